What follows belongs to an exercise in optimizing a design on an open flow for small area and a short achievable clock period; a production flow would make more cautious choices.
At most, simulation tests tie the RTL to the original design; equivalence was not proved.
The runs stand in the order in which they began. Some may have run side by side, so a run need not build on the results above it, and the first need not be the original design.
Some runs may be left out. An edit can pass the tests and still lose a function that they never use.
Function not checked in runs 3 and 28: the RTL went through the layout flow alone.

$ cat flow/design.v
module rqp_rq_lane (
    input  wire [7:0] s,
    input  wire [2:0] rot,     
    input  wire [7:0] m,       
    input  wire [7:0] c,       
    output wire [7:0] r
);
    wire [7:0] r1 = rot[0] ? {s[6:0],  s[7]}     : s;
    wire [7:0] r2 = rot[1] ? {r1[5:0], r1[7:6]}  : r1;
    wire [7:0] R  = rot[2] ? {r2[3:0], r2[7:4]}  : r2;
    wire [8:0] pc;
    wire [7:0] p;
    assign pc[0] = 1'b0;
    genvar i;
    generate
        for (i = 0; i < 8; i = i + 1) begin : add
            assign p[i]    = R[i] ^ c[i] ^ pc[i];
            assign pc[i+1] = (R[i] & c[i]) | (pc[i] & (R[i] ^ c[i]));
        end
    endgenerate
    wire p8 = pc[8];
    wire [8:0] cc;
    assign cc[0] = p8;
    generate
        for (i = 0; i < 8; i = i + 1) begin : cmp
            assign cc[i+1] = (p[i] & ~s[i]) | (cc[i] & (p[i] | ~s[i]));
        end
    endgenerate
    wire cout = cc[8];
    wire inc = p8 & cout;
    wire dec = ~p8 & ~cout;
    wire [7:0] h = R & m;
    wire [7:0] flip;
    assign flip[0] = inc | dec;
    generate
        for (i = 1; i < 8; i = i + 1) begin : id
            assign flip[i] = flip[i-1] & (h[i-1] ^ dec);
        end
    endgenerate
    assign r = h ^ flip;
endmodule
module rqp_vprng (
    input  wire         clk,
    input  wire         rst,
    input  wire         load,       
    input  wire [7:0]   seed,
    input  wire         step,       
    output wire [127:0] lanes       
);
    function [7:0] t753(input [7:0] x);
        reg [7:0] y;
        begin
            y = x ^ (x << 7);
            y = y ^ (y >> 5);
            y = y ^ (y << 3);
            t753 = y;
        end
    endfunction
    function [7:0] t771(input [7:0] x);
        reg [7:0] y;
        begin
            y = x ^ (x << 7);
            y = y ^ (y >> 7);
            y = y ^ (y << 1);
            t771 = y;
        end
    endfunction
    function [127:0] vec_init(input [7:0] sd);
        reg [7:0] y;
        integer i;
        begin
            y = sd;
            for (i = 0; i < 16; i = i + 1) begin
                vec_init[8*i +: 8] = y;
                y = t771(y);
            end
        end
    endfunction
    reg [127:0] pv;
    reg [127:0] pv_next;
    integer k;
    always @(*) begin
        for (k = 0; k < 16; k = k + 1)
            pv_next[8*k +: 8] = t753(pv[8*k +: 8]);
    end
    wire       ld = rst | load;
    wire [7:0] sd = rst ? 8'd128 : seed;
    always @(posedge clk) begin
        if (ld)
            pv <= vec_init(sd);
        else if (step)
            pv <= pv_next;
    end
    assign lanes = pv;
endmodule
module rqp_colq (
    input  wire         clk,
    input  wire         rst,         
    input  wire         seed_load,   
    input  wire [7:0]   seed,        
    input  wire         in_valid,
    input  wire [127:0] in_data,     
    input  wire [3:0]   in_bits,     
    input  wire         in_prob,     
    input  wire [31:0]  in_mult,
    output reg          out_valid,
    output reg  [127:0] out_data,
    output wire [31:0]  out_sum
);
    wire         draw = in_valid & in_prob & ~in_bits[3];
    wire [127:0] lanes;
    rqp_vprng u_prng (
        .clk   (clk),
        .rst   (rst),
        .load  (seed_load),
        .seed  (seed),
        .step  (draw),
        .lanes (lanes)
    );
    wire [7:0] mask = in_bits[3] ? 8'hFF : ((8'd1 << in_bits[2:0]) - 8'd1);
    wire [127:0] q;
    genvar g;
    generate
        for (g = 0; g < 16; g = g + 1) begin : lane
            wire [7:0] c = in_prob ? lanes[8*g +: 8] : 8'd128;
            rqp_rq_lane u_lane (
                .s    (in_data[8*g +: 8]),
                .rot  (in_bits[2:0]),
                .m    (mask),
                .c    (c),
                .r    (q[8*g +: 8])
            );
        end
    endgenerate
    reg [11:0] colsum;
    integer i;
    always @(*) begin
        colsum = 12'd0;
        for (i = 0; i < 16; i = i + 1)
            colsum = colsum + {4'd0, q[8*i +: 8]};
    end
    reg [11:0] r_sum;
    reg [31:0] r_mult;
    always @(posedge clk) begin
        if (rst)
            out_valid <= 1'b0;
        else
            out_valid <= in_valid;
        out_data <= q;
        r_sum    <= colsum;
        r_mult   <= in_mult;
    end
    assign out_sum = r_mult * {20'd0, r_sum};
endmodule
$ cat flow/run.sh
#!/bin/bash
# synth_recipe.tcl (not shown) runs the flow's synth.tcl, then flattens the netlist and writes it again
# the make line also repeats each setting of config.mk as NAME=value (left out here)
make -C /OpenROAD-flow-scripts/flow DESIGN_CONFIG=/design/flow/config.mk WORK_HOME=/design/flow/orfs CLKGATE_MAP_FILE= SYNTH_SCRIPT=/design/flow/synth_recipe.tcl finish
$ cat flow/config.mk
export PLATFORM = sky130hd
export DESIGN_NAME = rqp_colq
export DESIGN_NICKNAME = rqp_colq
export VERILOG_FILES = /design/flow/design.v
export SDC_FILE = /design/flow/constraint.sdc
export NUM_CORES = 4
export LEC_CHECK = 0
export CAP_MARGIN = 20
export CORE_MARGIN = 2
export CORE_UTILIZATION = 40
export SLEW_MARGIN = 20
$ cat flow/constraint.sdc
create_clock -name core_clock -period 22.0 [get_ports {clk}]
set_input_delay 4.4000 -clock core_clock [delete_from_list [all_inputs] [get_ports {clk}]]
set_output_delay 4.4000 -clock core_clock [all_outputs]
set_load 0.01 [all_outputs]
==> metrics.md, run 1 <==
| Metric | Value |
|---|---|
| Outcome | finished clean |
| Hold Startpoint | u_prng.pv[34] |
| Slowest cell delay on critical path | 0.62 ns |
| Detailed Route Iter0 Violations | 2,276 |
| GRT Resource Usage Total | 24.6% |
| Post-synthesis adder-cell area fraction | 30.3% |
| GP Congestion | 0.929 |
| Crit share post-route | 80.2% |
| TritonRoute pass-1 iters | 5 |
| Slew Viols, Final | 0 |
| Ys Warns | 2 |
| Area leader, netlist | fa_1 |
| Number of gates resized after cts | 0 |
| Syn-to-layout area delta | 15.0% |
| Hold_buf cts | 0 |
| Synth Instances | 3,770 |
| Top-count cell post-synth | inv_1 |
| Mux cell area share after synthesis | 12.0% |
| Top_reg_cell synth | dfxtp_1 |
| Maximum buffer depth of the clock tree | 3 |
| Number of nets in the layout | 4,732 |
| Initial Util | 40.2% |
| Area of the core | 0.0929 mm^2 |
| Ports | 338 |
| XOR/XNOR Fraction of Synth Area | 12.1% |
| Largest net degree at the start of global routing | 130 |
| Register-to-register setup slack | 9.43 ns |
| CP arrival | 18.18 ns |
| CP Capture Type | flip-flop |
| Initial antenna violation count | 14 |
| Startpoint Class | input port |
| Worst skew pair latency | 0.61 ns |
| Worst slack, placed | 3.82 ns |
| Max_cap viols | 0 |
| Reg-to-Reg Start | u_prng.pv[32] |
| Setup TNS | 0 ns |
| Clk_skew | 0.0279 ns |
| DRC Markers | 0 |
| Fraction of layout cells with a size suffix above 1 | 10.3% |
| Core Rows | 112 |
| Distinct cells, synth | 84 |
| Remaining Overflow, GRT | 0 |
| FF-to-FF End | r_sum[11] |
| Final setup vio count | 0 |
| Synth async-reset ratio | 0% |
| Compound-gate portion of the synthesized area | 5.32% |
| Die height | 309 um |
| Synth top area share | 24.6% |
| CP Data Required Time | 22.54 ns |
| Seq/Total Area, Yosys | 19.6% |
| Measured slew at the worst slew-check pin | 1.09 ns |
| Avg Cell Area, Syn | 9.90 um^2 |
| Post-synth EDFFs | 128 |
| Worst path most repeated cell | fa_1 |
| Relative slew slack | 27.4% |
| Area share of and/or/nand/nor cells after synthesis | 12.8% |
| Largest family of logic cells by synthesized area | adder cells |
| FILL cells | 8,814 |
| Worst-path maximum fanout | 60 |
| Critical Path Source | in_bits[0] |
| Register bit count reported by yosys | 301 |
| Crit path to | r_sum[11] |
| Setup CP Type | in2reg |
| FF-to-FF path depth | 44 |
| Port bufs | 337 |
| Die area | 0.0958 mm^2 |
| Slowest CP cell | fa_1 |
| Die Wd | 309 um |
| Seq. cell area | 0.00731 mm^2 |
| Final min period | 17.63 ns |
| Hold Path Class | reg2reg |
| Post-CTS Setup Repair Bufs | 0 |
| Area taken by multi-input logic gates | 0.0271 mm^2 |
| Antenna Violating Nets Remaining | 0 |
| Syn nets | 4,509 |
| Vias in the first global route | 27,826 |
| Worst setup margin | 4.37 ns |
| Max Clk Rate | 0.0567 GHz |
| Post-DP HPWL | 96.0 mm |
| Final hold viol count | 0 |
| Vias per Instance | 5.23 |
| Via count | 27,635 |
| Number of CTS-inserted buffers | 40 |
| Clock-pin slew on the worst setup and hold paths | 0.05 ns |
| Main area contributors after synthesis | fa_1, edfxtp_1, dfxtp_1 |
| Post-Route WL | 117 mm |
| H-tree depth | 2 |
| CTS tree | done |
| CTS Sinks | 301 |
| Synthesized area | 0.0373 mm^2 |
| Synth top cells by count | inv_1, fa_1, nand2_1, xnor2_1, xor2_1 |
| Root Buffer | clkbuf_16 |
| RSZ-0062 raised after global routing | false |
| Wirelength per Cell | 22.1 um |
| First-pass GRT wire length | 176 mm |
[kinds of logic (layout without fill, tap and decap cells)]
kind of cell | after synthesis | after routing
flip-flops | 301 | 301
AND/OR/NAND/NOR | 1005 | 1005
buffers and inverters | 736 | 989
adder cells (fa/ha/maj) | 639 | 639
other | 0 | 10
XOR/XNOR | 498 | 498
multiplexers | 272 | 272
AO/OA/AOI/OAI | 319 | 319
[worst max-delay path: cells and delay by family]
family	cells	cell delay, ns
fa+ha+maj	19	7.99
compound gates	13	2.53
mux	2	1.18
buf+inv	8	1.01
simple gates	3	0.70
xor+xnor	2	0.34
[state kept, by name (all words and copies together), names as in the netlist]
name and flops:
out_data 128, out_valid 1, r_mult 32, r_sum 12, u_prng.pv 128
[per-stage QoR]
step | cell area, um^2 | instances | hold WS, ns | util (%)
final | 42900 | 5287 | 0.695 | 46.2
after global routing | 42900 | 5283 | 0.738 | 46.2
after CTS | 42900 | 5277 | 0.696 | 46.2
after detailed placement | 41600 | 5205 | 0.678 | 44.8
after global placement | 41600 | 5205 | 0.677 | 44.8
after floorplan | 37300 | 3770 | 0.642 | -
[placed cells by master (no fill, tap or decap), types with 11 or more instances in the layout]
cell | synthesis | layout
and3_1 | 13 | 13
mux2_2 | 100 | 100
edfxtp_1 | 128 | 128
nand2b_1 | 29 | 29
dfxtp_1 | 173 | 173
inv_1 | 549 | 549
a21oi_1 | 87 | 86
clkbuf_16 | 0 | 40
a21o_1 | 14 | 14
mux4_2 | 128 | 128
clkdlybuf4s50_1 | 0 | 331
xor2_1 | 207 | 207
o22ai_1 | 11 | 11
o21bai_1 | 13 | 13
o21ai_0 | 96 | 96
and2_1 | 197 | 197
nand2_1 | 420 | 420
buf_4 | 16 | 29
o21a_1 | 19 | 19
nor2_1 | 198 | 197
ha_1 | 103 | 103
or3_1 | 16 | 16
nand3_1 | 15 | 15
mux2i_1 | 43 | 43
nor2b_1 | 51 | 51
nor3_1 | 24 | 24
maj3_2 | 48 | 48
xnor2_1 | 278 | 278
fa_1 | 459 | 459
maj3_1 | 29 | 29
[worst min-delay path by stage]
| stage | depth (start not counted) | slack, ns | end |
|---|---|---|---|
| floorplan | 2 | 0.64 | u_prng.pv[58] |
| global placement | 2 | 0.68 | u_prng.pv[34] |
| detailed placement | 2 | 0.68 | u_prng.pv[34] |
| CTS | 2 | 0.70 | u_prng.pv[34] |
| global route | 2 | 0.74 | u_prng.pv[34] |
| finish | 2 | 0.70 | u_prng.pv[34] |
[metal layers]
layer / wire (um) / share of wire, % / vias up / global-route usage, %
met3: 9210 / 7.9 / 155 / 4.50
met2: 54400 / 47 / 1049 / 39.7
met1: 49500 / 42 / 13932 / 33.7
li1: - / - / 12489 / -
met4: 3430 / 2.9 / 10 / 7.43
met5: 61 / 0.052 / - / 0
[final cells by class]
cell class                      count  share of cell area [%]
Inverter                          550                    4.81
Sequential cell                   301                    17.0
Tap cell                         1254                    3.66
Clock inverter                     20                   0.490
Multi-Input combinational cell   2733                    63.1
Antenna cell                       10                  0.0583
Clock buffer                       52                    2.48
Timing Repair Buffer              367                    8.40
Power of run 1 is not shown: default switching activity piles up to over one toggle a cycle in this logic, so the estimate is an artifact.
==> inputs of run 2 (changes only) <==
--- a/flow/design.v
+++ b/flow/design.v
@@ -8,36 +8,35 @@
     wire [7:0] r1 = rot[0] ? {s[6:0],  s[7]}     : s;
     wire [7:0] r2 = rot[1] ? {r1[5:0], r1[7:6]}  : r1;
     wire [7:0] R  = rot[2] ? {r2[3:0], r2[7:4]}  : r2;
-    wire [8:0] pc;
-    wire [7:0] p;
-    assign pc[0] = 1'b0;
-    genvar i;
+    wire [7:0] ns = ~s;
+    wire [7:0] S  = R ^ c ^ ns;
+    wire [7:0] C  = (R & c) | (R & ns) | (c & ns);    
+    wire [7:1] g = S[7:1] & C[6:0];
+    wire [7:1] p = S[7:1] | C[6:0];
+    reg gg, pp;
+    integer i;
+    always @(*) begin
+        gg = 1'b0;
+        pp = 1'b1;
+        for (i = 1; i < 8; i = i + 1) begin
+            gg = g[i] | (p[i] & gg);
+            pp = pp & p[i];
+        end
+    end
+    wire dec = ~C[7] & ~gg;
+    wire inc = C[7] & (gg | (pp & S[0]));
+    wire [7:0] h = R & m;
+    wire [7:0] ones, zeros;
+    assign ones[0]  = 1'b1;
+    assign zeros[0] = 1'b1;
+    genvar j;
     generate
-        for (i = 0; i < 8; i = i + 1) begin : add
-            assign p[i]    = R[i] ^ c[i] ^ pc[i];
-            assign pc[i+1] = (R[i] & c[i]) | (pc[i] & (R[i] ^ c[i]));
+        for (j = 1; j < 8; j = j + 1) begin : pre
+            assign ones[j]  = ones[j-1]  &  h[j-1];
+            assign zeros[j] = zeros[j-1] & ~h[j-1];
         end
     endgenerate
-    wire p8 = pc[8];
-    wire [8:0] cc;
-    assign cc[0] = p8;
-    generate
-        for (i = 0; i < 8; i = i + 1) begin : cmp
-            assign cc[i+1] = (p[i] & ~s[i]) | (cc[i] & (p[i] | ~s[i]));
-        end
-    endgenerate
-    wire cout = cc[8];
-    wire inc = p8 & cout;
-    wire dec = ~p8 & ~cout;
-    wire [7:0] h = R & m;
-    wire [7:0] flip;
-    assign flip[0] = inc | dec;
-    generate
-        for (i = 1; i < 8; i = i + 1) begin : id
-            assign flip[i] = flip[i-1] & (h[i-1] ^ dec);
-        end
-    endgenerate
-    assign r = h ^ flip;
+    assign r = h ^ ((ones & {8{inc}}) | (zeros & {8{dec}}));
 endmodule
 module rqp_vprng (
     input  wire         clk,
@@ -105,50 +104,89 @@
     input  wire [31:0]  in_mult,
     output reg          out_valid,
     output reg  [127:0] out_data,
-    output wire [31:0]  out_sum
+    output reg  [31:0]  out_sum
 );
-    wire         draw = in_valid & in_prob & ~in_bits[3];
+    reg         v0;
+    reg [127:0] d0;
+    reg [3:0]   b0;
+    reg         p0;
+    reg [31:0]  m0;
+    reg         sl0;
+    reg [7:0]   sd0;
+    always @(posedge clk) begin
+        if (rst)
+            v0 <= 1'b0;
+        else
+            v0 <= in_valid;
+        d0  <= in_data;
+        b0  <= in_bits;
+        p0  <= in_prob;
+        m0  <= in_mult;
+        sl0 <= seed_load;     
+        sd0 <= seed;
+    end
+    wire         draw = v0 & p0 & ~b0[3];
     wire [127:0] lanes;
     rqp_vprng u_prng (
         .clk   (clk),
         .rst   (rst),
-        .load  (seed_load),
-        .seed  (seed),
+        .load  (sl0),
+        .seed  (sd0),
         .step  (draw),
         .lanes (lanes)
     );
-    wire [7:0] mask = in_bits[3] ? 8'hFF : ((8'd1 << in_bits[2:0]) - 8'd1);
+    wire [7:0] mask = b0[3] ? 8'hFF : ((8'd1 << b0[2:0]) - 8'd1);
     wire [127:0] q;
     genvar g;
     generate
         for (g = 0; g < 16; g = g + 1) begin : lane
-            wire [7:0] c = in_prob ? lanes[8*g +: 8] : 8'd128;
+            wire [7:0] c = p0 ? lanes[8*g +: 8] : 8'd128;
             rqp_rq_lane u_lane (
-                .s    (in_data[8*g +: 8]),
-                .rot  (in_bits[2:0]),
+                .s    (d0[8*g +: 8]),
+                .rot  (b0[2:0]),
                 .m    (mask),
                 .c    (c),
                 .r    (q[8*g +: 8])
             );
         end
     endgenerate
+    reg         v1;
+    reg [127:0] q1;
+    reg [31:0]  m1;
+    always @(posedge clk) begin
+        if (rst)
+            v1 <= 1'b0;
+        else
+            v1 <= v0;
+        q1 <= q;
+        m1 <= m0;
+    end
     reg [11:0] colsum;
     integer i;
     always @(*) begin
         colsum = 12'd0;
         for (i = 0; i < 16; i = i + 1)
-            colsum = colsum + {4'd0, q[8*i +: 8]};
+            colsum = colsum + {4'd0, q1[8*i +: 8]};
     end
-    reg [11:0] r_sum;
-    reg [31:0] r_mult;
+    reg         v2;
+    reg [127:0] q2;
+    reg [31:0]  m2;
+    reg [11:0]  s2;
+    always @(posedge clk) begin
+        if (rst)
+            v2 <= 1'b0;
+        else
+            v2 <= v1;
+        q2 <= q1;
+        m2 <= m1;
+        s2 <= colsum;
+    end
     always @(posedge clk) begin
         if (rst)
             out_valid <= 1'b0;
         else
-            out_valid <= in_valid;
-        out_data <= q;
-        r_sum    <= colsum;
-        r_mult   <= in_mult;
+            out_valid <= v2;
+        out_data <= q2;
+        out_sum  <= m2 * {20'd0, s2};
     end
-    assign out_sum = r_mult * {20'd0, r_sum};
 endmodule
==> run 2 against run 1 <==
Setup slack better by 11 ns. Routed wire length grew 15%. Maximum frequency grew to 2.5 times the previous value. Still clean. Via count up 15%. Global-route usage fell by 2.4 points. Register-to-register slack better by 5.8 ns. Synthesized cell count grew 14%. Highest routed layer unchanged. Count of clock-buffer cells in the layout increased by 62. Core utilization increased by 0.85 points.
==> metrics.md, run 2 <==
| Metric | Value |
|---|---|
| Outcome | finished clean |
| FF-to-FF path depth | 18 (-59%) |
| Area of the core | 0.116 mm^2 (+25%) |
| GP Congestion | 0.920 (-0.95%) |
| CP Capture Type | flip-flop |
| Synth async-reset ratio | 0% (unchanged) |
| Port bufs | 337 (unchanged) |
| Worst slack, placed | 14.39 ns (+10.57 ns) |
| Worst-path maximum fanout | 69 (+15%) |
| Wirelength per Cell | 21.6 um (-2.1%) |
| Measured slew at the worst slew-check pin | 1.09 ns (+0.00273 ns) |
| Seq. cell area | 0.0173 mm^2 (+140%) |
| Vias in the first global route | 32,671 (+17%) |
| Top-count cell post-synth | dfxtp_1 |
| Highest metal used | met5 |
| Hold_buf cts | 0 (unchanged) |
| Register-to-register setup slack | 15.27 ns (+5.84 ns) |
| Most frequent cells in the layout | dfxtp_1, nand2_1, fa_1 |
| Max Clk Rate | 0.142 GHz (+150%) |
| Hold endpoint | out_data[96] |
| Final core area utilization | 47.0% (+0.85 points) |
| H-tree depth | 3 (+1) |
| Slowest CP cell | xnor2_1 |
| Post-synth EDFFs | 128 (unchanged) |
| Maximum buffer depth of the clock tree | 3 (unchanged) |
| Post-Route WL | 134 mm (+15%) |
| Synth Instances | 4,298 (+14%) |
| Most common cell after layout, fill and taps aside | dfxtp_1 |
| Final min period | 7.03 ns (-10.61 ns) |
| Area taken by multi-input logic gates | 0.0271 mm^2 (+0.19%) |
| RSZ-0062 raised after global routing | false |
| Fraction of layout cells with a size suffix above 1 | 8.82% (-1.5 points) |
| Hold Path Stages | 0 (-2) |
| Core Rows | 125 (+12%) |
| GRT Resource Usage Total | 22.2% (-2.4 points) |
| Die height | 346 um (+12%) |
| Worst path most repeated cell | xor2_1 |
| Slowest cell delay on critical path | 0.89 ns (+0.27 ns) |
| Slew Viols, Final | 0 (unchanged) |
| Reg-to-Reg Start | s2[6] |
| CP arrival | 7.39 ns (-10.79 ns) |
| Worst setup margin | 14.97 ns (+10.61 ns) |
| Ys Warns | 3 (+1) |
| Syn nets | 5,021 (+11%) |
| Number of nets in the layout | 5,311 (+12%) |
| Die Wd | 346 um (+12%) |
| FF-to-FF End | out_sum[31] |
| TritonRoute pass-1 iters | 8 (+3) |
| CTS Sinks | 798 (+170%) |
| Hold Path Class | reg2reg |
| Setup TNS | 0 ns (unchanged) |
| Number of gates resized after cts | 0 (unchanged) |
| Synth top cells by count | dfxtp_1, nand2_1, fa_1, inv_1, nor2_1 |
| Die area | 0.120 mm^2 (+25%) |
| Main area contributors after synthesis | dfxtp_1, fa_1, edfxtp_1 |
| Final hold viol count | 0 (unchanged) |
| Seq/Total Area, Yosys | 36.8% (+17 points) |
| CTS tree | done |
| Initial antenna violation count | 10 (-4) |
| Final setup vio count | 0 (unchanged) |
| Root Buffer | clkbuf_16 |
| Largest net degree at the start of global routing | 80 (-38%) |
| Hold Startpoint | q2[96] |
| Via count | 31,841 (+15%) |
| Remaining Overflow, GRT | 0 (unchanged) |
| Relative slew slack | 26.7% (-0.71 points) |
| CP Data Required Time | 22.37 ns (-0.17 ns) |
| ANT cells | 0 (-10) |
| WL met2 | 65.6 mm (+21%) |
| Synthesized area | 0.0469 mm^2 (+26%) |
| Delay-heaviest family, CP | XOR/XNOR gates |
| First-pass GRT wire length | 201 mm (+14%) |
| Ports | 338 (unchanged) |
| Post-CTS Setup Repair Bufs | 0 (unchanged) |
| Crit share post-route | 31.9% (-48 points) |
| Max_cap viols | 0 (unchanged) |
| Top_reg_cell synth | dfxtp_1 |
| Post-DP HPWL | 105 mm (+9.1%) |
| Startpoint Class | input port |
| Area leader, netlist | dfxtp_1 |
| Syn-to-layout area delta | 16.6% |
| DRC Markers | 0 (unchanged) |
| Antenna Violating Nets Remaining | 0 (unchanged) |
| Synth top area share | 28.6% (+4.0 points) |
| Clock-pin slew on the worst setup and hold paths | 0.07 ns (+0.02 ns) |
| Initial Util | 40.3% (+0.18 points) |
| Placed cell area | 0.0517 mm^2 (+24%) |
| Distinct cells, synth | 84 (unchanged) |
| Critical-path cell list | buf_2 > buf_4 > nor2_1 > xnor2_1 > xor2_1 > xor2_1 > xnor2_1 > xor2_1 > nor2_1 > a21oi_1 |
| WL met1 | 54.5 mm (+10%) |
| Layout Cell Area excl Fill | 0.0547 mm^2 (+27%) |
| Register bit count reported by yosys | 798 (+170%) |
| Detailed Route Iter0 Violations | 2,137 (-6.1%) |
| Crit path buf inv count | 2 (-6) |
| FILL cells | 10,705 (+21%) |
| Setup CP Type | in2reg |
| Critical Path Source | rst |
| Avg Cell Area, Syn | 10.9 um^2 (+10%) |
| Clk_skew | 0.0494 ns (+0.0215 ns) |
| Vias per Instance | 5.15 (-1.5%) |
| Number of CTS-inserted buffers | 86 (+110%) |
| Worst skew pair latency | 0.69 ns (+0.08 ns) |
| Met3 Wirelength | 9.15 mm (-0.67%) |
==> run 2: cell types whose count changed in the layout (fill, tap and decap cells not counted), sizes merged, moves of 42 or more <==
cell	change
inv	-75
clkbuf	+61
maj3	-59
or2	+42
dfxtp	+497
xor2	-42
mux2	-82
nand2	+80
mux2i	+100
nor2	+62
and2	-74
==> run 2: worst reg2reg max path, cell delays in order, from the launching register on <==
cell	delay, ns
dfxtp_1	1.03
nand2_1	0.21
fa_1	0.59
inv_1	0.06
fa_1	0.55
fa_1	0.43
fa_1	0.50
inv_1	0.05
fa_1	0.48
inv_1	0.04
ha_1	0.38
nand2_1	0.12
nor3_1	0.24
a21oi_1	0.19
or4b_2	0.75
a41oi_1	0.54
a211o_1	0.25
a21oi_1	0.09
xnor2_1	0.12
==> run 2: through the flow <==
step,instances,hold slack (ns)
detailed placement,6024,0.312
finish,6184,0.306
CTS,6184,0.316
global route,6184,0.323
global placement,6024,0.311
floorplan,4298,0.310
==> run 2: logic make-up (layout without fill, tap and decap cells) <==
group / after synthesis / in the layout / share of synthesized area (%)
XOR/XNOR: 421 / 421 / 7.96
multiplexers: 290 / 290 / 9.72
flip-flops: 798 / 798 / 36.8
buffers and inverters: 633 / 995 / 5.42
AO/OA/AOI/OAI: 459 / 459 / 6.35
adder cells (fa/ha/maj): 564 / 564 / 22.6
AND/OR/NAND/NOR: 1133 / 1133 / 11.2
==> run 2: routing by layer <==
layer,GRT usage (%),vias to the layer above
met3,4.09,202
met1,28.3,15928
li1,-,14668
met2,38.0,1037
met5,0,-
met4,7.29,6
==> run 2: layout make-up <==
type	count	share of cell area, %
clock inverters	46	0.941
well taps	1524	3.49
multi-input cells	2867	49.6
inverters	465	3.20
clock buffers	114	4.53
repair buffers	370	6.62
flip-flops and latches	798	31.6
==> run 2: worst max path at each step <==
stage	slack [ns]	cells past startpoint	to
finish	14.97	10	u_prng.pv[87]
global route	14.77	10	u_prng.pv[87]
CTS	15.09	10	u_prng.pv[87]
detailed placement	14.39	10	u_prng.pv[87]
global placement	14.45	10	u_prng.pv[87]
floorplan	10.77	6	u_prng.pv[0]
Power of run 2 is left out for the same reason.
==> inputs of run 3 (changes only) <==
--- a/flow/design.v
+++ b/flow/design.v
@@ -125,11 +125,13 @@
         sl0 <= seed_load;     
         sd0 <= seed;
     end
+    reg rst0;
+    always @(posedge clk) rst0 <= rst;
     wire         draw = v0 & p0 & ~b0[3];
     wire [127:0] lanes;
     rqp_vprng u_prng (
         .clk   (clk),
-        .rst   (rst),
+        .rst   (rst0),
         .load  (sl0),
         .seed  (sd0),
         .step  (draw),
@@ -171,22 +173,49 @@
     reg         v2;
     reg [127:0] q2;
     reg [31:0]  m2;
+    reg [31:0]  m32;
     reg [11:0]  s2;
     always @(posedge clk) begin
         if (rst)
             v2 <= 1'b0;
         else
             v2 <= v1;
-        q2 <= q1;
-        m2 <= m1;
-        s2 <= colsum;
-    end
+        q2  <= q1;
+        m2  <= m1;
+        m32 <= m1 + {m1[30:0], 1'b0};    
+        s2  <= colsum;
+    end
+    wire [14:0] x = {3'b000, s2};
+    reg  [31:0] row [0:4];
+    reg  [3:0]  neg;
+    reg  [31:0] sel;
+    reg  [2:0]  a;
+    reg         e, n;
+    integer j;
+    always @(*) begin
+        for (j = 0; j < 5; j = j + 1) begin
+            e = (j == 0) ? 1'b0 : x[3*j-1];
+            n = x[3*j+2];
+            a = {x[3*j+2], x[3*j+1], x[3*j]} ^ {3{n}};
+            e = e ^ n;
+            case ({a[1], a[0], e})
+                3'b001, 3'b010: sel = m2;
+                3'b011, 3'b100: sel = {m2[30:0], 1'b0};
+                3'b101, 3'b110: sel = m32;
+                3'b111:         sel = {m2[29:0], 2'b00};
+                default:        sel = 32'd0;
+            endcase
+            row[j] = (sel ^ {32{n}}) << (3*j);
+            if (j < 4) neg[j] = n;
+        end
+    end
+    wire [31:0] negs = {20'd0, neg[3], 2'b00, neg[2], 2'b00, neg[1], 2'b00, neg[0]};
     always @(posedge clk) begin
         if (rst)
             out_valid <= 1'b0;
         else
             out_valid <= v2;
         out_data <= q2;
-        out_sum  <= m2 * {20'd0, s2};
+        out_sum  <= row[0] + row[1] + row[2] + row[3] + row[4] + negs;
     end
 endmodule
==> run 3 against run 2 <==
Count of clock-buffer cells in the layout increased by 8. Via count increased by 4.5%. Highest routed layer is now met4. Non-clock buffer count increased by 10. Synthesized cell count decreased by 0.54%. First-iteration DRC count increased by 41%. Register-to-register slack got worse by 0.31 ns. Core utilization increased by 0.14 points. Clock skew decreased by 0.0091 ns. Sequential cell count increased by 32. Critical path depth increased by 9.
==> metrics.md, run 3 <==
| Metric | Value |
|---|---|
| Die area | 0.120 mm^2 (-0.26%) |
| Hold_buf cts | 0 (unchanged) |
| DRC Markers | 0 (unchanged) |
| Initial Util | 40.3% (-0.052 points) |
| CTS tree | done |
| Port bufs | 337 (unchanged) |
| CP Capture Type | flip-flop |
| Critical-path cell list | or4b_2 > nand2_1 > a22o_1 > a221oi_1 > xnor2_1 > fa_1 > inv_1 > fa_1 > inv_1 > ha_1 > ha_1 > a21o_1 > a2111oi_0 > a211oi_1 > a21oi_1 > o21ai_0 > a31oi_1 > nor2_1 > o311ai_0 |
| Post-synth EDFFs | 128 (unchanged) |
| Detailed Route Iter0 Violations | 3,015 (+41%) |
| Clk_skew | 0.0403 ns (-0.00906 ns) |
| Final setup vio count | 0 (unchanged) |
| Slowest CP cell | dfxtp_1 |
| Fraction of layout cells with a size suffix above 1 | 9.28% (+0.46 points) |
| Slowest cell delay on critical path | 0.86 ns (-0.03 ns) |
| Root Buffer | clkbuf_16 |
| Final hold viol count | 0 (unchanged) |
| Crit share post-route | 32.0% (+0.049 points) |
| Worst-path maximum fanout | 24 (-65%) |
| Clock-pin slew on the worst setup and hold paths | 0.07 ns (about the same) |
| Synth Instances | 4,275 (-0.54%) |
| GP Congestion | 0.940 (+2.2%) |
| Delay-heaviest family, CP | compound AO/OA/AOI/OAI gates |
| Number of nets in the layout | 5,127 (-3.5%) |
| Die height | 346 um (-0.13%) |
| Top_reg_cell synth | dfxtp_1 |
| Synth async-reset ratio | 0% (unchanged) |
| Ys Warns | 4 (+1) |
| Syn-to-layout area delta | 17.1% |
| Seq/Total Area, Yosys | 38.3% (+1.5 points) |
| Main area contributors after synthesis | dfxtp_1, fa_1, edfxtp_1 |
| Worst skew pair latency | 0.70 ns (about the same) |
| TritonRoute pass-1 iters | 8 (unchanged) |
| Measured slew at the worst slew-check pin | 1.11 ns (+0.0154 ns) |
| H-tree depth | 3 (unchanged) |
| Largest net degree at the start of global routing | 91 (+14%) |
| CTS Sinks | 830 (+4.0%) |
| Post-CTS Setup Repair Bufs | 0 (unchanged) |
| Most frequent cells in the layout | dfxtp_1, nand2_1, xnor2_1 |
| Syn nets | 4,855 (-3.3%) |
| Most common cell after layout, fill and taps aside | dfxtp_1 |
| CP Data Required Time | 22.57 ns (+0.20 ns) |
| Synth top cells by count | dfxtp_1, nand2_1, xnor2_1, fa_1, inv_1 |
| Ports | 338 (unchanged) |
| Die Wd | 346 um (-0.13%) |
| Setup CP Type | reg2reg |
| Hold Path Class | reg2reg |
| Maximum buffer depth of the clock tree | 3 (unchanged) |
| Avg Cell Area, Syn | 10.9 um^2 (+0.27%) |
| Via count | 33,276 (+4.5%) |
| Area of the core | 0.116 mm^2 (-0.13%) |
| Synth top area share | 30.1% (+1.4 points) |
| Post-Route WL | 141 mm (+5.6%) |
| RSZ-0062 raised after global routing | false |
| Outcome | finished clean |
| Final min period | 7.04 ns (+0.0107 ns) |
| Top-count cell post-synth | dfxtp_1 |
| First-pass GRT wire length | 210 mm (+4.4%) |
| Number of gates resized after cts | 0 (unchanged) |
| Vias per Instance | 5.41 (+5.1%) |
| Antenna Violating Nets Remaining | 0 (unchanged) |
| Remaining Overflow, GRT | 0 (unchanged) |
| Core Rows | 125 (unchanged) |
| Register bit count reported by yosys | 830 (+4.0%) |
| CP arrival | 7.61 ns (+0.22 ns) |
| Vias in the first global route | 32,764 (+0.28%) |
| Max_cap viols | 0 (unchanged) |
| Area leader, netlist | dfxtp_1 |
| Startpoint Class | flip-flop |
| Crit path buf inv count | 2 (unchanged) |
| Relative slew slack | 26.2% (-0.50 points) |
| Number of CTS-inserted buffers | 91 (+5.8%) |
| Wirelength per Cell | 22.9 um (+6.1%) |
| Setup TNS | 0 ns (unchanged) |
| GRT Resource Usage Total | 23.1% (+0.84 points) |
| Max Clk Rate | 0.142 GHz (-0.15%) |
| Post-DP HPWL | 108 mm (+3.4%) |
| Initial antenna violation count | 9 (-1) |
| Distinct cells, synth | 85 (+1.2%) |
| Synthesized area | 0.0468 mm^2 (-0.26%) |
| Slew Viols, Final | 0 (unchanged) |
run 3: cell types whose count changed in the layout (fill, tap and decap cells not counted), sizes merged, moves of 32 or more:
cell and change:
xnor2 +91, a221oi +74, dfxtp +32, and2 -70
a22o +75, xor2 +34, a21oi +37, nand2 -159
fa -170, inv -179
run 3: cell type report:
| class | instances | area [um^2] |
|---|---|---|
| repair buffers | 380 | 3700 |
| diodes | 4 | 10.0 |
| flip-flops and latches | 830 | 17900 |
| inverters | 289 | 1080 |
| clock buffers | 122 | 2650 |
| well taps | 1524 | 1910 |
| fillers | 10681 | 61300 |
| clock inverters | 48 | 571 |
| multi-input cells | 2955 | 26900 |
run 3: final timing paths:
check / cells after the start / slack (ns) / from / endpoint
setup / recovery: 19 / 14.96 / s2[8] / out_sum[30]
hold / removal: 0 / 0.31 / q2[68] / out_data[68]
setup reg to reg: 19 / 14.96 / s2[8] / out_sum[30]
hold reg to reg: 0 / 0.31 / q2[68] / out_data[68]
run 3: layer usage:
| layer | up-vias | global-route usage [%] | part of all wire [%] | wire length, um |
|---|---|---|---|---|
| met2 | 1322 | 37.9 | 47 | 66700 |
| met3 | 235 | 3.89 | 7.6 | 10700 |
| li1 | 15419 | - | - | - |
| met5 | - | 0 | 0 | 0 |
| met4 | 0 | 8.72 | 3.8 | 5300 |
| met1 | 16300 | 30.4 | 41 | 58400 |
run 3: kinds of logic (layout without fill, tap and decap cells):
family / Yosys count / after routing / synth area share (%)
buf+inv: 490 / 839 / 4.35
mux: 301 / 301 / 10.1
compound gates: 684 / 684 / 10.4
simple gates: 1003 / 1003 / 10.3
flops: 830 / 830 / 38.3
other cells: 0 / 4 / 0
xor+xnor: 555 / 555 / 10.8
fa+ha+maj: 412 / 412 / 15.9
run 3: stage by stage:
step	instance area, um^2	setup slack [ns]	hold slack, ns	std cells	utilization, %
after global routing	54700	14.51	0.318	6148	47.2
after detailed placement	51500	15.06	0.312	5978	44.4
after floorplan	46800	11.67	0.310	4275	-
after CTS	54700	15.00	0.309	6148	47.2
after global placement	51500	15.13	0.311	5978	44.4
final	54700	14.96	0.310	6152	47.2
Power of run 3 is left out for the same reason.
==> inputs of run 4 (changes only) <==
--- a/flow/design.v
+++ b/flow/design.v
@@ -173,49 +173,22 @@
     reg         v2;
     reg [127:0] q2;
     reg [31:0]  m2;
-    reg [31:0]  m32;
     reg [11:0]  s2;
     always @(posedge clk) begin
         if (rst)
             v2 <= 1'b0;
         else
             v2 <= v1;
-        q2  <= q1;
-        m2  <= m1;
-        m32 <= m1 + {m1[30:0], 1'b0};    
-        s2  <= colsum;
+        q2 <= q1;
+        m2 <= m1;
+        s2 <= colsum;
     end
-    wire [14:0] x = {3'b000, s2};
-    reg  [31:0] row [0:4];
-    reg  [3:0]  neg;
-    reg  [31:0] sel;
-    reg  [2:0]  a;
-    reg         e, n;
-    integer j;
-    always @(*) begin
-        for (j = 0; j < 5; j = j + 1) begin
-            e = (j == 0) ? 1'b0 : x[3*j-1];
-            n = x[3*j+2];
-            a = {x[3*j+2], x[3*j+1], x[3*j]} ^ {3{n}};
-            e = e ^ n;
-            case ({a[1], a[0], e})
-                3'b001, 3'b010: sel = m2;
-                3'b011, 3'b100: sel = {m2[30:0], 1'b0};
-                3'b101, 3'b110: sel = m32;
-                3'b111:         sel = {m2[29:0], 2'b00};
-                default:        sel = 32'd0;
-            endcase
-            row[j] = (sel ^ {32{n}}) << (3*j);
-            if (j < 4) neg[j] = n;
-        end
-    end
-    wire [31:0] negs = {20'd0, neg[3], 2'b00, neg[2], 2'b00, neg[1], 2'b00, neg[0]};
     always @(posedge clk) begin
         if (rst)
             out_valid <= 1'b0;
         else
             out_valid <= v2;
         out_data <= q2;
-        out_sum  <= row[0] + row[1] + row[2] + row[3] + row[4] + negs;
+        out_sum  <= m2 * {20'd0, s2};
     end
 endmodule
==> run 4 against run 3 <==
Still clean. Register-to-register slack better by 0.20 ns. Hold slack better by 0.00054 ns. Via count down 5.7%. Critical endpoint is now out_sum[31]. Global-route usage down 0.71 points. Synthesized cell count up 0.23%. Non-clock buffer count down 15. Final cell count up 0.15%. First-iteration DRC count down 23%. Synthesized area up 0.39%. Maximum frequency up 3.0%.
==> metrics.md, run 4 <==
| Metric | Value |
|---|---|
| Startpoint Class | flip-flop |
| First-pass GRT wire length | 201 mm (-4.3%) |
| ANT cells | 0 (-4) |
| Most common cell after layout, fill and taps aside | dfxtp_1 |
| Syn nets | 5,008 (+3.2%) |
| Outcome | finished clean |
| Reg-to-Reg Start | s2[4] |
| CP arrival | 7.38 ns (-0.23 ns) |
| Measured slew at the worst slew-check pin | 1.09 ns (-0.0185 ns) |
| Die height | 347 um (+0.19%) |
| Avg Cell Area, Syn | 11.0 um^2 (+0.15%) |
| Core Rows | 125 (unchanged) |
| FF-to-FF End | out_sum[31] |
| Remaining Overflow, GRT | 0 (unchanged) |
| Hold Path Class | reg2reg |
| Worst-path maximum fanout | 28 (+17%) |
| Wirelength per Cell | 21.9 um (-4.6%) |
| Number of CTS-inserted buffers | 90 (-1.1%) |
| Port bufs | 337 (unchanged) |
| Largest net degree at the start of global routing | 78 (-14%) |
| CP Capture Type | flip-flop |
| Relative slew slack | 27.3% (+1.1 points) |
| Register bit count reported by yosys | 799 (-3.7%) |
| Area leader, netlist | dfxtp_1 |
| Final min period | 6.83 ns (-0.205 ns) |
| Maximum buffer depth of the clock tree | 3 (unchanged) |
| Number of gates resized after cts | 0 (unchanged) |
| Vias per Instance | 5.09 (-5.8%) |
| GRT Resource Usage Total | 22.4% (-0.71 points) |
| Hold endpoint | m2[29] |
| H-tree depth | 3 (unchanged) |
| GR peak layer | met2 |
| Synth top area share | 28.6% (-1.4 points) |
| Number of nets in the layout | 5,289 (+3.2%) |
| DRC Markers | 0 (unchanged) |
| Hold_buf cts | 0 (unchanged) |
| Ports | 338 (unchanged) |
| Top_reg_cell synth | dfxtp_1 |
| Synth top cells by count | dfxtp_1, inv_1, nand2_1, fa_1, nor2_1 |
| Root Buffer | clkbuf_16 |
| CP Data Required Time | 22.55 ns (-0.02 ns) |
| CTS Sinks | 799 (-3.7%) |
| Clock-pin slew on the worst setup and hold paths | 0.06 ns (about the same) |
| Top-count cell post-synth | dfxtp_1 |
| Crit share post-route | 31.1% (-0.93 points) |
| Met1 usage | 27.6% (-2.8 points) |
| Initial antenna violation count | 6 (-3) |
| Clk_skew | 0.0534 ns (+0.0131 ns) |
| Fraction of layout cells with a size suffix above 1 | 8.91% (-0.37 points) |
| Final setup vio count | 0 (unchanged) |
| Seq/Total Area, Yosys | 36.8% (-1.5 points) |
| Initial Util | 40.3% (+0.047 points) |
| Max_cap viols | 0 (unchanged) |
| Vias in the first global route | 32,127 (-1.9%) |
| Hold Path Stages | 0 (unchanged) |
| Setup CP Type | reg2reg |
| Synthesized area | 0.0469 mm^2 (+0.39%) |
| Register-to-register setup slack | 15.17 ns (+0.20 ns) |
| Post-Route WL | 135 mm (-4.4%) |
| GR Layer Usage met3 | 6.52% (+2.6 points) |
| GP Congestion | 0.903 (-3.9%) |
| Synth Instances | 4,285 (+0.23%) |
| Area of the core | 0.116 mm^2 (+0.27%) |
| FILL cells | 10,753 (+0.67%) |
| Via count | 31,384 (-5.7%) |
| Hold Startpoint | m1[29] |
| Distinct cells, synth | 84 (-1.2%) |
| Setup TNS | 0 ns (unchanged) |
| Post-synth EDFFs | 128 (unchanged) |
| CTS tree | done |
| RSZ-0062 raised after global routing | false |
| Most frequent cells in the layout | dfxtp_1, inv_1, nand2_1 |
| FF-to-FF path depth | 17 (-2) |
| Detailed Route Iter0 Violations | 2,336 (-23%) |
| Post-CTS Setup Repair Bufs | 0 (unchanged) |
| Die area | 0.120 mm^2 (+0.38%) |
| Final hold viol count | 0 (unchanged) |
| Ys Warns | 3 (-1) |
| Antenna Violating Nets Remaining | 0 (unchanged) |
| TritonRoute pass-1 iters | 5 (-3) |
| Synth async-reset ratio | 0% (unchanged) |
| Max Clk Rate | 0.146 GHz (+3.0%) |
| GR Layer Usage met2 | 37.5% (-0.46 points) |
| Worst skew pair latency | 0.70 ns (about the same) |
| Die Wd | 347 um (+0.19%) |
| Main area contributors after synthesis | dfxtp_1, fa_1, edfxtp_1 |
| Slew Viols, Final | 0 (unchanged) |
| Syn-to-layout area delta | 16.8% |
| Post-DP HPWL | 107 mm (-1.5%) |
## run 4: routing by layer
metal,part of all wire (%),vias up
li1,-,14503
met1,40,15556
met2,48,1139
met3,8.7,186
met4,3.5,0
met5,0,-
## run 4: kinds of logic after synthesis
family                     after synthesis  synth area share, %
buffers and inverters                  663                 5.65
xor gates and xnor gates               422                 8.42
muxes                                  288                 9.59
AOI/OAI and AO/OA                      426                 6.00
and+or+nand+nor                       1126                 11.1
DFF                                    799                 36.8
adders and majority gates              561                 22.5
## run 4: area by class of cell
class,count,area [um^2],share of cell area (%)
flip-flops and latches,799,17300,31.6
clock buffers,113,2550,4.66
repair buffers,365,3580,6.54
clock inverters,50,601,1.10
inverters,487,1830,3.34
well taps,1524,1910,3.48
multi-input cells,2823,27100,49.3
## run 4: per-stage QoR
stage               setup WS (ns)  instance area, um^2  util [%]  hold WS (ns)  instances
finish                      15.17                54800      47.1         0.310       6161
global route                14.86                54800      47.1         0.327       6161
CTS                         15.06                54800      47.1         0.319       6161
detailed placement          15.10                51700      44.4         0.312       5998
global placement            15.11                51700      44.4         0.311       5998
floorplan                   11.67                46900         -         0.310       4285
## run 4: how the worst max path moves through the flow
stage / start / end / slack [ns] / cells after the start
2_1_floorplan: p0 / u_prng.pv[0] / 11.67 / 3
3_3_place_gp: s2[3] / out_sum[31] / 15.11 / 17
3_5_place_dp: s2[3] / out_sum[31] / 15.10 / 17
4_1_cts: s2[3] / out_sum[31] / 15.06 / 17
5_1_grt: s2[4] / out_sum[31] / 14.86 / 17
6_report: s2[4] / out_sum[31] / 15.17 / 17
## run 4: worst max-delay path: stages, from the launching register on
cell	delay [ns]
dfxtp_1	1.03
nand2_1	0.17
fa_1	0.53
fa_1	0.40
inv_1	0.08
fa_1	0.44
fa_1	0.54
inv_1	0.05
fa_1	0.47
inv_1	0.04
ha_1	0.21
a2111oi_0	0.80
o311ai_0	0.45
a211oi_1	0.75
o211ai_1	0.23
a31o_2	0.27
a21oi_1	0.16
xnor2_1	0.08
Power of run 4 is left out for the same reason.
==> inputs of run 5 (changes only) <==
--- a/flow/config.mk
+++ b/flow/config.mk
@@ -5,7 +5,7 @@
 export SDC_FILE = /design/flow/constraint.sdc
 export NUM_CORES = 4
 export LEC_CHECK = 0
-export CAP_MARGIN = 20
+export CAP_MARGIN = 40
 export CORE_MARGIN = 2
 export CORE_UTILIZATION = 40
-export SLEW_MARGIN = 20
+export SLEW_MARGIN = 60
==> run 5 against run 4 <==
Still clean. Synthesized area unchanged. Final cell count is 0.15% higher. Global-route usage about the same. Hold slack improved by 0.0012 ns.
==> metrics.md, run 5 <==
| Metric | Value |
|---|---|
| Number of nets in the layout | 5,295 (+0.11%) |
| Top_reg_cell synth | dfxtp_1 |
| Register-to-register setup slack | 15.89 ns (+0.72 ns) |
| FF-to-FF path depth | 18 (+1) |
| Vias in the first global route | 32,205 (+0.24%) |
| Remaining Overflow, GRT | 0 (unchanged) |
| Number of CTS-inserted buffers | 88 (-2.2%) |
| Root Buffer | clkbuf_16 |
| Clk_skew | 0.0594 ns (+0.00599 ns) |
| Initial antenna violation count | 6 (unchanged) |
| Via count | 31,586 (+0.64%) |
| Synthesized area | 0.0469 mm^2 (unchanged) |
| Setup CP Type | reg2out |
| Syn nets | 5,008 (unchanged) |
| Maximum buffer depth of the clock tree | 3 (unchanged) |
| Hold Path Stages | 0 (unchanged) |
| Antenna Violating Nets Remaining | 0 (unchanged) |
| Reg-to-Reg Start | s2[6] |
| Synth async-reset ratio | 0% (unchanged) |
| DRC Markers | 0 (unchanged) |
| Post-synth EDFFs | 128 (unchanged) |
| Detailed Route Iter0 Violations | 2,513 (+7.6%) |
| Slowest CP cell | clkdlybuf4s50_1 |
| Final hold viol count | 0 (unchanged) |
| CTS tree | done |
| Avg Cell Area, Syn | 11.0 um^2 (unchanged) |
| Hold endpoint | m1[7] |
| Vias per Instance | 5.12 (+0.50%) |
| Die Wd | 347 um (unchanged) |
| Core Rows | 125 (unchanged) |
| Area of the core | 0.116 mm^2 (unchanged) |
| Seq/Total Area, Yosys | 36.8% (unchanged) |
| FF-to-FF End | out_sum[30] |
| Post-DP HPWL | 107 mm (+0.58%) |
| ANT cells | 0 (unchanged) |
| Startpoint Class | flip-flop |
| CP arrival | 1.76 ns (-5.62 ns) |
| First-pass GRT wire length | 202 mm (+0.47%) |
| Most common cell after layout, fill and taps aside | dfxtp_1 |
| CP Data Required Time | 17.60 ns (-4.95 ns) |
| H-tree depth | 3 (unchanged) |
| Wirelength per Cell | 21.9 um (about the same) |
| Synth top area share | 28.6% (unchanged) |
| Final setup vio count | 0 (unchanged) |
| Largest net degree at the start of global routing | 78 (unchanged) |
| GP Congestion | 0.903 (unchanged) |
| FILL cells | 10,664 (-0.83%) |
| Hold Path Class | reg2reg |
| Hold Startpoint | m0[7] |
| Final min period | 6.16 ns (-0.677 ns) |
| Hold_buf cts | 0 (unchanged) |
| Relative slew slack | 56.0% (+29 points) |
| Slowest cell delay on critical path | 0.60 ns (-0.43 ns) |
| Distinct cells, synth | 84 (unchanged) |
| Slew Viols, Final | 0 (unchanged) |
| Crit share post-route | 28.0% (-3.1 points) |
| Worst-path maximum fanout | 1 (-96%) |
| RSZ-0062 raised after global routing | false |
| Ports | 338 (unchanged) |
| Measured slew at the worst slew-check pin | 0.655 ns (-0.434 ns) |
| CTS Sinks | 799 (unchanged) |
| Outcome | finished clean |
| Fraction of layout cells with a size suffix above 1 | 10.0% (+1.1 points) |
| Top-count cell post-synth | dfxtp_1 |
| Ys Warns | 3 (unchanged) |
| Register bit count reported by yosys | 799 (unchanged) |
| Post-CTS Setup Repair Bufs | 0 (unchanged) |
| Port bufs | 337 (unchanged) |
| Syn-to-layout area delta | 17.9% |
| Initial Util | 40.3% (unchanged) |
| Main area contributors after synthesis | dfxtp_1, fa_1, edfxtp_1 |
| Post-Route WL | 135 mm (+0.11%) |
| Max_cap viols | 0 (unchanged) |
| Max Clk Rate | 0.162 GHz (+11%) |
| Setup TNS | 0 ns (unchanged) |
| Synth Instances | 4,285 (unchanged) |
| Clock-pin slew on the worst setup and hold paths | 0.08 ns (+0.02 ns) |
| Critical-path cell list | clkdlybuf4s50_1 |
| Synth top cells by count | dfxtp_1, inv_1, nand2_1, fa_1, nor2_1 |
| Cell count along the critical path | 1 (-16) |
| Worst skew pair latency | 0.69 ns (about the same) |
| Area leader, netlist | dfxtp_1 |
| Die height | 347 um (unchanged) |
| CP Capture Type | output pin |
| Most frequent cells in the layout | dfxtp_1, inv_1, nand2_1 |
| GRT Resource Usage Total | 22.4% (about the same) |
| Delay-heaviest family, CP | buffers and inverters |
| Die area | 0.120 mm^2 (unchanged) |
| Crit path buf inv count | 1 (-2) |
| TritonRoute pass-1 iters | 6 (+1) |
| Number of gates resized after cts | 0 (unchanged) |
-- run 5: worst max path at each step --
| stage | end | start | slack (ns) |
|---|---|---|---|
| after floorplan | u_prng.pv[0] | p0 | 11.67 |
| after global placement | out_sum[31] | s2[3] | 15.11 |
| after detailed placement | out_sum[30] | s2[6] | 15.93 |
| after CTS | out_sum[31] | out_sum[31] | 15.80 |
| after global routing | out_sum[30] | s2[6] | 15.68 |
| final | out_data[18] | out_data[18] | 15.84 |
-- run 5: logic make-up after synthesis --
family / count (synthesis) / share of synthesized area [%]
flops: 799 / 36.8
fa+ha+maj: 561 / 22.5
mux: 288 / 9.59
buf+inv: 663 / 5.65
simple gates: 1126 / 11.1
xor+xnor: 422 / 8.42
compound gates: 426 / 6.00
-- run 5: per-stage QoR --
| stage | setup WS (ns) | std cells | cell area [um^2] | utilization [%] | hold slack, ns |
|---|---|---|---|---|---|
| final | 15.84 | 6170 | 55400 | 47.6 | 0.311 |
| after global placement | 15.11 | 5998 | 51700 | 44.4 | 0.311 |
| after floorplan | 11.67 | 4285 | 46900 | - | 0.310 |
| after detailed placement | 15.93 | 6005 | 52100 | 44.7 | 0.312 |
| after CTS | 15.80 | 6169 | 55300 | 47.5 | 0.313 |
| after global routing | 15.68 | 6170 | 55400 | 47.6 | 0.326 |
-- run 5: layout make-up --
cell class / instances / area (um^2) / area share, %
inverter: 487 / 1830 / 3.31
clock buffer: 121 / 2610 / 4.71
multi-input combinational: 2823 / 27300 / 49.3
timing repair buffer: 373 / 3790 / 6.84
tap: 1524 / 1910 / 3.45
sequential: 799 / 17300 / 31.3
clock inverter: 43 / 614 / 1.11
-- run 5: worst reg2reg max path, stage by stage (launching register included) --
cell and delay [ns]:
dfxtp_2 0.70, nand2_1 0.17, fa_1 0.56, inv_1 0.06, fa_1 0.55, fa_1 0.42
fa_1 0.51, inv_1 0.05, fa_1 0.48, inv_1 0.04, ha_1 0.34, a21o_1 0.23
or4_1 0.42, o21ai_0 0.18, a31oi_1 0.11, a211oi_1 0.52, o21ai_0 0.27, a311o_1 0.31
o211ai_1 0.09
-- run 5: metal layers --
metal	vias to the layer above	GRT usage, %	routed length (um)
li1	14533	-	-
met1	15721	28.6	54900
met2	1128	38.0	65500
met3	204	4.93	10600
met4	0	6.52	4110
met5	-	0	0
Power of run 5 is left out for the same reason.
==> inputs of run 6 (changes only) <==
==> flow/flow/run.sh (new file) <==
#!/bin/bash
set -e
cp standard.sh standard_sh.txt
cat >> config.mk <<EOC
export SETUP_SLACK_MARGIN = 15.8
export BUFFER_PORTS_ARGS = -buffer_cell sky130_fd_sc_hd__buf_4
EOC
bash standard.sh > standard.log 2>&1
==> flow/standard.sh (new file) <==
#!/bin/bash
# synth_recipe.tcl (not shown) runs the flow's synth.tcl, then flattens the netlist and writes it again
# the make line also repeats each setting of config.mk as NAME=value (left out here)
make -C /OpenROAD-flow-scripts/flow DESIGN_CONFIG=/design/flow/config.mk WORK_HOME=/design/flow/orfs CLKGATE_MAP_FILE= SYNTH_SCRIPT=/design/flow/synth_recipe.tcl "${@:-finish}"
--- a/flow/config.mk
+++ b/flow/config.mk
@@ -5,7 +5,9 @@
 export SDC_FILE = /design/flow/constraint.sdc
 export NUM_CORES = 4
 export LEC_CHECK = 0
-export CAP_MARGIN = 40
+export CAP_MARGIN = 20
 export CORE_MARGIN = 2
 export CORE_UTILIZATION = 40
-export SLEW_MARGIN = 60
+export SLEW_MARGIN = 20
+export SETUP_SLACK_MARGIN = 15.8
+export BUFFER_PORTS_ARGS = -buffer_cell sky130_fd_sc_hd__buf_4
removed: flow/run.sh
==> run 6 against run 5 <==
Still clean on timing, DRC and antenna. Final area is 2.4% lower. Critical path depth is 17 higher. Sequential share of layout area increased by 0.74 points. Maximum frequency rose by 4.3%. Routed wire length increased by 0.36%. Final cell count shrank 0.16%. Critical endpoint is now out_sum[30].
==> metrics.md, run 6 <==
| Metric | Value |
|---|---|
| Avg Cell Area, Syn | 11.0 um^2 (unchanged) |
| Top_reg_cell synth | dfxtp_1 |
| TritonRoute pass-1 iters | 6 (unchanged) |
| Post-Route WL | 135 mm (+0.36%) |
| Register bit count reported by yosys | 799 (unchanged) |
| Synth top area share | 28.6% (unchanged) |
| Vias in the first global route | 32,195 (-0.031%) |
| Startpoint Class | flip-flop |
| Main area contributors after synthesis | dfxtp_1, fa_1, edfxtp_1 |
| Crit path buf inv count | 3 (+2) |
| Area of the core | 0.116 mm^2 (unchanged) |
| Slew Viols, Final | 0 (unchanged) |
| Root Buffer | clkbuf_16 |
| Register-to-register setup slack | 16.10 ns (+0.21 ns) |
| Syn-to-layout area delta | 15.1% |
| Cell count along the critical path | 18 (+17) |
| Critical Path Source | s2[3] |
| Final setup vio count | 0 (unchanged) |
| Outcome | finished clean |
| Setup TNS | 0 ns (unchanged) |
| GRT Resource Usage Total | 22.5% (+0.17 points) |
| Largest net degree at the start of global routing | 119 (+53%) |
| Slowest CP cell | dfxtp_4 |
| Area leader, netlist | dfxtp_1 |
| FF-to-FF path depth | 18 (unchanged) |
| Syn nets | 5,008 (unchanged) |
| Worst-path maximum fanout | 29 (+28) |
| CTS tree | done |
| Ys Warns | 3 (unchanged) |
| CP Capture Type | flip-flop |
| Number of nets in the layout | 5,286 (-0.17%) |
| CP arrival | 6.51 ns (+4.75 ns) |
| Seq/Total Area, Yosys | 36.8% (unchanged) |
| Max Clk Rate | 0.169 GHz (+4.3%) |
| Synth top cells by count | dfxtp_1, inv_1, nand2_1, fa_1, nor2_1 |
| Maximum buffer depth of the clock tree | 3 (unchanged) |
| Setup CP Type | reg2reg |
| Port bufs | 337 (unchanged) |
| Post-DP HPWL | 107 mm (-0.30%) |
| Delay-heaviest family, CP | adder cells |
| Die height | 347 um (unchanged) |
| CTS Sinks | 799 (unchanged) |
| Most common cell after layout, fill and taps aside | dfxtp_1 |
| Worst skew pair latency | 0.70 ns (about the same) |
| DRC Markers | 0 (unchanged) |
| Distinct cells, synth | 84 (unchanged) |
| First-pass GRT wire length | 203 mm (+0.73%) |
| Ports | 338 (unchanged) |
| Crit share post-route | 26.8% (-1.2 points) |
| Synth Instances | 4,285 (unchanged) |
| Final hold viol count | 0 (unchanged) |
| Critical-path cell list | nand2_1 > fa_1 > fa_1 > inv_1 > fa_1 > fa_1 > inv_1 > fa_1 > inv_1 > ha_1 > a21o_1 > or4_1 > o21ai_0 > a31oi_1 > a211oi_1 > o21ai_0 > a311o_1 > o211ai_1 |
| Final min period | 5.90 ns (-0.254 ns) |
| Post-synth EDFFs | 128 (unchanged) |
| H-tree depth | 3 (unchanged) |
| Vias per Instance | 5.12 (about the same) |
| Die Wd | 347 um (unchanged) |
| Top-count cell post-synth | dfxtp_1 |
| GP Congestion | 0.904 (about the same) |
| Initial Util | 40.3% (unchanged) |
| Detailed Route Iter0 Violations | 2,312 (-8.0%) |
| Clock-pin slew on the worst setup and hold paths | 0.06 ns (-0.02 ns) |
| Wirelength per Cell | 22.0 um (+0.52%) |
| Worst path most repeated cell | fa_1 |
| Via count | 31,543 (-0.14%) |
| RSZ-0062 raised after global routing | false |
| Die area | 0.120 mm^2 (unchanged) |
| Core Rows | 125 (unchanged) |
| Synthesized area | 0.0469 mm^2 (unchanged) |
| CP Data Required Time | 22.61 ns (+5.01 ns) |
| Crit path to | out_sum[30] |
| Initial antenna violation count | 7 (+1) |
| Synth async-reset ratio | 0% (unchanged) |
| Relative slew slack | 34.0% (-22 points) |
| Hold Path Class | reg2reg |
| Remaining Overflow, GRT | 0 (unchanged) |
| Measured slew at the worst slew-check pin | 0.982 ns (+0.328 ns) |
| Reg-to-Reg Start | s2[3] |
| FF-to-FF End | out_sum[30] |
| Clk_skew | 0.0401 ns (-0.0193 ns) |
| Fraction of layout cells with a size suffix above 1 | 16.2% (+6.2 points) |
| Number of CTS-inserted buffers | 86 (-2.3%) |
| Most frequent cells in the layout | dfxtp_1, inv_1, nand2_1 |
| Max_cap viols | 0 (unchanged) |
| Slowest cell delay on critical path | 0.58 ns (-0.02 ns) |
| Antenna Violating Nets Remaining | 0 (unchanged) |
==> run 6: routing by layer <==
metal / GRT usage, % / share of wire, % / up-vias
met3: 5.23 / 7.5 / 222
met1: 28.3 / 40 / 15675
met4: 8.44 / 4.0 / 4
li1: - / - / 14509
met5: 0 / 0.017 / -
met2: 37.8 / 49 / 1133
==> run 6: how the worst min path moves through the flow <==
stage               startpoint           end  slack, ns  cells past startpoint
floorplan                m0[0]         m1[0]       0.31                      0
global placement        m1[20]        m2[20]       0.31                      0
detailed placement      m0[19]        m1[19]       0.31                      0
CTS                     q2[59]  out_data[59]       0.32                      0
global route            q2[59]  out_data[59]       0.32                      0
finish                  q2[59]  out_data[59]       0.31                      0
==> run 6: cell families (layout without fill, tap and decap cells) <==
group                    Yosys count  count (layout)  share of synthesized area, %
other                              0               1                             0
buffers and inverters            663            1013                          5.65
multiplexers                     288             288                          9.59
adder cells (fa/ha/maj)          561             561                          22.5
flip-flops                       799             799                          36.8
AND/OR/NAND/NOR                 1126            1126                          11.1
AO/OA/AOI/OAI                    426             426                          6.00
XOR/XNOR                         422             422                          8.42
==> run 6: through the flow <==
| step | cells | utilization, % | hold slack (ns) | setup slack (ns) | cell area, um^2 |
|---|---|---|---|---|---|
| floorplan | 4285 | - | 0.310 | 16.27 | 46900 |
| global placement | 5998 | 43.7 | 0.311 | 15.13 | 50800 |
| detailed placement | 5998 | 43.7 | 0.312 | 15.01 | 50800 |
| CTS | 6158 | 46.4 | 0.318 | 15.82 | 54000 |
| global route | 6159 | 46.4 | 0.322 | 15.83 | 54000 |
| finish | 6160 | 46.4 | 0.305 | 16.10 | 54000 |
==> run 6: what timing repair did <==
action / in CTS / in global routing
hold buffers: 0 / 0
pin swaps: 0 / 1
resized for setup: 11 / 7
setup buffers: 0 / 1
setup endpoints to repair: 9 / 7
==> run 6: final cells by class <==
cell class,instances,area [um^2]
Sequential cell,799,17300
Antenna cell,1,2.50
Inverter,487,1830
Clock buffer,116,2540
Fill cell,10869,62300
Clock inverter,44,589
Tap cell,1524,1910
Multi-Input combinational cell,2823,27100
Timing Repair Buffer,366,2770
Power of run 6 is left out for the same reason.
==> inputs of run 7 (changes only) <==
==> flow/flow/run.sh (replaced) <==
#!/bin/bash
set -e
cp standard.sh standard_sh.txt
cat >> config.mk <<EOC
export SETUP_SLACK_MARGIN = 16.3
export BUFFER_PORTS_ARGS = -buffer_cell sky130_fd_sc_hd__buf_4
EOC
bash standard.sh > standard.log 2>&1
--- a/flow/config.mk
+++ b/flow/config.mk
@@ -9,5 +9,5 @@
 export CORE_MARGIN = 2
 export CORE_UTILIZATION = 40
 export SLEW_MARGIN = 20
-export SETUP_SLACK_MARGIN = 15.8
+export SETUP_SLACK_MARGIN = 16.3
 export BUFFER_PORTS_ARGS = -buffer_cell sky130_fd_sc_hd__buf_4
==> run 7 against run 6 <==
Clock skew grew 0.0043 ns. Via count grew 0.38%. Critical path depth shrank 17. Non-clock buffer count grew 17. Core utilization grew 0.22 points. Final area grew 0.46%. Critical path type is now reg2out. Largest cell class unchanged. Highest routed layer is now met4.
==> metrics.md, run 7 <==
| Metric | Value |
|---|---|
| Ports | 338 (unchanged) |
| Seq. cell area | 0.0174 mm^2 (+0.44%) |
| Final core area utilization | 46.6% (+0.22 points) |
| Final hold viol count | 0 (unchanged) |
| Startpoint Class | flip-flop |
| Vias in the first global route | 31,975 (-0.68%) |
| Synth top area share | 28.6% (unchanged) |
| Port bufs | 337 (unchanged) |
| Slowest cell delay on critical path | 0.41 ns (-0.17 ns) |
| Avg Cell Area, Syn | 11.0 um^2 (unchanged) |
| Top-count cell post-synth | dfxtp_1 |
| Main area contributors after synthesis | dfxtp_1, fa_1, edfxtp_1 |
| Outcome | finished clean |
| Relative slew slack | 36.1% (+2.1 points) |
| Area leader, netlist | dfxtp_1 |
| Final setup vio count | 0 (unchanged) |
| H-tree depth | 3 (unchanged) |
| First-pass GRT wire length | 201 mm (-0.95%) |
| Final min period | 5.66 ns (-0.241 ns) |
| Crit path buf inv count | 1 (-2) |
| Hold_buf cts | 0 (unchanged) |
| Remaining Overflow, GRT | 0 (unchanged) |
| Synth async-reset ratio | 0% (unchanged) |
| Syn nets | 5,008 (unchanged) |
| Clk_skew | 0.0443 ns (+0.00427 ns) |
| Top_reg_cell synth | dfxtp_1 |
| FILL cells | 10,818 (-0.47%) |
| Hold Path Class | reg2reg |
| Initial antenna violation count | 7 (unchanged) |
| Setup CP Type | reg2out |
| Crit share post-route | 25.7% (-1.1 points) |
| Die Wd | 347 um (unchanged) |
| Core Rows | 125 (unchanged) |
| Area of the core | 0.116 mm^2 (unchanged) |
| Seq/Total Area, Yosys | 36.8% (unchanged) |
| RSZ-0062 raised after global routing | false |
| CP Capture Type | output pin |
| Die area | 0.120 mm^2 (unchanged) |
| TritonRoute pass-1 iters | 5 (-1) |
| Max_cap viols | 0 (unchanged) |
| Area taken by multi-input logic gates | 0.0271 mm^2 (+0.31%) |
| FF-to-FF path depth | 19 (+1) |
| Syn-to-layout area delta | 15.6% |
| Register bit count reported by yosys | 799 (unchanged) |
| GRT Resource Usage Total | 22.4% (-0.17 points) |
| Hold Path Stages | 0 (unchanged) |
| Most common cell after layout, fill and taps aside | dfxtp_1 |
| Ys Warns | 3 (unchanged) |
| GP Congestion | 0.920 (+1.8%) |
| Wirelength per Cell | 22.0 um (about the same) |
| Clock-pin slew on the worst setup and hold paths | 0.06 ns (about the same) |
| Die height | 347 um (unchanged) |
| Number of CTS-inserted buffers | 88 (+2.3%) |
| Max Clk Rate | 0.177 GHz (+4.2%) |
| Distinct cells, synth | 84 (unchanged) |
| Reg-to-Reg Start | s2[8] |
| Delay-heaviest family, CP | flip-flops |
| Register-to-register setup slack | 16.50 ns (+0.40 ns) |
| Worst skew pair latency | 0.71 ns (about the same) |
| Measured slew at the worst slew-check pin | 0.958 ns (-0.0241 ns) |
| Hold Startpoint | q2[72] |
| Synth Instances | 4,285 (unchanged) |
| Detailed Route Iter0 Violations | 2,341 (+1.3%) |
| Post-DP HPWL | 107 mm (+0.43%) |
| Number of nets in the layout | 5,305 (+0.36%) |
| Post-route insts no fill | 6,179 (+0.31%) |
| Placed cells | 6,004 (+0.10%) |
| CP arrival | 1.26 ns (-5.25 ns) |
| Most frequent cells in the layout | dfxtp_1, inv_1, nand2_1 |
| FF-to-FF End | out_sum[30] |
| Synth top cells by count | dfxtp_1, inv_1, nand2_1, fa_1, nor2_1 |
| Post-Route WL | 136 mm (+0.24%) |
| CTS Sinks | 799 (unchanged) |
| Hold endpoint | out_data[72] |
| Synthesized area | 0.0469 mm^2 (unchanged) |
| CP Data Required Time | 17.60 ns (-5.01 ns) |
| Largest net degree at the start of global routing | 74 (-38%) |
| Vias per Instance | 5.12 (about the same) |
| Setup TNS | 0 ns (unchanged) |
| Root Buffer | clkbuf_16 |
| Critical-path cell list | buf_4 |
| Maximum buffer depth of the clock tree | 3 (unchanged) |
| Slowest CP cell | dfxtp_2 |
| Fraction of layout cells with a size suffix above 1 | 17.9% (+1.6 points) |
| Via count | 31,664 (+0.38%) |
| Antenna Violating Nets Remaining | 0 (unchanged) |
| Worst-path maximum fanout | 1 (-97%) |
| Initial Util | 40.3% (unchanged) |
| DRC Markers | 0 (unchanged) |
| Slew Viols, Final | 0 (unchanged) |
| Post-synth EDFFs | 128 (unchanged) |
| CTS tree | done |
-- run 7: cell counts after synthesis --
No cell type changed its count.
-- run 7: cell families (layout without fill, tap and decap cells) --
kind of cell	count (synthesis)	in the layout	synth area share, %
other	0	1	0
AO/OA/AOI/OAI	426	426	6.00
multiplexers	288	288	9.59
AND/OR/NAND/NOR	1126	1126	11.1
XOR/XNOR	422	422	8.42
flip-flops	799	799	36.8
buffers and inverters	663	1032	5.65
adder cells (fa/ha/maj)	561	561	22.5
-- run 7: how the worst max path moves through the flow --
stage	from	end	slack, ns	cells past startpoint
final	out_data[82]	out_data[82]	16.34	1
after global routing	m2[10]	out_sum[30]	16.29	20
after CTS	out_data[82]	out_data[82]	16.30	1
after detailed placement	s2[3]	out_sum[31]	15.23	17
after global placement	s2[3]	out_sum[31]	15.34	17
after floorplan	s2[3]	out_sum[31]	16.37	21
-- run 7: cell type report --
cell class	count	area share [%]
multi-input combinational	2823	50.0
sequential	799	32.1
clock inverter	42	0.938
antenna	1	0.00461
clock buffer	120	4.67
timing repair buffer	383	5.43
tap	1524	3.51
inverter	487	3.37
-- run 7: routing by layer --
metal	up-vias	GRT usage (%)	part of all wire (%)	wire length [um]
li1	14562	-	-	-
met1	15744	28.6	40	54700
met2	1137	37.7	49	66100
met3	221	4.39	7.6	10300
met4	0	7.95	3.5	4750
met5	-	0	0	0
-- run 7: stage by stage --
stage	worst slack (ns)	hold slack, ns	area [um^2]
6_report	16.34	0.303	54300
5_1_grt	16.29	0.313	54300
4_1_cts	16.30	0.303	54000
3_5_place_dp	15.23	0.312	50900
3_3_place_gp	15.34	0.311	50900
2_1_floorplan	16.37	0.310	46900
-- run 7: timing repair --
action	4_1_cts	5_1_grt
setup buffers	3	9
pin swaps	1	2
setup endpoints to repair	57	29
resized for setup	61	39
Power of run 7 is left out for the same reason.
==> inputs of run 8 (changes only) <==
==> flow/flow/run.sh (replaced) <==
#!/bin/bash
set -e
cp standard.sh standard_sh.txt
cat >> config.mk <<EOC
export SETUP_SLACK_MARGIN = 16.7
export BUFFER_PORTS_ARGS = -buffer_cell sky130_fd_sc_hd__buf_4
EOC
bash standard.sh > standard.log 2>&1
--- a/flow/config.mk
+++ b/flow/config.mk
@@ -9,5 +9,5 @@
 export CORE_MARGIN = 2
 export CORE_UTILIZATION = 40
 export SLEW_MARGIN = 20
-export SETUP_SLACK_MARGIN = 16.3
+export SETUP_SLACK_MARGIN = 16.7
 export BUFFER_PORTS_ARGS = -buffer_cell sky130_fd_sc_hd__buf_4
==> run 8 against run 7 <==
Non-clock buffer count is 42 higher. Final area is 3.2% higher. Global-route usage rose by 0.38 points. Synthesized cell count is the same. Sequential cell count did not move.
==> metrics.md, run 8 <==
| Metric | Value |
|---|---|
| Outcome | finished clean |
| TritonRoute pass-1 iters | 6 (+1) |
| First-pass GRT wire length | 204 mm (+1.4%) |
| Via count | 32,032 (+1.2%) |
| Crit share post-route | 25.3% (-0.41 points) |
| GP Congestion | 0.925 (+0.60%) |
| Worst skew pair latency | 0.67 ns (-0.04 ns) |
| Die height | 347 um (unchanged) |
| Measured slew at the worst slew-check pin | 1.07 ns (+0.109 ns) |
| CTS tree | done |
| Top_reg_cell synth | dfxtp_1 |
| Antenna Violating Nets Remaining | 0 (unchanged) |
| Final min period | 5.57 ns (-0.0903 ns) |
| Die area | 0.120 mm^2 (unchanged) |
| Hold Path Class | reg2reg |
| Most common cell after layout, fill and taps aside | nand2_1 |
| Slew Viols, Final | 0 (unchanged) |
| Area of the core | 0.116 mm^2 (unchanged) |
| GRT Resource Usage Total | 22.7% (+0.38 points) |
| Relative slew slack | 28.7% (-7.4 points) |
| Worst slack, placed | 15.56 ns (+0.331 ns) |
| Distinct cells, synth | 84 (unchanged) |
| Vias in the first global route | 32,362 (+1.2%) |
| Critical Path Source | out_data[6] |
| Worst-path maximum fanout | 1 (unchanged) |
| Initial antenna violation count | 9 (+2) |
| H-tree depth | 3 (unchanged) |
| Avg Cell Area, Syn | 11.0 um^2 (unchanged) |
| Register bit count reported by yosys | 799 (unchanged) |
| Max Clk Rate | 0.179 GHz (+1.6%) |
| Seq. cell area | 0.0177 mm^2 (+1.9%) |
| Port bufs | 337 (unchanged) |
| Vias per Instance | 5.15 (+0.51%) |
| Most frequent cells in the layout | nand2_1, inv_1, dfxtp_1 |
| Synth async-reset ratio | 0% (unchanged) |
| Worst setup margin | 16.43 ns (+0.0903 ns) |
| Main area contributors after synthesis | dfxtp_1, fa_1, edfxtp_1 |
| Final hold viol count | 0 (unchanged) |
| Final setup vio count | 0 (unchanged) |
| Top-count cell post-synth | dfxtp_1 |
| Hold Startpoint | q2[107] |
| FF-to-FF path depth | 21 (+2) |
| Ys Warns | 3 (unchanged) |
| Synth Instances | 4,285 (unchanged) |
| Max_cap viols | 0 (unchanged) |
| Root Buffer | clkbuf_16 |
| CP Data Required Time | 17.60 ns (about the same) |
| Synth top cells by count | dfxtp_1, inv_1, nand2_1, fa_1, nor2_1 |
| Maximum buffer depth of the clock tree | 3 (unchanged) |
| Clock-pin slew on the worst setup and hold paths | 0.06 ns (about the same) |
| Hold Path Stages | 0 (unchanged) |
| Core Rows | 125 (unchanged) |
| Synth top area share | 28.6% (unchanged) |
| FILL cells | 10,678 (-1.3%) |
| Number of CTS-inserted buffers | 86 (-2.3%) |
| Largest net degree at the start of global routing | 87 (+18%) |
| CP Capture Type | output pin |
| Fraction of layout cells with a size suffix above 1 | 22.3% (+4.5 points) |
| Post-synth EDFFs | 128 (unchanged) |
| Delay-heaviest family, CP | flip-flops |
| Ports | 338 (unchanged) |
| Final core area utilization | 48.1% (+1.5 points) |
| Setup CP Type | reg2out |
| Critical-path cell list | buf_6 |
| Die Wd | 347 um (unchanged) |
| Crit path buf inv count | 1 (unchanged) |
| Reg-to-Reg Start | q1[65] |
| RSZ-0062 raised after global routing | true |
| Initial Util | 40.3% (unchanged) |
| DRC Markers | 0 (unchanged) |
| Post-DP HPWL | 108 mm (+0.52%) |
| Wirelength per Cell | 22.3 um (+1.5%) |
| Area leader, netlist | dfxtp_1 |
| Hold_buf cts | 0 (unchanged) |
| Number of nets in the layout | 5,345 (+0.75%) |
| Area taken by multi-input logic gates | 0.0274 mm^2 (+0.84%) |
| Syn-to-layout area delta | 19.3% |
| Setup TNS | 0 ns (unchanged) |
| Seq/Total Area, Yosys | 36.8% (unchanged) |
| Post-Route WL | 139 mm (+2.2%) |
| CTS Sinks | 799 (unchanged) |
| Clk_skew | 0.0295 ns (-0.0148 ns) |
| CP arrival | 1.17 ns (-0.09 ns) |
| Syn nets | 5,008 (unchanged) |
| Synthesized area | 0.0469 mm^2 (unchanged) |
| Detailed Route Iter0 Violations | 2,434 (+4.0%) |
| Startpoint Class | flip-flop |
| Cell count along the critical path | 1 (unchanged) |
| Slowest CP cell | dfxtp_4 |
| Slowest cell delay on critical path | 0.39 ns (-0.02 ns) |
| Remaining Overflow, GRT | 0 (unchanged) |
[run 8: cell counts after synthesis]
Identical to the previous run, type by type.
[run 8: cell type report]
class	instances	share of cell area, %
antenna	2	0.00894
clock buffer	108	4.30
clock inverter	51	1.18
inverter	487	3.27
multi-input combinational	2823	48.9
sequential	799	31.6
tap	1524	3.40
timing repair buffer	425	7.33
[run 8: per-stage QoR]
stage | std cells | hold slack, ns | area [um^2]
after floorplan | 4285 | 0.310 | 47000
after global placement | 5998 | 0.311 | 50800
after detailed placement | 5998 | 0.312 | 50800
after CTS | 6186 | 0.321 | 55300
after global routing | 6218 | 0.326 | 56000
final | 6219 | 0.319 | 56000
[run 8: metal layers]
metal  global-route usage (%)  vias to the layer above  share of wire [%]
li1                         -                    14645                  -
met1                     28.8                    15939                 40
met2                     38.5                     1185                 49
met3                     4.19                      263                6.9
met4                     8.85                        0                4.5
met5                        0                        -                  0
[run 8: cell families (layout without fill, tap and decap cells)]
| family | after synthesis | count (layout) | synth area share, % |
|---|---|---|---|
| AOI/OAI and AO/OA | 426 | 426 | 6.00 |
| and+or+nand+nor | 1126 | 1126 | 11.1 |
| muxes | 288 | 288 | 9.59 |
| DFF | 799 | 799 | 36.8 |
| xor gates and xnor gates | 422 | 422 | 8.42 |
| buffers and inverters | 663 | 1071 | 5.65 |
| other | 0 | 2 | 0 |
| adders and majority gates | 561 | 561 | 22.5 |
[run 8: timing repair]
action | CTS | global route
gates resized for setup | 424 | 108
setup buffers | 29 | 28
hold endpoints to repair | 0 | 0
endpoints found under the setup margin | 206 | 203
pin swaps | 16 | 44
gates cloned | 0 | 3
[run 8: worst reg2reg max path, delay by kind of cell (launching register included)]
family | cells | cell delay, ns
simple gates | 2 | 0.20
xor+xnor | 1 | 0.09
compound gates | 1 | 0.21
buf+inv | 9 | 0.73
fa+ha+maj | 8 | 3.70
flops | 1 | 0.43
[run 8: final timing paths]
check	endpoint	slack [ns]
worst min-delay path	out_data[107]	0.32
worst min register to register	out_data[107]	0.32
worst max register to register	s2[6]	16.56
worst max-delay path	out_data[6]	16.43
Power of run 8 is left out for the same reason.
==> inputs of run 9 (changes only) <==
==> flow/flow/run.sh (replaced) <==
#!/bin/bash
set -e
cp standard.sh standard_sh.txt
cat >> config.mk <<EOC
export SETUP_SLACK_MARGIN = 16.35
export BUFFER_PORTS_ARGS = -buffer_cell sky130_fd_sc_hd__buf_2
EOC
bash standard.sh > standard.log 2>&1
--- a/flow/config.mk
+++ b/flow/config.mk
@@ -9,5 +9,5 @@
 export CORE_MARGIN = 2
 export CORE_UTILIZATION = 40
 export SLEW_MARGIN = 20
-export SETUP_SLACK_MARGIN = 16.7
-export BUFFER_PORTS_ARGS = -buffer_cell sky130_fd_sc_hd__buf_4
+export SETUP_SLACK_MARGIN = 16.35
+export BUFFER_PORTS_ARGS = -buffer_cell sky130_fd_sc_hd__buf_2
==> run 9 against run 8 <==
Die area unchanged. Highest routed layer unchanged. Critical path depth unchanged. Final area decreased by 3.5%.
==> metrics.md, run 9 <==
| Metric | Value |
|---|---|
| H-tree depth | 3 (unchanged) |
| Vias per Instance | 5.16 (about the same) |
| CTS tree | done |
| Setup CP Type | reg2out |
| Area share of and/or/nand/nor cells after synthesis | 11.1% (unchanged) |
| Compound-gate portion of the synthesized area | 6.00% (unchanged) |
| Fraction of layout cells with a size suffix above 1 | 18.5% (-3.9 points) |
| Slowest CP cell | dfxtp_4 |
| FILL cells | 10,830 (+1.4%) |
| Top_reg_cell synth | dfxtp_1 |
| RSZ-0062 raised after global routing | true |
| Crit share post-route | 25.6% (+0.28 points) |
| Synth Instances | 4,285 (unchanged) |
| Measured slew at the worst slew-check pin | 0.979 ns (-0.0880 ns) |
| Startpoint Class | flip-flop |
| Hold Path Stages | 0 (unchanged) |
| Slew Viols, Final | 0 (unchanged) |
| Detailed Route Iter0 Violations | 2,459 (+1.0%) |
| GP Congestion | 0.924 (about the same) |
| Initial Util | 40.3% (unchanged) |
| Reg-to-Reg Start | m2[7] |
| Most frequent cells in the layout | dfxtp_1, inv_1, nand2_1 |
| Placed cell area | 0.0500 mm^2 (-1.6%) |
| XOR/XNOR Fraction of Synth Area | 8.42% (unchanged) |
| Top-count cell post-synth | dfxtp_1 |
| Number of nets in the layout | 5,307 (-0.71%) |
| Max_cap viols | 0 (unchanged) |
| Final hold viol count | 0 (unchanged) |
| Worst-path maximum fanout | 1 (unchanged) |
| Die height | 347 um (unchanged) |
| Synth top cells by count | dfxtp_1, inv_1, nand2_1, fa_1, nor2_1 |
| Slowest cell delay on critical path | 0.40 ns (about the same) |
| Port bufs | 337 (unchanged) |
| Vias in the first global route | 32,013 (-1.1%) |
| Crit path buf inv count | 1 (unchanged) |
| Via count | 31,866 (-0.52%) |
| CP arrival | 1.23 ns (+0.06 ns) |
| Post-Route WL | 136 mm (-2.0%) |
| Distinct cells, synth | 84 (unchanged) |
| Post-synthesis adder-cell area fraction | 22.5% (unchanged) |
| Area taken by multi-input logic gates | 0.0272 mm^2 (-0.77%) |
| Clock-pin slew on the worst setup and hold paths | 0.06 ns (about the same) |
| CTS Sinks | 799 (unchanged) |
| First-pass GRT wire length | 201 mm (-1.5%) |
| Max Clk Rate | 0.178 GHz (-1.1%) |
| Syn-to-layout area delta | 15.1% |
| Main area contributors after synthesis | dfxtp_1, fa_1, edfxtp_1 |
| Root Buffer | clkbuf_16 |
| Die Wd | 347 um (unchanged) |
| Remaining Overflow, GRT | 0 (unchanged) |
| Synth async-reset ratio | 0% (unchanged) |
| Area leader, netlist | dfxtp_1 |
| Final setup vio count | 0 (unchanged) |
| TritonRoute pass-1 iters | 7 (+1) |
| Setup TNS | 0 ns (unchanged) |
| FF-to-FF End | out_sum[30] |
| Syn nets | 5,008 (unchanged) |
| Die area | 0.120 mm^2 (unchanged) |
| Most common cell after layout, fill and taps aside | dfxtp_1 |
| Hold endpoint | out_data[60] |
| Avg Cell Area, Syn | 11.0 um^2 (unchanged) |
| Mux cell area share after synthesis | 9.59% (unchanged) |
| Post-synth EDFFs | 128 (unchanged) |
| Antenna Violating Nets Remaining | 0 (unchanged) |
| Seq/Total Area, Yosys | 36.8% (unchanged) |
| Critical Path Source | out_data[82] |
| Register-to-register setup slack | 16.54 ns (-0.02 ns) |
| Hold Path Class | reg2reg |
| Hold Startpoint | q2[60] |
| CP Data Required Time | 17.60 ns (about the same) |
| Ports | 338 (unchanged) |
| Seq. cell area | 0.0175 mm^2 (-1.0%) |
| GRT Resource Usage Total | 22.4% (-0.38 points) |
| Core Rows | 125 (unchanged) |
| Ys Warns | 3 (unchanged) |
| Maximum buffer depth of the clock tree | 3 (unchanged) |
| CP Capture Type | output pin |
| Largest family of logic cells by synthesized area | adder cells |
| Number of CTS-inserted buffers | 88 (+2.3%) |
| Clk_skew | 0.0483 ns (+0.0187 ns) |
| Synth top area share | 28.6% (unchanged) |
| Area of the core | 0.116 mm^2 (unchanged) |
| Post-DP HPWL | 107 mm (-1.4%) |
| Wirelength per Cell | 22.0 um (-1.4%) |
| FF-to-FF path depth | 19 (-9.5%) |
| DRC Markers | 0 (unchanged) |
| Layout Cell Area excl Fill | 0.0540 mm^2 (-3.5%) |
| Largest net degree at the start of global routing | 77 (-11%) |
| Initial antenna violation count | 11 (+2) |
| Worst skew pair latency | 0.74 ns (+0.07 ns) |
| Synthesized area | 0.0469 mm^2 (unchanged) |
| Relative slew slack | 34.3% (+5.6 points) |
| Hold_buf cts | 0 (unchanged) |
| Final min period | 5.63 ns (+0.0624 ns) |
| Register bit count reported by yosys | 799 (unchanged) |
| Delay-heaviest family, CP | flip-flops |
| Outcome | finished clean |
| Critical-path cell list | buf_6 |
## run 9: layer usage
metal  vias to the layer above  global-route usage (%)  share of wire, %  routed length [um]
met5                         -                       0                 0                   0
met4                         0                    8.20               3.7                5080
met3                       217                    3.88               6.8                9300
met2                      1204                    37.5                49               66300
met1                     15895                    29.0                41               55300
li1                      14550                       -                 -                   -
## run 9: cell families (layout without fill, tap and decap cells)
group | count (synthesis) | after routing
AOI/OAI and AO/OA | 426 | 426
xor gates and xnor gates | 422 | 422
adders and majority gates | 561 | 561
buffers and inverters | 663 | 1033
DFF | 799 | 799
muxes | 288 | 288
other | 0 | 2
and+or+nand+nor | 1126 | 1126
## run 9: stage by stage
step	hold WS, ns	cells	util [%]	setup WS (ns)
floorplan	0.310	4285	-	16.37
global placement	0.311	6001	43.0	15.33
detailed placement	0.312	6001	43.0	15.23
CTS	0.298	6165	46.2	16.31
global route	0.308	6179	46.4	16.32
finish	0.300	6181	46.4	16.37
## run 9: timing repair
item | 4_1_cts | 5_1_grt
pin swaps | 2 | 6
resized for setup | 190 | 47
setup endpoints to repair | 94 | 53
setup buffers | 3 | 14
## run 9: how the worst max path moves through the flow
stage	slack [ns]	end	cells past startpoint
2_1_floorplan	16.37	out_sum[31]	21
3_3_place_gp	15.33	out_sum[31]	17
3_5_place_dp	15.23	out_sum[31]	17
4_1_cts	16.31	out_data[82]	1
5_1_grt	16.32	out_data[13]	1
6_report	16.37	out_data[82]	1
## run 9: cell type report
class	instances	area share, %
flip-flops and latches	799	32.5
clock buffers	120	4.71
diodes	2	0.00926
clock inverters	41	1.11
well taps	1524	3.53
inverters	487	3.38
repair buffers	385	4.53
multi-input cells	2823	50.3
Power of run 9 is left out for the same reason.
==> inputs of run 10 (changes only) <==
--- a/flow/config.mk
+++ b/flow/config.mk
@@ -7,7 +7,8 @@
 export LEC_CHECK = 0
 export CAP_MARGIN = 20
 export CORE_MARGIN = 2
-export CORE_UTILIZATION = 40
+export CORE_UTILIZATION = 60
+export CTS_BUF_LIST = sky130_fd_sc_hd__clkbuf_8
 export SLEW_MARGIN = 20
 export SETUP_SLACK_MARGIN = 16.35
 export BUFFER_PORTS_ARGS = -buffer_cell sky130_fd_sc_hd__buf_2
==> run 10 against run 9 <==
Still clean on timing, DRC and antenna. Die area shrank 33%. Sequential share of layout area grew 0.42 points. Non-clock buffer count grew 6. Final area shrank 1.2%. Hold slack is essentially flat. Critical path depth is the same.
==> metrics.md, run 10 <==
| Metric | Value |
|---|---|
| Outcome | finished clean |
| Vias per Instance | 5.55 (+7.6%) |
| Most frequent cells in the layout | dfxtp_1, inv_1, nand2_1 |
| Worst skew pair latency | 0.80 ns (+0.06 ns) |
| Die area | 0.0805 mm^2 (-33%) |
| Final min period | 5.68 ns (+0.0459 ns) |
| Syn-to-layout area delta | 13.7% |
| Synth top cells by count | dfxtp_1, inv_1, nand2_1, fa_1, nor2_1 |
| Number of CTS-inserted buffers | 131 (+49%) |
| Layout Cell Area excl Fill | 0.0534 mm^2 (-1.2%) |
| Synth top area share | 28.6% (unchanged) |
| Synthesized area | 0.0469 mm^2 (unchanged) |
| Critical Path Source | out_data[16] |
| Ports | 338 (unchanged) |
| Clk_skew | 0.0403 ns (-0.00792 ns) |
| First-pass GRT wire length | 193 mm (-4.2%) |
| Syn nets | 5,008 (unchanged) |
| Synth async-reset ratio | 0% (unchanged) |
| Area leader, netlist | dfxtp_1 |
| CP Data Required Time | 17.60 ns (about the same) |
| Placed cell area | 0.0494 mm^2 (-1.3%) |
| GRT Resource Usage Total | 31.7% (+9.4 points) |
| Final setup vio count | 0 (unchanged) |
| Post-synth EDFFs | 128 (unchanged) |
| Reg-to-Reg Start | m2[0] |
| Root Buffer | clkbuf_8 |
| Seq/Total Area, Yosys | 36.8% (unchanged) |
| CP Capture Type | output pin |
| Most common cell after layout, fill and taps aside | dfxtp_1 |
| Delay-heaviest family, CP | flip-flops |
| Register-to-register setup slack | 16.49 ns (-0.05 ns) |
| Slowest cell delay on critical path | 0.36 ns (-0.04 ns) |
| Avg Cell Area, Syn | 11.0 um^2 (unchanged) |
| Hold Path Class | reg2reg |
| Main area contributors after synthesis | dfxtp_1, fa_1, edfxtp_1 |
| Number of nets in the layout | 5,356 (+0.92%) |
| Critical-path cell list | buf_6 |
| DRC Markers | 0 (unchanged) |
| Initial antenna violation count | 14 (+3) |
| Setup TNS | 0 ns (unchanged) |
| Die Wd | 284 um (-18%) |
| Die height | 284 um (-18%) |
| Measured slew at the worst slew-check pin | 1.12 ns (+0.138 ns) |
| TritonRoute pass-1 iters | 6 (-1) |
| Ys Warns | 3 (unchanged) |
| Crit share post-route | 25.8% (+0.21 points) |
| Top-count cell post-synth | dfxtp_1 |
| Startpoint Class | flip-flop |
| Via count | 32,072 (+0.65%) |
| Remaining Overflow, GRT | 0 (unchanged) |
| Maximum buffer depth of the clock tree | 3 (unchanged) |
| CTS Sinks | 799 (unchanged) |
| Synth Instances | 4,285 (unchanged) |
| Area of the core | 0.0775 mm^2 (-33%) |
| Largest net degree at the start of global routing | 89 (+16%) |
| Distinct cells, synth | 84 (unchanged) |
| Crit path buf inv count | 1 (unchanged) |
| Hold Startpoint | q2[85] |
| Post-DP HPWL | 98.0 mm (-8.0%) |
| Clock-pin slew on the worst setup and hold paths | 0.07 ns (about the same) |
| FILL cells | 5,928 (-45%) |
| Max Clk Rate | 0.176 GHz (-0.81%) |
| Core Rows | 102 (-18%) |
| Worst-path maximum fanout | 1 (unchanged) |
| Post-Route WL | 128 mm (-5.9%) |
| Worst slack, placed | 15.27 ns (+0.0465 ns) |
| Slew Viols, Final | 0 (unchanged) |
| Slowest CP cell | dfxtp_2 |
| Worst setup margin | 16.32 ns (-0.0459 ns) |
| Port bufs | 337 (unchanged) |
| Relative slew slack | 25.4% (-8.9 points) |
| Worst hold slack | 0.301 ns (+0.000244 ns) |
| Final hold viol count | 0 (unchanged) |
| Wirelength per Cell | 22.1 um (+0.62%) |
| Max_cap viols | 0 (unchanged) |
| CTS tree | done |
| Antenna Violating Nets Remaining | 0 (unchanged) |
| Hold_buf cts | 0 (unchanged) |
| Detailed Route Iter0 Violations | 2,532 (+3.0%) |
| Initial Util | 60.6% (+20 points) |
| CP arrival | 1.28 ns (+0.05 ns) |
| Top_reg_cell synth | dfxtp_1 |
| GP Congestion | 0.916 (-0.89%) |
| Setup CP Type | reg2out |
| Vias in the first global route | 32,577 (+1.8%) |
| RSZ-0062 raised after global routing | true |
| H-tree depth | 4 (+1) |
| Register bit count reported by yosys | 799 (unchanged) |
| Fraction of layout cells with a size suffix above 1 | 20.4% (+1.9 points) |
-- run 10: cells by family after synthesis --
logic type / synth area share [%]
and+or+nand+nor: 11.1
DFF: 36.8
AOI/OAI and AO/OA: 6.00
muxes: 9.59
buffers and inverters: 5.65
adders and majority gates: 22.5
xor gates and xnor gates: 8.42
-- run 10: path summary, 6_finish.rpt --
check                                     to  cells after the start
worst max register to register   out_sum[31]                     20
worst max-delay path            out_data[16]                      1
worst min-delay path            out_data[85]                      0
worst min register to register  out_data[85]                      0
-- run 10: per-layer routing --
layer  global-route usage (%)  routed length, um  up-vias
met5                        0                  0        -
met4                     11.1               4230        0
met3                     6.33               9350      247
met2                     53.1              62900     1193
met1                     41.3              51500    15963
li1                         -                  -    14669
-- run 10: what timing repair did --
item / 4_1_cts / 5_1_grt
gates resized for setup: 224 / 82
hold endpoints to repair: 0 / 0
pin swaps: 2 / 2
endpoints found under the setup margin: 175 / 188
gates cloned: 0 / 0
setup buffers: 2 / 23
-- run 10: final cells by class --
type / count / area, um^2 / share of cell area (%)
multi-input combinational: 2823 / 27100 / 50.8
antenna: 3 / 7.51 / 0.0141
clock buffer: 162 / 2230 / 4.18
inverter: 487 / 1830 / 3.43
clock inverter: 74 / 499 / 0.935
tap: 1040 / 1300 / 2.44
timing repair buffer: 391 / 2840 / 5.31
sequential: 799 / 17600 / 32.9
-- run 10: stage by stage --
stage / utilization (%) / std cells
6_report: 68.9 / 5779
4_1_cts: 68.3 / 5753
3_3_place_gp: 63.8 / 5515
3_5_place_dp: 63.8 / 5515
5_1_grt: 68.9 / 5777
2_1_floorplan: - / 4285
Power of run 10 is left out for the same reason.
==> inputs of run 11 (changes only) <==
--- a/flow/config.mk
+++ b/flow/config.mk
@@ -8,7 +8,7 @@
 export CAP_MARGIN = 20
 export CORE_MARGIN = 2
 export CORE_UTILIZATION = 60
-export CTS_BUF_LIST = sky130_fd_sc_hd__clkbuf_8
+export CTS_BUF_LIST = sky130_fd_sc_hd__clkbuf_4 sky130_fd_sc_hd__clkbuf_8
 export SLEW_MARGIN = 20
 export SETUP_SLACK_MARGIN = 16.35
 export BUFFER_PORTS_ARGS = -buffer_cell sky130_fd_sc_hd__buf_2
==> run 11 against run 10 <==
Register-to-register slack barely moved. Final area rose by 0.25%. Sequential cell count did not move. Setup slack improved by 0.0017 ns. Non-clock buffer count fell by 2. Largest cell class unchanged. Still clean on timing, DRC and antenna. Via count fell by 0.22%. Clock skew rose by 0.0026 ns. Maximum frequency barely moved. Sequential share of layout area fell by 0.077 points. Core utilization rose by 0.17 points. First-iteration DRC count rose by 0.28%. Routed wire length barely moved.
==> metrics.md, run 11 <==
| Metric | Value |
|---|---|
| Slowest CP cell | dfxtp_2 |
| Initial antenna violation count | 15 (+1) |
| Delay-heaviest family, CP | flip-flops |
| Die area | 0.0805 mm^2 (unchanged) |
| Setup CP Type | reg2out |
| CP arrival | 1.28 ns (about the same) |
| Final min period | 5.68 ns (-0.00170 ns) |
| Vias per Instance | 5.54 (-0.22%) |
| Vias in the first global route | 32,638 (+0.19%) |
| Ys Warns | 3 (unchanged) |
| Hold Path Stages | 0 (unchanged) |
| Synthesized area | 0.0469 mm^2 (unchanged) |
| Top_reg_cell synth | dfxtp_1 |
| Max_cap viols | 0 (unchanged) |
| GP Congestion | 0.916 (unchanged) |
| Core Rows | 102 (unchanged) |
| Synth Instances | 4,285 (unchanged) |
| Outcome | finished clean |
| Post-Route WL | 128 mm (about the same) |
| Detailed Route Iter0 Violations | 2,539 (+0.28%) |
| Avg Cell Area, Syn | 11.0 um^2 (unchanged) |
| Number of CTS-inserted buffers | 131 (unchanged) |
| RSZ-0062 raised after global routing | true |
| Synth top area share | 28.6% (unchanged) |
| Synth async-reset ratio | 0% (unchanged) |
| Critical-path cell list | buf_6 |
| Post-synth EDFFs | 128 (unchanged) |
| Area leader, netlist | dfxtp_1 |
| Main area contributors after synthesis | dfxtp_1, fa_1, edfxtp_1 |
| GRT Resource Usage Total | 31.8% (about the same) |
| Root Buffer | clkbuf_8 |
| H-tree depth | 4 (unchanged) |
| Via count | 32,003 (-0.22%) |
| Crit path buf inv count | 1 (unchanged) |
| Final setup vio count | 0 (unchanged) |
| Worst skew pair latency | 0.80 ns (about the same) |
| Worst-path maximum fanout | 1 (unchanged) |
| Worst hold slack | 0.300 ns (-0.000368 ns) |
| Max Clk Rate | 0.176 GHz (about the same) |
| Largest net degree at the start of global routing | 89 (unchanged) |
| Most common cell after layout, fill and taps aside | dfxtp_1 |
| DRC Markers | 0 (unchanged) |
| FF-to-FF path depth | 20 (unchanged) |
| Maximum buffer depth of the clock tree | 3 (unchanged) |
| Cell count along the critical path | 1 (unchanged) |
| Layout Cell Area excl Fill | 0.0535 mm^2 (+0.25%) |
| FILL cells | 5,908 (-0.34%) |
| Crit share post-route | 25.8% (about the same) |
| CTS Sinks | 799 (unchanged) |
| Initial Util | 60.6% (unchanged) |
| Placed cells | 5,515 (unchanged) |
| Final hold viol count | 0 (unchanged) |
| Relative slew slack | 25.2% (-0.15 points) |
| Die Wd | 284 um (unchanged) |
| Register bit count reported by yosys | 799 (unchanged) |
| First-pass GRT wire length | 193 mm (about the same) |
| Clk_skew | 0.0430 ns (+0.00264 ns) |
| Top-count cell post-synth | dfxtp_1 |
| Distinct cells, synth | 84 (unchanged) |
| Syn-to-layout area delta | 14.0% |
| Placed cell area | 0.0494 mm^2 (unchanged) |
| Hold Path Class | reg2reg |
| CP Data Required Time | 17.60 ns (about the same) |
| CP Capture Type | output pin |
| Post-DP HPWL | 98.0 mm (unchanged) |
| Slowest cell delay on critical path | 0.36 ns (about the same) |
| Setup TNS | 0 ns (unchanged) |
| Fraction of layout cells with a size suffix above 1 | 21.1% (+0.68 points) |
| Port bufs | 337 (unchanged) |
| Antenna Violating Nets Remaining | 0 (unchanged) |
| Slew Viols, Final | 0 (unchanged) |
| Area of the core | 0.0775 mm^2 (unchanged) |
| Measured slew at the worst slew-check pin | 1.12 ns (+0.00221 ns) |
| Synth top cells by count | dfxtp_1, inv_1, nand2_1, fa_1, nor2_1 |
| Register-to-register setup slack | 16.49 ns (about the same) |
| Startpoint Class | flip-flop |
| Wirelength per Cell | 22.2 um (about the same) |
| Seq/Total Area, Yosys | 36.8% (unchanged) |
| Post-route insts no fill | 5,779 (unchanged) |
| Remaining Overflow, GRT | 0 (unchanged) |
| Ports | 338 (unchanged) |
| TritonRoute pass-1 iters | 8 (+2) |
| Clock-pin slew on the worst setup and hold paths | 0.07 ns (about the same) |
| Syn nets | 5,008 (unchanged) |
| Most frequent cells in the layout | dfxtp_1, inv_1, nand2_1 |
| CTS tree | done |
| Die height | 284 um (unchanged) |
| Number of nets in the layout | 5,354 (-0.037%) |
[run 11: cell types whose count changed in the layout (fill, tap and decap cells not counted), sizes merged]
cell | previous run | this run
inv | 528 | 494
clkbuf | 162 | 196
buf | 391 | 389
diode | 3 | 5
[run 11: metal layers]
layer	GRT usage (%)	vias to the layer above	share of wire, %
met1	41.5	15854	40
li1	-	14663	-
met4	11.3	2	3.5
met5	0	-	0.0055
met3	6.13	251	7.1
met2	53.0	1233	49
[run 11: path summary, 6_finish.rpt]
| kind | from | to |
|---|---|---|
| worst max-delay path | out_data[16] | out_data[16] |
| worst min-delay path | q2[85] | out_data[85] |
| worst max register to register | m2[0] | out_sum[31] |
| worst min register to register | q2[85] | out_data[85] |
[run 11: cell families (layout without fill, tap and decap cells)]
group / count (synthesis) / count (layout) / synth area share [%]
and+or+nand+nor: 1126 / 1126 / 11.1
DFF: 799 / 799 / 36.8
buffers and inverters: 663 / 1112 / 5.65
adders and majority gates: 561 / 561 / 22.5
AOI/OAI and AO/OA: 426 / 426 / 6.00
xor gates and xnor gates: 422 / 422 / 8.42
muxes: 288 / 288 / 9.59
other: 0 / 5 / 0
[run 11: layout make-up]
| class | count | area (um^2) | area share, % |
|---|---|---|---|
| Clock buffer | 196 | 2480 | 4.64 |
| Sequential cell | 799 | 17600 | 32.8 |
| Timing Repair Buffer | 389 | 2830 | 5.29 |
| Multi-Input combinational cell | 2823 | 27100 | 50.7 |
| Clock inverter | 40 | 372 | 0.694 |
| Tap cell | 1040 | 1300 | 2.43 |
| Antenna cell | 5 | 12.5 | 0.0234 |
| Inverter | 487 | 1830 | 3.42 |
[run 11: repair_timing]
item	CTS	global route
setup buffers	2	21
resized for setup	224	83
hold buffers	0	0
setup endpoints to repair	175	188
pin swaps	2	2
[run 11: metrics by stage]
| stage | setup slack (ns) | utilization (%) |
|---|---|---|
| after global placement | 15.33 | 63.8 |
| after floorplan | 16.37 | - |
| final | 16.32 | 69.1 |
| after detailed placement | 15.27 | 63.8 |
| after CTS | 16.25 | 68.4 |
| after global routing | 16.27 | 69.1 |
Power of run 11 is left out for the same reason.
==> inputs of run 12 (changes only) <==
--- a/flow/config.mk
+++ b/flow/config.mk
@@ -8,7 +8,6 @@
 export CAP_MARGIN = 20
 export CORE_MARGIN = 2
 export CORE_UTILIZATION = 60
-export CTS_BUF_LIST = sky130_fd_sc_hd__clkbuf_4 sky130_fd_sc_hd__clkbuf_8
 export SLEW_MARGIN = 20
 export SETUP_SLACK_MARGIN = 16.35
 export BUFFER_PORTS_ARGS = -buffer_cell sky130_fd_sc_hd__buf_2
==> run 12 against run 11 <==
Sequential cell count did not move. Count of clock-buffer cells in the layout shrank 97. Die area unchanged. Synthesized area unchanged. Clock skew fell by 0.0090 ns. Final cell count down 1.6%. Hold slack gained 0.0016 ns. First-iteration DRC count grew 1.6%. Routed wire length shrank 1.2%. Critical path depth stayed put. Register-to-register slack better by 0.05 ns. Via count down 0.96%.
==> metrics.md, run 12 <==
| Metric | Value |
|---|---|
| Initial antenna violation count | 15 (unchanged) |
| Via count | 31,697 (-0.96%) |
| RSZ-0062 raised after global routing | true |
| Antenna Violating Nets Remaining | 0 (unchanged) |
| Die height | 284 um (unchanged) |
| Synth Instances | 4,285 (unchanged) |
| Worst hold slack | 0.302 ns (+0.00160 ns) |
| First-pass GRT wire length | 191 mm (-0.82%) |
| Area of the core | 0.0775 mm^2 (unchanged) |
| Ports | 338 (unchanged) |
| Maximum buffer depth of the clock tree | 3 (unchanged) |
| Wirelength per Cell | 22.2 um (+0.43%) |
| Outcome | finished clean |
| CP Capture Type | output pin |
| DRC Markers | 0 (unchanged) |
| Final hold viol count | 0 (unchanged) |
| Synth top cells by count | dfxtp_1, inv_1, nand2_1, fa_1, nor2_1 |
| Max Clk Rate | 0.178 GHz (+0.87%) |
| Die area | 0.0805 mm^2 (unchanged) |
| Main area contributors after synthesis | dfxtp_1, fa_1, edfxtp_1 |
| Port bufs | 337 (unchanged) |
| Final core area utilization | 68.0% (-1.1 points) |
| Syn nets | 5,008 (unchanged) |
| Top_reg_cell synth | dfxtp_1 |
| GP Congestion | 0.916 (unchanged) |
| Crit share post-route | 25.6% (-0.22 points) |
| Worst skew pair latency | 0.66 ns (-0.14 ns) |
| Relative slew slack | 24.5% (-0.76 points) |
| Slew Viols, Final | 0 (unchanged) |
| Most common cell after layout, fill and taps aside | dfxtp_1 |
| Startpoint Class | flip-flop |
| Clk_skew | 0.0340 ns (-0.00903 ns) |
| Clock-pin slew on the worst setup and hold paths | 0.07 ns (about the same) |
| Synthesized area | 0.0469 mm^2 (unchanged) |
| Area leader, netlist | dfxtp_1 |
| Register bit count reported by yosys | 799 (unchanged) |
| Final min period | 5.63 ns (-0.0488 ns) |
| Setup CP Type | reg2out |
| H-tree depth | 3 (-1) |
| Avg Cell Area, Syn | 11.0 um^2 (unchanged) |
| Crit path buf inv count | 1 (unchanged) |
| Vias per Instance | 5.57 (+0.63%) |
| Post-Route WL | 127 mm (-1.2%) |
| Number of CTS-inserted buffers | 80 (-39%) |
| Final setup vio count | 0 (unchanged) |
| Most frequent cells in the layout | dfxtp_1, inv_1, nand2_1 |
| Post-synth EDFFs | 128 (unchanged) |
| Slowest cell delay on critical path | 0.40 ns (+0.04 ns) |
| Die Wd | 284 um (unchanged) |
| Worst-path maximum fanout | 1 (unchanged) |
| Synth top area share | 28.6% (unchanged) |
| Synth async-reset ratio | 0% (unchanged) |
| Root Buffer | clkbuf_16 |
| TritonRoute pass-1 iters | 7 (-1) |
| Largest net degree at the start of global routing | 89 (unchanged) |
| Vias in the first global route | 32,059 (-1.8%) |
| Delay-heaviest family, CP | flip-flops |
| Syn-to-layout area delta | 12.2% |
| Number of nets in the layout | 5,304 (-0.93%) |
| CP Data Required Time | 17.60 ns (about the same) |
| Max_cap viols | 0 (unchanged) |
| Post-DP HPWL | 98.0 mm (unchanged) |
| Fraction of layout cells with a size suffix above 1 | 17.2% (-3.8 points) |
| Hold Path Class | reg2reg |
| Critical-path cell list | buf_2 |
| Initial Util | 60.6% (unchanged) |
| Top-count cell post-synth | dfxtp_1 |
| Hold_buf cts | 0 (unchanged) |
| FILL cells | 6,025 (+2.0%) |
| CP arrival | 1.23 ns (-0.05 ns) |
| GRT Resource Usage Total | 31.4% (-0.36 points) |
| Core Rows | 102 (unchanged) |
| Seq/Total Area, Yosys | 36.8% (unchanged) |
| Remaining Overflow, GRT | 0 (unchanged) |
| Measured slew at the worst slew-check pin | 1.13 ns (+0.0114 ns) |
| CTS tree | done |
| Setup TNS | 0 ns (unchanged) |
| Distinct cells, synth | 84 (unchanged) |
| Ys Warns | 3 (unchanged) |
| Slowest CP cell | dfxtp_1 |
| CTS Sinks | 799 (unchanged) |
| Detailed Route Iter0 Violations | 2,579 (+1.6%) |
## run 12: repair_timing
action                     in CTS  in global routing
resized for setup              35                 40
setup buffers                   3                 21
setup endpoints to repair      19                 28
pin swaps                       2                  1
## run 12: per-layer routing
layer | vias to the layer above | global-route usage (%) | share of wire, %
li1 | 14543 | - | -
met3 | 210 | 5.56 | 7.3
met5 | - | 0 | 0.0055
met2 | 1200 | 53.0 | 49
met4 | 2 | 9.75 | 3.1
met1 | 15742 | 41.5 | 40
## run 12: area by class of cell
| cell class | count | area [um^2] | area share [%] |
|---|---|---|---|
| Clock buffer | 99 | 2190 | 4.17 |
| Tap cell | 1040 | 1300 | 2.47 |
| Inverter | 487 | 1830 | 3.47 |
| Multi-Input combinational cell | 2823 | 27100 | 51.5 |
| Timing Repair Buffer | 390 | 2160 | 4.10 |
| Clock inverter | 49 | 648 | 1.23 |
| Sequential cell | 799 | 17400 | 33.0 |
| Antenna cell | 1 | 2.50 | 0.00475 |
## run 12: per-stage QoR
| stage | setup WS (ns) | instances | instance area, um^2 |
|---|---|---|---|
| 2_1_floorplan | 16.37 | 4285 | 46900 |
| 3_3_place_gp | 15.33 | 5515 | 49400 |
| 3_5_place_dp | 15.27 | 5515 | 49400 |
| 4_1_cts | 16.30 | 5666 | 52300 |
| 5_1_grt | 16.31 | 5687 | 52600 |
| 6_report | 16.37 | 5688 | 52600 |
## run 12: kinds of logic after synthesis
family / Yosys count / synth area share (%)
adders and majority gates: 561 / 22.5
DFF: 799 / 36.8
buffers and inverters: 663 / 5.65
and+or+nand+nor: 1126 / 11.1
xor gates and xnor gates: 422 / 8.42
AOI/OAI and AO/OA: 426 / 6.00
muxes: 288 / 9.59
## run 12: path summary, 6_finish.rpt
| check | start | to | slack, ns | cells past startpoint |
|---|---|---|---|---|
| setup / recovery | out_data[59] | out_data[59] | 16.37 | 1 |
| hold / removal | q2[40] | out_data[40] | 0.30 | 0 |
| setup reg to reg | s2[6] | out_sum[30] | 16.54 | 19 |
| hold reg to reg | q2[40] | out_data[40] | 0.30 | 0 |
Power of run 12 is left out for the same reason.
==> inputs of run 13 (changes only) <==
--- a/flow/design.v
+++ b/flow/design.v
@@ -183,12 +183,32 @@
         m2 <= m1;
         s2 <= colsum;
     end
+    wire [14:0] bx = {2'b00, s2, 1'b0};
+    reg  [31:0] brow [0:6];
+    reg  [6:0]  bneg;
+    reg  [31:0] bsel;
+    integer j;
+    always @(*) begin
+        for (j = 0; j < 7; j = j + 1) begin
+            case (bx[2*j +: 3])
+                3'b001, 3'b010, 3'b101, 3'b110: bsel = m2;
+                3'b011, 3'b100:                 bsel = {m2[30:0], 1'b0};
+                default:                        bsel = 32'd0;
+            endcase
+            bneg[j] = bx[2*j+2] & ~(bx[2*j+1] & bx[2*j]);
+            brow[j] = (bsel ^ {32{bneg[j]}}) << (2*j);
+        end
+    end
+    wire [31:0] negs = {18'd0, bneg[6], 1'b0, bneg[5], 1'b0, bneg[4], 1'b0,
+                        bneg[3], 1'b0, bneg[2], 1'b0, bneg[1], 1'b0, bneg[0]};
+    wire [31:0] prod = brow[0] + brow[1] + brow[2] + brow[3] + brow[4] + brow[5]
+                     + brow[6] + negs;
     always @(posedge clk) begin
         if (rst)
             out_valid <= 1'b0;
         else
             out_valid <= v2;
         out_data <= q2;
-        out_sum  <= m2 * {20'd0, s2};
+        out_sum  <= prod;
     end
 endmodule
==> run 13 against run 12 <==
Critical path depth unchanged. Count of clock-buffer cells in the layout up 11. Critical path type unchanged. Highest routed layer unchanged. Synthesized cell count down 4.9%. Final area down 2.0%. Non-clock buffer count up 12.
==> metrics.md, run 13 <==
| Metric | Value |
|---|---|
| FF-to-FF path depth | 20 (+1) |
| Hold_buf cts | 0 (unchanged) |
| WL met1 | 50.5 mm (-1.2%) |
| GP Congestion | 0.951 (+3.8%) |
| Die area | 0.0777 mm^2 (-3.5%) |
| CP Data Required Time | 17.60 ns (about the same) |
| Main area contributors after synthesis | dfxtp_1, fa_1, edfxtp_1 |
| Slew Viols, Final | 0 (unchanged) |
| Root Buffer | clkbuf_16 |
| Avg Cell Area, Syn | 11.1 um^2 (+1.5%) |
| Post-DP HPWL | 96.4 mm (-1.5%) |
| Met3 Wirelength | 10.8 mm (+17%) |
| Vias in the first global route | 32,036 (-0.072%) |
| Seq/Total Area, Yosys | 38.2% (+1.4 points) |
| CP Capture Type | output pin |
| Most frequent cells in the layout | dfxtp_1, xnor2_1, fa_1 |
| Syn nets | 4,682 (-6.5%) |
| Critical-path cell list | buf_2 |
| FF-to-FF End | out_sum[28] |
| Seq. cell area | 0.0173 mm^2 (-0.40%) |
| Top-count cell post-synth | dfxtp_1 |
| Max Clk Rate | 0.178 GHz (about the same) |
| Setup CP Type | reg2out |
| Post-Route WL | 130 mm (+3.0%) |
| Top_reg_cell synth | dfxtp_1 |
| Synth async-reset ratio | 0% (unchanged) |
| H-tree depth | 3 (unchanged) |
| Final min period | 5.63 ns (+0.00120 ns) |
| Final setup vio count | 0 (unchanged) |
| Vias per Instance | 5.96 (+6.9%) |
| Area leader, netlist | dfxtp_1 |
| Reg-to-Reg Start | s2[5] |
| Die Wd | 279 um (-1.8%) |
| Slowest CP cell | dfxtp_1 |
| Clk_skew | 0.0390 ns (+0.00505 ns) |
| Setup TNS | 0 ns (unchanged) |
| Ports | 338 (unchanged) |
| Die height | 279 um (-1.8%) |
| CTS Sinks | 799 (unchanged) |
| Initial Util | 60.7% (+0.11 points) |
| Post-synth EDFFs | 128 (unchanged) |
| GRT Resource Usage Total | 32.9% (+1.5 points) |
| Synth top area share | 29.7% (+1.1 points) |
| Number of nets in the layout | 4,979 (-6.1%) |
| Final hold viol count | 0 (unchanged) |
| Area taken by multi-input logic gates | 0.0267 mm^2 (-1.6%) |
| Crit share post-route | 25.6% (about the same) |
| Max_cap viols | 0 (unchanged) |
| Register bit count reported by yosys | 799 (unchanged) |
| Antenna Violating Nets Remaining | 0 (unchanged) |
| TritonRoute pass-1 iters | 6 (-1) |
| Port bufs | 337 (unchanged) |
| Synthesized area | 0.0453 mm^2 (-3.6%) |
| Measured slew at the worst slew-check pin | 0.971 ns (-0.159 ns) |
| Syn-to-layout area delta | 14.0% |
| Hold Path Class | reg2reg |
| RSZ-0062 raised after global routing | false |
| Via count | 32,236 (+1.7%) |
| Relative slew slack | 35.2% (+11 points) |
| Maximum buffer depth of the clock tree | 3 (unchanged) |
| Crit path to | out_data[12] |
| WL met2 | 63.9 mm (+2.7%) |
| Core Rows | 100 (-2.0%) |
| Largest net degree at the start of global routing | 70 (-21%) |
| Delay-heaviest family, CP | flip-flops |
| Startpoint Class | flip-flop |
| Number of CTS-inserted buffers | 85 (+6.3%) |
| Outcome | finished clean |
| Fraction of layout cells with a size suffix above 1 | 18.7% (+1.5 points) |
| DRC Markers | 0 (unchanged) |
| First-pass GRT wire length | 192 mm (about the same) |
| Ys Warns | 4 (+1) |
| Most common cell after layout, fill and taps aside | dfxtp_1 |
| Worst-path maximum fanout | 1 (unchanged) |
| Wirelength per Cell | 24.1 um (+8.3%) |
| Synth top cells by count | dfxtp_1, xnor2_1, fa_1, nor2_1, nand2_1 |
| Critical Path Source | out_data[12] |
| CTS tree | done |
| Area of the core | 0.0746 mm^2 (-3.7%) |
| Cell count along the critical path | 1 (unchanged) |
| Clock-pin slew on the worst setup and hold paths | 0.06 ns (about the same) |
| Slowest cell delay on critical path | 0.41 ns (about the same) |
| Crit path buf inv count | 1 (unchanged) |
| Register-to-register setup slack | 16.55 ns (about the same) |
| Highest metal used | met5 |
| Distinct cells, synth | 80 (-4.8%) |
| FILL cells | 5,659 (-6.1%) |
| Initial antenna violation count | 17 (+2) |
| CP arrival | 1.23 ns (about the same) |
| Remaining Overflow, GRT | 0 (unchanged) |
| Worst skew pair latency | 0.65 ns (about the same) |
| Detailed Route Iter0 Violations | 2,912 (+13%) |
| Synth Instances | 4,073 (-4.9%) |
run 13: changes by cell type after synthesis, moves of 80 or more:
cell | previous run | this run
a22oi_1 | 32 | 153
inv_1 | 485 | 269
and2_1 | 135 | 55
xnor2_1 | 255 | 376
nand2_1 | 482 | 281
fa_1 | 475 | 354
run 13: layout make-up:
| cell class | instances | area share, % |
|---|---|---|
| repair buffers | 402 | 4.58 |
| flip-flops and latches | 799 | 33.6 |
| inverters | 271 | 1.98 |
| diodes | 1 | 0.00485 |
| clock buffers | 110 | 4.67 |
| clock inverters | 47 | 1.11 |
| well taps | 969 | 2.35 |
| multi-input cells | 2811 | 51.7 |
run 13: what timing repair did:
action | CTS | global route
endpoints found under the setup margin | 49 | 58
cloned | 2 | 8
pin swaps | 6 | 32
setup buffers | 10 | 13
gates resized for setup | 30 | 93
hold endpoints to repair | 0 | 0
run 13: worst register-to-register path, stage by stage (launching register included):
cell and delay [ns]:
dfxtp_4 0.40, inv_2 0.08, ha_4 0.19, mux2_2 0.34
a22oi_2 0.18, xnor2_1 0.18, fa_1 0.49, fa_1 0.51
fa_1 0.51, inv_1 0.05, fa_1 0.47, inv_1 0.04
ha_2 0.30, a21o_1 0.20, a21oi_2 0.19, nor3b_4 0.29
a21oi_4 0.13, a221oi_4 0.34, o21bai_2 0.13, a221oi_2 0.26
xnor2_1 0.14
run 13: per-layer routing:
metal  track usage (%)  up-vias
li1                  -    14537
met1              42.6    15982
met4              12.1        4
met2              55.8     1413
met5                 0        -
met3              5.63      300
run 13: cell families (layout without fill, tap and decap cells):
family          count (synthesis)  in the layout  share of synthesized area (%)
mux                           322            330                           10.7
compound gates                633            633                           9.51
simple gates                  862            862                           8.71
fa+ha+maj                     441            441                           18.0
other cells                     0              1                              0
flops                         799            799                           38.2
xor+xnor                      545            545                           10.7
buf+inv                       471            830                           4.21
run 13: how the worst min path moves through the flow:
stage | cells past startpoint | from | slack [ns] | endpoint
finish | 0 | q2[74] | 0.32 | out_data[74]
global route | 0 | m0[1] | 0.33 | m1[1]
CTS | 0 | q2[106] | 0.32 | out_data[106]
detailed placement | 0 | m0[5] | 0.31 | m1[5]
global placement | 0 | m1[28] | 0.31 | m2[28]
floorplan | 0 | m0[0] | 0.31 | m1[0]
run 13: per-stage QoR:
step / setup WS [ns] / area (um^2) / hold slack (ns) / instances / util [%]
floorplan: 16.38 / 45300 / 0.310 / 4073 / -
global placement: 15.26 / 47700 / 0.310 / 5219 / 64.0
finish: 16.37 / 51600 / 0.323 / 5410 / 69.2
global route: 16.31 / 51600 / 0.325 / 5409 / 69.2
detailed placement: 15.19 / 47700 / 0.312 / 5219 / 64.0
CTS: 16.30 / 50900 / 0.320 / 5388 / 68.3
Power of run 13 is left out for the same reason.
==> inputs of run 14 (changes only) <==
--- a/flow/flow/run.sh
+++ b/flow/flow/run.sh
@@ -5,4 +5,8 @@
 export SETUP_SLACK_MARGIN = 16.35
 export BUFFER_PORTS_ARGS = -buffer_cell sky130_fd_sc_hd__buf_2
 EOC
+R=$PWD/orfs/results/sky130hd/rqp_colq/base
+bash standard.sh $R/1_2_yosys.v > synth.log 2>&1
+cp $R/1_2_yosys.v $PWD/yosys_standard.v
+python3 flow/polarity.py $PWD/yosys_standard.v $R/1_2_yosys.v > polarity.log 2>&1
 bash standard.sh > standard.log 2>&1
==> flow/flow/polarity.py (new file) <==
#!/usr/bin/env python3
"""Inverter clean-up between full adders in a flat sky130hd netlist.

A full adder is self-dual: FA(~a, ~b, ~c) = (~sum, ~cout). Yosys's adder
extraction leaves inverters between many adder cells. This pass chooses, for
each fa cell, whether its wires carry true or complemented values so that as
few inverters as possible are needed, then rewires the netlist: every net
that must be seen complemented by some loads gets one inverter; all other
loads connect to the net directly. Cells other than inverters are never
changed (only which net an fa input pin reads); the function of every cell
output that is not an fa output, and of every port, stays the same.

usage: polarity.py IN.v OUT.v
"""
import re
import sys
import collections

OUT_PINS = {"X", "Y", "Q", "Q_N", "SUM", "COUT", "HI", "LO"}
INV_TYPES = {"sky130_fd_sc_hd__inv_1", "sky130_fd_sc_hd__inv_2",
             "sky130_fd_sc_hd__clkinv_1"}
FA = "sky130_fd_sc_hd__fa_1"
FA_IN = ("A", "B", "CIN")

src_text = open(sys.argv[1]).read()
cell_re = re.compile(r'^(\s*)(sky130_fd_sc_hd__\w+)\s+(\S+)\s*\((.*?)\);\n', re.S | re.M)
pin_re = re.compile(r'\.(\w+)\(([^()]*)\)')

cells = []
for m in cell_re.finditer(src_text):
    typ, name, body = m.group(2), m.group(3), m.group(4)
    pins = [(p, n.strip()) for p, n in pin_re.findall(body)]
    cells.append({"typ": typ, "name": name, "pins": pins, "span": m.span(), "indent": m.group(1)})

ports = set()
hdr = re.search(r'module\s+\w+\s*\((.*?)\);', src_text, re.S)
for d in re.findall(r'^\s*(?:input|output)\s*(\[\d+:\d+\])?\s*(\S+);', src_text, re.M):
    if d[0]:
        hi, lo = map(int, d[0][1:-1].split(':'))
        for i in range(min(hi, lo), max(hi, lo) + 1):
            ports.add(f"{d[1]}[{i}]")
    else:
        ports.add(d[1])

driver = {}
loads = collections.defaultdict(list)   # net -> [(cell index, pin)]
for ci, c in enumerate(cells):
    for p, n in c["pins"]:
        if p in OUT_PINS:
            driver[n] = (ci, p)
        else:
            loads[n].append((ci, p))

# inverters we may remove: input driven by a cell that is not an inverter,
# output not a port, output loads not inverters
removable = set()
for ci, c in enumerate(cells):
    if c["typ"] not in INV_TYPES:
        continue
    pins = dict(c["pins"])
    a, y = pins["A"], pins["Y"]
    if y in ports or a not in driver:
        continue
    if cells[driver[a][0]]["typ"] in INV_TYPES:
        continue
    if any(cells[l]["typ"] in INV_TYPES for l, _ in loads[y]):
        continue
    removable.add(ci)

# demands per source net: list of (load cell, pin, parity vs original source)
demands = collections.defaultdict(list)
for net, ls in loads.items():
    if net in driver and driver[net][0] in removable:
        continue
    for l, p in ls:
        if l in removable:
            continue
        demands[net].append((l, p, 0))
for ci in removable:
    pins = dict(cells[ci]["pins"])
    for l, p in loads[pins["Y"]]:
        demands[pins["A"]].append((l, p, 1))
    if pins["Y"] in ports:
        raise SystemExit("port on removable inverter")

is_fa = [c["typ"] == FA for c in cells]
x = [0] * len(cells)

def src_x(net):
    d = driver.get(net)
    return x[d[0]] if d and is_fa[d[0]] else 0

def net_cost(net):
    sx = src_x(net)
    for l, p, par in demands[net]:
        need = par ^ sx ^ (x[l] if is_fa[l] and p in FA_IN else 0)
        if need:
            return 1
    return 0

# nets touching each fa: its outputs and the sources of its inputs
touch = collections.defaultdict(set)
for net, ds in demands.items():
    d = driver.get(net)
    if d and is_fa[d[0]]:
        touch[d[0]].add(net)
    for l, p, par in ds:
        if is_fa[l] and p in FA_IN:
            touch[l].add(net)

def total():
    return sum(net_cost(n) for n in demands)

before = total()
changed = True
rounds = 0
while changed and rounds < 50:
    changed = False
    rounds += 1
    for f in range(len(cells)):
        if not is_fa[f]:
            continue
        nets = touch[f]
        c0 = sum(net_cost(n) for n in nets)
        x[f] ^= 1
        c1 = sum(net_cost(n) for n in nets)
        if c1 < c0:
            changed = True
        else:
            x[f] ^= 1
after = total()

# rewrite
newpin = {}          # (cell, pin) -> net
new_cells = []
new_wires = []
k = 0
for net, ds in demands.items():
    sx = src_x(net)
    comp = []
    for l, p, par in ds:
        need = par ^ sx ^ (x[l] if is_fa[l] and p in FA_IN else 0)
        if need:
            comp.append((l, p))
        else:
            newpin[(l, p)] = net
    if comp:
        w = f"pol_{k}_"
        k += 1
        new_wires.append(w)
        new_cells.append(f"  sky130_fd_sc_hd__inv_1 pol_inv_{k}_ (\n    .A({net} ),\n    .Y({w})\n  );\n"
                         if net.startswith('\\') else
                         f"  sky130_fd_sc_hd__inv_1 pol_inv_{k}_ (\n    .A({net}),\n    .Y({w})\n  );\n")
        for l, p in comp:
            newpin[(l, p)] = w

def fmt(net):
    return net + " " if net.startswith('\\') else net

out = []
pos = 0
first_cell = cells[0]["span"][0] if cells else len(src_text)
out.append(src_text[:first_cell])
out.append("".join(f"  wire {w};\n" for w in new_wires))
pos = first_cell
for ci, c in enumerate(cells):
    s, e = c["span"]
    out.append(src_text[pos:s])
    pos = e
    if ci in removable:
        continue
    lines = []
    for p, n in c["pins"]:
        n2 = newpin.get((ci, p), n)
        lines.append(f"    .{p}({fmt(n2)})")
    out.append(f"{c['indent']}{c['typ']} {c['name']} (\n" + ",\n".join(lines) + "\n  );\n")
rest = src_text[pos:]
i = rest.rindex("endmodule")
out.append(rest[:i] + "".join(new_cells) + rest[i:])
open(sys.argv[2], "w").write("".join(out))
print(f"polarity: {len(removable)} removable inverters, cost {before} -> {after}, "
      f"{sum(x)} fa cells flipped, {len(new_cells)} inverters written, {rounds} rounds")
--- a/flow/config.mk
+++ b/flow/config.mk
@@ -7,7 +7,7 @@
 export LEC_CHECK = 0
 export CAP_MARGIN = 20
 export CORE_MARGIN = 2
-export CORE_UTILIZATION = 60
+export CORE_UTILIZATION = 40
 export SLEW_MARGIN = 20
 export SETUP_SLACK_MARGIN = 16.35
 export BUFFER_PORTS_ARGS = -buffer_cell sky130_fd_sc_hd__buf_2
==> run 14 against run 13 <==
Synthesized area shrank 1.4%. Count of clock-buffer cells in the layout decreased by 4. Setup slack better by 0.0056 ns. Register-to-register slack got worse by 0.04 ns. Hold slack got worse by 0.016 ns. Clock skew grew 0.0024 ns. Final area shrank 0.21%. Core utilization fell by 23 points. Non-clock buffer count is 10 lower. Sequential share of layout area increased by 0.20 points. Routed wire length rose by 3.3%. Via count fell by 3.5%. Critical endpoint is now out_data[58]. Largest cell class unchanged.
==> metrics.md, run 14 <==
| Metric | Value |
|---|---|
| GRT Resource Usage Total | 23.1% (-9.8 points) |
| GP Congestion | 0.923 (-2.9%) |
| Vias per Instance | 5.41 (-9.2%) |
| Slew Viols, Final | 0 (unchanged) |
| Clk_skew | 0.0414 ns (+0.00239 ns) |
| Final core area utilization | 46.5% (-23 points) |
| Largest net degree at the start of global routing | 72 (+2.9%) |
| Most frequent cells in the layout | dfxtp_1, xnor2_1, fa_1 |
| Avg Cell Area, Syn | 11.4 um^2 (+2.9%) |
| Initial antenna violation count | 12 (-5) |
| RSZ-0062 raised after global routing | true |
| Antenna Violating Nets Remaining | 0 (unchanged) |
| Fraction of layout cells with a size suffix above 1 | 19.5% (+0.84 points) |
| Vias in the first global route | 30,950 (-3.4%) |
| CP Capture Type | output pin |
| Delay-heaviest family, CP | flip-flops |
| Port bufs | 337 (unchanged) |
| Critical-path cell list | buf_2 |
| Wirelength per Cell | 23.4 um (-2.8%) |
| FILL cells | 10,097 (+78%) |
| Setup CP Type | reg2out |
| Slowest cell delay on critical path | 0.38 ns (-0.03 ns) |
| CP arrival | 1.22 ns (about the same) |
| Core Rows | 122 (+22%) |
| Final hold viol count | 0 (unchanged) |
| Worst-path maximum fanout | 1 (unchanged) |
| Via count | 31,116 (-3.5%) |
| H-tree depth | 3 (unchanged) |
| Measured slew at the worst slew-check pin | 1.08 ns (+0.113 ns) |
| DRC Markers | 0 (unchanged) |
| Worst skew pair latency | 0.69 ns (+0.04 ns) |
| Ports | 338 (unchanged) |
| Syn-to-layout area delta | 15.3% |
| Outcome | finished clean |
| Final setup vio count | 0 (unchanged) |
| First-pass GRT wire length | 196 mm (+2.5%) |
| Syn nets | 4,513 (-3.6%) |
| Number of CTS-inserted buffers | 85 (unchanged) |
| Placed cells | 5,570 (+6.7%) |
| Clock-pin slew on the worst setup and hold paths | 0.06 ns (about the same) |
| Layout Cell Area excl Fill | 0.0515 mm^2 (-0.21%) |
| Crit path buf inv count | 1 (unchanged) |
| Seq. cell area | 0.0174 mm^2 (+0.38%) |
| Root Buffer | clkbuf_16 |
| TritonRoute pass-1 iters | 6 (unchanged) |
| Area taken by multi-input logic gates | 0.0265 mm^2 (-0.68%) |
| CP Data Required Time | 17.60 ns (about the same) |
| Remaining Overflow, GRT | 0 (unchanged) |
| Max_cap viols | 0 (unchanged) |
| Setup TNS | 0 ns (unchanged) |
| Area of the core | 0.111 mm^2 (+48%) |
| Detailed Route Iter0 Violations | 2,999 (+3.0%) |
| CTS Sinks | 799 (unchanged) |
| Number of nets in the layout | 4,798 (-3.6%) |
| Post-Route WL | 135 mm (+3.3%) |
| Crit share post-route | 25.6% (about the same) |
| Max Clk Rate | 0.178 GHz (+0.10%) |
| Placed cell area | 0.0477 mm^2 (about the same) |
| Ys Warns | 4 (unchanged) |
| Initial Util | 40.3% (-20 points) |
| Relative slew slack | 27.7% (-7.5 points) |
| Final min period | 5.62 ns (-0.00560 ns) |
| Hold Path Class | reg2reg |
| Startpoint Class | flip-flop |
| Die Wd | 338 um (+21%) |
| Slowest CP cell | dfxtp_2 |
| Hold_buf cts | 0 (unchanged) |
| CTS tree | done |
| Synth Instances | 3,904 (-4.1%) |
| Post-route insts no fill | 5,748 (+6.2%) |
| Maximum buffer depth of the clock tree | 3 (unchanged) |
| Most common cell after layout, fill and taps aside | dfxtp_1 |
| Die area | 0.114 mm^2 (+47%) |
| Die height | 338 um (+21%) |
| Synthesized area | 0.0446 mm^2 (-1.4%) |
| Post-DP HPWL | 101 mm (+5.0%) |
-- run 14: path summary, 6_finish.rpt --
kind | cells after the start | slack (ns) | startpoint | endpoint
worst max register to register | 18 | 16.51 | s2[5] | out_sum[31]
worst min-delay path | 0 | 0.31 | m1[19] | m2[19]
worst max-delay path | 1 | 16.38 | out_data[58] | out_data[58]
worst min register to register | 0 | 0.31 | m1[19] | m2[19]
-- run 14: per-stage QoR --
step | setup WS (ns) | hold WS [ns]
final | 16.38 | 0.307
after CTS | 16.26 | 0.313
after detailed placement | 15.61 | 0.312
after global routing | 16.29 | 0.323
after global placement | 15.72 | 0.311
after floorplan | 16.40 | 0.310
-- run 14: per-layer routing --
metal	track usage, %	vias up	wire [um]
li1	-	14172	-
met1	29.6	15445	54300
met2	39.8	1265	66400
met3	4.04	226	9770
met4	7.11	8	4080
met5	0	-	52
-- run 14: layout make-up --
cell class,instances,share of cell area [%]
Clock inverter,51,1.30
Tap cell,1488,3.62
Sequential cell,799,33.8
Clock buffer,106,4.66
Multi-Input combinational cell,2809,51.5
Antenna cell,1,0.00486
Timing Repair Buffer,392,4.41
Inverter,102,0.754
-- run 14: what timing repair did --
item	in CTS	in global routing
setup buffers	3	10
pin swaps	2	16
resized for setup	69	66
setup endpoints to repair	61	25
endpoints found under the hold margin	0	0
gates cloned	2	5
-- run 14: worst reg2reg max path: stages, from the launching register on --
cell and delay, ns:
dfxtp_4 0.38, inv_1 0.09, ha_2 0.24, mux2_2 0.40, a22oi_1 0.21, xnor2_1 0.18, fa_1 0.48, fa_1 0.57
fa_1 0.43, fa_1 0.45, ha_1 0.29, a21oi_1 0.17, o21ai_1 0.11, a211o_1 0.30, a21o_1 0.21, a221oi_4 0.37
o21ai_2 0.12, o41ai_2 0.27, xnor2_1 0.15
Power of run 14 is left out for the same reason.
==> inputs of run 15 (changes only) <==
--- a/flow/config.mk
+++ b/flow/config.mk
@@ -7,7 +7,7 @@
 export LEC_CHECK = 0
 export CAP_MARGIN = 20
 export CORE_MARGIN = 2
-export CORE_UTILIZATION = 40
+export CORE_UTILIZATION = 60
 export SLEW_MARGIN = 20
 export SETUP_SLACK_MARGIN = 16.35
 export BUFFER_PORTS_ARGS = -buffer_cell sky130_fd_sc_hd__buf_2
==> run 15 against run 14 <==
Register-to-register slack worse by 0.09 ns. Final cell count down 9.2%. Critical path depth unchanged. Count of clock-buffer cells in the layout down 3. Die area down 33%. First-iteration DRC count decreased by 1.7%. Clock skew down 0.013 ns. Global-route usage up 9.9 points. Maximum frequency down 0.18%. Critical endpoint is now out_data[50]. Non-clock buffer count down 5. Sequential share of layout area up 0.49 points. Setup slack got worse by 0.010 ns.
==> metrics.md, run 15 <==
| Metric | Value |
|---|---|
| Slowest CP cell | dfxtp_1 |
| Antenna Violating Nets Remaining | 0 (unchanged) |
| CP Capture Type | output pin |
| Vias per Instance | 5.97 (+10%) |
| Worst hold slack | 0.300 ns (-0.00734 ns) |
| First-pass GRT wire length | 191 mm (-3.0%) |
| Die Wd | 277 um (-18%) |
| Root Buffer | clkbuf_16 |
| CP Data Required Time | 17.60 ns (about the same) |
| Final min period | 5.63 ns (+0.0103 ns) |
| RSZ-0062 raised after global routing | true |
| Most frequent cells in the layout | dfxtp_1, xnor2_1, fa_1 |
| FF-to-FF path depth | 18 (unchanged) |
| TritonRoute pass-1 iters | 5 (-1) |
| GP Congestion | 0.934 (+1.2%) |
| Syn-to-layout area delta | 13.2% |
| CP arrival | 1.23 ns (about the same) |
| Critical-path cell list | buf_2 |
| GRT Resource Usage Total | 33.0% (+9.9 points) |
| H-tree depth | 3 (unchanged) |
| Hold Path Class | reg2reg |
| Delay-heaviest family, CP | flip-flops |
| Area of the core | 0.0741 mm^2 (-33%) |
| Slowest cell delay on critical path | 0.42 ns (+0.04 ns) |
| Final setup vio count | 0 (unchanged) |
| Core Rows | 100 (-18%) |
| Post-DP HPWL | 96.7 mm (-4.5%) |
| CTS tree | done |
| Vias in the first global route | 30,857 (-0.30%) |
| Synth Instances | 3,904 (unchanged) |
| Startpoint Class | flip-flop |
| Ys Warns | 4 (unchanged) |
| Crit path buf inv count | 1 (unchanged) |
| Number of CTS-inserted buffers | 83 (-2.4%) |
| Wirelength per Cell | 24.6 um (+5.2%) |
| Setup TNS | 0 ns (unchanged) |
| Remaining Overflow, GRT | 0 (unchanged) |
| Largest net degree at the start of global routing | 78 (+8.3%) |
| Seq. cell area | 0.0173 mm^2 (-0.42%) |
| DRC Markers | 0 (unchanged) |
| Hold Path Stages | 0 (unchanged) |
| ANT cells | 0 (-1) |
| Synthesized area | 0.0446 mm^2 (unchanged) |
| Most common cell after layout, fill and taps aside | dfxtp_1 |
| Worst-path maximum fanout | 1 (unchanged) |
| Area taken by multi-input logic gates | 0.0265 mm^2 (-0.10%) |
| Maximum buffer depth of the clock tree | 3 (unchanged) |
| Port bufs | 337 (unchanged) |
| Die area | 0.0766 mm^2 (-33%) |
| Max Clk Rate | 0.177 GHz (-0.18%) |
| CTS Sinks | 799 (unchanged) |
| Syn nets | 4,513 (unchanged) |
| Detailed Route Iter0 Violations | 2,949 (-1.7%) |
| Worst skew pair latency | 0.65 ns (-0.04 ns) |
| Cell count along the critical path | 1 (unchanged) |
| Relative slew slack | 25.4% (-2.3 points) |
| Clock-pin slew on the worst setup and hold paths | 0.07 ns (about the same) |
| Final hold viol count | 0 (unchanged) |
| Via count | 31,153 (+0.12%) |
| Die height | 277 um (-18%) |
| Avg Cell Area, Syn | 11.4 um^2 (unchanged) |
| Post-Route WL | 129 mm (-4.5%) |
| Slew Viols, Final | 0 (unchanged) |
| Initial Util | 60.3% (+20 points) |
| Measured slew at the worst slew-check pin | 1.12 ns (+0.0318 ns) |
| Number of nets in the layout | 4,790 (-0.17%) |
| Initial antenna violation count | 5 (-7) |
| Hold_buf cts | 0 (unchanged) |
| Clk_skew | 0.0285 ns (-0.0129 ns) |
| Max_cap viols | 0 (unchanged) |
| Fraction of layout cells with a size suffix above 1 | 18.1% (-1.4 points) |
| Crit share post-route | 25.6% (+0.047 points) |
| Ports | 338 (unchanged) |
| Setup CP Type | reg2out |
| Outcome | finished clean |
| FILL cells | 5,664 (-44%) |
run 15: cell types whose count changed in the layout (fill, tap and decap cells not counted), moves of 5 or more:
cell,change
clkbuf_8,-9
dfxtp_4,-13
clkinv_4,-5
clkbuf_1,+8
dfxtp_1,+33
dfxtp_2,-20
run 15: metal layers:
metal	vias to the layer above	track usage [%]	share of wire [%]
met5	-	0	0.023
met4	4	11.8	4.1
met3	271	6.08	7.8
met2	1355	55.2	48
li1	14142	-	-
met1	15381	43.4	40
run 15: metrics by stage:
stage          setup slack (ns)  instance area [um^2]  instances  util [%]
2_1_floorplan             16.40                 44700       3904         -
3_3_place_gp              15.45                 47000       5047      63.5
3_5_place_dp              15.41                 47000       5047      63.5
4_1_cts                   16.22                 50200       5212      67.8
5_1_grt                   16.15                 50500       5220      68.2
6_report                  16.37                 50500       5220      68.2
run 15: final timing paths:
check                       to  slack (ns)         start
setup / recovery  out_data[50]       16.37  out_data[50]
hold reg to reg   out_data[40]        0.30        q2[40]
setup reg to reg   out_sum[31]       16.42         s2[5]
hold / removal    out_data[40]        0.30        q2[40]
run 15: timing repair:
item                       CTS  global route
setup buffers               10             3
pin swaps                    4             6
gates cloned                 0             5
gates resized for setup     21            50
setup endpoints to repair   31            34
run 15: area by class of cell:
class / instances / share of cell area (%)
timing repair buffer: 387 / 4.24
clock inverter: 52 / 1.48
sequential: 799 / 34.3
multi-input combinational: 2808 / 52.4
inverter: 102 / 0.773
tap: 969 / 2.40
clock buffer: 103 / 4.43
run 15: worst reg2reg max path, cell delays in order (launching register included):
cell and delay [ns]:
dfxtp_2 0.39, inv_1 0.10, ha_2 0.25, mux2_4 0.34, a22oi_1 0.19, xnor2_1 0.18
fa_1 0.48, fa_1 0.57, fa_1 0.43, fa_1 0.45, ha_1 0.36, a21oi_2 0.18
nand2_1 0.13, nor4_4 0.38, o31ai_4 0.15, a221oi_4 0.29, o21ai_1 0.15, o41ai_2 0.33
xnor2_1 0.10
Power of run 15 is left out for the same reason.
==> inputs of run 16 (changes only) <==
--- a/flow/config.mk
+++ b/flow/config.mk
@@ -7,7 +7,7 @@
 export LEC_CHECK = 0
 export CAP_MARGIN = 20
 export CORE_MARGIN = 2
-export CORE_UTILIZATION = 60
+export CORE_UTILIZATION = 72
 export SLEW_MARGIN = 20
 export SETUP_SLACK_MARGIN = 16.35
 export BUFFER_PORTS_ARGS = -buffer_cell sky130_fd_sc_hd__buf_2
==> run 16 against run 15 <==
Still clean. Count of clock-buffer cells in the layout rose by 3. Die area fell by 16%. Sequential cell count did not move. Register-to-register slack got worse by 0.16 ns. Critical endpoint is now s2[10].
==> metrics.md, run 16 <==
| Metric | Value |
|---|---|
| Outcome | finished clean |
| Via count | 33,378 (+7.1%) |
| Die area | 0.0640 mm^2 (-16%) |
| Startpoint Class | flip-flop |
| Syn nets | 4,513 (unchanged) |
| Root Buffer | clkbuf_16 |
| Most frequent cells in the layout | dfxtp_1, xnor2_1, fa_1 |
| H-tree depth | 3 (unchanged) |
| Synth Instances | 3,904 (unchanged) |
| Post-DP HPWL | 96.4 mm (-0.33%) |
| Initial antenna violation count | 12 (+7) |
| GRT Resource Usage Total | 42.0% (+9.0 points) |
| Ports | 338 (unchanged) |
| Register-to-register setup slack | 16.26 ns (-0.16 ns) |
| GP Congestion | 0.978 (+4.6%) |
| Final hold viol count | 0 (unchanged) |
| Final min period | 5.74 ns (+0.103 ns) |
| Detailed Route Iter0 Violations | 4,710 (+60%) |
| Setup TNS | 0 ns (unchanged) |
| Ys Warns | 4 (unchanged) |
| CTS Sinks | 799 (unchanged) |
| Reg-to-Reg Start | q1[50] |
| CP Capture Type | flip-flop |
| Setup CP Type | reg2reg |
| Delay-heaviest family, CP | adder cells |
| FF-to-FF path depth | 17 (-1) |
| Initial Util | 72.6% (+12 points) |
| CP arrival | 6.32 ns (+5.09 ns) |
| Hold Path Stages | 0 (unchanged) |
| Core Rows | 91 (-9.0%) |
| Layout Cell Area excl Fill | 0.0504 mm^2 (-0.17%) |
| Worst path most repeated cell | fa_1 |
| Hold Startpoint | q2[75] |
| DRC Markers | 0 (unchanged) |
| Crit share post-route | 26.1% (+0.47 points) |
| Remaining Overflow, GRT | 0 (unchanged) |
| Post-Route WL | 138 mm (+7.6%) |
| Avg Cell Area, Syn | 11.4 um^2 (unchanged) |
| Measured slew at the worst slew-check pin | 1.08 ns (-0.0318 ns) |
| Crit path buf inv count | 1 (unchanged) |
| Max Clk Rate | 0.174 GHz (-1.8%) |
| Final setup vio count | 0 (unchanged) |
| Most common cell after layout, fill and taps aside | dfxtp_1 |
| CP Data Required Time | 22.58 ns (+4.98 ns) |
| Slew Viols, Final | 0 (unchanged) |
| Wirelength per Cell | 27.5 um (+12%) |
| Antenna Violating Nets Remaining | 0 (unchanged) |
| Port bufs | 337 (unchanged) |
| Final core area utilization | 82.0% (+14 points) |
| Largest net degree at the start of global routing | 81 (+3.8%) |
| Critical Path Source | q1[50] |
| Max_cap viols | 0 (unchanged) |
| Slowest CP cell | fa_1 |
| Hold endpoint | out_data[75] |
| Number of CTS-inserted buffers | 78 (-6.0%) |
| Relative slew slack | 27.7% (+2.3 points) |
| Worst-path maximum fanout | 2 (+1) |
| Slowest cell delay on critical path | 0.64 ns (+0.22 ns) |
| Die height | 253 um (-8.6%) |
| Worst skew pair latency | 0.66 ns (about the same) |
| Number of nets in the layout | 4,782 (-0.17%) |
| Critical-path cell list | fa_1 > fa_1 > fa_1 > fa_1 > fa_1 > fa_1 > ha_1 > fa_1 > inv_1 > nor2b_1 > o21ai_1 > a21boi_0 > o21a_1 > o21ai_0 > nand2b_1 > a21oi_1 > xnor2_1 |
| Hold Path Class | reg2reg |
| CTS tree | done |
| Worst slack, placed | 15.50 ns (+0.0878 ns) |
| Syn-to-layout area delta | 13.0% |
| Vias in the first global route | 32,930 (+6.7%) |
| Worst setup margin | 16.26 ns (-0.103 ns) |
| Clk_skew | 0.0486 ns (+0.0202 ns) |
| Synthesized area | 0.0446 mm^2 (unchanged) |
| Cell count along the critical path | 17 (+16) |
| Clock-pin slew on the worst setup and hold paths | 0.06 ns (about the same) |
| First-pass GRT wire length | 200 mm (+4.9%) |
| Fraction of layout cells with a size suffix above 1 | 18.8% (+0.67 points) |
| FF-to-FF End | s2[10] |
| Placed cell area | 0.0467 mm^2 (-0.59%) |
| Die Wd | 253 um (-8.6%) |
| RSZ-0062 raised after global routing | true |
| Vias per Instance | 6.64 (+11%) |
| Area of the core | 0.0615 mm^2 (-17%) |
| Maximum buffer depth of the clock tree | 3 (unchanged) |
| TritonRoute pass-1 iters | 7 (+2) |
[run 16: worst max-delay path by stage]
stage | slack, ns | to
finish | 16.26 | s2[10]
global route | 16.06 | out_sum[15]
CTS | 16.31 | out_sum[27]
detailed placement | 15.50 | out_sum[27]
global placement | 15.57 | out_sum[27]
floorplan | 16.40 | out_sum[31]
[run 16: metal layers]
layer | track usage [%] | wire length [um] | vias to the layer above
met5 | 0 | 77 | -
met4 | 20.9 | 9160 | 12
met3 | 13.5 | 17700 | 660
met2 | 65.9 | 62400 | 2403
met1 | 52.8 | 49000 | 16162
li1 | - | - | 14141
[run 16: repair_timing]
action / CTS / global route
hold endpoints to repair: 0 / 0
hold buffers: 0 / 0
setup buffers: 4 / 7
pin swaps: 4 / 21
resized for setup: 33 / 99
setup endpoints to repair: 41 / 43
cloned: 4 / 7
[run 16: through the flow]
| stage | hold WS [ns] | std cells |
|---|---|---|
| after floorplan | 0.310 | 3904 |
| after global placement | 0.311 | 4861 |
| after detailed placement | 0.312 | 4861 |
| after CTS | 0.286 | 5013 |
| after global routing | 0.294 | 5028 |
| final | 0.283 | 5030 |
[run 16: area by class of cell]
class | count | area, um^2
inverters | 102 | 390
repair buffers | 380 | 2220
flip-flops and latches | 799 | 17300
fillers | 3497 | 11000
clock buffers | 106 | 2250
multi-input cells | 2812 | 26700
clock inverters | 38 | 587
diodes | 3 | 7.51
well taps | 790 | 988
[run 16: worst reg2reg max path, delay by kind of cell, from the launching register on]
kind | cells | cell delay (ns)
adder cells (fa/ha/maj) | 8 | 3.84
AO/OA/AOI/OAI | 5 | 1.02
flip-flops | 1 | 0.37
AND/OR/NAND/NOR | 2 | 0.20
XOR/XNOR | 1 | 0.13
buffers and inverters | 1 | 0.12
Power of run 16 is left out for the same reason.
==> inputs of run 17 (changes only) <==
--- a/flow/config.mk
+++ b/flow/config.mk
@@ -7,7 +7,9 @@
 export LEC_CHECK = 0
 export CAP_MARGIN = 20
 export CORE_MARGIN = 2
-export CORE_UTILIZATION = 72
+export CORE_UTILIZATION = 60
+export CTS_CLUSTER_DIAMETER = 60
+export CTS_CLUSTER_SIZE = 24
 export SLEW_MARGIN = 20
 export SETUP_SLACK_MARGIN = 16.35
 export BUFFER_PORTS_ARGS = -buffer_cell sky130_fd_sc_hd__buf_2
==> run 17 against run 16 <==
Global-route usage decreased by 9.2 points. Core utilization decreased by 15 points. Synthesized area unchanged. Sequential cell count unchanged. Setup slack improved by 0.13 ns. Hold slack improved by 0.011 ns. Largest cell class unchanged.
==> metrics.md, run 17 <==
| Metric | Value |
|---|---|
| Outcome | finished clean |
| Max_cap viols | 0 (unchanged) |
| First-pass GRT wire length | 189 mm (-5.5%) |
| RSZ-0062 raised after global routing | true |
| CP arrival | 1.20 ns (-5.12 ns) |
| Post-DP HPWL | 96.7 mm (+0.33%) |
| Measured slew at the worst slew-check pin | 1.11 ns (+0.0281 ns) |
| CP Capture Type | output pin |
| CTS Sinks | 799 (unchanged) |
| Avg Cell Area, Syn | 11.4 um^2 (unchanged) |
| Maximum buffer depth of the clock tree | 3 (unchanged) |
| Core Rows | 100 (+9.9%) |
| Vias per Instance | 6.00 (-9.6%) |
| Post-Route WL | 128 mm (-7.4%) |
| Die Wd | 277 um (+9.4%) |
| Setup TNS | 0 ns (unchanged) |
| Ys Warns | 4 (unchanged) |
| Ports | 338 (unchanged) |
| Crit share post-route | 25.5% (-0.61 points) |
| Slew Viols, Final | 0 (unchanged) |
| Max Clk Rate | 0.178 GHz (+2.4%) |
| Port bufs | 337 (unchanged) |
| Hold Path Class | reg2reg |
| Root Buffer | clkbuf_16 |
| Layout Cell Area excl Fill | 0.0500 mm^2 (-0.93%) |
| Remaining Overflow, GRT | 0 (unchanged) |
| Die height | 277 um (+9.4%) |
| Wirelength per Cell | 24.7 um (-10%) |
| Initial antenna violation count | 6 (-6) |
| DRC Markers | 0 (unchanged) |
| Synthesized area | 0.0446 mm^2 (unchanged) |
| Slowest CP cell | dfxtp_1 |
| Worst-path maximum fanout | 1 (-1) |
| Die area | 0.0766 mm^2 (+20%) |
| TritonRoute pass-1 iters | 6 (-1) |
| Clock-pin slew on the worst setup and hold paths | 0.09 ns (+0.03 ns) |
| GP Congestion | 0.934 (-4.4%) |
| Vias in the first global route | 30,643 (-6.9%) |
| Crit path buf inv count | 1 (unchanged) |
| Relative slew slack | 25.7% (-2.0 points) |
| Initial Util | 60.3% (-12 points) |
| Startpoint Class | flip-flop |
| Worst skew pair latency | 0.65 ns (about the same) |
| Placed cell area | 0.0470 mm^2 (+0.60%) |
| Clk_skew | 0.0440 ns (-0.00462 ns) |
| GRT Resource Usage Total | 32.8% (-9.2 points) |
| CTS tree | done |
| Syn nets | 4,513 (unchanged) |
| Most frequent cells in the layout | dfxtp_1, xnor2_1, fa_1 |
| Syn-to-layout area delta | 12.0% |
| CP Data Required Time | 17.60 ns (-4.98 ns) |
| Most common cell after layout, fill and taps aside | dfxtp_1 |
| Via count | 31,080 (-6.9%) |
| Area of the core | 0.0741 mm^2 (+20%) |
| Placed cells | 5,047 (+3.8%) |
| Hold_buf cts | 0 (unchanged) |
| Fraction of layout cells with a size suffix above 1 | 17.8% (-1.0 points) |
| Antenna Violating Nets Remaining | 0 (unchanged) |
| Critical-path cell list | buf_2 |
| Slowest cell delay on critical path | 0.41 ns (-0.23 ns) |
| Final min period | 5.60 ns (-0.134 ns) |
| Final setup vio count | 0 (unchanged) |
| FILL cells | 5,739 (+64%) |
| H-tree depth | 3 (unchanged) |
| Synth Instances | 3,904 (unchanged) |
| Setup CP Type | reg2out |
| Final hold viol count | 0 (unchanged) |
| Largest net degree at the start of global routing | 78 (-3.7%) |
| Detailed Route Iter0 Violations | 2,921 (-38%) |
| Post-route insts no fill | 5,183 (+3.0%) |
| Number of CTS-inserted buffers | 66 (-15%) |
| Delay-heaviest family, CP | flip-flops |
| Number of nets in the layout | 4,776 (-0.13%) |
| Worst hold slack | 0.294 ns (+0.0111 ns) |
==> run 17: metrics by stage <==
| stage | util, % | worst slack (ns) |
|---|---|---|
| detailed placement | 63.5 | 15.41 |
| global placement | 63.5 | 15.45 |
| global route | 67.5 | 16.25 |
| floorplan | - | 16.40 |
| finish | 67.5 | 16.40 |
| CTS | 66.9 | 16.24 |
==> run 17: final cells by class <==
type	instances	area [um^2]	share of cell area, %
clock buffers	70	1720	3.44
repair buffers	388	2160	4.31
flip-flops and latches	799	17300	34.6
multi-input cells	2810	26500	53.1
diodes	2	5.00	0.0100
inverters	102	388	0.776
clock inverters	43	662	1.32
well taps	969	1210	2.43
==> run 17: worst reg2reg max path: stages, from the launching register on <==
cell      delay (ns)
dfxtp_2         0.41
inv_1           0.13
ha_4            0.44
buf_6           0.23
a22oi_1         0.13
xnor2_1         0.20
fa_1            0.46
fa_1            0.57
fa_1            0.44
fa_1            0.41
ha_2            0.27
a21oi_1         0.16
o21ai_0         0.14
a211o_1         0.32
a21o_1          0.22
a221oi_4        0.32
o21ai_1         0.15
o41ai_2         0.33
xnor2_1         0.09
==> run 17: timing repair <==
item / in CTS / in global routing
setup buffers: 10 / 4
cloned: 0 / 7
gates resized for setup: 20 / 55
endpoints found under the setup margin: 31 / 35
pin swaps: 4 / 8
==> run 17: final timing paths <==
path | from | endpoint | slack, ns | cells after the start
max | out_data[50] | out_data[50] | 16.40 | 1
min | q2[40] | out_data[40] | 0.29 | 0
max reg2reg | s2[3] | out_sum[31] | 16.44 | 18
min reg2reg | q2[40] | out_data[40] | 0.29 | 0
==> run 17: layer usage <==
layer	up-vias	part of all wire [%]	GRT usage, %
met2	1441	48	54.2
met5	-	0.010	0
met3	268	8.2	5.93
met1	15268	40	43.4
li1	14101	-	-
met4	2	4.3	12.4
Power of run 17 is left out for the same reason.
==> inputs of run 18 (changes only) <==
==> flow/config.mk (replaced) <==
export PLATFORM = sky130hd
export DESIGN_NAME = rqp_colq
export DESIGN_NICKNAME = rqp_colq
export VERILOG_FILES = /design/flow/design.v
export SDC_FILE = /design/flow/constraint.sdc
export NUM_CORES = 4
export LEC_CHECK = 0
export ABC_AREA = 1
export CAP_MARGIN = 20
export CORE_MARGIN = 2
export CORE_UTILIZATION = 60
export CTS_CLUSTER_DIAMETER = 45
export CTS_CLUSTER_SIZE = 32
export SLEW_MARGIN = 20
export SETUP_SLACK_MARGIN = 16.35
export BUFFER_PORTS_ARGS = -buffer_cell sky130_fd_sc_hd__buf_2
==> run 18 against run 17 <==
Still clean on timing, DRC and antenna. First-iteration DRC count increased by 38%. Hold slack better by 0.014 ns. Final area rose by 0.39%. Die area down 1.1%. Register-to-register slack better by 0.10 ns. Synthesized area fell by 1.1%. Setup slack worse by 0.035 ns. Core utilization up 1.4 points. Final cell count up 21%. Count of clock-buffer cells in the layout up 26. Critical path type unchanged. Critical endpoint is now out_data[112].
==> metrics.md, run 18 <==
| Metric | Value |
|---|---|
| Final min period | 5.64 ns (+0.0347 ns) |
| Worst slack, placed | 15.02 ns (-0.386 ns) |
| Clock-pin slew on the worst setup and hold paths | 0.07 ns (-0.02 ns) |
| Ys Warns | 4 (unchanged) |
| GR Layer Usage met3 | 9.07% (+3.1 points) |
| Final setup vio count | 0 (unchanged) |
| Syn-to-layout area delta | 13.7% |
| Maximum buffer depth of the clock tree | 3 (unchanged) |
| Largest net degree at the start of global routing | 95 (+22%) |
| Antenna Violating Nets Remaining | 0 (unchanged) |
| Vias per Instance | 5.70 (-5.0%) |
| Measured slew at the worst slew-check pin | 1.07 ns (-0.0407 ns) |
| Worst setup margin | 16.36 ns (-0.0347 ns) |
| Synthesized area | 0.0441 mm^2 (-1.1%) |
| Delay-heaviest family, CP | flip-flops |
| TritonRoute pass-1 iters | 8 (+2) |
| First-pass GRT wire length | 202 mm (+7.1%) |
| Ports | 338 (unchanged) |
| Number of CTS-inserted buffers | 87 (+32%) |
| Hold Path Class | reg2reg |
| FILL cells | 5,796 (+0.99%) |
| CTS tree | done |
| Crit share post-route | 25.6% (+0.16 points) |
| Remaining Overflow, GRT | 0 (unchanged) |
| GRT Resource Usage Total | 35.7% (+2.9 points) |
| Avg Cell Area, Syn | 8.92 um^2 (-22%) |
| Outcome | finished clean |
| Area of the core | 0.0728 mm^2 (-1.7%) |
| Root Buffer | clkbuf_16 |
| CP arrival | 1.24 ns (+0.04 ns) |
| Die area | 0.0757 mm^2 (-1.1%) |
| Worst skew pair latency | 0.68 ns (+0.03 ns) |
| Slowest cell delay on critical path | 0.41 ns (about the same) |
| CTS Sinks | 799 (unchanged) |
| Slew Viols, Final | 0 (unchanged) |
| Hold_buf cts | 0 (unchanged) |
| Worst-path maximum fanout | 1 (unchanged) |
| Vias in the first global route | 33,189 (+8.3%) |
| Clk_skew | 0.0469 ns (+0.00291 ns) |
| GR Layer Usage met2 | 51.0% (-3.2 points) |
| Relative slew slack | 28.6% (+2.9 points) |
| CP Capture Type | output pin |
| Slowest CP cell | dfxtp_1 |
| Most frequent cells in the layout | nand2_1, dfxtp_1, o21ai_0 |
| Placed cell area | 0.0466 mm^2 (-0.92%) |
| Post-DP HPWL | 106 mm (+9.8%) |
| H-tree depth | 3 (unchanged) |
| RSZ-0062 raised after global routing | true |
| DRC Markers | 0 (unchanged) |
| Most common cell after layout, fill and taps aside | nand2_1 |
| Max Clk Rate | 0.177 GHz (-0.62%) |
| Number of nets in the layout | 5,834 (+22%) |
| Met1 usage | 53.0% (+9.6 points) |
| Synth Instances | 4,947 (+27%) |
| Core Rows | 99 (-1.0%) |
| Max_cap viols | 0 (unchanged) |
| GP Congestion | 1.00 (+7.3%) |
| Final hold viol count | 0 (unchanged) |
| Detailed Route Iter0 Violations | 4,043 (+38%) |
| GR peak layer | met1 |
| Layout Cell Area excl Fill | 0.0502 mm^2 (+0.39%) |
| Startpoint Class | flip-flop |
| Via count | 35,688 (+15%) |
| Fraction of layout cells with a size suffix above 1 | 13.3% (-4.5 points) |
| Initial antenna violation count | 14 (+8) |
| Setup CP Type | reg2out |
| Syn nets | 5,556 (+23%) |
| Critical-path cell list | buf_2 |
| Initial Util | 60.6% (+0.34 points) |
| CP Data Required Time | 17.60 ns (about the same) |
| Setup TNS | 0 ns (unchanged) |
| Die Wd | 275 um (-0.55%) |
| Post-Route WL | 137 mm (+6.7%) |
| Die height | 275 um (-0.55%) |
| Crit path buf inv count | 1 (unchanged) |
| Wirelength per Cell | 21.8 um (-12%) |
| Port bufs | 337 (unchanged) |
run 18: routing by layer:
metal	share of wire, %	up-vias
met5	0.030	-
met4	3.3	6
met3	12	269
met2	41	1992
met1	44	16796
li1	-	16625
run 18: path summary, 6_finish.rpt:
kind | start | to | slack [ns] | cells past startpoint
min reg2reg | q2[7] | out_data[7] | 0.31 | 0
max | out_data[112] | out_data[112] | 16.36 | 1
max reg2reg | q1[51] | s2[11] | 16.54 | 19
min | q2[7] | out_data[7] | 0.31 | 0
run 18: area by class of cell:
type / instances / area [um^2] / area share [%]
clock inverter: 65 / 917 / 1.83
antenna: 6 / 15.0 / 0.0299
inverter: 328 / 1260 / 2.52
timing repair buffer: 384 / 2120 / 4.24
clock buffer: 96 / 2310 / 4.61
sequential: 799 / 17300 / 34.5
multi-input combinational: 3622 / 25000 / 49.8
tap: 959 / 1200 / 2.39
timing repair inverter: 3 / 20.0 / 0.0399
run 18: stage by stage:
stage | utilization, % | instances | hold slack, ns
after floorplan | - | 4947 | 0.310
after global placement | 64.0 | 6081 | 0.310
after detailed placement | 64.0 | 6081 | 0.312
after CTS | 68.6 | 6249 | 0.299
after global routing | 68.9 | 6257 | 0.303
final | 68.9 | 6262 | 0.308
run 18: repair_timing:
action	CTS	global route
cloned	3	3
setup buffers	4	4
gates resized for setup	25	45
setup endpoints to repair	29	31
pin swaps	0	5
Power of run 18 is left out for the same reason.
==> inputs of run 19 (changes only) <==
--- a/flow/config.mk
+++ b/flow/config.mk
@@ -9,8 +9,6 @@
 export CAP_MARGIN = 20
 export CORE_MARGIN = 2
 export CORE_UTILIZATION = 60
-export CTS_CLUSTER_DIAMETER = 45
-export CTS_CLUSTER_SIZE = 32
 export SLEW_MARGIN = 20
 export SETUP_SLACK_MARGIN = 16.35
 export BUFFER_PORTS_ARGS = -buffer_cell sky130_fd_sc_hd__buf_2
==> run 19 against run 18 <==
Still clean. Maximum frequency barely moved. Final area is 0.89% lower. Global-route usage rose by 0.19 points. Largest cell class unchanged.
==> metrics.md, run 19 <==
| Metric | Value |
|---|---|
| CP Data Required Time | 17.60 ns (about the same) |
| Synthesized area | 0.0441 mm^2 (unchanged) |
| Antenna Violating Nets Remaining | 0 (unchanged) |
| H-tree depth | 3 (unchanged) |
| Fraction of layout cells with a size suffix above 1 | 12.8% (-0.41 points) |
| Crit share post-route | 25.6% (about the same) |
| Vias per Instance | 5.71 (+0.16%) |
| First-pass GRT wire length | 203 mm (+0.49%) |
| GRT Resource Usage Total | 35.9% (+0.19 points) |
| RSZ-0062 raised after global routing | true |
| Ports | 338 (unchanged) |
| Measured slew at the worst slew-check pin | 1.06 ns (-0.00852 ns) |
| Initial antenna violation count | 8 (-6) |
| Wirelength per Cell | 21.9 um (+0.31%) |
| Avg Cell Area, Syn | 8.92 um^2 (unchanged) |
| Via count | 35,653 (-0.098%) |
| Number of nets in the layout | 5,828 (-0.10%) |
| Syn nets | 5,556 (unchanged) |
| CTS Sinks | 799 (unchanged) |
| Met1 usage | 53.9% (+0.89 points) |
| TritonRoute pass-1 iters | 6 (-2) |
| Worst setup margin | 16.36 ns (+0.000600 ns) |
| Largest net degree at the start of global routing | 95 (unchanged) |
| Core Rows | 99 (unchanged) |
| Setup TNS | 0 ns (unchanged) |
| Port bufs | 337 (unchanged) |
| Crit path buf inv count | 1 (unchanged) |
| Startpoint Class | flip-flop |
| DRC Markers | 0 (unchanged) |
| Clock-pin slew on the worst setup and hold paths | 0.06 ns (about the same) |
| Vias in the first global route | 33,242 (+0.16%) |
| Setup CP Type | reg2out |
| Relative slew slack | 29.0% (+0.49 points) |
| Die height | 275 um (unchanged) |
| Maximum buffer depth of the clock tree | 3 (unchanged) |
| Clk_skew | 0.0630 ns (+0.0161 ns) |
| Final hold viol count | 0 (unchanged) |
| Hold Path Class | reg2reg |
| Ys Warns | 4 (unchanged) |
| Area of the core | 0.0728 mm^2 (unchanged) |
| Worst slack, placed | 15.02 ns (unchanged) |
| CTS tree | done |
| GR Layer Usage met3 | 8.77% (-0.30 points) |
| Die Wd | 275 um (unchanged) |
| Outcome | finished clean |
| Remaining Overflow, GRT | 0 (unchanged) |
| Worst-path maximum fanout | 1 (unchanged) |
| Synth Instances | 4,947 (unchanged) |
| Hold_buf cts | 0 (unchanged) |
| Max_cap viols | 0 (unchanged) |
| Slew Viols, Final | 0 (unchanged) |
| Root Buffer | clkbuf_16 |
| Most common cell after layout, fill and taps aside | nand2_1 |
| Detailed Route Iter0 Violations | 3,832 (-5.2%) |
| Most frequent cells in the layout | nand2_1, dfxtp_1, o21ai_0 |
| Post-Route WL | 137 mm (about the same) |
| Delay-heaviest family, CP | flip-flops |
| Critical-path cell list | buf_2 |
| Max Clk Rate | 0.177 GHz (about the same) |
| CP Capture Type | output pin |
| GR Layer Usage met2 | 51.6% (+0.63 points) |
| Final min period | 5.64 ns (-0.000600 ns) |
| FF-to-FF path depth | 17 (-2) |
| Slowest CP cell | dfxtp_1 |
| Initial Util | 60.6% (unchanged) |
| Die area | 0.0757 mm^2 (unchanged) |
| Post-DP HPWL | 106 mm (unchanged) |
| Final setup vio count | 0 (unchanged) |
| Worst skew pair latency | 0.68 ns (about the same) |
| CP arrival | 1.24 ns (about the same) |
| Slowest cell delay on critical path | 0.41 ns (about the same) |
| GR peak layer | met1 |
| Number of CTS-inserted buffers | 81 (-6.9%) |
| Hold Path Stages | 0 (unchanged) |
| GP Congestion | 1.00 (unchanged) |
| Worst hold slack | 0.305 ns (-0.00237 ns) |
| Cell count along the critical path | 1 (unchanged) |
| Syn-to-layout area delta | 12.6% |
[run 19: routing by layer]
| metal | share of wire [%] | up-vias |
|---|---|---|
| met5 | 0.023 | - |
| met4 | 2.9 | 6 |
| met3 | 12 | 246 |
| met2 | 42 | 1967 |
| met1 | 44 | 16840 |
| li1 | - | 16594 |
[run 19: timing repair]
item	4_1_cts	5_1_grt
setup endpoints to repair	24	31
gates resized for setup	22	52
pin swaps	0	5
gates cloned	4	1
setup buffers	4	5
[run 19: area by class of cell]
class / count / area (um^2)
multi-input combinational: 3622 / 25000
clock inverter: 43 / 499
tap: 959 / 1200
inverter: 328 / 1260
antenna: 2 / 5.00
clock buffer: 106 / 2270
timing repair inverter: 3 / 20.0
timing repair buffer: 384 / 2120
fill: 5817 / 23100
sequential: 799 / 17300
[run 19: metrics by stage]
stage	cell area [um^2]	util [%]	instances
detailed placement	46600	64.0	6081
finish	49700	68.3	6246
global route	49700	68.3	6244
floorplan	44200	-	4947
CTS	49500	68.0	6238
global placement	46600	64.0	6081
[run 19: worst paths after layout]
kind,startpoint,end,slack (ns)
worst max-delay path,out_data[112],out_data[112],16.36
worst min-delay path,q2[106],out_data[106],0.31
worst max register to register,q1[50],s2[10],16.52
worst min register to register,q2[106],out_data[106],0.31
[run 19: worst reg2reg max path, stage by stage (launching register included)]
cell	delay (ns)
dfxtp_1	0.34
fa_1	0.60
fa_1	0.49
fa_1	0.63
fa_1	0.49
fa_1	0.55
fa_1	0.44
ha_1	0.23
fa_1	0.42
inv_1	0.10
o21ai_0	0.16
a21oi_1	0.19
o21ai_0	0.11
and2_1	0.16
nor2_1	0.09
nor2_1	0.04
nor2_1	0.13
xor2_1	0.21
Power of run 19 is left out for the same reason.
==> inputs of run 20 (changes only) <==
--- a/flow/config.mk
+++ b/flow/config.mk
@@ -9,6 +9,8 @@
 export CAP_MARGIN = 20
 export CORE_MARGIN = 2
 export CORE_UTILIZATION = 60
+export CTS_CLUSTER_DIAMETER = 60
+export CTS_CLUSTER_SIZE = 24
 export SLEW_MARGIN = 20
 export SETUP_SLACK_MARGIN = 16.35
 export BUFFER_PORTS_ARGS = -buffer_cell sky130_fd_sc_hd__buf_2
==> run 20 against run 19 <==
Non-clock buffer count fell by 2. Maximum frequency increased by 0.62%. Still clean on timing, DRC and antenna. Setup slack gained 0.035 ns. Via count shrank 1.1%. Critical path depth stayed put. Hold slack better by 0.0082 ns. Largest cell class unchanged. Clock skew decreased by 0.027 ns. Global-route usage fell by 0.57 points. First-iteration DRC count fell by 1.7%. Routed wire length decreased by 1.3%. Critical endpoint is now out_data[7]. Synthesized area unchanged. Sequential cell count stayed put.
==> metrics.md, run 20 <==
| Metric | Value |
|---|---|
| DRC Markers | 0 (unchanged) |
| Die area | 0.0757 mm^2 (unchanged) |
| Maximum buffer depth of the clock tree | 3 (unchanged) |
| Detailed Route Iter0 Violations | 3,765 (-1.7%) |
| H-tree depth | 2 (-1) |
| Post-DP HPWL | 106 mm (unchanged) |
| Final core area utilization | 67.2% (-1.1 points) |
| Setup TNS | 0 ns (unchanged) |
| Core Rows | 99 (unchanged) |
| Setup CP Type | reg2out |
| Most frequent cells in the layout | nand2_1, dfxtp_1, o21ai_0 |
| Hold_buf cts | 0 (unchanged) |
| Vias in the first global route | 32,677 (-1.7%) |
| GR Layer Usage met2 | 50.4% (-1.2 points) |
| Port bufs | 337 (unchanged) |
| Clock-pin slew on the worst setup and hold paths | 0.09 ns (+0.03 ns) |
| Ys Warns | 4 (unchanged) |
| GP Congestion | 1.00 (unchanged) |
| Number of nets in the layout | 5,801 (-0.46%) |
| Final hold viol count | 0 (unchanged) |
| Max Clk Rate | 0.178 GHz (+0.62%) |
| Avg Cell Area, Syn | 8.92 um^2 (unchanged) |
| Synth Instances | 4,947 (unchanged) |
| TritonRoute pass-1 iters | 6 (unchanged) |
| Worst skew pair latency | 0.68 ns (about the same) |
| Final setup vio count | 0 (unchanged) |
| RSZ-0062 raised after global routing | true |
| Largest net degree at the start of global routing | 95 (unchanged) |
| Via count | 35,261 (-1.1%) |
| Number of CTS-inserted buffers | 56 (-31%) |
| Met1 usage | 53.3% (-0.57 points) |
| CTS Sinks | 799 (unchanged) |
| Slowest cell delay on critical path | 0.38 ns (-0.03 ns) |
| Syn-to-layout area delta | 10.8% |
| Worst-path maximum fanout | 1 (unchanged) |
| Relative slew slack | 28.3% (-0.76 points) |
| Crit share post-route | 25.5% (-0.16 points) |
| Post-Route WL | 135 mm (-1.3%) |
| GR peak layer | met1 |
| Critical-path cell list | buf_2 |
| Fraction of layout cells with a size suffix above 1 | 12.2% (-0.61 points) |
| Hold Path Class | reg2reg |
| Synthesized area | 0.0441 mm^2 (unchanged) |
| CP arrival | 1.20 ns (-0.04 ns) |
| Worst setup margin | 16.40 ns (+0.0345 ns) |
| GR Layer Usage met3 | 8.36% (-0.41 points) |
| Outcome | finished clean |
| Antenna Violating Nets Remaining | 0 (unchanged) |
| Die Wd | 275 um (unchanged) |
| Clk_skew | 0.0360 ns (-0.0270 ns) |
| Max_cap viols | 0 (unchanged) |
| Area of the core | 0.0728 mm^2 (unchanged) |
| CTS tree | done |
| GRT Resource Usage Total | 35.4% (-0.57 points) |
| Remaining Overflow, GRT | 0 (unchanged) |
| Ports | 338 (unchanged) |
| Syn nets | 5,556 (unchanged) |
| Wirelength per Cell | 21.8 um (-0.43%) |
| Measured slew at the worst slew-check pin | 1.07 ns (+0.0114 ns) |
| Die height | 275 um (unchanged) |
| Initial antenna violation count | 8 (unchanged) |
| CP Capture Type | output pin |
| Most common cell after layout, fill and taps aside | nand2_1 |
| Delay-heaviest family, CP | flip-flops |
| Slew Viols, Final | 0 (unchanged) |
| Slowest CP cell | dfxtp_1 |
| Startpoint Class | flip-flop |
| Worst slack, placed | 15.02 ns (unchanged) |
| Root Buffer | clkbuf_16 |
| Final min period | 5.60 ns (-0.0345 ns) |
| CP Data Required Time | 17.60 ns (about the same) |
| Initial Util | 60.6% (unchanged) |
| Crit path buf inv count | 1 (unchanged) |
| First-pass GRT wire length | 200 mm (-1.5%) |
| Vias per Instance | 5.70 (-0.22%) |
-- run 20: what timing repair did --
item | in CTS | in global routing
setup endpoints to repair | 31 | 31
gates resized for setup | 26 | 47
pin swaps | 0 | 6
setup buffers | 5 | 4
cloned | 3 | 0
-- run 20: through the flow --
step	instances	cell area [um^2]	hold WS, ns
6_report	6191	48900	0.313
5_1_grt	6189	48900	0.314
4_1_cts	6185	48700	0.306
3_5_place_dp	6081	46600	0.312
3_3_place_gp	6081	46600	0.310
2_1_floorplan	4947	44200	0.310
-- run 20: worst paths after layout --
check,slack [ns],cells past startpoint,endpoint,from
setup / recovery,16.40,1,out_data[7],out_data[7]
hold / removal,0.31,0,out_data[7],q2[7]
setup reg to reg,16.59,17,s2[10],q1[98]
hold reg to reg,0.31,0,out_data[7],q2[7]
-- run 20: area by class of cell --
type | instances | area [um^2]
fill | 5940 | 23900
clock buffer | 58 | 1410
antenna | 2 | 5.00
multi-input combinational | 3622 | 25000
timing repair buffer | 382 | 2100
inverter | 328 | 1260
tap | 959 | 1200
timing repair inverter | 3 | 20.0
clock inverter | 38 | 599
sequential | 799 | 17300
-- run 20: per-layer routing --
layer | vias up | routed length, um
met3 | 247 | 15000
met1 | 16637 | 59700
met2 | 1846 | 55700
met4 | 6 | 4440
met5 | - | 36
li1 | 16525 | -
Power of run 20 is left out for the same reason.
==> inputs of run 21 (changes only) <==
--- a/flow/config.mk
+++ b/flow/config.mk
@@ -9,8 +9,8 @@
 export CAP_MARGIN = 20
 export CORE_MARGIN = 2
 export CORE_UTILIZATION = 60
-export CTS_CLUSTER_DIAMETER = 60
-export CTS_CLUSTER_SIZE = 24
+export CTS_CLUSTER_DIAMETER = 80
+export CTS_CLUSTER_SIZE = 20
 export SLEW_MARGIN = 20
 export SETUP_SLACK_MARGIN = 16.35
 export BUFFER_PORTS_ARGS = -buffer_cell sky130_fd_sc_hd__buf_2
==> run 21 against run 20 <==
Core utilization fell by 0.28 points. Clock skew fell by 0.010 ns. Final area fell by 0.42%. Highest routed layer unchanged. Critical path depth did not move. First-iteration DRC count rose by 7.6%. Setup slack got worse by 0.024 ns. Largest cell class unchanged. Synthesized cell count did not move. Die area did not move. Critical endpoint is now out_data[23].
==> metrics.md, run 21 <==
| Metric | Value |
|---|---|
| Final min period | 5.63 ns (+0.0237 ns) |
| Initial antenna violation count | 9 (+1) |
| Final setup vio count | 0 (unchanged) |
| CTS tree | done |
| Crit share post-route | 25.6% (+0.11 points) |
| CP Capture Type | output pin |
| Outcome | finished clean |
| Max_cap viols | 0 (unchanged) |
| CP Data Required Time | 17.60 ns (about the same) |
| Die Wd | 275 um (unchanged) |
| Ys Warns | 4 (unchanged) |
| GRT Resource Usage Total | 35.3% (-0.094 points) |
| Measured slew at the worst slew-check pin | 1.06 ns (-0.0147 ns) |
| CTS Sinks | 799 (unchanged) |
| Remaining Overflow, GRT | 0 (unchanged) |
| Root Buffer | clkbuf_16 |
| Avg Cell Area, Syn | 8.92 um^2 (unchanged) |
| Via count | 35,207 (-0.15%) |
| Slew Viols, Final | 0 (unchanged) |
| Final hold viol count | 0 (unchanged) |
| Post-DP HPWL | 106 mm (unchanged) |
| Hold Path Class | reg2reg |
| Setup TNS | 0 ns (unchanged) |
| Largest net degree at the start of global routing | 95 (unchanged) |
| Critical-path cell list | buf_2 |
| TritonRoute pass-1 iters | 6 (unchanged) |
| FILL cells | 5,967 (+0.45%) |
| Slowest CP cell | dfxtp_1 |
| Number of CTS-inserted buffers | 55 (-1.8%) |
| Detailed Route Iter0 Violations | 4,053 (+7.6%) |
| First-pass GRT wire length | 200 mm (-0.16%) |
| Worst skew pair latency | 0.65 ns (-0.03 ns) |
| Most frequent cells in the layout | nand2_1, dfxtp_1, o21ai_0 |
| Ports | 338 (unchanged) |
| Die area | 0.0757 mm^2 (unchanged) |
| Clk_skew | 0.0257 ns (-0.0103 ns) |
| DRC Markers | 0 (unchanged) |
| Antenna Violating Nets Remaining | 0 (unchanged) |
| Startpoint Class | flip-flop |
| RSZ-0062 raised after global routing | false |
| Most common cell after layout, fill and taps aside | nand2_1 |
| H-tree depth | 2 (unchanged) |
| Worst-path maximum fanout | 1 (unchanged) |
| Maximum buffer depth of the clock tree | 3 (unchanged) |
| Synthesized area | 0.0441 mm^2 (unchanged) |
| Core Rows | 99 (unchanged) |
| Slowest cell delay on critical path | 0.41 ns (+0.03 ns) |
| Vias per Instance | 5.69 (about the same) |
| Vias in the first global route | 32,689 (+0.037%) |
| Wirelength per Cell | 21.9 um (+0.31%) |
| Hold_buf cts | 0 (unchanged) |
| Relative slew slack | 29.3% (+0.98 points) |
| Delay-heaviest family, CP | flip-flops |
| Initial Util | 60.6% (unchanged) |
| Area of the core | 0.0728 mm^2 (unchanged) |
| Post-Route WL | 135 mm (+0.21%) |
| Die height | 275 um (unchanged) |
| Syn-to-layout area delta | 10.4% |
| Syn nets | 5,556 (unchanged) |
| Fraction of layout cells with a size suffix above 1 | 12.0% (-0.25 points) |
| Synth Instances | 4,947 (unchanged) |
| Clock-pin slew on the worst setup and hold paths | 0.08 ns (about the same) |
| Port bufs | 337 (unchanged) |
| Setup CP Type | reg2out |
| Max Clk Rate | 0.178 GHz (-0.42%) |
| CP arrival | 1.23 ns (+0.03 ns) |
| GP Congestion | 1.00 (unchanged) |
| Number of nets in the layout | 5,803 (+0.034%) |
| Crit path buf inv count | 1 (unchanged) |
-- run 21: per-stage QoR --
step                instances  util (%)  cell area (um^2)  hold slack [ns]  setup slack [ns]
global route             6182      66.9             48700            0.323             16.35
detailed placement       6081      64.0             46600            0.312             15.02
CTS                      6173      66.5             48500            0.316             16.36
floorplan                4947         -             44200            0.310             16.43
finish                   6185      66.9             48700            0.315             16.37
global placement         6081      64.0             46600            0.310             15.16
-- run 21: worst paths after layout --
check                                   from           end  slack (ns)  depth (start not counted)
worst max-delay path            out_data[23]  out_data[23]       16.37                          1
worst min-delay path                  m0[23]        m1[23]        0.31                          0
worst max register to register        q1[98]        s2[10]       16.54                         17
worst min register to register        m0[23]        m1[23]        0.31                          0
-- run 21: what timing repair did --
action                     CTS  global route
gates cloned                 3             2
setup endpoints to repair   28            32
hold endpoints to repair     0             0
setup buffers                5             5
resized for setup           26            50
pin swaps                    0             2
-- run 21: area by class of cell --
class | count | area (um^2) | share of cell area (%)
multi-input cells | 3622 | 25000 | 51.3
clock buffers | 59 | 1400 | 2.88
inverters | 328 | 1260 | 2.59
diodes | 5 | 12.5 | 0.0257
clock inverters | 25 | 339 | 0.696
repair inverters | 3 | 20.0 | 0.0411
repair buffers | 385 | 2160 | 4.44
flip-flops and latches | 799 | 17300 | 35.5
well taps | 959 | 1200 | 2.46
-- run 21: layer usage --
layer | track usage, % | wire length, um
met1 | 53.2 | 59600
met2 | 50.6 | 56100
met3 | 8.38 | 15500
met4 | 9.97 | 4030
met5 | 0 | 12
Power of run 21 is left out for the same reason.
==> inputs of run 22 (changes only) <==
--- a/flow/config.mk
+++ b/flow/config.mk
@@ -9,8 +9,8 @@
 export CAP_MARGIN = 20
 export CORE_MARGIN = 2
 export CORE_UTILIZATION = 60
-export CTS_CLUSTER_DIAMETER = 80
-export CTS_CLUSTER_SIZE = 20
+export CTS_CLUSTER_DIAMETER = 130
+export CTS_CLUSTER_SIZE = 16
 export SLEW_MARGIN = 20
 export SETUP_SLACK_MARGIN = 16.35
 export BUFFER_PORTS_ARGS = -buffer_cell sky130_fd_sc_hd__buf_2
==> run 22 against run 21 <==
Still clean. Critical path depth stayed put. Maximum frequency increased by 0.59%. Synthesized cell count stayed put. Routed wire length hardly changed. Setup slack better by 0.033 ns. Clock skew up 0.0047 ns. Global-route usage is 0.11 points higher. Register-to-register slack improved by 0.02 ns. Final area down 0.44%. Sequential cell count stayed put. Die area stayed put. Critical endpoint is now out_data[15]. Largest cell class unchanged.
==> metrics.md, run 22 <==
| Metric | Value |
|---|---|
| Outcome | finished clean |
| Die Wd | 275 um (unchanged) |
| Crit path buf inv count | 1 (unchanged) |
| Post-Route WL | 135 mm (about the same) |
| Post-DP HPWL | 106 mm (unchanged) |
| CTS tree | done |
| Number of nets in the layout | 5,806 (+0.052%) |
| Worst-path maximum fanout | 1 (unchanged) |
| Maximum buffer depth of the clock tree | 3 (unchanged) |
| Clk_skew | 0.0304 ns (+0.00473 ns) |
| Root Buffer | clkbuf_16 |
| Vias per Instance | 5.71 (+0.32%) |
| GP Congestion | 1.00 (unchanged) |
| Die area | 0.0757 mm^2 (unchanged) |
| Antenna Violating Nets Remaining | 0 (unchanged) |
| CTS Sinks | 799 (unchanged) |
| Most common cell after layout, fill and taps aside | nand2_1 |
| TritonRoute pass-1 iters | 7 (+1) |
| Detailed Route Iter0 Violations | 3,961 (-2.3%) |
| Clock-pin slew on the worst setup and hold paths | 0.07 ns (about the same) |
| Final setup vio count | 0 (unchanged) |
| Avg Cell Area, Syn | 8.92 um^2 (unchanged) |
| Via count | 35,250 (+0.12%) |
| CP arrival | 1.19 ns (-0.04 ns) |
| Max_cap viols | 0 (unchanged) |
| GRT Resource Usage Total | 35.4% (+0.11 points) |
| Setup TNS | 0 ns (unchanged) |
| Final min period | 5.59 ns (-0.0331 ns) |
| Ys Warns | 4 (unchanged) |
| Synth Instances | 4,947 (unchanged) |
| Core Rows | 99 (unchanged) |
| Initial antenna violation count | 8 (-1) |
| Crit share post-route | 25.4% (-0.15 points) |
| Hold Startpoint | q2[7] |
| CP Data Required Time | 17.60 ns (about the same) |
| CP Capture Type | output pin |
| Ports | 338 (unchanged) |
| Area taken by multi-input logic gates | 0.0250 mm^2 (about the same) |
| Worst slack, placed | 15.02 ns (unchanged) |
| Synthesized area | 0.0441 mm^2 (unchanged) |
| Startpoint Class | flip-flop |
| Hold Path Class | reg2reg |
| Relative slew slack | 28.6% (-0.67 points) |
| Die height | 275 um (unchanged) |
| Worst setup margin | 16.41 ns (+0.0331 ns) |
| Final hold viol count | 0 (unchanged) |
| Post-route insts no fill | 6,173 (-0.19%) |
| Number of CTS-inserted buffers | 56 (+1.8%) |
| Largest net degree at the start of global routing | 95 (unchanged) |
| Delay-heaviest family, CP | flip-flops |
| Hold_buf cts | 0 (unchanged) |
| Slowest CP cell | dfxtp_1 |
| Most frequent cells in the layout | nand2_1, dfxtp_1, o21ai_0 |
| H-tree depth | 2 (unchanged) |
| Slew Viols, Final | 0 (unchanged) |
| Placed cells | 6,081 (unchanged) |
| FILL cells | 6,021 (+0.90%) |
| Area of the core | 0.0728 mm^2 (unchanged) |
| Initial Util | 60.6% (unchanged) |
| Fraction of layout cells with a size suffix above 1 | 11.7% (-0.27 points) |
| Remaining Overflow, GRT | 0 (unchanged) |
| Critical-path cell list | buf_2 |
| Max Clk Rate | 0.179 GHz (+0.59%) |
| Syn-to-layout area delta | 9.89% |
| Slowest cell delay on critical path | 0.39 ns (-0.02 ns) |
| Reg-to-Reg Start | s2[1] |
| Seq. cell area | 0.0173 mm^2 (about the same) |
| Vias in the first global route | 32,744 (+0.17%) |
| Port bufs | 337 (unchanged) |
| Wirelength per Cell | 21.9 um (+0.18%) |
| Measured slew at the worst slew-check pin | 1.07 ns (+0.0101 ns) |
| RSZ-0062 raised after global routing | true |
| Worst skew pair latency | 0.65 ns (about the same) |
| Setup CP Type | reg2out |
| First-pass GRT wire length | 201 mm (+0.20%) |
| Critical Path Source | out_data[15] |
| DRC Markers | 0 (unchanged) |
| Syn nets | 5,556 (unchanged) |
[run 22: repair_timing]
item,CTS,global route
gates cloned,4,1
setup endpoints to repair,28,31
pin swaps,0,3
gates resized for setup,25,51
hold endpoints to repair,0,0
setup buffers,3,9
[run 22: final timing paths]
check / endpoint / slack, ns / cells after the start
setup / recovery: out_data[15] / 16.41 / 1
hold / removal: out_data[7] / 0.32 / 0
setup reg to reg: out_sum[30] / 16.56 / 22
hold reg to reg: out_data[7] / 0.32 / 0
[run 22: metal layers]
layer  track usage [%]  vias to the layer above  part of all wire, %
met5                 0                        -                0.020
met4              10.1                        4                  3.1
met3              7.84                      237                   12
met2              50.7                     1899                   41
met1              53.7                    16597                   44
li1                  -                    16513                    -
[run 22: metrics by stage]
stage	hold slack [ns]	cell area, um^2	util (%)
after floorplan	0.310	44200	-
after global placement	0.310	46600	64.0
after detailed placement	0.312	46600	64.0
after CTS	0.325	48300	66.2
after global routing	0.330	48500	66.6
final	0.322	48500	66.6
[run 22: area by class of cell]
class	count	area share (%)
multi-input cells	3622	51.6
flip-flops and latches	799	35.7
repair buffers	387	4.43
clock buffers	69	2.99
inverters	328	2.60
well taps	959	2.47
clock inverters	5	0.178
repair inverters	3	0.0413
diodes	1	0.00516
Power of run 22 is left out for the same reason.
==> inputs of run 23 (changes only) <==
--- a/flow/design.v
+++ b/flow/design.v
@@ -40,7 +40,6 @@
 endmodule
 module rqp_vprng (
     input  wire         clk,
-    input  wire         rst,
     input  wire         load,       
     input  wire [7:0]   seed,
     input  wire         step,       
@@ -82,11 +81,9 @@
         for (k = 0; k < 16; k = k + 1)
             pv_next[8*k +: 8] = t753(pv[8*k +: 8]);
     end
-    wire       ld = rst | load;
-    wire [7:0] sd = rst ? 8'd128 : seed;
-    always @(posedge clk) begin
-        if (ld)
-            pv <= vec_init(sd);
+    always @(posedge clk) begin
+        if (load)
+            pv <= vec_init(seed);
         else if (step)
             pv <= pv_next;
     end
@@ -122,16 +119,13 @@
         b0  <= in_bits;
         p0  <= in_prob;
         m0  <= in_mult;
-        sl0 <= seed_load;     
-        sd0 <= seed;
-    end
-    reg rst0;
-    always @(posedge clk) rst0 <= rst;
+        sl0 <= seed_load | rst;
+        sd0 <= rst ? 8'd128 : seed;
+    end
     wire         draw = v0 & p0 & ~b0[3];
     wire [127:0] lanes;
     rqp_vprng u_prng (
         .clk   (clk),
-        .rst   (rst0),
         .load  (sl0),
         .seed  (sd0),
         .step  (draw),
--- a/flow/flow/run.sh
+++ b/flow/flow/run.sh
@@ -3,7 +3,8 @@
 cp standard.sh standard_sh.txt
 cat >> config.mk <<EOC
 export SETUP_SLACK_MARGIN = 16.35
-export BUFFER_PORTS_ARGS = -buffer_cell sky130_fd_sc_hd__buf_2
+export BUFFER_PORTS_ARGS = -outputs -buffer_cell sky130_fd_sc_hd__buf_2
+export POST_GLOBAL_PLACE_TCL = $PWD/flow/ports.tcl
 EOC
 R=$PWD/orfs/results/sky130hd/rqp_colq/base
 bash standard.sh $R/1_2_yosys.v > synth.log 2>&1
==> flow/flow/ports.tcl (new file) <==
# Runs right after global placement: buffer every input port (the outputs
# were buffered by global placement's own buffer_ports).
buffer_ports -inputs -buffer_cell sky130_fd_sc_hd__buf_1
==> flow/config.mk (replaced) <==
export PLATFORM = sky130hd
export DESIGN_NAME = rqp_colq
export DESIGN_NICKNAME = rqp_colq
export VERILOG_FILES = /design/flow/design.v
export SDC_FILE = /design/flow/constraint.sdc
export NUM_CORES = 4
export LEC_CHECK = 0
export ABC_AREA = 1
export CAP_MARGIN = 20
export CORE_MARGIN = 2
export CORE_UTILIZATION = 55
export CTS_CLUSTER_DIAMETER = 110
export CTS_CLUSTER_SIZE = 24
export SLEW_MARGIN = 20
export SETUP_SLACK_MARGIN = 16.35
export BUFFER_PORTS_ARGS = -outputs -buffer_cell sky130_fd_sc_hd__buf_2
export POST_GLOBAL_PLACE_TCL = /design/flow/flow/ports.tcl
==> run 23 against run 22 <==
Synthesized area rose by 0.37%. Clock skew rose by 0.022 ns. Critical path depth did not move.
==> metrics.md, run 23 <==
| Metric | Value |
|---|---|
| Crit path buf inv count | 1 (unchanged) |
| Hold_buf cts | 0 (unchanged) |
| Die Wd | 288 um (+4.6%) |
| Area of the core | 0.0802 mm^2 (+10%) |
| Hold Path Stages | 0 (unchanged) |
| Setup CP Type | reg2out |
| Ports | 338 (unchanged) |
| DRC Markers | 0 (unchanged) |
| Synthesized area | 0.0443 mm^2 (+0.37%) |
| Delay-heaviest family, CP | flip-flops |
| Initial antenna violation count | 11 (+3) |
| Outcome | finished clean |
| TritonRoute pass-1 iters | 7 (unchanged) |
| Die area | 0.0828 mm^2 (+9.4%) |
| Measured slew at the worst slew-check pin | 1.16 ns (+0.0883 ns) |
| Final setup vio count | 0 (unchanged) |
| GRT Resource Usage Total | 32.7% (-2.7 points) |
| Ys Warns | 4 (unchanged) |
| RSZ-0062 raised after global routing | true |
| Remaining Overflow, GRT | 0 (unchanged) |
| Worst-path maximum fanout | 1 (unchanged) |
| Slowest cell delay on critical path | 0.37 ns (-0.02 ns) |
| Post-DP HPWL | 108 mm (+1.8%) |
| Number of CTS-inserted buffers | 43 (-23%) |
| Number of nets in the layout | 5,779 (-0.47%) |
| Worst setup margin | 16.45 ns (+0.0429 ns) |
| Crit share post-route | 25.2% (-0.19 points) |
| Most frequent cells in the layout | nand2_1, dfxtp_1, xor2_1 |
| Critical-path cell list | buf_2 |
| Clk_skew | 0.0525 ns (+0.0221 ns) |
| Root Buffer | clkbuf_16 |
| CTS Sinks | 798 (-0.13%) |
| Slew Viols, Final | 0 (unchanged) |
| Port bufs | 337 (unchanged) |
| Most common cell after layout, fill and taps aside | nand2_1 |
| CP arrival | 1.15 ns (-0.04 ns) |
| Syn nets | 5,541 (-0.27%) |
| FILL cells | 7,126 (+18%) |
| Placed cell area | 0.0465 mm^2 (-0.11%) |
| Clock-pin slew on the worst setup and hold paths | 0.09 ns (+0.02 ns) |
| Setup TNS | 0 ns (unchanged) |
| Maximum buffer depth of the clock tree | 3 (unchanged) |
| Startpoint Class | flip-flop |
| Max Clk Rate | 0.180 GHz (+0.77%) |
| Initial Util | 55.3% (-5.3 points) |
| Antenna Violating Nets Remaining | 0 (unchanged) |
| CP Capture Type | output pin |
| CTS tree | done |
| Detailed Route Iter0 Violations | 3,366 (-15%) |
| Hold Path Class | reg2reg |
| Layout Cell Area excl Fill | 0.0483 mm^2 (-0.52%) |
| Relative slew slack | 22.8% (-5.8 points) |
| Vias per Instance | 5.51 (-3.5%) |
| Post-Route WL | 136 mm (+0.75%) |
| Cell count along the critical path | 1 (unchanged) |
| Fraction of layout cells with a size suffix above 1 | 8.09% (-3.6 points) |
| Max_cap viols | 0 (unchanged) |
| Core Rows | 104 (+5.1%) |
| Worst slack, placed | 15.86 ns (+0.835 ns) |
| Die height | 288 um (+4.6%) |
| Worst skew pair latency | 0.66 ns (about the same) |
| Final hold viol count | 0 (unchanged) |
| Vias in the first global route | 31,899 (-2.6%) |
| H-tree depth | 2 (unchanged) |
| Avg Cell Area, Syn | 8.98 um^2 (+0.68%) |
| Wirelength per Cell | 21.8 um (-0.54%) |
| Via count | 34,471 (-2.2%) |
| Largest net degree at the start of global routing | 127 (+34%) |
| First-pass GRT wire length | 201 mm (+0.46%) |
| Slowest CP cell | dfxtp_1 |
| Syn-to-layout area delta | 8.91% |
| Final min period | 5.55 ns (-0.0429 ns) |
| FF-to-FF path depth | 16 (-27%) |
| Synth Instances | 4,932 (-0.30%) |
| CP Data Required Time | 17.60 ns (about the same) |
==> run 23: cell count changes in the layout (fill, tap and decap cells not counted), sizes merged, moves of 12 or more <==
cell	delta
o21ai	+13
inv	+36
or2	+13
nor3	-21
nand2	-12
nor2	-53
clkbuf	-16
xor2	+18
a21oi	+12
==> run 23: area by class of cell <==
class,instances,area (um^2),area share [%]
multi-input cells,3568,24900,51.7
flip-flops and latches,798,17300,35.8
repair buffers,395,1990,4.13
inverters,361,1380,2.86
well taps,1060,1330,2.75
clock buffers,54,1130,2.34
clock inverters,13,185,0.384
repair inverters,3,20.0,0.0415
diodes,1,2.50,0.00519
==> run 23: final timing paths <==
check                                   start            end  slack, ns
worst max-delay path            out_data[103]  out_data[103]      16.45
worst min-delay path                   m0[18]         m1[18]       0.33
worst max register to register          b0[2]         q1[73]      16.54
worst min register to register         m0[18]         m1[18]       0.33
==> run 23: layer usage <==
metal  track usage, %  vias to the layer above  routed length [um]
li1                 -                    16384                   -
met1             49.3                    16451               62100
met2             48.3                     1465               58000
met3             6.00                      167               12300
met4             8.24                        4                3750
met5                0                        -                  27
==> run 23: stage by stage <==
step / utilization [%] / hold WS [ns] / cells
2_1_floorplan: - / 0.310 / 4932
3_3_place_gp: 57.2 / 0.310 / 5986
5_1_grt: 60.2 / 0.337 / 6252
4_1_cts: 59.9 / 0.328 / 6239
3_5_place_dp: 58.1 / 0.312 / 6162
6_report: 60.2 / 0.328 / 6253
==> run 23: what timing repair did <==
| action | CTS | global route |
|---|---|---|
| cloned | 2 | 1 |
| resized for setup | 11 | 36 |
| pin swaps | 0 | 4 |
| setup endpoints to repair | 12 | 25 |
| setup buffers | 8 | 12 |
Power of run 23 is left out for the same reason.
==> inputs of run 24 (changes only) <==
--- a/flow/design.v
+++ b/flow/design.v
@@ -40,6 +40,7 @@
 endmodule
 module rqp_vprng (
     input  wire         clk,
+    input  wire         rst,
     input  wire         load,       
     input  wire [7:0]   seed,
     input  wire         step,       
@@ -81,9 +82,11 @@
         for (k = 0; k < 16; k = k + 1)
             pv_next[8*k +: 8] = t753(pv[8*k +: 8]);
     end
-    always @(posedge clk) begin
-        if (load)
-            pv <= vec_init(seed);
+    wire       ld = rst | load;
+    wire [7:0] sd = rst ? 8'd128 : seed;
+    always @(posedge clk) begin
+        if (ld)
+            pv <= vec_init(sd);
         else if (step)
             pv <= pv_next;
     end
@@ -119,13 +122,16 @@
         b0  <= in_bits;
         p0  <= in_prob;
         m0  <= in_mult;
-        sl0 <= seed_load | rst;
-        sd0 <= rst ? 8'd128 : seed;
-    end
+        sl0 <= seed_load;     
+        sd0 <= seed;
+    end
+    reg rst0;
+    always @(posedge clk) rst0 <= rst;
     wire         draw = v0 & p0 & ~b0[3];
     wire [127:0] lanes;
     rqp_vprng u_prng (
         .clk   (clk),
+        .rst   (rst0),
         .load  (sl0),
         .seed  (sd0),
         .step  (draw),
==> flow/flow/run.sh (replaced) <==
#!/bin/bash
set -e
cp standard.sh standard_sh.txt
cat >> config.mk <<EOC
export SETUP_SLACK_MARGIN = 16.35
export BUFFER_PORTS_ARGS = -buffer_cell sky130_fd_sc_hd__buf_2
EOC
R=$PWD/orfs/results/sky130hd/rqp_colq/base
bash standard.sh $R/1_2_yosys.v > synth.log 2>&1
cp $R/1_2_yosys.v $PWD/yosys_standard.v
python3 flow/polarity.py $PWD/yosys_standard.v $R/1_2_yosys.v > polarity.log 2>&1
bash standard.sh > standard.log 2>&1
==> flow/config.mk (replaced) <==
export PLATFORM = sky130hd
export DESIGN_NAME = rqp_colq
export DESIGN_NICKNAME = rqp_colq
export VERILOG_FILES = /design/flow/design.v
export SDC_FILE = /design/flow/constraint.sdc
export NUM_CORES = 4
export LEC_CHECK = 0
export ABC_AREA = 1
export CAP_MARGIN = 20
export CORE_MARGIN = 2
export CORE_UTILIZATION = 60
export CTS_CLUSTER_DIAMETER = 110
export CTS_CLUSTER_SIZE = 24
export SLEW_MARGIN = 20
export SETUP_SLACK_MARGIN = 16.35
export BUFFER_PORTS_ARGS = -buffer_cell sky130_fd_sc_hd__buf_2
removed: flow/flow/ports.tcl
==> run 24 against run 23 <==
Still clean on timing, DRC and antenna. Die area down 8.6%. Final cell count shrank 1.5%. Non-clock buffer count is 10 lower. Maximum frequency fell by 1.1%. Via count up 1.8%. Critical path type unchanged. Critical endpoint is now out_sum[31].
==> metrics.md, run 24 <==
| Metric | Value |
|---|---|
| Hold Startpoint | m0[20] |
| Syn nets | 5,556 (+0.27%) |
| Clk_skew | 0.0225 ns (-0.0300 ns) |
| Crit share post-route | 25.5% (+0.29 points) |
| Maximum buffer depth of the clock tree | 3 (unchanged) |
| Outcome | finished clean |
| Antenna Violating Nets Remaining | 0 (unchanged) |
| Measured slew at the worst slew-check pin | 1.07 ns (-0.0927 ns) |
| Post-DP HPWL | 106 mm (-1.8%) |
| Critical-path cell list | buf_2 |
| Number of CTS-inserted buffers | 42 (-2.3%) |
| Avg Cell Area, Syn | 8.92 um^2 (-0.67%) |
| Detailed Route Iter0 Violations | 3,895 (+16%) |
| Initial antenna violation count | 10 (-1) |
| H-tree depth | 2 (unchanged) |
| Initial Util | 60.6% (+5.3 points) |
| Register-to-register setup slack | 16.54 ns (about the same) |
| Ys Warns | 4 (unchanged) |
| CTS tree | done |
| Crit path buf inv count | 1 (unchanged) |
| Final hold viol count | 0 (unchanged) |
| Die height | 275 um (-4.4%) |
| Die area | 0.0757 mm^2 (-8.6%) |
| Final min period | 5.62 ns (+0.0634 ns) |
| CP Data Required Time | 17.60 ns (about the same) |
| Number of nets in the layout | 5,790 (+0.19%) |
| Ports | 338 (unchanged) |
| Syn-to-layout area delta | 9.15% |
| GP Congestion | 1.00 |
| Vias per Instance | 5.70 (+3.4%) |
| Critical Path Source | out_sum[31] |
| CTS Sinks | 799 (+0.13%) |
| Slowest CP cell | dfxtp_1 |
| Post-Route WL | 134 mm (-1.3%) |
| Setup TNS | 0 ns (unchanged) |
| Relative slew slack | 28.9% (+6.1 points) |
| Seq. cell area | 0.0173 mm^2 (about the same) |
| Root Buffer | clkbuf_16 |
| Reg-to-Reg Start | q1[98] |
| Placed cells | 6,081 (-1.3%) |
| TritonRoute pass-1 iters | 7 (unchanged) |
| Worst hold slack | 0.329 ns (+0.00139 ns) |
| Startpoint Class | flip-flop |
| Die Wd | 275 um (-4.4%) |
| DRC Markers | 0 (unchanged) |
| Area of the core | 0.0728 mm^2 (-9.1%) |
| Area taken by multi-input logic gates | 0.0250 mm^2 (+0.36%) |
| Clock-pin slew on the worst setup and hold paths | 0.09 ns (about the same) |
| Slew Viols, Final | 0 (unchanged) |
| Delay-heaviest family, CP | flip-flops |
| CP Capture Type | output pin |
| RSZ-0062 raised after global routing | true |
| Vias in the first global route | 32,541 (+2.0%) |
| Largest net degree at the start of global routing | 95 (-25%) |
| Post-route insts no fill | 6,157 (-1.5%) |
| Slowest cell delay on critical path | 0.42 ns (+0.05 ns) |
| Worst-path maximum fanout | 1 (unchanged) |
| Max Clk Rate | 0.178 GHz (-1.1%) |
| Worst skew pair latency | 0.63 ns (-0.03 ns) |
| Fraction of layout cells with a size suffix above 1 | 11.5% (+3.4 points) |
| Setup CP Type | reg2out |
| Synthesized area | 0.0441 mm^2 (-0.37%) |
| Wirelength per Cell | 21.8 um (+0.20%) |
| CP arrival | 1.22 ns (+0.07 ns) |
| Port bufs | 337 (unchanged) |
| Most frequent cells in the layout | nand2_1, dfxtp_1, o21ai_0 |
| Synth Instances | 4,947 (+0.30%) |
| Core Rows | 99 (-4.8%) |
| Via count | 35,091 (+1.8%) |
| GRT Resource Usage Total | 35.2% (+2.5 points) |
| Hold Path Class | reg2reg |
| First-pass GRT wire length | 200 mm (-0.82%) |
| Max_cap viols | 0 (unchanged) |
| Most common cell after layout, fill and taps aside | nand2_1 |
| Final setup vio count | 0 (unchanged) |
| FILL cells | 6,032 (-15%) |
| Remaining Overflow, GRT | 0 (unchanged) |
[run 24: worst reg2reg max path: stages, from the launching register on]
cell,delay [ns]
dfxtp_1,0.46
fa_1,0.48
fa_1,0.58
fa_1,0.46
fa_1,0.61
fa_1,0.46
fa_1,0.46
ha_1,0.23
fa_1,0.42
inv_1,0.10
o21ai_0,0.17
a21oi_1,0.19
o21ai_0,0.11
and2_1,0.16
nor2_1,0.09
nor2_1,0.05
nor2_1,0.11
xor2_1,0.22
[run 24: path summary, 6_finish.rpt]
check	cells past startpoint	endpoint
min	0	m1[20]
max	1	out_sum[31]
max reg2reg	17	s2[10]
min reg2reg	0	m1[20]
[run 24: routing by layer]
| layer | vias up | track usage [%] | wire length (um) |
|---|---|---|---|
| met5 | - | 0 | 25 |
| met4 | 4 | 10.3 | 4430 |
| met3 | 236 | 8.61 | 15700 |
| met2 | 1884 | 50.1 | 55000 |
| met1 | 16508 | 53.1 | 59300 |
| li1 | 16459 | - | - |
[run 24: cell type report]
class | instances | share of cell area (%)
Timing Repair Buffer | 385 | 4.39
Antenna cell | 3 | 0.0156
Multi-Input combinational cell | 3622 | 51.9
Timing Repair inverter | 3 | 0.0416
Inverter | 328 | 2.62
Clock inverter | 10 | 0.335
Tap cell | 959 | 2.49
Clock buffer | 48 | 2.25
Sequential cell | 799 | 35.9
[run 24: metrics by stage]
stage / setup slack [ns] / instance area, um^2 / utilization [%]
2_1_floorplan: 16.43 / 44200 / -
3_3_place_gp: 15.16 / 46600 / 64.0
3_5_place_dp: 15.02 / 46600 / 64.0
4_1_cts: 16.32 / 47900 / 65.8
5_1_grt: 16.33 / 48200 / 66.1
6_report: 16.38 / 48200 / 66.1
[run 24: timing repair]
item / CTS / global route
setup buffers: 3 / 7
pin swaps: 0 / 3
hold buffers: 0 / 0
gates resized for setup: 19 / 49
cloned: 4 / 1
setup endpoints to repair: 23 / 31
Power of run 24 is left out for the same reason.
==> inputs of run 25 (changes only) <==
--- a/flow/flow/run.sh
+++ b/flow/flow/run.sh
@@ -2,7 +2,7 @@
 set -e
 cp standard.sh standard_sh.txt
 cat >> config.mk <<EOC
-export SETUP_SLACK_MARGIN = 16.35
+export SETUP_SLACK_MARGIN = 16.5
 export BUFFER_PORTS_ARGS = -buffer_cell sky130_fd_sc_hd__buf_2
 EOC
 R=$PWD/orfs/results/sky130hd/rqp_colq/base
--- a/flow/config.mk
+++ b/flow/config.mk
@@ -12,5 +12,5 @@
 export CTS_CLUSTER_DIAMETER = 110
 export CTS_CLUSTER_SIZE = 24
 export SLEW_MARGIN = 20
-export SETUP_SLACK_MARGIN = 16.35
+export SETUP_SLACK_MARGIN = 16.5
 export BUFFER_PORTS_ARGS = -buffer_cell sky130_fd_sc_hd__buf_2
==> run 25 against run 24 <==
Sequential share of layout area is 0.25 points lower. Critical path type unchanged. Synthesized area is the same. Clock skew rose by 0.0080 ns. Via count up 0.70%. Setup slack improved by 0.087 ns. Sequential cell count did not move.
==> metrics.md, run 25 <==
| Metric | Value |
|---|---|
| Hold_buf cts | 0 (unchanged) |
| CP Capture Type | output pin |
| CTS tree | done |
| Initial Util | 60.6% (unchanged) |
| Antenna Violating Nets Remaining | 0 (unchanged) |
| Hold Startpoint | m1[8] |
| RSZ-0062 raised after global routing | true |
| Syn-to-layout area delta | 10.6% |
| Final setup vio count | 0 (unchanged) |
| Largest net degree at the start of global routing | 94 (-1.1%) |
| Die area | 0.0757 mm^2 (unchanged) |
| Max_cap viols | 0 (unchanged) |
| Max Clk Rate | 0.181 GHz (+1.6%) |
| GRT Resource Usage Total | 35.6% (+0.34 points) |
| Fraction of layout cells with a size suffix above 1 | 13.1% (+1.6 points) |
| Core Rows | 99 (unchanged) |
| Most frequent cells in the layout | nand2_1, dfxtp_1, o21ai_0 |
| Relative slew slack | 25.8% (-3.1 points) |
| Ports | 338 (unchanged) |
| Crit path buf inv count | 1 (unchanged) |
| Measured slew at the worst slew-check pin | 1.11 ns (+0.0457 ns) |
| DRC Markers | 0 (unchanged) |
| Die Wd | 275 um (unchanged) |
| Post-Route WL | 136 mm (+1.4%) |
| Remaining Overflow, GRT | 0 (unchanged) |
| Maximum buffer depth of the clock tree | 3 (unchanged) |
| CP arrival | 1.13 ns (-0.09 ns) |
| Syn nets | 5,556 (unchanged) |
| Clk_skew | 0.0305 ns (+0.00804 ns) |
| Crit share post-route | 25.1% (-0.40 points) |
| First-pass GRT wire length | 202 mm (+0.96%) |
| Final min period | 5.53 ns (-0.0873 ns) |
| FF-to-FF path depth | 22 (+5) |
| Wirelength per Cell | 22.1 um (+1.3%) |
| Slew Viols, Final | 0 (unchanged) |
| Worst skew pair latency | 0.63 ns (about the same) |
| H-tree depth | 2 (unchanged) |
| Vias per Instance | 5.74 (+0.63%) |
| Hold Path Stages | 0 (unchanged) |
| Clock-pin slew on the worst setup and hold paths | 0.09 ns (about the same) |
| Root Buffer | clkbuf_16 |
| Outcome | finished clean |
| Synthesized area | 0.0441 mm^2 (unchanged) |
| Final hold viol count | 0 (unchanged) |
| Setup TNS | 0 ns (unchanged) |
| Final core area utilization | 67.0% (+0.88 points) |
| Die height | 275 um (unchanged) |
| Synth Instances | 4,947 (unchanged) |
| Worst-path maximum fanout | 1 (unchanged) |
| Startpoint Class | flip-flop |
| Post-route insts no fill | 6,161 (+0.065%) |
| GP Congestion | 0.975 (-2.8%) |
| Critical-path cell list | buf_6 |
| Hold Path Class | reg2reg |
| FF-to-FF End | out_sum[30] |
| CTS Sinks | 799 (unchanged) |
| Detailed Route Iter0 Violations | 4,086 (+4.9%) |
| Area of the core | 0.0728 mm^2 (unchanged) |
| CP Data Required Time | 17.60 ns (about the same) |
| Register-to-register setup slack | 16.55 ns (about the same) |
| Number of CTS-inserted buffers | 41 (-2.4%) |
| Slowest CP cell | dfxtp_4 |
| Vias in the first global route | 32,842 (+0.92%) |
| Ys Warns | 4 (unchanged) |
| Via count | 35,335 (+0.70%) |
| Reg-to-Reg Start | s2[5] |
| Most common cell after layout, fill and taps aside | nand2_1 |
| Placed cells | 6,086 (+0.082%) |
| Initial antenna violation count | 4 (-6) |
| Avg Cell Area, Syn | 8.92 um^2 (unchanged) |
| Port bufs | 337 (unchanged) |
| Slowest cell delay on critical path | 0.40 ns (-0.02 ns) |
| Setup CP Type | reg2out |
| Number of nets in the layout | 5,795 (+0.086%) |
| Post-DP HPWL | 107 mm (+0.64%) |
| Worst hold slack | 0.323 ns (-0.00582 ns) |
| Hold endpoint | m2[8] |
| TritonRoute pass-1 iters | 8 (+1) |
| Delay-heaviest family, CP | flip-flops |
| FILL cells | 6,009 (-0.38%) |
run 25: routing by layer:
layer	share of wire (%)	up-vias	global-route usage, %
met5	0.030	-	0
li1	-	16471	-
met1	44	16722	54.1
met3	11	231	7.79
met2	42	1905	51.4
met4	2.9	6	9.15
run 25: cell type report:
type	instances	area (um^2)	area share [%]
Sequential cell	799	17400	35.7
Clock inverter	8	133	0.272
Inverter	328	1250	2.57
Antenna cell	2	5.00	0.0103
Timing Repair Buffer	394	2600	5.33
Clock buffer	49	1090	2.23
Tap cell	959	1200	2.46
Multi-Input combinational cell	3622	25100	51.5
run 25: worst max-delay path by stage:
stage,from,depth (start not counted),slack [ns],to
after floorplan,s2[1],23,16.51,out_sum[27]
after global placement,s2[1],21,15.84,out_sum[27]
after detailed placement,s2[1],21,15.75,out_sum[27]
after CTS,out_data[112],1,16.45,out_data[112]
after global routing,s2[5],22,16.32,out_sum[30]
final,out_data[112],1,16.47,out_data[112]
run 25: stage by stage:
| step | setup slack (ns) | instance area, um^2 |
|---|---|---|
| finish | 16.47 | 48800 |
| global route | 16.32 | 48800 |
| CTS | 16.45 | 48200 |
| detailed placement | 15.75 | 46600 |
| global placement | 15.84 | 46600 |
| floorplan | 16.51 | 44200 |
run 25: repair_timing:
item / in CTS / in global routing
cloned: 3 / 1
pin swaps: 2 / 25
resized for setup: 96 / 127
setup buffers: 3 / 9
endpoints found under the setup margin: 45 / 104
Power of run 25 is left out for the same reason.
==> inputs of run 26 (changes only) <==
--- a/flow/design.v
+++ b/flow/design.v
@@ -40,7 +40,6 @@
 endmodule
 module rqp_vprng (
     input  wire         clk,
-    input  wire         rst,
     input  wire         load,       
     input  wire [7:0]   seed,
     input  wire         step,       
@@ -82,11 +81,9 @@
         for (k = 0; k < 16; k = k + 1)
             pv_next[8*k +: 8] = t753(pv[8*k +: 8]);
     end
-    wire       ld = rst | load;
-    wire [7:0] sd = rst ? 8'd128 : seed;
-    always @(posedge clk) begin
-        if (ld)
-            pv <= vec_init(sd);
+    always @(posedge clk) begin
+        if (load)
+            pv <= vec_init(seed);
         else if (step)
             pv <= pv_next;
     end
@@ -122,16 +119,13 @@
         b0  <= in_bits;
         p0  <= in_prob;
         m0  <= in_mult;
-        sl0 <= seed_load;     
-        sd0 <= seed;
-    end
-    reg rst0;
-    always @(posedge clk) rst0 <= rst;
+        sl0 <= seed_load | rst;
+        sd0 <= rst ? 8'd128 : seed;
+    end
     wire         draw = v0 & p0 & ~b0[3];
     wire [127:0] lanes;
     rqp_vprng u_prng (
         .clk   (clk),
-        .rst   (rst0),
         .load  (sl0),
         .seed  (sd0),
         .step  (draw),
--- a/flow/flow/run.sh
+++ b/flow/flow/run.sh
@@ -2,8 +2,9 @@
 set -e
 cp standard.sh standard_sh.txt
 cat >> config.mk <<EOC
-export SETUP_SLACK_MARGIN = 16.5
-export BUFFER_PORTS_ARGS = -buffer_cell sky130_fd_sc_hd__buf_2
+export SETUP_SLACK_MARGIN = 16.46
+export BUFFER_PORTS_ARGS = -outputs -buffer_cell sky130_fd_sc_hd__buf_2
+export POST_GLOBAL_PLACE_TCL = $PWD/flow/ports.tcl
 EOC
 R=$PWD/orfs/results/sky130hd/rqp_colq/base
 bash standard.sh $R/1_2_yosys.v > synth.log 2>&1
==> flow/flow/ports.tcl (new file) <==
# Runs right after global placement: buffer every input port (the outputs
# were buffered by global placement's own buffer_ports).
buffer_ports -inputs -buffer_cell sky130_fd_sc_hd__buf_1
--- a/flow/config.mk
+++ b/flow/config.mk
@@ -8,9 +8,10 @@
 export ABC_AREA = 1
 export CAP_MARGIN = 20
 export CORE_MARGIN = 2
-export CORE_UTILIZATION = 60
+export CORE_UTILIZATION = 55
 export CTS_CLUSTER_DIAMETER = 110
 export CTS_CLUSTER_SIZE = 24
 export SLEW_MARGIN = 20
-export SETUP_SLACK_MARGIN = 16.5
-export BUFFER_PORTS_ARGS = -buffer_cell sky130_fd_sc_hd__buf_2
+export SETUP_SLACK_MARGIN = 16.46
+export BUFFER_PORTS_ARGS = -outputs -buffer_cell sky130_fd_sc_hd__buf_2
+export POST_GLOBAL_PLACE_TCL = /design/flow/flow/ports.tcl
==> run 26 against run 25 <==
Still clean. Critical path depth unchanged. Hold slack improved by 0.0025 ns. Maximum frequency rose by 0.52%. Register-to-register slack about the same. Critical endpoint is now out_data[37].
==> metrics.md, run 26 <==
| Metric | Value |
|---|---|
| Worst skew pair latency | 0.63 ns (about the same) |
| Worst hold slack | 0.326 ns (+0.00255 ns) |
| Number of CTS-inserted buffers | 42 (+2.4%) |
| CTS tree | done |
| Clock-pin slew on the worst setup and hold paths | 0.09 ns (about the same) |
| Max Clk Rate | 0.182 GHz (+0.52%) |
| Seq. cell area | 0.0173 mm^2 (-0.57%) |
| Critical-path cell list | buf_2 |
| Slowest CP cell | dfxtp_1 |
| Most frequent cells in the layout | nand2_1, dfxtp_1, xor2_1 |
| Remaining Overflow, GRT | 0 (unchanged) |
| Area of the core | 0.0802 mm^2 (+10%) |
| Ports | 338 (unchanged) |
| Post-Route WL | 135 mm (-0.90%) |
| Relative slew slack | 21.1% (-4.8 points) |
| CTS Sinks | 798 (-0.13%) |
| Crit share post-route | 25.0% (-0.13 points) |
| Wirelength per Cell | 21.6 um (-2.4%) |
| Initial Util | 55.3% (-5.3 points) |
| Via count | 34,492 (-2.4%) |
| Initial antenna violation count | 8 (+4) |
| Clk_skew | 0.0386 ns (+0.00807 ns) |
| Setup TNS | 0 ns (unchanged) |
| Synthesized area | 0.0443 mm^2 (+0.37%) |
| H-tree depth | 2 (unchanged) |
| CP arrival | 1.10 ns (-0.03 ns) |
| Outcome | finished clean |
| Largest net degree at the start of global routing | 84 (-11%) |
| Slowest cell delay on critical path | 0.36 ns (-0.04 ns) |
| Crit path buf inv count | 1 (unchanged) |
| Detailed Route Iter0 Violations | 3,376 (-17%) |
| Syn-to-layout area delta | 9.52% |
| Die Wd | 288 um (+4.6%) |
| FILL cells | 7,127 (+19%) |
| Port bufs | 337 (unchanged) |
| DRC Markers | 0 (unchanged) |
| Setup CP Type | reg2out |
| Final hold viol count | 0 (unchanged) |
| Final setup vio count | 0 (unchanged) |
| Maximum buffer depth of the clock tree | 3 (unchanged) |
| Ys Warns | 4 (unchanged) |
| Final min period | 5.50 ns (-0.0287 ns) |
| Synth Instances | 4,932 (-0.30%) |
| Most common cell after layout, fill and taps aside | nand2_1 |
| RSZ-0062 raised after global routing | true |
| Die area | 0.0828 mm^2 (+9.4%) |
| CP Capture Type | output pin |
| Max_cap viols | 0 (unchanged) |
| Die height | 288 um (+4.6%) |
| Root Buffer | clkbuf_16 |
| Post-DP HPWL | 107 mm (about the same) |
| CP Data Required Time | 17.60 ns (about the same) |
| Vias per Instance | 5.51 (-3.9%) |
| Delay-heaviest family, CP | flip-flops |
| Hold Path Class | reg2reg |
| Core Rows | 104 (+5.1%) |
| Slew Viols, Final | 0 (unchanged) |
| TritonRoute pass-1 iters | 9 (+1) |
| Syn nets | 5,541 (-0.27%) |
| Antenna Violating Nets Remaining | 0 (unchanged) |
| First-pass GRT wire length | 200 mm (-0.87%) |
| Fraction of layout cells with a size suffix above 1 | 8.93% (-4.1 points) |
| Measured slew at the worst slew-check pin | 1.18 ns (+0.0726 ns) |
| Startpoint Class | flip-flop |
| GRT Resource Usage Total | 32.3% (-3.2 points) |
| Avg Cell Area, Syn | 8.98 um^2 (+0.68%) |
| Worst-path maximum fanout | 1 (unchanged) |
| Area taken by multi-input logic gates | 0.0251 mm^2 (-0.28%) |
| Vias in the first global route | 32,283 (-1.7%) |
| Number of nets in the layout | 5,784 (-0.19%) |
==> run 26: final cells by class <==
| class | instances | share of cell area, % |
|---|---|---|
| multi-input cells | 3568 | 51.6 |
| flip-flops and latches | 798 | 35.7 |
| repair buffers | 402 | 4.34 |
| inverters | 361 | 2.85 |
| well taps | 1060 | 2.73 |
| clock buffers | 53 | 2.34 |
| clock inverters | 12 | 0.382 |
| repair inverters | 2 | 0.0258 |
| diodes | 1 | 0.00516 |
==> run 26: repair_timing <==
item	CTS	global route
hold buffers	0	0
setup buffers	7	20
gates resized for setup	36	63
pin swaps	0	22
gates cloned	3	1
setup endpoints to repair	32	35
==> run 26: through the flow <==
stage	utilization (%)	setup slack (ns)	instance area, um^2	instances
floorplan	-	16.51	44300	4932
detailed placement	58.0	15.41	46500	6160
finish	60.5	16.50	48500	6257
global route	60.5	16.36	48500	6256
CTS	60.0	16.46	48100	6235
global placement	57.2	15.52	45800	5984
==> run 26: final timing paths <==
kind / startpoint / end / slack, ns / depth (start not counted)
max reg2reg: s2[7] / out_sum[30] / 16.56 / 23
min reg2reg: m0[26] / m1[26] / 0.33 / 0
min: m0[26] / m1[26] / 0.33 / 0
max: out_data[37] / out_data[37] / 16.50 / 1
==> run 26: routing by layer <==
layer  share of wire [%]  wire, um  track usage (%)  vias up
met5              0.0096        13                0        -
met1                  45     60300             48.4    16344
met3                 9.4     12800             5.71      163
met4                 2.3      3110             7.25        2
li1                    -         -                -    16392
met2                  44     58800             48.8     1591
Power of run 26 is left out for the same reason.
==> inputs of run 27 (changes only) <==
--- a/flow/flow/run.sh
+++ b/flow/flow/run.sh
@@ -2,7 +2,7 @@
 set -e
 cp standard.sh standard_sh.txt
 cat >> config.mk <<EOC
-export SETUP_SLACK_MARGIN = 16.46
+export SETUP_SLACK_MARGIN = 16.52
 export BUFFER_PORTS_ARGS = -outputs -buffer_cell sky130_fd_sc_hd__buf_2
 export POST_GLOBAL_PLACE_TCL = $PWD/flow/ports.tcl
 EOC
--- a/flow/config.mk
+++ b/flow/config.mk
@@ -12,6 +12,6 @@
 export CTS_CLUSTER_DIAMETER = 110
 export CTS_CLUSTER_SIZE = 24
 export SLEW_MARGIN = 20
-export SETUP_SLACK_MARGIN = 16.46
+export SETUP_SLACK_MARGIN = 16.52
 export BUFFER_PORTS_ARGS = -outputs -buffer_cell sky130_fd_sc_hd__buf_2
 export POST_GLOBAL_PLACE_TCL = /design/flow/flow/ports.tcl
==> run 27 against run 26 <==
Still clean. Clock skew grew 0.015 ns. Final area rose by 1.0%. Non-clock buffer count is 10 lower. Hold slack got worse by 0.00093 ns. Critical path depth unchanged. Routed wire length increased by 1.2%. Die area did not move. Sequential cell count did not move. Core utilization grew 0.63 points. Global-route usage increased by 0.23 points. Register-to-register slack better by 0.07 ns. Largest cell class unchanged. Highest routed layer unchanged.
==> metrics.md, run 27 <==
| Metric | Value |
|---|---|
| FF-to-FF End | out_sum[29] |
| Die Wd | 288 um (unchanged) |
| GRT Resource Usage Total | 32.6% (+0.23 points) |
| Worst skew pair latency | 0.65 ns (+0.02 ns) |
| Area of the core | 0.0802 mm^2 (unchanged) |
| Post-DP HPWL | 108 mm (+1.3%) |
| Vias in the first global route | 31,839 (-1.4%) |
| Worst-path maximum fanout | 1 (unchanged) |
| Via count | 34,564 (+0.21%) |
| Number of CTS-inserted buffers | 44 (+4.8%) |
| Final hold viol count | 0 (unchanged) |
| Port bufs | 337 (unchanged) |
| Reg-to-Reg Start | s2[3] |
| Remaining Overflow, GRT | 0 (unchanged) |
| Max_cap viols | 0 (unchanged) |
| Delay-heaviest family, CP | flip-flops |
| Initial antenna violation count | 7 (-1) |
| Final min period | 5.50 ns (-0.00260 ns) |
| Number of nets in the layout | 5,777 (-0.12%) |
| Critical Path Source | out_data[111] |
| Crit path buf inv count | 1 (unchanged) |
| Measured slew at the worst slew-check pin | 1.13 ns (-0.0515 ns) |
| Max Clk Rate | 0.182 GHz (about the same) |
| First-pass GRT wire length | 201 mm (+0.39%) |
| Post-Route WL | 137 mm (+1.2%) |
| Outcome | finished clean |
| Hold endpoint | out_data[117] |
| Syn-to-layout area delta | 10.7% |
| CP arrival | 1.10 ns (about the same) |
| Relative slew slack | 24.4% (+3.4 points) |
| ANT cells | 0 (-1) |
| Ports | 338 (unchanged) |
| Slowest cell delay on critical path | 0.37 ns (about the same) |
| Maximum buffer depth of the clock tree | 3 (unchanged) |
| Slew Viols, Final | 0 (unchanged) |
| Hold Path Class | reg2reg |
| Antenna Violating Nets Remaining | 0 (unchanged) |
| Core Rows | 104 (unchanged) |
| Setup CP Type | reg2out |
| Vias per Instance | 5.53 (+0.32%) |
| Placed cell area | 0.0465 mm^2 (about the same) |
| Critical-path cell list | buf_6 |
| Startpoint Class | flip-flop |
| TritonRoute pass-1 iters | 6 (-3) |
| Most frequent cells in the layout | nand2_1, dfxtp_1, xor2_1 |
| Setup TNS | 0 ns (unchanged) |
| FF-to-FF path depth | 21 (-8.7%) |
| Crit share post-route | 25.0% (about the same) |
| CTS Sinks | 798 (unchanged) |
| Ys Warns | 4 (unchanged) |
| Register-to-register setup slack | 16.63 ns (+0.07 ns) |
| Root Buffer | clkbuf_16 |
| H-tree depth | 2 (unchanged) |
| Hold Path Stages | 0 (unchanged) |
| Final setup vio count | 0 (unchanged) |
| Hold Startpoint | q2[117] |
| Syn nets | 5,541 (unchanged) |
| Slowest CP cell | dfxtp_2 |
| RSZ-0062 raised after global routing | true |
| Initial Util | 55.3% (unchanged) |
| Clock-pin slew on the worst setup and hold paths | 0.09 ns (about the same) |
| Synthesized area | 0.0443 mm^2 (unchanged) |
| DRC Markers | 0 (unchanged) |
| Die area | 0.0828 mm^2 (unchanged) |
| Synth Instances | 4,932 (unchanged) |
| Avg Cell Area, Syn | 8.98 um^2 (unchanged) |
| CP Data Required Time | 17.60 ns (about the same) |
| Wirelength per Cell | 21.9 um (+1.3%) |
| CTS tree | done |
| Detailed Route Iter0 Violations | 3,253 (-3.6%) |
| Hold_buf cts | 0 (unchanged) |
| Most common cell after layout, fill and taps aside | nand2_1 |
| Die height | 288 um (unchanged) |
| CP Capture Type | output pin |
| Largest net degree at the start of global routing | 87 (+3.6%) |
| Fraction of layout cells with a size suffix above 1 | 9.94% (+1.0 points) |
| Clk_skew | 0.0537 ns (+0.0151 ns) |
| Layout Cell Area excl Fill | 0.0490 mm^2 (+1.0%) |
## run 27: how the worst max path moves through the flow
| stage | to | cells past startpoint | slack (ns) |
|---|---|---|---|
| after floorplan | out_sum[29] | 23 | 16.58 |
| after global placement | out_sum[29] | 22 | 15.42 |
| after detailed placement | out_sum[29] | 22 | 15.34 |
| after CTS | out_data[111] | 1 | 16.46 |
| after global routing | out_sum[29] | 21 | 16.36 |
| final | out_data[111] | 1 | 16.50 |
## run 27: layout make-up
type                    count  area (um^2)
repair inverters            3         20.0
well taps                1060         1330
fillers                  6965        31100
clock inverters            14          204
inverters                 361         1380
multi-input cells        3568        25000
flip-flops and latches    798        17400
repair buffers            392         2540
clock buffers              54         1160
## run 27: per-stage QoR
step	hold WS, ns	std cells	util [%]	worst slack (ns)
finish	0.325	6250	61.2	16.50
global route	0.328	6250	61.2	16.36
CTS	0.328	6237	60.4	16.46
detailed placement	0.312	6161	58.0	15.34
global placement	0.310	5985	57.2	15.42
floorplan	0.310	4932	-	16.58
## run 27: routing by layer
layer	vias to the layer above	GRT usage, %	part of all wire [%]
li1	16372	-	-
met5	-	0.756	0.075
met1	16427	48.7	45
met3	171	7.08	9.8
met4	4	7.19	2.4
met2	1590	48.3	43
## run 27: what timing repair did
item / in CTS / in global routing
gates cloned: 3 / 1
setup buffers: 5 / 12
endpoints found under the setup margin: 116 / 154
pin swaps: 0 / 5
resized for setup: 127 / 116
Power of run 27 is left out for the same reason.
==> inputs of run 28 (changes only) <==
--- a/flow/design.v
+++ b/flow/design.v
@@ -5,9 +5,8 @@
     input  wire [7:0] c,       
     output wire [7:0] r
 );
-    wire [7:0] r1 = rot[0] ? {s[6:0],  s[7]}     : s;
-    wire [7:0] r2 = rot[1] ? {r1[5:0], r1[7:6]}  : r1;
-    wire [7:0] R  = rot[2] ? {r2[3:0], r2[7:4]}  : r2;
+    wire [15:0] sh = {s, s} << rot;
+    wire [7:0]  R  = sh[15:8];
     wire [7:0] ns = ~s;
     wire [7:0] S  = R ^ c ^ ns;
     wire [7:0] C  = (R & c) | (R & ns) | (c & ns);    
--- a/flow/flow/run.sh
+++ b/flow/flow/run.sh
@@ -2,7 +2,7 @@
 set -e
 cp standard.sh standard_sh.txt
 cat >> config.mk <<EOC
-export SETUP_SLACK_MARGIN = 16.52
+export SETUP_SLACK_MARGIN = 16.46
 export BUFFER_PORTS_ARGS = -outputs -buffer_cell sky130_fd_sc_hd__buf_2
 export POST_GLOBAL_PLACE_TCL = $PWD/flow/ports.tcl
 EOC
--- a/flow/config.mk
+++ b/flow/config.mk
@@ -12,6 +12,6 @@
 export CTS_CLUSTER_DIAMETER = 110
 export CTS_CLUSTER_SIZE = 24
 export SLEW_MARGIN = 20
-export SETUP_SLACK_MARGIN = 16.52
+export SETUP_SLACK_MARGIN = 16.46
 export BUFFER_PORTS_ARGS = -outputs -buffer_cell sky130_fd_sc_hd__buf_2
 export POST_GLOBAL_PLACE_TCL = /design/flow/flow/ports.tcl
==> run 28 against run 27 <==
Non-clock buffer count is 14 higher. Final cell count is 1.3% lower. Final area is 1.1% lower. Hold slack hardly changed. Clock skew is 0.019 ns lower. Synthesized area is 0.99% lower. Global-route usage is 0.20 points lower. Sequential share of layout area is 0.33 points higher. Count of clock-buffer cells in the layout is 4 lower. Routed wire length is 1.8% lower. Synthesized cell count is 1.8% lower. Sequential cell count stayed put. Critical path type unchanged. Highest routed layer is now met4.
==> metrics.md, run 28 <==
| Metric | Value |
|---|---|
| Clk_skew | 0.0351 ns (-0.0186 ns) |
| Vias in the first global route | 32,088 (+0.78%) |
| Startpoint Class | flip-flop |
| Slew Viols, Final | 0 (unchanged) |
| Synthesized area | 0.0439 mm^2 (-0.99%) |
| DRC Markers | 0 (unchanged) |
| Clock-pin slew on the worst setup and hold paths | 0.09 ns (about the same) |
| Via count | 34,065 (-1.4%) |
| CP arrival | 1.14 ns (+0.04 ns) |
| Die Wd | 286 um (-0.49%) |
| Number of nets in the layout | 5,705 (-1.2%) |
| Hold_buf cts | 0 (unchanged) |
| Ys Warns | 4 (unchanged) |
| Post-Route WL | 134 mm (-1.8%) |
| Hold Path Class | reg2reg |
| CTS tree | done |
| Worst-path maximum fanout | 1 (unchanged) |
| H-tree depth | 2 (unchanged) |
| Wirelength per Cell | 21.8 um (-0.48%) |
| Area of the core | 0.0790 mm^2 (-1.4%) |
| GRT Resource Usage Total | 32.4% (-0.20 points) |
| Ports | 338 (unchanged) |
| Most common cell after layout, fill and taps aside | nand2_1 |
| Outcome | finished clean |
| Setup TNS | 0 ns (unchanged) |
| Vias per Instance | 5.52 (-0.10%) |
| Slowest cell delay on critical path | 0.38 ns (about the same) |
| Core Rows | 103 (-0.96%) |
| Crit share post-route | 25.2% (+0.18 points) |
| Syn nets | 5,453 (-1.6%) |
| CP Data Required Time | 17.60 ns (about the same) |
| Initial antenna violation count | 7 (unchanged) |
| Relative slew slack | 23.3% (-1.1 points) |
| Syn-to-layout area delta | 10.5% |
| Final hold viol count | 0 (unchanged) |
| Maximum buffer depth of the clock tree | 3 (unchanged) |
| Largest net degree at the start of global routing | 84 (-3.4%) |
| Synth Instances | 4,844 (-1.8%) |
| Most frequent cells in the layout | nand2_1, dfxtp_1, o21ai_0 |
| CP Capture Type | output pin |
| Worst skew pair latency | 0.65 ns (about the same) |
| Measured slew at the worst slew-check pin | 1.15 ns (+0.0168 ns) |
| Slowest CP cell | dfxtp_4 |
| Die area | 0.0820 mm^2 (-0.97%) |
| Port bufs | 337 (unchanged) |
| Antenna Violating Nets Remaining | 0 (unchanged) |
| Max_cap viols | 0 (unchanged) |
| Final setup vio count | 0 (unchanged) |
| TritonRoute pass-1 iters | 6 (unchanged) |
| Number of CTS-inserted buffers | 42 (-4.5%) |
| Fraction of layout cells with a size suffix above 1 | 9.07% (-0.87 points) |
| First-pass GRT wire length | 199 mm (-0.65%) |
| Critical-path cell list | buf_6 |
| Detailed Route Iter0 Violations | 3,339 (+2.6%) |
| Max Clk Rate | 0.181 GHz (-0.72%) |
| Avg Cell Area, Syn | 9.06 um^2 (+0.81%) |
| RSZ-0062 raised after global routing | true |
| Final min period | 5.54 ns (+0.0398 ns) |
| Crit path buf inv count | 1 (unchanged) |
| CTS Sinks | 798 (unchanged) |
| Root Buffer | clkbuf_16 |
| Remaining Overflow, GRT | 0 (unchanged) |
| Initial Util | 55.5% (+0.26 points) |
| Post-DP HPWL | 105 mm (-3.0%) |
| Setup CP Type | reg2out |
| Delay-heaviest family, CP | flip-flops |
| Die height | 286 um (-0.49%) |
[run 28: cell types whose count changed in the layout (fill, tap and decap cells not counted), moves of 15 or more]
cell / before / now
nand2_1: 1227 / 1081
dfxtp_2: 97 / 26
buf_2: 71 / 135
buf_6: 96 / 33
dfxtp_1: 567 / 625
o21ai_1: 60 / 5
o21ai_0: 335 / 376
nor2_1: 304 / 341
xnor2_1: 120 / 139
nand3_1: 246 / 231
[run 28: path summary, 6_finish.rpt]
check,slack [ns],end,cells past startpoint,from
max,16.46,out_data[115],1,out_data[115]
min reg2reg,0.32,out_data[111],0,q2[111]
min,0.32,out_data[111],0,q2[111]
max reg2reg,16.63,out_sum[31],21,s2[1]
[run 28: per-stage QoR]
stage	setup slack (ns)	hold slack, ns	util, %	instances	instance area (um^2)
4_1_cts	16.43	0.325	60.8	6142	48000
6_report	16.46	0.325	61.4	6166	48500
2_1_floorplan	16.47	0.310	-	4844	43900
3_5_place_dp	15.22	0.312	58.4	6061	46100
3_3_place_gp	15.30	0.311	57.6	5885	45500
5_1_grt	16.42	0.326	61.3	6163	48500
[run 28: what timing repair did]
item,4_1_cts,5_1_grt
endpoints found under the setup margin,54,45
pin swaps,2,23
gates cloned,6,2
setup buffers,14,19
resized for setup,116,68
[run 28: cell type report]
| type | count | area, um^2 |
|---|---|---|
| fill | 6870 | 30500 |
| inverter | 371 | 1430 |
| antenna | 3 | 7.51 |
| timing repair buffer | 406 | 2270 |
| timing repair inverter | 5 | 35.0 |
| multi-input combinational | 3472 | 24800 |
| clock buffer | 50 | 1110 |
| clock inverter | 11 | 188 |
| sequential | 798 | 17400 |
| tap | 1050 | 1310 |
[run 28: per-layer routing]
layer	vias to the layer above	share of wire, %	global-route usage, %
li1	16152	-	-
met1	16214	43	46.2
met2	1487	45	50.6
met3	212	8.2	4.92
met4	0	3.7	10.7
met5	-	0	0
Power of run 28 is left out for the same reason.
==> inputs of run 29 (changes only) <==
--- a/flow/design.v
+++ b/flow/design.v
@@ -5,8 +5,9 @@
     input  wire [7:0] c,       
     output wire [7:0] r
 );
-    wire [15:0] sh = {s, s} << rot;
-    wire [7:0]  R  = sh[15:8];
+    wire [7:0] r1 = rot[0] ? {s[6:0],  s[7]}     : s;
+    wire [7:0] r2 = rot[1] ? {r1[5:0], r1[7:6]}  : r1;
+    wire [7:0] R  = rot[2] ? {r2[3:0], r2[7:4]}  : r2;
     wire [7:0] ns = ~s;
     wire [7:0] S  = R ^ c ^ ns;
     wire [7:0] C  = (R & c) | (R & ns) | (c & ns);    
--- a/flow/flow/run.sh
+++ b/flow/flow/run.sh
@@ -9,5 +9,6 @@
 R=$PWD/orfs/results/sky130hd/rqp_colq/base
 bash standard.sh $R/1_2_yosys.v > synth.log 2>&1
 cp $R/1_2_yosys.v $PWD/yosys_standard.v
-python3 flow/polarity.py $PWD/yosys_standard.v $R/1_2_yosys.v > polarity.log 2>&1
+python3 flow/reabc.py $PWD/yosys_standard.v $PWD/yosys_reabc.v $PWD/orfs/logs/sky130hd/rqp_colq/base/1_2_yosys.log $FLOW_HOME/platforms/sky130hd/lib/sky130_fd_sc_hd__tt_025C_1v80.lib > reabc.log 2>&1
+python3 flow/polarity.py $PWD/yosys_reabc.v $R/1_2_yosys.v > polarity.log 2>&1
 bash standard.sh > standard.log 2>&1
==> flow/flow/reabc.py (new file) <==
#!/usr/bin/env python3
"""Area re-mapping of the combinational cells of a synthesized netlist.

usage: reabc.py IN.v OUT.v YOSYS_SYNTH_LOG LIBERTY

Registers, full and half adders and tie cells are kept as they are (read as
black boxes, so their instances and names do not change). Every other cell is
read as its liberty function, and ABC maps that logic again with an
area-oriented script (amap). The cell types ABC may not use are the ones the
standard synthesis passed to its own abc call (-dont_use ...).
"""
import os
import re
import subprocess
import sys

src, dst, synth_log, lib = sys.argv[1:5]
work = os.path.dirname(os.path.abspath(dst))

# every library cell as a Verilog module of its function
subprocess.run(["yosys", "-q", "-p",
                f"read_liberty -ignore_miss_func {lib}; proc; opt_clean; "
                f"write_verilog -noattr {work}/reabc_cells.v"], check=True)
text = open(f"{work}/reabc_cells.v").read()
comb, bb = [], []
for body, name in re.findall(r'(module (\S+)\(.*?endmodule)', text, re.S):
    short = name.replace("sky130_fd_sc_hd__", "")
    keep = (re.match(r'(s?df|dl|sdl|edf|fa_|ha_|conb|e?buf[nt]|einv|lpflow|probe)', short)
            is not None)
    if keep:
        ports = [l for l in body.split("\n") if re.match(r'\s*(input|output)\b', l)]
        bb.append(body.split(";")[0] + ";\n" + "\n".join(ports) + "\nendmodule\n")
    else:
        comb.append(body + "\n")
open(f"{work}/reabc_comb.v", "w").write("".join(comb))
open(f"{work}/reabc_bb.v", "w").write("".join(bb))

dont_use = []
for line in open(synth_log):
    if line.startswith("abc ") and "-liberty" in line:
        dont_use = re.findall(r'-dont_use (\S+)', line)
        break
if not dont_use:
    raise SystemExit("no abc -dont_use list found in " + synth_log)

open(f"{work}/reabc.abc", "w").write("strash\ndch\namap\ntopo\nstime -c\n")
du = " ".join(f"-dont_use {d}" for d in dont_use)
script = f"""
read_verilog -lib {work}/reabc_bb.v
read_verilog {work}/reabc_comb.v
read_verilog {src}
hierarchy -top rqp_colq
proc
flatten
techmap
opt -fast -purge
abc -liberty {lib} -script {work}/reabc.abc {du}
opt_clean -purge
setundef -zero
splitnets
opt_clean -purge
hilomap -singleton -hicell sky130_fd_sc_hd__conb_1 HI -locell sky130_fd_sc_hd__conb_1 LO
insbuf -buf sky130_fd_sc_hd__buf_4 A X
check
tee -o {work}/reabc_stat.txt stat -liberty {lib}
write_verilog -noattr -nohex -nodec {dst}
"""
open(f"{work}/reabc.ys", "w").write(script)
subprocess.run(["yosys", "-s", f"{work}/reabc.ys"], check=True)
==> run 29 against run 28 <==
Still clean on timing, DRC and antenna. Clock skew decreased by 0.0038 ns. Final area decreased by 2.3%. Routed wire length decreased by 1.6%. Largest cell class unchanged. Highest routed layer is now met5.
==> metrics.md, run 29 <==
| Metric | Value |
|---|---|
| TritonRoute pass-1 iters | 8 (+2) |
| Area of the core | 0.0730 mm^2 (-7.6%) |
| Crit path buf inv count | 7 (+6) |
| Initial Util | 55.5% (about the same) |
| Port bufs | 337 (unchanged) |
| Clk_skew | 0.0313 ns (-0.00379 ns) |
| Final setup vio count | 0 (unchanged) |
| Fraction of layout cells with a size suffix above 1 | 12.7% (+3.6 points) |
| Antenna Violating Nets Remaining | 0 (unchanged) |
| Remaining Overflow, GRT | 0 (unchanged) |
| Post-Route WL | 132 mm (-1.6%) |
| Ys Warns | 4 (unchanged) |
| Worst setup margin | 15.94 ns (-0.522 ns) |
| Clock-pin slew on the worst setup and hold paths | 0.10 ns (about the same) |
| Startpoint Class | flip-flop |
| Vias per Instance | 6.02 (+9.0%) |
| Max_cap viols | 0 (unchanged) |
| Relative slew slack | 30.5% (+7.2 points) |
| Syn nets | 4,870 (-11%) |
| FILL cells | 5,998 (-13%) |
| Initial antenna violation count | 3 (-4) |
| Worst-path maximum fanout | 13 (+12) |
| Slew Viols, Final | 0 (unchanged) |
| Synth Instances | 4,261 (-12%) |
| Vias in the first global route | 31,866 (-0.69%) |
| Avg Cell Area, Syn | 9.51 um^2 (+5.0%) |
| GRT Resource Usage Total | 33.9% (+1.5 points) |
| Crit share post-route | 27.5% (+2.4 points) |
| Critical Path Source | m2[4] |
| DRC Markers | 0 (unchanged) |
| Hold Startpoint | m0[6] |
| Root Buffer | clkbuf_16 |
| Outcome | finished clean |
| Core Rows | 99 (-3.9%) |
| Final hold viol count | 0 (unchanged) |
| Die Wd | 275 um (-3.9%) |
| CP Data Required Time | 22.56 ns (+4.96 ns) |
| Worst slack, placed | 14.39 ns (-0.825 ns) |
| Slowest cell delay on critical path | 0.57 ns (+0.19 ns) |
| Measured slew at the worst slew-check pin | 1.03 ns (-0.117 ns) |
| H-tree depth | 2 (unchanged) |
| CP arrival | 6.61 ns (+5.47 ns) |
| Setup TNS | 0 ns (unchanged) |
| Post-DP HPWL | 96.6 mm (-8.0%) |
| Syn-to-layout area delta | 16.9% |
| Number of nets in the layout | 5,405 (-5.3%) |
| Largest net degree at the start of global routing | 91 (+8.3%) |
| Maximum buffer depth of the clock tree | 3 (unchanged) |
| CP Capture Type | flip-flop |
| Detailed Route Iter0 Violations | 3,658 (+9.6%) |
| Wirelength per Cell | 22.9 um (+5.1%) |
| Delay-heaviest family, CP | adder cells |
| RSZ-0062 raised after global routing | true |
| Most common cell after layout, fill and taps aside | nor2_1 |
| Most frequent cells in the layout | nor2_1, dfxtp_1, o22ai_1 |
| Setup CP Type | reg2reg |
| Final min period | 6.06 ns (+0.522 ns) |
| Number of CTS-inserted buffers | 41 (-2.4%) |
| Synthesized area | 0.0405 mm^2 (-7.7%) |
| CTS Sinks | 798 (unchanged) |
| Reg-to-Reg Start | m2[4] |
| Die area | 0.0758 mm^2 (-7.6%) |
| Die height | 275 um (-3.9%) |
| Hold Path Class | reg2reg |
| Max Clk Rate | 0.165 GHz (-8.6%) |
| Via count | 34,780 (+2.1%) |
| First-pass GRT wire length | 192 mm (-3.8%) |
| Worst skew pair latency | 0.63 ns (-0.02 ns) |
| Slowest CP cell | fa_1 |
| CTS tree | done |
| Ports | 338 (unchanged) |
-- run 29: repair_timing --
action / CTS / global route
gates resized for setup: 147 / 130
hold buffers: 0 / 0
pin swaps: 31 / 53
gates cloned: 17 / 1
setup buffers: 69 / 29
setup endpoints to repair: 91 / 66
-- run 29: metrics by stage --
stage	instances	instance area, um^2	hold WS, ns	util [%]
5_1_grt	5773	47300	0.325	64.9
4_1_cts	5743	46500	0.321	63.8
2_1_floorplan	4261	40800	0.310	-
3_5_place_dp	5596	43800	0.312	60.1
3_3_place_gp	5420	43200	0.310	59.2
6_report	5774	47300	0.321	64.9
-- run 29: layout make-up --
cell class | instances | area [um^2] | share of cell area (%)
Tap cell | 959 | 1200 | 2.53
Sequential cell | 798 | 17300 | 36.6
Inverter | 344 | 1330 | 2.82
Timing Repair Buffer | 485 | 3130 | 6.61
Multi-Input combinational cell | 3121 | 23100 | 48.7
Antenna cell | 1 | 2.50 | 0.00529
Clock inverter | 9 | 115 | 0.243
Clock buffer | 52 | 1110 | 2.34
Timing Repair inverter | 5 | 30.0 | 0.0634
-- run 29: worst paths after layout --
check	end	slack [ns]	cells after the start
setup / recovery	out_sum[30]	15.94	30
hold / removal	m1[6]	0.32	0
setup reg to reg	out_sum[30]	15.94	30
hold reg to reg	m1[6]	0.32	0
-- run 29: layer usage --
metal / track usage [%] / vias to the layer above / wire length, um
met4: 14.2 / 2 / 7030
met1: 43.8 / 16255 / 52200
li1: - / 16437 / -
met3: 5.45 / 371 / 10600
met5: 0 / - / 13
met2: 56.7 / 1715 / 62300
Power of run 29 is left out for the same reason.
==> inputs of run 30 (changes only) <==
==> flow/flow/run.sh (replaced) <==
#!/bin/bash
set -e
cp standard.sh standard_sh.txt
cat >> config.mk <<EOC
export SETUP_SLACK_MARGIN = 16.46
export BUFFER_PORTS_ARGS = -outputs -buffer_cell sky130_fd_sc_hd__buf_2
export POST_GLOBAL_PLACE_TCL = $PWD/flow/ports.tcl
EOC
R=$PWD/orfs/results/sky130hd/rqp_colq/base
bash standard.sh $R/1_2_yosys.v > synth.log 2>&1
cp $R/1_2_yosys.v $PWD/yosys_standard.v
python3 flow/reabc.py $PWD/yosys_standard.v $PWD/yosys_reabc.v $PWD/orfs/logs/sky130hd/rqp_colq/base/1_2_yosys.log $FLOW_HOME/platforms/sky130hd/lib/sky130_fd_sc_hd__tt_025C_1v80.lib "q1[" "out_sum[" > reabc.log 2>&1
python3 flow/polarity.py $PWD/yosys_reabc.v $R/1_2_yosys.v > polarity.log 2>&1
bash standard.sh > standard.log 2>&1
--- a/flow/flow/reabc.py
+++ b/flow/flow/reabc.py
@@ -1,12 +1,14 @@
 #!/usr/bin/env python3
 """Area re-mapping of the combinational cells of a synthesized netlist.
 
-usage: reabc.py IN.v OUT.v YOSYS_SYNTH_LOG LIBERTY
+usage: reabc.py IN.v OUT.v YOSYS_SYNTH_LOG LIBERTY [KEEP_PREFIX ...]
 
 Registers, full and half adders and tie cells are kept as they are (read as
 black boxes, so their instances and names do not change). Every other cell is
 read as its liberty function, and ABC maps that logic again with an
-area-oriented script (amap). The cell types ABC may not use are the ones the
+area-oriented script (amap), except the cells in the combinational fan-in
+of registers whose names start with one of KEEP_PREFIX, which stay as
+synthesized (their paths are the timing-critical ones). The cell types ABC may not use are the ones the
 standard synthesis passed to its own abc call (-dont_use ...).
 """
 import os
@@ -15,6 +17,7 @@
 import sys
 
 src, dst, synth_log, lib = sys.argv[1:5]
+keep_prefix = sys.argv[5:]
 work = os.path.dirname(os.path.abspath(dst))
 
 # every library cell as a Verilog module of its function
@@ -35,6 +38,59 @@
 open(f"{work}/reabc_comb.v", "w").write("".join(comb))
 open(f"{work}/reabc_bb.v", "w").write("".join(bb))
 
+# cells kept as they are: the fan-in cones of the KEEP_PREFIX registers
+OUT_PINS = {"X", "Y", "Q", "Q_N", "SUM", "COUT", "HI", "LO"}
+STOP = re.compile(r'sky130_fd_sc_hd__(s?df|dl|sdl|edf|fa_|ha_|conb)')
+SEQ = re.compile(r'sky130_fd_sc_hd__(s?df|dl|sdl|edf|conb)')
+ntext = open(src).read()
+cell_re = re.compile(r'^(\s*)(sky130_fd_sc_hd__\w+)(\s+)(\S+)(\s*\((.*?)\);)', re.S | re.M)
+pin_re = re.compile(r'\.(\w+)\(([^()]*)\)')
+cells = []
+driver = {}
+for m in cell_re.finditer(ntext):
+    pins = [(p, n.strip()) for p, n in pin_re.findall(m.group(6))]
+    ci = len(cells)
+    cells.append((m.group(2), m.group(4).lstrip("\\"), pins))
+    for p, n in pins:
+        if p in OUT_PINS:
+            driver[n] = ci
+kept = set()
+todo = [ci for ci, (t, n, _) in enumerate(cells)
+        if SEQ.match(t) and any(n.startswith(k) for k in keep_prefix)]
+seen = set(todo)
+while todo:
+    ci = todo.pop()
+    for p, n in cells[ci][2]:
+        if p in OUT_PINS:
+            continue
+        d = driver.get(n)
+        if d is None or d in seen or SEQ.match(cells[d][0]):
+            continue
+        seen.add(d)
+        if not STOP.match(cells[d][0]):
+            kept.add(d)
+        todo.append(d)
+kept_types = set()
+count = [0]
+def ren(m):
+    ci = count[0]
+    count[0] += 1
+    if ci in kept:
+        kept_types.add(m.group(2))
+        return m.group(1) + "KEEP" + m.group(2) + m.group(3) + m.group(4) + m.group(5)
+    return m.group(0)
+marked = cell_re.sub(ren, ntext)
+assert count[0] == len(cells)
+open(f"{work}/reabc_in.v", "w").write(marked)
+stubs = []
+for body, name in re.findall(r'(module (\S+)\(.*?endmodule)', text, re.S):
+    if name in kept_types:
+        ports = [l for l in body.split("\n") if re.match(r'\s*(input|output)\b', l)]
+        stubs.append("module KEEP" + body.split(";")[0][len("module "):] + ";\n"
+                     + "\n".join(ports) + "\nendmodule\n")
+open(f"{work}/reabc_bb.v", "a").write("".join(stubs))
+print(f"reabc: {len(kept)} of {len(cells)} cells kept as synthesized")
+
 dont_use = []
 for line in open(synth_log):
     if line.startswith("abc ") and "-liberty" in line:
@@ -43,12 +99,12 @@
 if not dont_use:
     raise SystemExit("no abc -dont_use list found in " + synth_log)
 
-open(f"{work}/reabc.abc", "w").write("strash\ndch\namap\ntopo\nstime -c\n")
+open(f"{work}/reabc.abc", "w").write(os.environ.get("REABC_SCRIPT", "strash\ndch\namap\ntopo\nstime -c\n"))
 du = " ".join(f"-dont_use {d}" for d in dont_use)
 script = f"""
 read_verilog -lib {work}/reabc_bb.v
 read_verilog {work}/reabc_comb.v
-read_verilog {src}
+read_verilog {work}/reabc_in.v
 hierarchy -top rqp_colq
 proc
 flatten
@@ -63,7 +119,10 @@
 insbuf -buf sky130_fd_sc_hd__buf_4 A X
 check
 tee -o {work}/reabc_stat.txt stat -liberty {lib}
-write_verilog -noattr -nohex -nodec {dst}
+write_verilog -noattr -nohex -nodec {work}/reabc_out.v
 """
 open(f"{work}/reabc.ys", "w").write(script)
 subprocess.run(["yosys", "-s", f"{work}/reabc.ys"], check=True)
+out = open(f"{work}/reabc_out.v").read()
+out = re.sub(r'^(\s*)KEEPsky130_fd_sc_hd__', r'\1sky130_fd_sc_hd__', out, flags=re.M)
+open(dst, "w").write(out)
==> run 30 against run 29 <==
Hold slack is essentially flat. Sequential cell count is the same. Synthesized cell count grew 14%. First-iteration DRC count up 8.1%. Critical endpoint is now out_data[16]. Still clean on timing, DRC and antenna. Sequential share of layout area decreased by 0.32 points.
==> metrics.md, run 30 <==
| Metric | Value |
|---|---|
| Post-Route WL | 135 mm (+2.1%) |
| Most common cell after layout, fill and taps aside | nand2_1 |
| RSZ-0062 raised after global routing | true |
| Vias per Instance | 5.63 (-6.6%) |
| Slowest CP cell | dfxtp_4 |
| Clock-pin slew on the worst setup and hold paths | 0.09 ns (about the same) |
| Placed cell area | 0.0456 mm^2 (+4.0%) |
| Final hold viol count | 0 (unchanged) |
| Setup CP Type | reg2out |
| Avg Cell Area, Syn | 8.90 um^2 (-6.3%) |
| Initial antenna violation count | 9 (+6) |
| Maximum buffer depth of the clock tree | 3 (unchanged) |
| Syn nets | 5,463 (+12%) |
| Most frequent cells in the layout | nand2_1, dfxtp_1, inv_1 |
| Post-DP HPWL | 106 mm (+9.5%) |
| Crit path buf inv count | 1 (-6) |
| Max_cap viols | 0 (unchanged) |
| Fraction of layout cells with a size suffix above 1 | 8.48% (-4.2 points) |
| TritonRoute pass-1 iters | 7 (-1) |
| Core Rows | 102 (+3.0%) |
| Seq. cell area | 0.0174 mm^2 (+0.34%) |
| Syn-to-layout area delta | 10.9% |
| Measured slew at the worst slew-check pin | 1.02 ns (-0.00969 ns) |
| Remaining Overflow, GRT | 0 (unchanged) |
| Die height | 284 um (+3.2%) |
| Worst skew pair latency | 0.65 ns (+0.02 ns) |
| Synthesized area | 0.0432 mm^2 (+6.7%) |
| Initial Util | 55.7% (+0.18 points) |
| Reg-to-Reg Start | s2[1] |
| Die Wd | 284 um (+3.2%) |
| Hold Startpoint | q2[6] |
| Die area | 0.0808 mm^2 (+6.6%) |
| Post-route insts no fill | 6,182 (+7.1%) |
| Relative slew slack | 31.1% (+0.65 points) |
| Root Buffer | clkbuf_16 |
| Largest net degree at the start of global routing | 91 (unchanged) |
| CP Data Required Time | 17.60 ns (-4.96 ns) |
| Number of nets in the layout | 5,734 (+6.1%) |
| Slowest cell delay on critical path | 0.38 ns (-0.19 ns) |
| Slew Viols, Final | 0 (unchanged) |
| Hold Path Stages | 0 (unchanged) |
| First-pass GRT wire length | 202 mm (+5.2%) |
| Placed cells | 6,098 (+9.0%) |
| Clk_skew | 0.0243 ns (-0.00708 ns) |
| Crit share post-route | 25.2% (-2.4 points) |
| Ys Warns | 4 (unchanged) |
| Hold Path Class | reg2reg |
| Worst setup margin | 16.46 ns (+0.520 ns) |
| Register-to-register setup slack | 16.61 ns (+0.67 ns) |
| Area taken by multi-input logic gates | 0.0239 mm^2 (+3.6%) |
| Critical Path Source | out_data[16] |
| Port bufs | 337 (unchanged) |
| Antenna Violating Nets Remaining | 0 (unchanged) |
| CTS tree | done |
| FF-to-FF End | out_sum[30] |
| Number of CTS-inserted buffers | 42 (+2.4%) |
| Outcome | finished clean |
| Ports | 338 (unchanged) |
| CP Capture Type | output pin |
| FF-to-FF path depth | 23 (-23%) |
| Layout Cell Area excl Fill | 0.0479 mm^2 (+1.2%) |
| CTS Sinks | 798 (unchanged) |
| Worst slack, placed | 15.77 ns (+1.38 ns) |
| Final min period | 5.54 ns (-0.520 ns) |
| Area of the core | 0.0776 mm^2 (+6.4%) |
| FILL cells | 6,785 (+13%) |
| Synth Instances | 4,854 (+14%) |
| H-tree depth | 2 (unchanged) |
| Hold endpoint | out_data[6] |
| Vias in the first global route | 32,744 (+2.8%) |
| Worst-path maximum fanout | 1 (-12) |
| Wirelength per Cell | 21.8 um (-4.6%) |
| Detailed Route Iter0 Violations | 3,956 (+8.1%) |
| Delay-heaviest family, CP | flip-flops |
| DRC Markers | 0 (unchanged) |
| Max Clk Rate | 0.181 GHz (+9.4%) |
| CP arrival | 1.14 ns (-5.47 ns) |
| Final setup vio count | 0 (unchanged) |
| Critical-path cell list | buf_6 |
| Setup TNS | 0 ns (unchanged) |
| Startpoint Class | flip-flop |
| GRT Resource Usage Total | 33.0% (-0.88 points) |
| Via count | 34,787 (+0.020%) |
run 30: cell types whose count changed in the layout (fill, tap and decap cells not counted), moves of 40 or more:
cell,previous run,this run
nand2_1,335,1060
o21ai_0,238,296
buf_6,21,61
o22ai_1,571,307
nor2_1,653,387
inv_1,315,417
buf_4,114,41
a21oi_1,380,139
nand3_1,3,192
xor2_1,4,306
run 30: per-layer routing:
metal  global-route usage [%]  vias up  part of all wire [%]
met1                     46.6    16311                    42
met4                     10.5        2                   3.6
met2                     51.8     1666                    45
met5                        0        -                0.0052
li1                         -    16547                     -
met3                     5.67      261                   9.2
run 30: worst max path at each step:
| stage | end | slack, ns | depth (start not counted) |
|---|---|---|---|
| finish | out_data[16] | 16.46 | 1 |
| global route | out_sum[30] | 16.39 | 23 |
| CTS | out_data[127] | 16.44 | 1 |
| detailed placement | out_sum[29] | 15.77 | 22 |
| global placement | out_sum[29] | 15.83 | 22 |
| floorplan | u_prng.pv[0] | 11.33 | 3 |
run 30: metrics by stage:
stage	util [%]	hold slack [ns]
after floorplan	-	0.310
after global placement	57.9	0.311
after detailed placement	58.7	0.312
after CTS	61.1	0.325
after global routing	61.8	0.330
final	61.8	0.321
run 30: area by class of cell:
class                      count  share of cell area, %
inverter                     425                   3.37
timing repair buffer         400                   5.06
clock buffer                  49                   2.27
timing repair inverter         1                 0.0104
antenna                        1                0.00522
multi-input combinational   3457                   49.9
sequential                   798                   36.3
clock inverter                11                  0.386
tap                         1040                   2.72
run 30: what timing repair did:
item / CTS / global route
endpoints found under the hold margin: 0 / 0
setup endpoints to repair: 73 / 67
cloned: 3 / 4
hold buffers: 0 / 0
setup buffers: 2 / 14
resized for setup: 137 / 102
pin swaps: 2 / 19
Power of run 30 is left out for the same reason.
==> inputs of run 31 (changes only) <==
--- a/flow/config.mk
+++ b/flow/config.mk
@@ -5,7 +5,6 @@
 export SDC_FILE = /design/flow/constraint.sdc
 export NUM_CORES = 4
 export LEC_CHECK = 0
-export ABC_AREA = 1
 export CAP_MARGIN = 20
 export CORE_MARGIN = 2
 export CORE_UTILIZATION = 55
==> run 31 against run 30 <==
Critical endpoint is now out_sum[31]. First-iteration DRC count is 28% lower. Via count is 7.5% lower. Highest routed layer is now met4. Critical path type unchanged. Still clean on timing, DRC and antenna. Die area is 3.1% higher. Synthesized area is 3.1% higher. Non-clock buffer count is 8 lower. Final area is 3.8% higher.
==> metrics.md, run 31 <==
| Metric | Value |
|---|---|
| Outcome | finished clean |
| Largest net degree at the start of global routing | 107 (+18%) |
| Final min period | 5.58 ns (+0.0430 ns) |
| Via count | 32,188 (-7.5%) |
| Hold Startpoint | q2[23] |
| Most frequent cells in the layout | dfxtp_1, fa_1, nor2_1 |
| Slew Viols, Final | 0 (unchanged) |
| Antenna Violating Nets Remaining | 0 (unchanged) |
| FILL cells | 6,571 (-3.2%) |
| Post-Route WL | 137 mm (+1.8%) |
| Maximum buffer depth of the clock tree | 3 (unchanged) |
| Wirelength per Cell | 25.8 um (+18%) |
| Setup CP Type | reg2out |
| Placed cells | 5,226 (-14%) |
| Initial antenna violation count | 9 (unchanged) |
| Avg Cell Area, Syn | 11.3 um^2 (+26%) |
| GRT Resource Usage Total | 32.6% (-0.42 points) |
| Hold Path Class | reg2reg |
| Slowest cell delay on critical path | 0.41 ns (+0.03 ns) |
| CP Data Required Time | 17.60 ns (about the same) |
| Delay-heaviest family, CP | flip-flops |
| Relative slew slack | 30.7% (-0.46 points) |
| Initial Util | 55.4% (-0.28 points) |
| Post-DP HPWL | 104 mm (-1.6%) |
| Number of nets in the layout | 4,852 (-15%) |
| Slowest CP cell | dfxtp_4 |
| Setup TNS | 0 ns (unchanged) |
| Critical-path cell list | buf_6 |
| Worst-path maximum fanout | 1 (unchanged) |
| Post-route insts no fill | 5,323 (-14%) |
| Root Buffer | clkbuf_16 |
| CP Capture Type | output pin |
| Crit path buf inv count | 1 (unchanged) |
| Clk_skew | 0.0443 ns (+0.0201 ns) |
| Final core area utilization | 61.9% (+0.10 points) |
| Vias in the first global route | 31,235 (-4.6%) |
| Max_cap viols | 0 (unchanged) |
| Vias per Instance | 6.05 (+7.5%) |
| Detailed Route Iter0 Violations | 2,855 (-28%) |
| Max Clk Rate | 0.179 GHz (-0.77%) |
| Syn nets | 4,569 (-16%) |
| Core Rows | 104 (+2.0%) |
| Ys Warns | 4 (unchanged) |
| H-tree depth | 2 (unchanged) |
| CTS Sinks | 798 (unchanged) |
| Number of CTS-inserted buffers | 45 (+7.1%) |
| Crit share post-route | 25.4% (+0.20 points) |
| First-pass GRT wire length | 200 mm (-0.89%) |
| Remaining Overflow, GRT | 0 (unchanged) |
| RSZ-0062 raised after global routing | true |
| Worst skew pair latency | 0.67 ns (+0.02 ns) |
| Synthesized area | 0.0446 mm^2 (+3.1%) |
| Startpoint Class | flip-flop |
| Fraction of layout cells with a size suffix above 1 | 15.4% (+6.9 points) |
| Reg-to-Reg Start | m2[6] |
| TritonRoute pass-1 iters | 6 (-1) |
| CTS tree | done |
| CP arrival | 1.18 ns (+0.04 ns) |
| Area of the core | 0.0804 mm^2 (+3.6%) |
| Most common cell after layout, fill and taps aside | dfxtp_1 |
| Final hold viol count | 0 (unchanged) |
| Critical Path Source | out_sum[31] |
| Die height | 289 um (+1.5%) |
| Port bufs | 337 (unchanged) |
| Worst hold slack | 0.294 ns (-0.0270 ns) |
| Measured slew at the worst slew-check pin | 1.03 ns (+0.0103 ns) |
| Ports | 338 (unchanged) |
| Die area | 0.0833 mm^2 (+3.1%) |
| Synth Instances | 3,960 (-18%) |
| Clock-pin slew on the worst setup and hold paths | 0.09 ns (about the same) |
| Die Wd | 289 um (+1.5%) |
| Final setup vio count | 0 (unchanged) |
| Syn-to-layout area delta | 11.6% |
| DRC Markers | 0 (unchanged) |
## run 31: layout make-up
| type | instances | area (um^2) | area share (%) |
|---|---|---|---|
| sequential | 798 | 17500 | 35.1 |
| inverter | 176 | 661 | 1.33 |
| clock buffer | 50 | 1170 | 2.34 |
| antenna | 2 | 5.00 | 0.0101 |
| clock inverter | 15 | 269 | 0.541 |
| tap | 1060 | 1330 | 2.67 |
| timing repair buffer | 392 | 2480 | 4.99 |
| multi-input combinational | 2830 | 26400 | 53.0 |
## run 31: path summary, 6_finish.rpt
path / cells after the start / end / slack [ns]
max reg2reg: 15 / out_sum[20] / 16.58
max: 1 / out_sum[31] / 16.42
min reg2reg: 0 / out_data[23] / 0.29
min: 0 / out_data[23] / 0.29
## run 31: per-layer routing
layer	GRT usage, %	wire, um	vias up
met1	41.8	54200	15865
met2	55.5	67000	1311
li1	-	-	14719
met3	5.83	10400	293
met4	11.6	5710	0
met5	0	0	-
## run 31: timing repair
item                                    in CTS  in global routing
gates cloned                                 7                  2
hold buffers                                 0                  0
pin swaps                                   12                 30
endpoints found under the setup margin     104                 81
setup buffers                                9                 12
resized for setup                          220                 87
## run 31: per-stage QoR
| step | setup WS (ns) | area, um^2 |
|---|---|---|
| 3_5_place_dp | 15.47 | 46800 |
| 3_3_place_gp | 15.52 | 46200 |
| 4_1_cts | 16.40 | 49200 |
| 2_1_floorplan | 11.77 | 44700 |
| 6_report | 16.42 | 49700 |
| 5_1_grt | 16.37 | 49700 |
Power of run 31 is left out for the same reason.

[what the ideal ports hide]
In the flow no input, the clock included, has a driving cell. The finished layouts below were timed again as built, in two steps.
Step 1, drivers: a clkbuf_16 drives clk and a buf_2 each remaining input, both assumed.
Step 2 adds t to the input delays and takes it off the output delays; t is the mean of the earliest and latest rising clock arrival at the registers after step 1. Input paths then give back, and output paths get back, about the clock's delay inside the block.
a / b / c = ideal ports / drivers / drivers and shift; a / b = the first two.
run	t, ns	slack for setup (ns)	worst register clock-pin slew, ns
run 1	0.661	4.367 / 4.397 / 3.736	0.06 / 0.06
run 2	0.738	14.973 / 15.021 / 14.283	0.08 / 0.08
run 3	0.756	14.962 / 14.962 / 14.962	0.07 / 0.07
run 4	0.752	15.167 / 15.167 / 15.167	0.07 / 0.07
run 5	0.735	15.843 / 15.773 / 15.893	0.08 / 0.08
run 6	0.759	16.098 / 16.098 / 16.098	0.07 / 0.07
run 7	0.759	16.338 / 16.261 / 16.498	0.08 / 0.08
run 8	0.732	16.429 / 16.354 / 16.562	0.07 / 0.07
run 9	0.790	16.366 / 16.288 / 16.538	0.07 / 0.07
run 10	0.851	16.320 / 16.250 / 16.491	0.07 / 0.07
run 11	0.849	16.322 / 16.255 / 16.490	0.07 / 0.07
run 12	0.714	16.371 / 16.302 / 16.538	0.07 / 0.07
run 13	0.705	16.370 / 16.302 / 16.548	0.07 / 0.07
run 14	0.742	16.375 / 16.300 / 16.514	0.07 / 0.07
run 15	0.706	16.365 / 16.296 / 16.417	0.07 / 0.07
run 16	0.703	16.262 / 16.244 / 16.262	0.08 / 0.08
run 17	0.690	16.396 / 16.327 / 16.439	0.09 / 0.09
run 18	0.722	16.361 / 16.291 / 16.536	0.08 / 0.08
run 19	0.728	16.362 / 16.286 / 16.518	0.08 / 0.08
run 20	0.731	16.396 / 16.323 / 16.588	0.09 / 0.09
run 21	0.712	16.372 / 16.302 / 16.540	0.09 / 0.09
run 22	0.708	16.405 / 16.334 / 16.557	0.08 / 0.08
run 23	0.702	16.448 / 16.380 / 16.541	0.11 / 0.11
run 24	0.685	16.385 / 16.316 / 16.537	0.10 / 0.10
run 25	0.680	16.472 / 16.403 / 16.549	0.10 / 0.10
run 26	0.688	16.501 / 16.431 / 16.557	0.10 / 0.10
run 27	0.695	16.504 / 16.433 / 16.628	0.11 / 0.11
run 28	0.697	16.464 / 16.396 / 16.631	0.10 / 0.10
run 29	0.678	15.941 / 15.941 / 15.941	0.11 / 0.11
run 30	0.711	16.462 / 16.388 / 16.612	0.10 / 0.10
run 31	0.716	16.419 / 16.345 / 16.578	0.11 / 0.11
After both steps setup and hold are still met in every run listed. The setup slack of run 2, which loses most, moves by +0.048 ns with the drivers and by -0.690 ns with both steps.
